What follows belongs to an exercise in optimizing a design on an open flow for small area; a production flow would make more cautious choices. At most, simulation tests tie the RTL to the original design; equivalence was not proved. Runs are listed by start time; runs that overlapped did not see each other's results, and the first one shown may already differ from the original design. Not every run is shown, and edits may drop behaviour that the tests do not exercise. Function not checked in run 1: the RTL went through the layout flow alone. No activity file was given, so power comes from the tool's default toggle rates.

==> flow/run.sh <==
#!/bin/bash
# synth_recipe.tcl (not shown) runs the flow's synth.tcl, then flattens the netlist and writes it again
# the make line also repeats each setting of config.mk as NAME=value (left out here)
make -C /OpenROAD-flow-scripts/flow DESIGN_CONFIG=/design/flow/config.mk WORK_HOME=/design/flow/orfs CLKGATE_MAP_FILE= SYNTH_SCRIPT=/design/flow/synth_recipe.tcl finish
==> flow/config.mk <==
export PLATFORM = sky130hd
export DESIGN_NAME = irrig_node
export DESIGN_NICKNAME = irrig_node
export VERILOG_FILES = /design/flow/design.v
export SDC_FILE = /design/flow/constraint.sdc
export NUM_CORES = 4
export LEC_CHECK = 0
export CAP_MARGIN = 20
export CORE_MARGIN = 2
export CORE_UTILIZATION = 40
export PLACE_DENSITY = 0.6
export SLEW_MARGIN = 20
==> flow/constraint.sdc <==
create_clock -name core_clock -period 20.0 [get_ports {clk}]
set_input_delay 4.0000 -clock core_clock [delete_from_list [all_inputs] [get_ports {clk}]]
set_output_delay 4.0000 -clock core_clock [all_outputs]
set_load 0.01 [all_outputs]
==> flow/design.v <==
module sw_decoder #(
    parameter integer T_START_US        = 1000,
    parameter integer TIMER_BOUND_US    = 255,
    parameter integer BIT_THRESHOLD_US  = 30,
    parameter integer TEMP_RESET_TENTHS = 0
) (
    input  wire               clk,
    input  wire               rst,
    input  wire               start,        
    input  wire               line_in,      
    output reg                sw_drive,     
    output reg                done,         
    output reg         [1:0]  result,       
    output reg  signed [11:0] temp_tenths,  
    output reg         [11:0] hum_tenths,   
    output reg                temp_valid
);
    localparam [1:0] R_OK = 2'd0, R_NORESP = 2'd1, R_TIMEOUT = 2'd2, R_CHKERR = 2'd3;
    localparam [2:0] D_IDLE      = 3'd0,
                     D_START     = 3'd1,
                     D_WAIT_RESP = 3'd2,
                     D_ACK_LOW   = 3'd3,
                     D_ACK_HIGH  = 3'd4,
                     D_BIT_LOW   = 3'd5,
                     D_BIT_HIGH  = 3'd6,
                     D_CHECK     = 3'd7;
    reg [2:0]  state;
    reg [10:0] start_cnt;
    reg [7:0]  tmr_cnt;
    reg [5:0]  bit_idx;
    reg [39:0] frame;
    wire meas_level = (state == D_WAIT_RESP) || (state == D_ACK_HIGH) || (state == D_BIT_HIGH);
    wire meas_end   = (line_in != meas_level);
    wire meas_limit = (tmr_cnt == TIMER_BOUND_US - 1);
    wire [7:0] b0 = frame[39:32];
    wire [7:0] b1 = frame[31:24];
    wire [7:0] b2 = frame[23:16];
    wire [7:0] b3 = frame[15:8];
    wire [7:0] b4 = frame[7:0];
    wire [7:0] sum = b0 + b1 + b2 + b3;
    wire [11:0] temp_mag = 12'd10 * {5'd0, b2[6:0]} + {4'd0, b3};
    wire [11:0] hum_val  = 12'd10 * {4'd0, b0} + {4'd0, b1};
    always @(posedge clk) begin
        if (rst) begin
            state       <= D_IDLE;
            start_cnt   <= 11'd0;
            tmr_cnt     <= 8'd0;
            bit_idx     <= 6'd0;
            frame       <= 40'd0;
            sw_drive    <= 1'b0;
            done        <= 1'b0;
            result      <= R_NORESP;
            temp_tenths <= TEMP_RESET_TENTHS;
            hum_tenths  <= 12'd0;
            temp_valid  <= 1'b0;
        end else begin
            done <= 1'b0;
            case (state)
                D_IDLE: begin
                    if (start) begin
                        frame     <= 40'd0;
                        bit_idx   <= 6'd0;
                        start_cnt <= 11'd0;
                        sw_drive  <= 1'b1;
                        state     <= D_START;
                    end
                end
                D_START: begin
                    if (start_cnt == T_START_US - 1) begin
                        sw_drive <= 1'b0;
                        tmr_cnt  <= 8'd0;
                        state    <= D_WAIT_RESP;
                    end else begin
                        start_cnt <= start_cnt + 11'd1;
                    end
                end
                D_WAIT_RESP, D_ACK_LOW, D_ACK_HIGH, D_BIT_LOW, D_BIT_HIGH: begin
                    if (meas_end) begin
                        tmr_cnt <= 8'd1;
                        case (state)
                            D_WAIT_RESP: state <= D_ACK_LOW;
                            D_ACK_LOW:   state <= D_ACK_HIGH;
                            D_ACK_HIGH:  state <= D_BIT_LOW;
                            D_BIT_LOW:   state <= D_BIT_HIGH;
                            default: begin
                                frame   <= {frame[38:0], (tmr_cnt >= BIT_THRESHOLD_US)};
                                bit_idx <= bit_idx + 6'd1;
                                if (bit_idx == 6'd39)
                                    state <= D_CHECK;
                                else
                                    state <= D_BIT_LOW;
                            end
                        endcase
                    end else if (meas_limit) begin
                        tmr_cnt <= 8'd0;
                        done    <= 1'b1;
                        state   <= D_IDLE;
                        if (state == D_BIT_LOW || state == D_BIT_HIGH)
                            result <= R_TIMEOUT;
                        else
                            result <= R_NORESP;
                    end else begin
                        tmr_cnt <= tmr_cnt + 8'd1;
                    end
                end
                D_CHECK: begin
                    done  <= 1'b1;
                    state <= D_IDLE;
                    if (sum == b4) begin
                        temp_tenths <= b2[7] ? -$signed(temp_mag) : $signed(temp_mag);
                        hum_tenths  <= hum_val;
                        temp_valid  <= 1'b1;
                        result      <= R_OK;
                    end else begin
                        result <= R_CHKERR;
                    end
                end
                default: state <= D_IDLE;
            endcase
        end
    end
endmodule
module dev_uart #(
    parameter integer BYTE_TIME_US = 87
) (
    input  wire       clk,
    input  wire       rst,
    input  wire       rx_valid,
    input  wire [7:0] rx_data,
    output reg        tx_valid,
    output reg  [7:0] tx_data,
    output reg        rx_full,
    output reg  [7:0] rxd,
    input  wire       rx_take,      
    output reg        tx_ready,
    input  wire       tx_write,     
    input  wire [7:0] tx_byte
);
    reg [7:0] tx_remain;
    always @(posedge clk) begin
        if (rst) begin
            rx_full   <= 1'b0;
            rxd       <= 8'd0;
            tx_valid  <= 1'b0;
            tx_data   <= 8'd0;
            tx_ready  <= 1'b1;
            tx_remain <= 8'd0;
        end else begin
            if (rx_valid && !rx_full) begin
                rxd     <= rx_data;
                rx_full <= 1'b1;
            end else if (rx_take) begin
                rx_full <= 1'b0;
            end
            tx_valid <= 1'b0;
            if (tx_write) begin
                tx_data   <= tx_byte;
                tx_ready  <= 1'b0;
                tx_remain <= BYTE_TIME_US - 1;
            end else if (!tx_ready) begin
                if (tx_remain == 8'd0) begin
                    tx_valid <= 1'b1;
                    tx_ready <= 1'b1;
                end else begin
                    tx_remain <= tx_remain - 8'd1;
                end
            end
        end
    end
endmodule
module irrig_node #(
    parameter integer T_START_US        = 1000,
    parameter integer TIMER_BOUND_US    = 255,
    parameter integer BIT_THRESHOLD_US  = 30,
    parameter integer TEMP_RESET_TENTHS = 0,
    parameter integer BYTE_TIME_US      = 87
) (
    input  wire       clk,
    input  wire       rst,         
    input  wire       line_in,     
    output wire       sw_drive,    
    input  wire [7:0] moist,
    input  wire       rx_valid,
    input  wire [7:0] rx_data,
    output wire       tx_valid,
    output wire [7:0] tx_data,
    output reg        zdata,
    output reg        zclk,
    output reg        zlatch
);
    localparam [3:0] S_AWAIT   = 4'd0,
                     S_DECODE  = 4'd1,
                     S_MOIST   = 4'd2,
                     S_ZONE    = 4'd3,
                     S_ZCLK_HI = 4'd4,
                     S_ZCLK_LO = 4'd5,
                     S_ZLATCH  = 4'd6,
                     S_CONV    = 4'd7,
                     S_SEND    = 4'd8;
    reg  [3:0] state;
    reg  [7:0] req;
    reg  [7:0] moist_r;
    reg  [7:0] cur_zone;
    reg  [7:0] zmask;
    reg  [2:0] zbit;
    reg  signed [9:0] temp_f;
    reg  [5:0] txidx;
    wire              rx_full;
    wire [7:0]        rxd;
    wire              tx_ready;
    wire              rx_take  = (state == S_AWAIT) && rx_full;
    wire              tx_write = (state == S_SEND) && tx_ready;
    wire [7:0]        tx_byte;
    wire              dec_done;
    wire [1:0]        dec_result;
    wire signed [11:0] temp_tenths;
    wire [11:0]       hum_tenths;
    wire              temp_valid;
    sw_decoder #(
        .T_START_US(T_START_US),
        .TIMER_BOUND_US(TIMER_BOUND_US),
        .BIT_THRESHOLD_US(BIT_THRESHOLD_US),
        .TEMP_RESET_TENTHS(TEMP_RESET_TENTHS)
    ) u_dec (
        .clk(clk),
        .rst(rst),
        .start(rx_take),
        .line_in(line_in),
        .sw_drive(sw_drive),
        .done(dec_done),
        .result(dec_result),
        .temp_tenths(temp_tenths),
        .hum_tenths(hum_tenths),
        .temp_valid(temp_valid)
    );
    dev_uart #(
        .BYTE_TIME_US(BYTE_TIME_US)
    ) u_uart (
        .clk(clk),
        .rst(rst),
        .rx_valid(rx_valid),
        .rx_data(rx_data),
        .tx_valid(tx_valid),
        .tx_data(tx_data),
        .rx_full(rx_full),
        .rxd(rxd),
        .rx_take(rx_take),
        .tx_ready(tx_ready),
        .tx_write(tx_write),
        .tx_byte(tx_byte)
    );
    wire signed [15:0] f_n    = $signed(temp_tenths) * 16'sd9 + 16'sd1600;
    wire        [15:0] f_abs  = f_n[15] ? -f_n : f_n;
    wire        [15:0] f_quot = (f_abs + 16'd25) / 16'd50;
    wire signed [9:0]  c_to_f = f_n[15] ? -$signed(f_quot[9:0]) : $signed(f_quot[9:0]);
    wire       t_neg  = temp_f[9];
    wire [8:0] t_mag  = t_neg ? -temp_f[8:0] : temp_f[8:0];
    wire [3:0] t_d2   = t_mag / 100;
    wire [3:0] t_d1   = (t_mag / 10) % 10;
    wire [3:0] t_d0   = t_mag % 10;
    wire [2:0] t_ndig = (t_mag >= 100) ? 3'd3 : (t_mag >= 10) ? 3'd2 : 3'd1;
    wire [2:0] t_len  = t_ndig + {2'd0, t_neg};
    wire [3:0] m_d2   = moist_r / 100;
    wire [3:0] m_d1   = (moist_r / 10) % 10;
    wire [3:0] m_d0   = moist_r % 10;
    wire [2:0] m_len  = (moist_r >= 100) ? 3'd3 : (moist_r >= 10) ? 3'd2 : 3'd1;
    wire [7:0] t_c2 = 8'h30 + {4'd0, t_d2};
    wire [7:0] t_c1 = 8'h30 + {4'd0, t_d1};
    wire [7:0] t_c0 = 8'h30 + {4'd0, t_d0};
    wire [7:0] m_c2 = 8'h30 + {4'd0, m_d2};
    wire [7:0] m_c1 = 8'h30 + {4'd0, m_d1};
    wire [7:0] m_c0 = 8'h30 + {4'd0, m_d0};
    reg [23:0] t_dig;
    reg [31:0] t_str;
    reg [23:0] m_str;
    always @(*) begin
        case (t_ndig)
            3'd3:    t_dig = {t_c2, t_c1, t_c0};
            3'd2:    t_dig = {t_c1, t_c0, 8'h20};
            default: t_dig = {t_c0, 8'h20, 8'h20};
        endcase
        if (t_neg)
            t_str = {8'h2D, t_dig};
        else
            t_str = {t_dig, 8'h20};
        case (m_len)
            3'd3:    m_str = {m_c2, m_c1, m_c0};
            3'd2:    m_str = {m_c1, m_c0, 8'h20};
            default: m_str = {m_c0, 8'h20, 8'h20};
        endcase
    end
    function [7:0] lit_temp(input [2:0] k);    
        case (k)
            3'd0: lit_temp = "T";
            3'd1: lit_temp = "e";
            3'd2: lit_temp = "m";
            3'd3: lit_temp = "p";
            3'd4: lit_temp = ":";
            default: lit_temp = " ";
        endcase
    endfunction
    function [7:0] lit_moist(input [3:0] k);   
        case (k)
            4'd0:  lit_moist = " ";
            4'd1:  lit_moist = "F";
            4'd2:  lit_moist = ",";
            4'd3:  lit_moist = " ";
            4'd4:  lit_moist = "M";
            4'd5:  lit_moist = "o";
            4'd6:  lit_moist = "i";
            4'd7:  lit_moist = "s";
            4'd8:  lit_moist = "t";
            4'd9:  lit_moist = "u";
            4'd10: lit_moist = "r";
            4'd11: lit_moist = "e";
            4'd12: lit_moist = ":";
            default: lit_moist = " ";
        endcase
    endfunction
    function [7:0] lit_zone(input [3:0] k);    
        case (k)
            4'd0:  lit_zone = ",";
            4'd1:  lit_zone = " ";
            4'd2:  lit_zone = "C";
            4'd3:  lit_zone = "u";
            4'd4:  lit_zone = "r";
            4'd5:  lit_zone = "r";
            4'd6:  lit_zone = "e";
            4'd7:  lit_zone = "n";
            4'd8:  lit_zone = "t";
            4'd9:  lit_zone = " ";
            4'd10: lit_zone = "Z";
            4'd11: lit_zone = "o";
            4'd12: lit_zone = "n";
            4'd13: lit_zone = "e";
            4'd14: lit_zone = ":";
            default: lit_zone = " ";
        endcase
    endfunction
    wire [5:0] p_temp  = 6'd6;                      
    wire [5:0] p_lit2  = p_temp + {3'd0, t_len};    
    wire [5:0] p_moist = p_lit2 + 6'd14;            
    wire [5:0] p_lit3  = p_moist + {3'd0, m_len};   
    wire [5:0] p_zone  = p_lit3 + 6'd16;            
    wire [5:0] p_nl    = p_zone + 6'd1;             
    wire [5:0] off_temp  = txidx - p_temp;
    wire [5:0] off_lit2  = txidx - p_lit2;
    wire [5:0] off_moist = txidx - p_moist;
    wire [5:0] off_lit3  = txidx - p_lit3;
    reg [7:0] msg_byte;
    always @(*) begin
        if (txidx < p_temp)
            msg_byte = lit_temp(txidx[2:0]);
        else if (txidx < p_lit2)
            msg_byte = t_str[8 * (3 - off_temp[1:0]) +: 8];
        else if (txidx < p_moist)
            msg_byte = lit_moist(off_lit2[3:0]);
        else if (txidx < p_lit3)
            msg_byte = m_str[8 * (2 - off_moist[1:0]) +: 8];
        else if (txidx < p_zone)
            msg_byte = lit_zone(off_lit3[3:0]);
        else if (txidx == p_zone)
            msg_byte = cur_zone;
        else
            msg_byte = 8'h0A;
    end
    assign tx_byte = msg_byte;
    wire       is_zone_digit = (req >= 8'h31) && (req <= 8'h38);
    wire [2:0] zone_idx      = req[2:0] - 3'd1;       
    wire [7:0] new_mask      = 8'd1 << zone_idx;
    always @(posedge clk) begin
        if (rst) begin
            state    <= S_AWAIT;
            req      <= 8'h00;
            moist_r  <= 8'h00;
            cur_zone <= 8'h30;
            zmask    <= 8'h00;
            zbit     <= 3'd0;
            temp_f   <= 10'sd0;
            txidx    <= 6'd0;
            zdata    <= 1'b0;
            zclk     <= 1'b0;
            zlatch   <= 1'b0;
        end else begin
            case (state)
                S_AWAIT: begin
                    if (rx_full) begin
                        req   <= rxd;
                        state <= S_DECODE;
                    end
                end
                S_DECODE: begin
                    if (dec_done)
                        state <= S_MOIST;
                end
                S_MOIST: begin
                    moist_r <= moist;
                    state   <= S_ZONE;
                end
                S_ZONE: begin
                    if (is_zone_digit) begin
                        cur_zone <= req;
                        zmask    <= new_mask;
                        zdata    <= new_mask[7];
                        zclk     <= 1'b1;
                        zbit     <= 3'd7;
                        state    <= S_ZCLK_HI;
                    end else begin
                        state <= S_CONV;
                    end
                end
                S_ZCLK_HI: begin
                    zclk  <= 1'b0;
                    state <= S_ZCLK_LO;
                end
                S_ZCLK_LO: begin
                    if (zbit == 3'd0) begin
                        zlatch <= 1'b1;
                        state  <= S_ZLATCH;
                    end else begin
                        zbit  <= zbit - 3'd1;
                        zdata <= zmask[zbit - 3'd1];
                        zclk  <= 1'b1;
                        state <= S_ZCLK_HI;
                    end
                end
                S_ZLATCH: begin
                    zlatch <= 1'b0;
                    state  <= S_CONV;
                end
                S_CONV: begin
                    temp_f <= c_to_f;
                    txidx  <= 6'd0;
                    state  <= S_SEND;
                end
                S_SEND: begin
                    if (tx_ready) begin
                        if (txidx == p_nl)
                            state <= S_AWAIT;
                        else
                            txidx <= txidx + 6'd1;
                    end
                end
                default: state <= S_AWAIT;
            endcase
        end
    end
endmodule
==> notes.md, run 1 <==
status=complete, no violations; Final ANT Viol Nets=0; Worst Setup SP=u_dec.temp_tenths[2]; Slew Limit Fails=0; Peak Freq=0.09103 GHz; RePlAce Congestion=0.8656; MaxCap Viol Count=0; core region area=40,010 um2; switching power=0.0004618 W; Fin Clk Skew=0.01175 ns; r2r endpoint=temp_f[0]; root buf cell=clkbuf_16; diode count=0; Setup Total Neg Slack=0 ns; count leader, synth=nor2_1; Area Growth Syn to Fin=7.802%; CTS max path bufs=2; vias=15.12k; Worst slew margin=0.2907; Setup-failing EPs final=0; Critical Path RT=20.29 ns; flop2flop setup slack=9.01 ns; Final Hold Fails=0; worst skew pair latency=0.44 ns; Die ar.=42,410 um2; first-pass GRT wire length=67,240 um; GRT Util Overall=0.1861; peak fanout along the critical path=30; Max stage delay on crit path=0.84 ns; ys flop type=dfxtp_1; Clock power frac=0.262; maximum VDD drop=67.24 uV; sequential power share=0.353; Netlist Area Pre-Place=16,310 um2; pwr dens=67.94 nW/um2; sequential element share of the synthesized area=0.2050; nets=2,262; clock sinks=167; Pint=0.0007328 W; Synth cell types=124; R2R Path Start=u_dec.temp_tenths[2]; Worst-path clk slew=0.07 ns; crit path DAT=11.28 ns; top cells by area, synth=dfxtp_1, ha_1, nor2_1; synth cell count leaders=nor2_1, nand2_1, a21oi_1, dfxtp_1, ha_1; Async S/R FF share, synth=0; Tcrit/Tclk final=0.5493; hold crit path type=reg2reg; wirelength, routed=39,280 um; initial detailed-routing violation count=1,006; initial antenna violation count=0; Comb power frac=0.385; dpl hpwl=29,620 um; R2R depth=31; RSZ-0062 raised after global routing=false; postcts setup bufs=0; layout cell share with drive strength beyond 1=0.06309; WL per Instance=14.92 um; number of global-route vias before repair=13.82k; # DRC=0; Post-Synthesis Cells=2,126; slowest cell on the critical path=a211o_1; grt total ovfl=0; vias per inst=5.743; count of state elements after synthesis=167; Die Ht=205.9 um; syn_area_per_cell=7.671 um2; Yosys warning total=3; IO Pins=33; Crit path top cell by count=ha_1; CP endpoint kind=flip-flop; largest net degree at the start of global routing=54; top-area cell type share of the netlist area=0.2050; Critical Path Sink=temp_f[0]; # hold bufs at CTS=0; CTS tree=done; CP Launch Type=flip-flop; Die X=205.9 um; Least-Margin Pin Slew=1.054 ns; EDFF count, synth=0; Synth area leader=dfxtp_1; Final min period=10.99 ns; Setup CP Type=reg2reg; TritonCTS Buffers=17; First-pass DRT Iterations=7; initial core utilization=0.4077; CTS resizes=0; static leakage=6.804 nW; H-tree lvl count=4; Final Power=0.001195 W; port buffer count=32; Rows=73; Net Sw Frac=0.3865
[cells in the final DEF, fill, tap and decap left out, drive strengths merged, types with 51 or more instances in the layout]
master,n
nor2,257
nand2,204
a21oi,173
dfxtp,167
o21ai,131
ha,122
xnor2,102
inv,94
nor3,54
nand3,51
[power groups by stage]
stage | registers (W) | logic [W] | clock network (W)
finish | 0.000422 | 0.000460 | 0.000313
global route | 0.000429 | 0.000525 | 0.000335
CTS | 0.000422 | 0.000463 | 0.000320
detailed placement | 0.000429 | 0.000459 | 0
global placement | 0.000427 | 0.000449 | 0
floorplan | 0.000405 | 0.000382 | 0
[kinds of logic after synthesis]
group	synth area share
simple gates	0.2288
compound gates	0.2759
buf+inv	0.04457
flops	0.2050
fa+ha+maj	0.1286
xor+xnor	0.08109
mux	0.03567
other cells	0.0004605
[worst min-delay path by stage]
| stage | slack (ns) | to | startpoint | depth (start not counted) |
|---|---|---|---|---|
| 2_1_floorplan | 0.42 | cur_zone[4] | cur_zone[4] | 1 |
| 3_3_place_gp | 0.44 | cur_zone[5] | cur_zone[5] | 1 |
| 3_5_place_dp | 0.44 | zmask[0] | zmask[0] | 2 |
| 4_1_cts | 0.45 | zmask[0] | zmask[0] | 2 |
| 5_1_grt | 0.47 | zmask[0] | zmask[0] | 2 |
| 6_report | 0.45 | zmask[2] | zmask[2] | 2 |
[final cells by class]
class	count	area (um2)
clock inverter	13	115.1
tap	525	656.9
multi-input combinational	1777	12300
clock buffer	19	432.9
inverter	90	337.8
timing repair buffer	42	392.9
sequential	167	3343
fill	4076	22420
[state kept, by name, summed over array words and instances (netlist names), 8 cells and up]
register / cells
cur_zone: 8
u_uart.tx_remain: 8
zmask: 8
u_dec.start_cnt: 11
u_uart.rxd: 8
moist_r: 8
u_dec.tmr_cnt: 8
temp_f: 10
u_dec.temp_tenths: 12
u_uart.tx_data: 8
u_dec.frame: 40
req: 8
[metrics by stage]
step	hold WS (ns)	util	instances	cell area (um2)	setup WS (ns)
2_1_floorplan	0.4151	-	2128	16320	10.70
3_3_place_gp	0.4403	0.4253	2601	17010	9.479
3_5_place_dp	0.4421	0.4253	2601	17010	9.141
4_1_cts	0.4520	0.4390	2633	17560	9.083
5_1_grt	0.4680	0.4395	2633	17580	8.072
6_report	0.4502	0.4395	2633	17580	9.014
[per-layer routing]
| layer | global-route usage | share of wire |
|---|---|---|
| met2 | 0.3091 | 0.47 |
| met1 | 0.2603 | 0.50 |
| met5 | 0 | 0 |
| met3 | 0.02286 | 0.028 |
| met4 | 0.03342 | 0.0076 |
[critical path, delay by kind of cell (launching register included)]
kind,cells,cell delay (ns)
compound gates,20,6.77
mux,3,1.43
flops,1,0.58
simple gates,4,0.70
fa+ha+maj,4,1.34
==> inputs of run 2 (changes only) <==
==> flow/design.v (replaced) <==
module irrig_node (
    input  wire       clk,
    input  wire       rst,
    input  wire       line_in,
    output wire       sw_drive,
    input  wire [7:0] moist,
    input  wire       rx_valid,
    input  wire [7:0] rx_data,
    output wire       tx_valid,
    output reg  [7:0] tx_data,
    output wire       zdata,
    output wire       zclk,
    output wire       zlatch
);
    localparam [3:0] S_AWAIT = 4'd0,
                     S_START = 4'd1,
                     S_MEAS  = 4'd2,
                     S_CHECK = 4'd3,
                     S_DONE  = 4'd4,
                     S_MOIST = 4'd5,
                     S_ZONE  = 4'd6,
                     S_ZHI   = 4'd7,
                     S_ZLO   = 4'd8,
                     S_ZLAT  = 4'd9,
                     S_CONV  = 4'd10,
                     S_SEND  = 4'd11;
    reg [3:0]  st;
    reg        rx_full;
    reg [3:0]  rxz;       
    reg [3:0]  zcur;      
    reg        zflag;     
    reg [6:0]  p;
    reg [7:0]  tmr;
    reg [7:0]  S;
    reg [15:0] R;
    reg        fs;        
    reg [1:0]  fh;
    reg [3:0]  ft, fu;
    reg        cact, chalf;
    reg        ml;        
    reg [6:0]  txc;
    wire take      = (st == S_AWAIT) && rx_full;
    wire meas_end  = (line_in == p[0]);
    wire tmr_lim   = (tmr == 8'd254);
    wire bitv      = (tmr >= 8'd30);
    wire bit_phase = !p[0] && (p[6:4] != 3'd0);
    wire b4_phase  = p[6] && p[4];
    wire byte_end  = bit_phase && (p[3:0] == 4'd14) && !b4_phase;
    wire last_ph   = (p == 7'd94);
    wire tx_ready  = (txc[6:1] == 6'd0);
    assign tx_valid = (txc == 7'd1);
    wire write     = (st == S_SEND) && tx_ready;
    assign sw_drive = (st == S_START);
    assign zclk     = (st == S_ZHI);
    assign zlatch   = (st == S_ZLAT);
    assign zdata    = ((p[2:0] + zcur[2:0]) == 3'd0);
    localparam [6:0] P_SIGN = 7'd7, P_TH = 7'd8, P_TT = 7'd9, P_TU = 7'd10,
                     P_MH = 7'd25, P_MT = 7'd26, P_MU = 7'd27,
                     P_ZONE = 7'd44;
    wire mag_zero = (fh == 2'd0) && (ft == 4'd0) && (fu == 4'd0);
    wire in_moist = (p == P_MH) || (p == P_MT) || (p == P_MU);
    reg  [7:0] dsub;
    always @(*) begin
        case (p[1:0])
            2'd1:    dsub = 8'h9C;    
            2'd2:    dsub = 8'hF6;    
            default: dsub = 8'hFF;    
        endcase
    end
    reg  [7:0] s_op;
    always @(*) begin
        if (st == S_MEAS)       s_op = {R[6:0], bitv};
        else if (st == S_START) s_op = 8'd1;
        else                    s_op = dsub;
    end
    wire [8:0] s_sum = {1'b0, S} + {1'b0, s_op};
    wire       s_ge  = s_sum[8];
    wire eng_digit_done = !s_ge;
    wire d_zero = (tmr[3:0] == 4'd0);
    reg slot_empty;
    always @(*) begin
        case (p)
            P_SIGN: slot_empty = !fs;
            P_TH:   slot_empty = (fh == 2'd0);
            P_TT:   slot_empty = (fh == 2'd0) && (ft == 4'd0);
            P_MH:   slot_empty = eng_digit_done && d_zero;
            P_MT:   slot_empty = eng_digit_done && d_zero && !ml;
            default: slot_empty = 1'b0;
        endcase
    end
    always @(*) begin
        case (p)
            7'd1:  tx_data = "T";
            7'd2:  tx_data = "e";
            7'd3:  tx_data = "m";
            7'd4:  tx_data = "p";
            7'd5:  tx_data = ":";
            7'd6:  tx_data = " ";
            7'd7:  tx_data = "-";
            7'd8:  tx_data = {6'b001100, fh};
            7'd9:  tx_data = {4'h3, ft};
            7'd10: tx_data = {4'h3, fu};
            7'd11: tx_data = " ";
            7'd12: tx_data = "F";
            7'd13: tx_data = ",";
            7'd14: tx_data = " ";
            7'd15: tx_data = "M";
            7'd16: tx_data = "o";
            7'd17: tx_data = "i";
            7'd18: tx_data = "s";
            7'd19: tx_data = "t";
            7'd20: tx_data = "u";
            7'd21: tx_data = "r";
            7'd22: tx_data = "e";
            7'd23: tx_data = ":";
            7'd24: tx_data = " ";
            7'd25: tx_data = {4'h3, tmr[3:0]};
            7'd26: tx_data = {4'h3, tmr[3:0]};
            7'd27: tx_data = {4'h3, tmr[3:0]};
            7'd28: tx_data = ",";
            7'd29: tx_data = " ";
            7'd30: tx_data = "C";
            7'd31: tx_data = "u";
            7'd32: tx_data = "r";
            7'd33: tx_data = "r";
            7'd34: tx_data = "e";
            7'd35: tx_data = "n";
            7'd36: tx_data = "t";
            7'd37: tx_data = " ";
            7'd38: tx_data = "Z";
            7'd39: tx_data = "o";
            7'd40: tx_data = "n";
            7'd41: tx_data = "e";
            7'd42: tx_data = ":";
            7'd43: tx_data = " ";
            7'd44: tx_data = {4'h3, zcur};
            default: tx_data = 8'h0A;
        endcase
    end
    wire       neg    = R[15];
    wire       m_nz   = (R[14:8] != 7'd0);
    wire       b_nz   = (R[7:0] != 8'd0);
    wire [5:0] r      = tmr[5:0];
    wire       big    = m_nz;                        
    wire       rcarry = big ? (r >= 6'd5) : (r >= 6'd41);
    reg  [5:0] r_next;
    always @(*) begin
        case ({big, rcarry})
            2'b11:   r_next = r - 6'd5;
            2'b10:   r_next = r + 6'd45;
            2'b01:   r_next = r - 6'd41;
            default: r_next = r + 6'd9;
        endcase
    end
    wire fin_corr = neg && (r == 6'd49) && (fs || mag_zero);
    wire q_step   = cact && ((m_nz || b_nz) ? rcarry : fin_corr);
    wire q_up     = !neg || fs || mag_zero;          
    reg [1:0] fh_n;
    reg [3:0] ft_n, fu_n;
    always @(*) begin
        fh_n = fh; ft_n = ft; fu_n = fu;
        if (q_up) begin
            if (fu == 4'd9) begin
                fu_n = 4'd0;
                if (ft == 4'd9) begin ft_n = 4'd0; fh_n = fh + 2'd1; end
                else ft_n = ft + 4'd1;
            end else fu_n = fu + 4'd1;
        end else begin
            if (fu == 4'd0) begin
                fu_n = 4'd9;
                if (ft == 4'd0) begin ft_n = 4'd9; fh_n = fh - 2'd1; end
                else ft_n = ft - 4'd1;
            end else fu_n = fu - 4'd1;
        end
    end
    always @(posedge clk) begin
        if (rst) begin
            st      <= S_AWAIT;
            rx_full <= 1'b0;
            zcur    <= 4'd0;
            fs      <= 1'b0;
            fh      <= 2'd0;
            ft      <= 4'd3;
            fu      <= 4'd2;
            cact    <= 1'b0;
            txc     <= 7'd0;
        end else begin
            if (rx_valid && !rx_full) begin
                rx_full <= 1'b1;
            end else if (take) begin
                rx_full <= 1'b0;
            end
            if (write)
                txc <= 7'd88;
            else if (txc != 7'd0)
                txc <= txc - 7'd1;
            if (cact) begin
                if (q_step) begin
                    fh <= fh_n; ft <= ft_n; fu <= fu_n;
                    if (!q_up || !fs) fs <= fs;
                    if (neg && !fs && mag_zero) fs <= 1'b1;
                end
                if (!(m_nz || b_nz))
                    cact <= 1'b0;
            end
            case (st)
                S_AWAIT: if (rx_full) begin
                    st <= S_START;
                    if (rxz != 4'd0) zcur <= rxz;
                end
                S_START: if (S[1:0] == 2'd3 && tmr_lim) st <= S_MEAS;
                S_MEAS: begin
                    if (meas_end) begin
                        if (last_ph) st <= S_CHECK;
                    end else if (tmr_lim) begin
                        st <= S_DONE;
                    end
                end
                S_CHECK: begin
                    st <= S_DONE;
                    if (S == 8'd0) begin
                        fs <= 1'b0; fh <= 2'd0; ft <= 4'd3; fu <= 4'd2;
                        cact <= 1'b1;
                    end
                end
                S_DONE:  st <= S_MOIST;
                S_MOIST: st <= S_ZONE;
                S_ZONE:  st <= zflag ? S_ZHI : S_CONV;
                S_ZHI:   st <= S_ZLO;
                S_ZLO:   st <= (p[2:0] == 3'd7) ? S_ZLAT : S_ZHI;
                S_ZLAT:  st <= S_CONV;
                S_CONV:  st <= S_SEND;
                S_SEND:  if (write && p == P_ZONE) st <= S_AWAIT;
                default: st <= S_AWAIT;
            endcase
        end
    end
    always @(posedge clk) begin
        if (rx_valid && !rx_full)
            rxz <= (rx_data >= 8'h31 && rx_data <= 8'h38) ? rx_data[3:0] : 4'd0;
        if (take)
            zflag <= (rxz != 4'd0);
        case (st)
            S_AWAIT: tmr <= 8'd23;
            S_START: tmr <= (S[1:0] == 2'd3 && tmr_lim) ? 8'd0 : tmr + 8'd1;
            S_MEAS:  tmr <= meas_end ? 8'd1 : tmr + 8'd1;
            S_CHECK: tmr <= {2'b00, neg ? 6'd24 : 6'd25};
            S_SEND: begin
                if (in_moist) begin
                    if (write) tmr[3:0] <= 4'd0;
                    else if (s_ge) tmr[3:0] <= tmr[3:0] + 4'd1;
                end else if (write && p == 7'd24) tmr[3:0] <= 4'd0;
                else if (cact && (m_nz || b_nz)) tmr[5:0] <= r_next;
            end
            default: if (cact && (m_nz || b_nz)) tmr[5:0] <= r_next;
        endcase
        case (st)
            S_START: if (S[1:0] == 2'd3 && tmr_lim) p <= 7'd12;
            S_MEAS:  if (meas_end) p <= p + 7'd1;
            S_ZONE:  p <= 7'd0;
            S_ZLO:   p <= p + 7'd1;
            S_CONV:  p <= 7'd0;
            S_SEND:  if (write || slot_empty) p <= p + 7'd1;
            default: ;
        endcase
        case (st)
            S_AWAIT: S <= 8'd0;
            S_START: begin
                if (S[1:0] == 2'd3 && tmr_lim) S <= 8'd0;
                else if (tmr == 8'd255) S <= s_sum[7:0];
            end
            S_MEAS: if (meas_end && bit_phase) begin
                if (b4_phase) S <= {S[6:0], S[7] ^ bitv};
                else if (byte_end) S <= s_sum[7:0];
            end
            S_MOIST: S <= moist;
            S_SEND: if (in_moist && !write && s_ge) S <= s_sum[7:0];
            default: ;
        endcase
        if (st == S_MEAS) begin
            if (meas_end && bit_phase && !b4_phase) R <= {R[14:0], bitv};
        end else if (cact) begin
            if (m_nz) begin
                if (chalf) R[14:8] <= R[14:8] - 7'd1;
            end else if (b_nz) begin
                R[7:0] <= R[7:0] - 8'd1;
            end
        end
        if (st == S_CHECK) chalf <= 1'b0;
        else if (cact && m_nz) chalf <= !chalf;
        if (st == S_MOIST) ml <= 1'b0;
        else if (st == S_SEND && write && p == P_MH) ml <= 1'b1;
    end
endmodule
==> run 2 against run 1 <==
Compared with the run above:
- still clean
- clock power shrank about 40%
- synthesized area down 61%
- maximum frequency rose by 41%
- critical path type is now reg2out
- highest routed layer unchanged
==> notes.md, run 2 <==
status=complete, no violations (unchanged); TritonCTS Buffers=9 (was 17); Synth cell types=84 (was 124); initial detailed-routing violation count=700 (was 1,006); postcts setup bufs=0 (unchanged); vias per inst=6.016 (was 5.743); layout cell share with drive strength beyond 1=0.06600 (was 0.06309); # hold bufs at CTS=0 (unchanged); core region area=15,710 um2 (was 40,010 um2); Yosys warning total=1 (was 3); maximum VDD drop=69.89 uV (was 67.24 uV); root buf cell=clkbuf_16 (unchanged); register area=1922 um2 (was 3343 um2); max reg flops=16 (was 40); static leakage=2.507 nW (was 6.804 nW); vias=6,130 (was 15.12k); post-synthesis xor/xnor area fraction=0.05342 (was 0.08109); peak fanout along the critical path=22 (was 30); RePlAce Congestion=0.9180 (was 0.8656); synth cell count leaders=nor2_1, o21ai_0, a21oi_1, nand2_1, edfxtp_1 (was nor2_1, nand2_1, a21oi_1, dfxtp_1, ha_1); Peak Freq=0.1285 GHz (was 0.09103 GHz); Final Util=0.4532 (was 0.4395); Netlist Area Pre-Place=6371 um2 (was 16,310 um2); Tcrit/Tclk final=0.3893 (was 0.5493); Comb power frac=0.537 (was 0.385); Worst slew margin=0.3364 (was 0.2907); flop2flop setup slack=15.17 ns (was 9.01 ns); biggest regs=R: 16 flops, S: 8 flops, tmr: 8 flops (was u_dec.frame: 40 flops, u_dec.temp_tenths: 12 flops, u_dec.start_cnt: 11 flops); crit path DAT=3.79 ns (was 11.28 ns); EDFF count, synth=44 (was 0); WL per Instance=17.97 um (was 14.92 um); worst skew pair latency=0.35 ns (was 0.44 ns); switching power=0.0004595 W (was 0.0004618 W); Post-Layout Cell Count=1,019 (was 2,633); hold crit path type=reg2reg (unchanged); multi-input combinational cell area=4090 um2 (was 12,300 um2); CP endpoint kind=output port (was flip-flop); post-synthesis simple-gate area fraction=0.2618 (was 0.2288); initial antenna violation count=0 (unchanged); most common cell after layout, fill and taps aside=nor2_1 (unchanged); Slew Limit Fails=0 (unchanged); diode count=0 (unchanged); IO Pins=33 (unchanged); First-pass DRT Iterations=5 (was 7); # DRC=0 (unchanged); first-pass GRT wire length=29,640 um (was 67,240 um); Critical Path RT=16.00 ns (was 20.29 ns); largest family of logic cells by synthesized area=simple AND/OR/NAND/NOR gates (was compound AO/OA/AOI/OAI gates); Die X=130.2 um (was 205.9 um); CTS max path bufs=2 (unchanged); CP Launch Type=flip-flop (unchanged); Die ar.=16,950 um2 (was 42,410 um2); placed insts=1,002 (was 2,601); Final Hold Fails=0 (unchanged); Net Sw Frac=0.4488 (was 0.3865); syn_area_per_cell=7.954 um2 (was 7.671 um2); nets=847 (was 2,262); pwr dens=143.8 nW/um2 (was 67.94 nW/um2); Setup Total Neg Slack=0 ns (unchanged); count leader, synth=nor2_1 (unchanged); Pint=0.0005644 W (was 0.0007328 W); top cells by area, synth=edfxtp_1, dfxtp_1, ha_1 (was dfxtp_1, ha_1, nor2_1); Fin Clk Skew=0.006691 ns (was 0.01175 ns); Compound-Gate Fraction of Synth Area=0.2547 (was 0.2759); Rows=46 (was 73); Final ANT Viol Nets=0 (unchanged); Fill cells=1,507 (was 4,076); sequential element share of the synthesized area=0.3016 (was 0.2050); adder-cell share of the synthesized area=0.06088 (was 0.1286); Area Growth Syn to Fin=11.76% (was 7.802%); Setup CP Type=reg2out (was reg2reg); initial core utilization=0.4055 (was 0.4077); dpl hpwl=13,350 um (was 29,620 um); count of state elements after synthesis=74 (was 167); commonest cells after routing, fill and taps aside=nor2_1, o21ai_0, nand2_1, a21oi_1, edfxtp_1 (was nor2_1, nand2_1, a21oi_1, dfxtp_1, ha_1); Setup-failing EPs final=0 (unchanged); Die Ht=130.2 um (was 205.9 um); Clock power frac=0.182 (was 0.262); GRT Util Overall=0.2215 (was 0.1861); ys flop type=edfxtp_1 (was dfxtp_1); largest net degree at the start of global routing=36 (was 54); wirelength, routed=18,310 um (was 39,280 um); CTS tree=done (unchanged); post-synthesis mux area share=0.009819 (was 0.03567); clock sinks=74 (was 167); Async S/R FF share, synth=0 (unchanged); MaxCap Viol Count=0 (unchanged); Post-Synthesis Cells=801 (was 2,126); CTS resizes=0 (unchanged); Worst-path clk slew=0.05 ns (was 0.07 ns); RSZ-0062 raised after global routing=false (unchanged); H-tree lvl count=3 (was 4); Final min period=7.785 ns (was 10.99 ns); port buffer count=31 (was 32); Most flops, register=R (was u_dec.frame); Least-Margin Pin Slew=0.9864 ns (was 1.054 ns); number of global-route vias before repair=5,657 (was 13.82k); top-area cell type share of the netlist area=0.2074 (was 0.2050); Synth area leader=edfxtp_1 (was dfxtp_1); grt total ovfl=0 (unchanged); sequential power share=0.280 (was 0.353)
==> run 2: cell count changes in the layout (fill, tap and decap cells not counted), moves of 24 or more <==
cell and delta:
nand2_1 -145, edfxtp_1 +44, o21ai_0 -44, inv_1 -54
a211oi_1 -24, xnor2_1 -82, ha_1 -95, nor3_1 -24
nor2_1 -166, nand3_1 -28, xor2_1 -32, a21oi_1 -112
dfxtp_1 -137, mux2i_1 -31
==> run 2: cell type report <==
type                    instances  area share
multi-input cells             640      0.5744
flip-flops and latches         74      0.2699
repair buffers                 40     0.05359
well taps                     216     0.03795
clock buffers                   9     0.03163
inverters                      33     0.01740
clock inverters                 7     0.01511
==> run 2: metal layers <==
metal  vias to the layer above  GRT usage  wire length, um
met5                         -          0                0
met4                         0    0.07464              365
met3                        25    0.03075              890
met2                       183     0.3520             8555
met1                      2954     0.3102             8498
li1                       2968          -                -
==> run 2: worst paths after layout <==
path,start,end,cells after the start
max,p[0],tx_data[3],8
min,txc[6],txc[6],2
max reg2reg,st[1],p[1],11
min reg2reg,txc[6],txc[6],2
==> run 2: kinds of logic after synthesis <==
logic type | count (synthesis)
mux | 6
other cells | 1
xor+xnor | 38
fa+ha+maj | 30
compound gates | 244
flops | 74
buf+inv | 87
simple gates | 321
==> run 2: critical path, cell delays in order (launching register included) <==
cell	delay [ns]
edfxtp_1	0.54
ha_1	0.74
or4b_2	0.70
nor2_1	0.11
o21ai_0	0.10
nand3_1	0.16
nor3b_1	0.08
or4_1	0.53
clkdlybuf4s50_1	0.50
==> run 2: through the flow <==
stage	setup slack, ns	hold slack [ns]	cell area [um2]	power (W)
finish	12.21	0.4971	7121	0.001024
global route	12.06	0.5262	7121	0.001104
CTS	12.22	0.4904	7109	0.001023
detailed placement	12.60	0.4826	6777	0.0008306
global placement	12.68	0.4586	6777	0.0008210
floorplan	13.69	0.4367	6371	0.0006655
==> run 2: power by group through the flow <==
stage	sequential (W)	combinational, W	clock (W)
floorplan	0.000241	0.000425	0
global placement	0.000286	0.000535	0
detailed placement	0.000289	0.000542	0
CTS	0.000286	0.000547	0.000190
global route	0.000295	0.000613	0.000196
finish	0.000287	0.000550	0.000187
==> inputs of run 3 (changes only) <==
--- a/flow/design.v
+++ b/flow/design.v
@@ -39,17 +39,26 @@
     reg        cact, chalf;
     reg        ml;        
-    reg [6:0]  txc;
-    wire take      = (st == S_AWAIT) && rx_full;
+    reg [6:0]  txc;       
+    localparam [6:0] TX_A = 7'd44, TX_V = 7'd127;    
+    wire a_await = (st == S_AWAIT);
+    wire a_start = (st == S_START);
+    wire a_meas  = (st == S_MEAS);
+    wire a_send  = (st == S_SEND);
+    wire take      = a_await && rx_full;
     wire meas_end  = (line_in == p[0]);
+    wire [7:0] tmr_inc = tmr + 8'd1;
+    wire [6:0] p_inc   = p + 7'd1;
     wire tmr_lim   = (tmr == 8'd254);
     wire bitv      = (tmr >= 8'd30);
     wire bit_phase = !p[0] && (p[6:4] != 3'd0);
     wire b4_phase  = p[6] && p[4];
-    wire byte_end  = bit_phase && (p[3:0] == 4'd14) && !b4_phase;
+    wire byte_end  = (p[3:0] == 4'd14) && !b4_phase;
     wire last_ph   = (p == 7'd94);
-    wire tx_ready  = (txc[6:1] == 6'd0);
-    assign tx_valid = (txc == 7'd1);
-    wire write     = (st == S_SEND) && tx_ready;
-    assign sw_drive = (st == S_START);
+    wire start_end = (p[1:0] == 2'd3) && tmr_lim;
+    wire tx_v      = (txc == TX_V);
+    wire tx_ready  = (txc == 7'd0) || tx_v;
+    assign tx_valid = tx_v;
+    wire write     = a_send && tx_ready;
+    assign sw_drive = a_start;
     assign zclk     = (st == S_ZHI);
     assign zlatch   = (st == S_ZLAT);
@@ -60,22 +69,16 @@
     wire mag_zero = (fh == 2'd0) && (ft == 4'd0) && (fu == 4'd0);
     wire in_moist = (p == P_MH) || (p == P_MT) || (p == P_MU);
-    reg  [7:0] dsub;
-    always @(*) begin
-        case (p[1:0])
-            2'd1:    dsub = 8'h9C;    
-            2'd2:    dsub = 8'hF6;    
-            default: dsub = 8'hFF;    
-        endcase
-    end
     reg  [7:0] s_op;
     always @(*) begin
-        if (st == S_MEAS)       s_op = {R[6:0], bitv};
-        else if (st == S_START) s_op = 8'd1;
-        else                    s_op = dsub;
+        if (a_meas)             s_op = {R[6:0], bitv};
+        else case (p[1:0])
+            2'd1:    s_op = 8'h9C;    
+            2'd2:    s_op = 8'hF6;    
+            default: s_op = 8'hFF;    
+        endcase
     end
     wire [8:0] s_sum = {1'b0, S} + {1'b0, s_op};
     wire       s_ge  = s_sum[8];
-    wire eng_digit_done = !s_ge;
-    wire d_zero = (tmr[3:0] == 4'd0);
+    wire       d_zero = (tmr[3:0] == 4'd0);
     reg slot_empty;
     always @(*) begin
@@ -84,6 +87,6 @@
             P_TH:   slot_empty = (fh == 2'd0);
             P_TT:   slot_empty = (fh == 2'd0) && (ft == 4'd0);
-            P_MH:   slot_empty = eng_digit_done && d_zero;
-            P_MT:   slot_empty = eng_digit_done && d_zero && !ml;
+            P_MH:   slot_empty = !s_ge && d_zero;
+            P_MT:   slot_empty = !s_ge && d_zero && !ml;
             default: slot_empty = 1'b0;
         endcase
@@ -141,10 +144,10 @@
     wire       m_nz   = (R[14:8] != 7'd0);
     wire       b_nz   = (R[7:0] != 8'd0);
+    wire       c_run  = cact && (m_nz || b_nz);
     wire [5:0] r      = tmr[5:0];
-    wire       big    = m_nz;                        
-    wire       rcarry = big ? (r >= 6'd5) : (r >= 6'd41);
+    wire       rcarry = m_nz ? (r >= 6'd5) : (r >= 6'd41);
     reg  [5:0] r_next;
     always @(*) begin
-        case ({big, rcarry})
+        case ({m_nz, rcarry})
             2'b11:   r_next = r - 6'd5;
             2'b10:   r_next = r + 6'd45;
@@ -186,28 +189,32 @@
             txc     <= 7'd0;
         end else begin
-            if (rx_valid && !rx_full) begin
+            if (rx_valid && !rx_full)
                 rx_full <= 1'b1;
-            end else if (take) begin
+            else if (take)
                 rx_full <= 1'b0;
-            end
             if (write)
-                txc <= 7'd88;
-            else if (txc != 7'd0)
-                txc <= txc - 7'd1;
-            if (cact) begin
+                txc <= TX_A;
+            else if (tx_v)
+                txc <= 7'd0;
+            else
+                txc <= {txc[5:0], txc[6] ^ txc[5]};
+            if (st == S_CHECK) begin
+                if (S == 8'd0) begin
+                    fs <= 1'b0; fh <= 2'd0; ft <= 4'd3; fu <= 4'd2;
+                    cact <= 1'b1;
+                end
+            end else begin
                 if (q_step) begin
                     fh <= fh_n; ft <= ft_n; fu <= fu_n;
-                    if (!q_up || !fs) fs <= fs;
-                    if (neg && !fs && mag_zero) fs <= 1'b1;
+                    if (neg && mag_zero) fs <= 1'b1;
                 end
-                if (!(m_nz || b_nz))
+                if (!c_run)
                     cact <= 1'b0;
             end
+            if (take && rxz != 4'd0)
+                zcur <= rxz;
             case (st)
-                S_AWAIT: if (rx_full) begin
-                    st <= S_START;
-                    if (rxz != 4'd0) zcur <= rxz;
-                end
-                S_START: if (S[1:0] == 2'd3 && tmr_lim) st <= S_MEAS;
+                S_AWAIT: if (rx_full) st <= S_START;
+                S_START: if (start_end) st <= S_MEAS;
                 S_MEAS: begin
                     if (meas_end) begin
@@ -217,11 +224,5 @@
                     end
                 end
-                S_CHECK: begin
-                    st <= S_DONE;
-                    if (S == 8'd0) begin
-                        fs <= 1'b0; fh <= 2'd0; ft <= 4'd3; fu <= 4'd2;
-                        cact <= 1'b1;
-                    end
-                end
+                S_CHECK: st <= S_DONE;
                 S_DONE:  st <= S_MOIST;
                 S_MOIST: st <= S_ZONE;
@@ -241,42 +242,45 @@
         if (take)
             zflag <= (rxz != 4'd0);
-        case (st)
-            S_AWAIT: tmr <= 8'd23;
-            S_START: tmr <= (S[1:0] == 2'd3 && tmr_lim) ? 8'd0 : tmr + 8'd1;
-            S_MEAS:  tmr <= meas_end ? 8'd1 : tmr + 8'd1;
-            S_CHECK: tmr <= {2'b00, neg ? 6'd24 : 6'd25};
-            S_SEND: begin
-                if (in_moist) begin
-                    if (write) tmr[3:0] <= 4'd0;
-                    else if (s_ge) tmr[3:0] <= tmr[3:0] + 4'd1;
-                end else if (write && p == 7'd24) tmr[3:0] <= 4'd0;
-                else if (cact && (m_nz || b_nz)) tmr[5:0] <= r_next;
-            end
-            default: if (cact && (m_nz || b_nz)) tmr[5:0] <= r_next;
-        endcase
-        case (st)
-            S_START: if (S[1:0] == 2'd3 && tmr_lim) p <= 7'd12;
-            S_MEAS:  if (meas_end) p <= p + 7'd1;
-            S_ZONE:  p <= 7'd0;
-            S_ZLO:   p <= p + 7'd1;
-            S_CONV:  p <= 7'd0;
-            S_SEND:  if (write || slot_empty) p <= p + 7'd1;
-            default: ;
-        endcase
-        case (st)
-            S_AWAIT: S <= 8'd0;
-            S_START: begin
-                if (S[1:0] == 2'd3 && tmr_lim) S <= 8'd0;
-                else if (tmr == 8'd255) S <= s_sum[7:0];
-            end
-            S_MEAS: if (meas_end && bit_phase) begin
+        if (a_await)
+            tmr <= 8'd23;
+        else if (a_start)
+            tmr <= start_end ? 8'd0 : tmr_inc;
+        else if (a_meas)
+            tmr <= meas_end ? 8'd1 : tmr_inc;
+        else if (st == S_CHECK)
+            tmr <= {2'b00, neg ? 6'd24 : 6'd25};
+        else if (a_send && in_moist) begin
+            if (write) tmr[3:0] <= 4'd0;
+            else if (s_ge) tmr[3:0] <= tmr_inc[3:0];
+        end else if (a_send && write && p == 7'd24)
+            tmr[3:0] <= 4'd0;
+        else if (c_run)
+            tmr[5:0] <= r_next;
+        if (take)
+            p <= 7'd0;
+        else if (a_start) begin
+            if (start_end) p <= 7'd12;
+            else if (tmr == 8'd255) p <= p_inc;
+        end else if (a_meas) begin
+            if (meas_end) p <= p_inc;
+        end else if (st == S_ZONE || st == S_CONV)
+            p <= 7'd0;
+        else if (st == S_ZLO)
+            p <= p_inc;
+        else if (a_send) begin
+            if (write || slot_empty) p <= p_inc;
+        end
+        if (take)
+            S <= 8'd0;
+        else if (a_meas) begin
+            if (meas_end && bit_phase) begin
                 if (b4_phase) S <= {S[6:0], S[7] ^ bitv};
                 else if (byte_end) S <= s_sum[7:0];
             end
-            S_MOIST: S <= moist;
-            S_SEND: if (in_moist && !write && s_ge) S <= s_sum[7:0];
-            default: ;
-        endcase
-        if (st == S_MEAS) begin
+        end else if (st == S_MOIST)
+            S <= moist;
+        else if (a_send && in_moist && !write && s_ge)
+            S <= s_sum[7:0];
+        if (a_meas) begin
             if (meas_end && bit_phase && !b4_phase) R <= {R[14:0], bitv};
         end else if (cact) begin
@@ -290,5 +294,5 @@
         else if (cact && m_nz) chalf <= !chalf;
         if (st == S_MOIST) ml <= 1'b0;
-        else if (st == S_SEND && write && p == P_MH) ml <= 1'b1;
+        else if (write && p == P_MH) ml <= 1'b1;
     end
 endmodule
==> run 3 against run 2 <==
Compared with the run above:
- via count is 3.7% higher
- maximum frequency grew 0.44%
- synthesized area is 3.0% lower
- setup slack better by 0.034 ns
- synthesized cell count rose by 2.6%
- sequential share of layout area is 2.2 points lower
- non-clock buffer count is 4 lower
- sequential cell count is the same
- total power fell by 12%
- die area down 2.9%
- clock skew increased by 0.0045 ns
==> notes.md, run 3 <==
CTS max path bufs=2 (unchanged); worst skew pair latency=0.35 ns (about the same); Setup-failing EPs final=0 (unchanged); Setup Total Neg Slack=0 ns (unchanged); initial antenna violation count=0 (unchanged); postcts setup bufs=0 (unchanged); crit path DAT=3.75 ns (was 3.79 ns); Post-Layout Cell Count=1,008 (was 1,019); peak fanout along the critical path=11 (was 22); Critical Path RT=16.00 ns (about the same); first-pass GRT wire length=30,490 um (was 29,640 um); top-area cell type share of the netlist area=0.1716 (was 0.2074); pre-CTS WS=12.65 ns (was 12.60 ns); First-pass DRT Iterations=5 (unchanged); count of state elements after synthesis=74 (unchanged); Synth area leader=dfxtp_1 (was edfxtp_1); Worst-path clk slew=0.06 ns (was 0.05 ns); Fill cells=1,517 (was 1,507); static leakage=2.406 nW (was 2.507 nW); Yosys warning total=1 (unchanged); ys flop type=dfxtp_1 (was edfxtp_1); Worst slew margin=0.3663 (was 0.3364); pwr dens=131.7 nW/um2 (was 143.8 nW/um2); flop2flop setup slack=15.59 ns (was 15.17 ns); Least-Margin Pin Slew=0.9432 ns (was 0.9864 ns); # hold bufs at CTS=0 (unchanged); MaxCap Viol Count=0 (unchanged); CTS resizes=0 (unchanged); layout cell share with drive strength beyond 1=0.05610 (was 0.06600); commonest cells after routing, fill and taps aside=nand2_1, nor2_1, a21oi_1, o21ai_0, dfxtp_1 (was nor2_1, o21ai_0, nand2_1, a21oi_1, edfxtp_1); Slew Limit Fails=0 (unchanged); RePlAce Congestion=0.9232 (was 0.9180); # DRC=0 (unchanged); diode count=0 (unchanged); largest net degree at the start of global routing=33 (was 36); CTS tree=done (unchanged); Async S/R FF share, synth=0 (unchanged); Max stage delay on crit path=0.57 ns (was 0.74 ns); EDFF count, synth=21 (was 44); WL per Instance=19.05 um (was 17.97 um); CP Launch Type=flip-flop (unchanged); syn_area_per_cell=7.521 um2 (was 7.954 um2); placed insts=992 (was 1,002); slowest cell on the critical path=or4_1 (was ha_1); Netlist Area Pre-Place=6182 um2 (was 6371 um2); most common cell after layout, fill and taps aside=nand2_1 (was nor2_1); Peak Freq=0.1290 GHz (was 0.1285 GHz); Tcrit/Tclk final=0.3876 (was 0.3893); Most flops, register=R (unchanged); Die ar.=16,470 um2 (was 16,950 um2); Die Ht=128.3 um (was 130.2 um); H-tree lvl count=3 (unchanged); sequential element share of the synthesized area=0.2736 (was 0.3016); Crit path top cell by count=nor3_1; IO Pins=33 (unchanged); dpl hpwl=14,050 um (was 13,350 um); Setup CP Type=reg2out (unchanged); top cells by area, synth=dfxtp_1, edfxtp_1, a21oi_1 (was edfxtp_1, dfxtp_1, ha_1); number of global-route vias before repair=5,709 (was 5,657); hold crit path type=reg2reg (unchanged); Final ANT Viol Nets=0 (unchanged); clock sinks=74 (unchanged); CP delay by family, top=simple AND/OR/NAND/NOR gates (unchanged); initial core utilization=0.4082 (was 0.4055); Buf+Inv Stages, Crit Path=2 (was 1); Synth cell types=90 (was 84); initial detailed-routing violation count=659 (was 700); biggest regs=R: 16 flops, S: 8 flops, tmr: 8 flops (unchanged); root buf cell=clkbuf_16 (unchanged); max reg flops=16 (unchanged); TritonCTS Buffers=9 (unchanged); nets=859 (was 847); Area Growth Syn to Fin=10.30% (was 11.76%); RSZ-0062 raised after global routing=false (unchanged); CP endpoint kind=output port (unchanged); Rows=45 (was 46); maximum VDD drop=89.37 uV (was 69.89 uV); count leader, synth=nand2_1 (was nor2_1); vias per inst=6.308 (was 6.016); grt total ovfl=0 (unchanged); wirelength, routed=19,210 um (was 18,310 um); Final Hold Fails=0 (unchanged); core region area=15,150 um2 (was 15,710 um2); Die X=128.3 um (was 130.2 um); Setup WS post-layout=12.25 ns (was 12.21 ns); Final min period=7.751 ns (was 7.785 ns); vias=6,358 (was 6,130); synth cell count leaders=nand2_1, nor2_1, a21oi_1, o21ai_0, dfxtp_1 (was nor2_1, o21ai_0, a21oi_1, nand2_1, edfxtp_1); Fin Clk Skew=0.01118 ns (was 0.006691 ns); status=complete, no violations (unchanged); Post-Synthesis Cells=822 (was 801); port buffer count=31 (unchanged); final hold slack=0.4838 ns (was 0.4971 ns); GRT Util Overall=0.2354 (was 0.2215); CP Cell Sequence=inv_1 > ha_1 > nor3_1 > nor3_1 > a311oi_1 > and3_1 > o211ai_1 > or4_1 > nand3_1 > clkdlybuf4s50_1 (was ha_1 > or4b_2 > nor2_1 > o21ai_0 > nand3_1 > nor3b_1 > or4_1 > clkdlybuf4s50_1)
run 3: logic make-up after synthesis:
kind of cell	after synthesis	share of synthesized area
muxes	7	0.01194
other	1	0.0006066
adders and majority gates	24	0.05100
DFF	74	0.2736
buffers and inverters	85	0.05545
and+or+nand+nor	353	0.3052
AOI/OAI and AO/OA	248	0.2597
xor gates and xnor gates	30	0.04250
run 3: path summary, 6_finish.rpt:
| check | from | to | cells after the start |
|---|---|---|---|
| max | p[0] | tx_data[3] | 10 |
| max reg2reg | st[1] | p[3] | 12 |
| min | ml | ml | 2 |
| min reg2reg | ml | ml | 2 |
run 3: through the flow:
| stage | power (W) | cell area (um2) | util |
|---|---|---|---|
| CTS | 0.0008896 | 6810 | 0.4496 |
| detailed placement | 0.0007335 | 6539 | 0.4317 |
| floorplan | 0.0005919 | 6182 | - |
| global placement | 0.0007291 | 6539 | 0.4317 |
| global route | 0.0009671 | 6819 | 0.4502 |
| finish | 0.0008984 | 6819 | 0.4502 |
run 3: worst reg2reg max path: stages, from the launching register on:
cell and delay [ns]:
dfxtp_1 0.72, or4b_1 0.90, a21oi_1 0.30, ha_1 0.22, inv_1 0.06, fa_1 0.40, nor2b_1 0.20, o2111ai_1 0.19
a21oi_1 0.30, nor3_1 0.12, o21ai_1 0.54, o21ai_0 0.19, a21oi_1 0.18
run 3: layout make-up:
type	instances	area, um2	area share
well taps	188	235.2	0.03450
clock inverters	7	46.29	0.006789
repair buffers	36	347.8	0.05101
clock buffers	9	225.2	0.03303
flip-flops and latches	74	1692	0.2481
multi-input cells	663	4156	0.6095
inverters	31	116.4	0.01706
run 3: layer usage:
metal  vias up  global-route usage  routed length (um)  part of all wire
met5         -                   0                   0                 0
met1      3038              0.3326                8851              0.46
li1       3030                   -                   -                 -
met2       250              0.3514                8474              0.44
met4         0             0.09502                 561             0.029
met3        40             0.04716                1320             0.069
run 3: report_power, final:
part	internal, W	switching, W
clock	0.0000833	0.0000684
combinational	0.000208	0.000289
sequential	0.000188	0.0000617
==> inputs of run 4 (changes only) <==
--- a/flow/config.mk
+++ b/flow/config.mk
@@ -8,5 +8,6 @@
 export CAP_MARGIN = 20
 export CORE_MARGIN = 2
-export CORE_UTILIZATION = 40
-export PLACE_DENSITY = 0.6
+export CORE_UTILIZATION = 65
+export CTS_BUF_LIST = sky130_fd_sc_hd__clkbuf_8
+export PLACE_DENSITY = 0.75
 export SLEW_MARGIN = 20
==> run 4 against run 3 <==
Compared with the run above:
- largest power group unchanged
- sequential cell count unchanged
- register-to-register slack improved by 0.20 ns
- die area decreased by 37%
- total power decreased by 6.2%
- critical path depth unchanged
- routed wire length decreased by 8.8%
==> notes.md, run 4 <==
top cells by area, synth=dfxtp_1, edfxtp_1, a21oi_1 (unchanged); layout cell share with drive strength beyond 1=0.05366 (was 0.05610); vias per inst=6.754 (was 6.308); switching power=0.0004029 W (was 0.0004193 W); Area Growth Syn to Fin=7.164% (was 10.30%); Setup-failing EPs final=0 (unchanged); Die Ht=101.5 um (was 128.3 um); Post-Synthesis Cells=822 (unchanged); CP endpoint kind=output port (unchanged); count of state elements after synthesis=74 (unchanged); Max stage delay on crit path=0.56 ns (was 0.57 ns); crit path DAT=3.71 ns (was 3.75 ns); synth cell count leaders=nand2_1, nor2_1, a21oi_1, o21ai_0, dfxtp_1 (unchanged); static leakage=2.367 nW (was 2.406 nW); Hold Path End=ml (unchanged); Comb power frac=0.581 (was 0.553); # DRC=0 (unchanged); vias=6,410 (was 6,358); peak fanout along the critical path=11 (unchanged); CTS max path bufs=2 (unchanged); R2R Path Start=st[1] (unchanged); flop2flop setup slack=15.79 ns (was 15.59 ns); Least-Margin Pin Slew=1.020 ns (was 0.9432 ns); TritonCTS Buffers=9 (unchanged); placed insts=933 (was 992); Fin Clk Skew=0.009751 ns (was 0.01118 ns); ys flop type=dfxtp_1 (unchanged); max reg flops=16 (unchanged); number of global-route vias before repair=5,607 (was 5,709); Synth area leader=dfxtp_1 (unchanged); r2r endpoint=p[3] (unchanged); Net Sw Frac=0.4782 (was 0.4667); pwr dens=127.2 nW/um2 (was 131.7 nW/um2); Worst-path clk slew=0.08 ns (was 0.06 ns); postcts setup bufs=0 (unchanged); largest family of logic cells by synthesized area=simple AND/OR/NAND/NOR gates (unchanged); CTS resizes=0 (unchanged); most common cell after layout, fill and taps aside=nand2_1 (unchanged); count leader, synth=nand2_1 (unchanged); Most flops, register=R (unchanged); register area=1692 um2 (unchanged); first-pass GRT wire length=27,950 um (was 30,490 um); Setup CP Type=reg2out (unchanged); Worst Hold Depth=2 (unchanged); clock sinks=74 (unchanged); Die ar.=10,310 um2 (was 16,470 um2); Async S/R FF share, synth=0 (unchanged); Post-Layout Cell Count=949 (was 1,008); diode count=0 (unchanged); Netlist Area Pre-Place=6182 um2 (unchanged); EDFF count, synth=21 (unchanged); multi-input combinational cell area=4148 um2 (was 4156 um2); CP Cell Sequence=inv_1 > ha_1 > nor3_1 > nor3_1 > a311oi_1 > and3_1 > o211ai_1 > or4_1 > nand3_1 > clkdlybuf4s50_1 (unchanged); # hold bufs at CTS=0 (unchanged); post-synthesis simple-gate area fraction=0.3052 (unchanged); Peak Freq=0.1297 GHz (was 0.1290 GHz); hold crit path type=reg2reg (unchanged); WL per Instance=18.46 um (was 19.05 um); RSZ-0062 raised after global routing=false (unchanged); dpl hpwl=12,660 um (was 14,050 um); core region area=9240 um2 (was 15,150 um2); initial detailed-routing violation count=895 (was 659); MaxCap Viol Count=0 (unchanged); GRT Util Overall=0.3403 (was 0.2354); Crit path top cell by count=nor3_1 (unchanged); Slew Limit Fails=0 (unchanged); Yosys warning total=1 (unchanged); root buf cell=clkbuf_8 (was clkbuf_16); post-synthesis xor/xnor area fraction=0.04250 (unchanged); largest net degree at the start of global routing=36 (was 33); H-tree lvl count=3 (unchanged); biggest regs=R: 16 flops, S: 8 flops, tmr: 8 flops (unchanged); top-area cell type share of the netlist area=0.1716 (unchanged); Compound-Gate Fraction of Synth Area=0.2597 (unchanged); Setup Total Neg Slack=0 ns (unchanged); slowest cell on the critical path=or4_1 (unchanged); post-synthesis mux area share=0.01194 (unchanged); First-pass DRT Iterations=6 (was 5); Synth cell types=90 (unchanged); hold_sp=ml (unchanged); Final min period=7.713 ns (was 7.751 ns); Worst slew margin=0.3106 (was 0.3663); Die X=101.5 um (was 128.3 um); initial core utilization=0.6691 (was 0.4082); commonest cells after routing, fill and taps aside=nand2_1, nor2_1, a21oi_1, o21ai_0, dfxtp_1 (unchanged); nets=859 (unchanged); Pint=0.0004396 W (was 0.0004791 W); RePlAce Congestion=1.035 (was 0.9232); status=complete, no violations (unchanged); initial antenna violation count=0 (unchanged); Tcrit/Tclk final=0.3856 (was 0.3876); Critical Path RT=16.00 ns (about the same); sequential power share=0.295 (was 0.278); CTS tree=done (unchanged); Final ANT Viol Nets=0 (unchanged); CP Launch Type=flip-flop (unchanged); port buffer count=31 (unchanged); grt total ovfl=0 (unchanged); Clock power frac=0.124 (was 0.169); Final Hold Fails=0 (unchanged); R2R depth=12 (unchanged); Rows=35 (was 45); sequential element share of the synthesized area=0.2736 (unchanged); IO Pins=33 (unchanged); maximum VDD drop=98.66 uV (was 89.37 uV); adder-cell share of the synthesized area=0.05100 (unchanged); worst skew pair latency=0.36 ns (was 0.35 ns); wirelength, routed=17,520 um (was 19,210 um); Fill cells=728 (was 1,517); syn_area_per_cell=7.521 um2 (unchanged)
run 4: worst max-delay path by stage:
stage	startpoint	end	slack (ns)
floorplan	p[1]	tx_data[3]	13.58
global placement	p[0]	tx_data[3]	12.88
detailed placement	p[0]	tx_data[3]	12.74
CTS	p[0]	tx_data[3]	12.35
global route	p[0]	tx_data[3]	12.05
finish	p[0]	tx_data[3]	12.29
run 4: metrics by stage:
step	setup slack, ns	hold slack (ns)	total power (W)	utilization	area [um2]
finish	12.29	0.4866	0.0008425	0.7170	6625
detailed placement	12.74	0.4701	0.0007227	0.6997	6465
global placement	12.88	0.4516	0.0007126	0.6997	6465
CTS	12.35	0.4881	0.0008279	0.7170	6625
floorplan	13.58	0.4374	0.0005919	-	6182
global route	12.05	0.5154	0.0008961	0.7170	6625
run 4: logic make-up (layout without fill, tap and decap cells):
family          Yosys count  in the layout
other cells               1              1
xor+xnor                 30             30
simple gates            353            353
buf+inv                  85             83
mux                       7              7
fa+ha+maj                24             24
compound gates          248            248
flops                    74             74
run 4: layer usage:
layer | GRT usage | share of wire
met5 | 0 | 0
met4 | 0.1071 | 0.024
met3 | 0.06142 | 0.10
met2 | 0.5218 | 0.45
met1 | 0.4865 | 0.42
run 4: critical path: cells and delay by family (launching register included):
| family | cells | cell delay, ns |
|---|---|---|
| simple gates | 5 | 1.40 |
| buf+inv | 2 | 0.70 |
| flops | 1 | 0.52 |
| fa+ha+maj | 1 | 0.39 |
| compound gates | 2 | 0.35 |
run 4: cell type report:
cell class	count	share of cell area
flip-flops and latches	74	0.2553
clock inverters	7	0.005477
inverters	31	0.01756
well taps	129	0.02436
multi-input cells	663	0.6261
repair buffers	36	0.05250
clock buffers	9	0.01870
run 4: power groups by stage:
stage               logic (W)  registers, W  clock network, W
floorplan            0.000379      0.000213                 0
global placement     0.000466      0.000246                 0
detailed placement   0.000474      0.000248                 0
CTS                  0.000478      0.000245          0.000105
global route         0.000533      0.000253          0.000110
finish               0.000490      0.000248          0.000104
==> inputs of run 5 (changes only) <==
--- a/flow/design.v
+++ b/flow/design.v
@@ -51,9 +51,9 @@
     wire tmr_lim   = (tmr == 8'd254);
     wire bitv      = (tmr >= 8'd30);
-    wire bit_phase = !p[0] && (p[6:4] != 3'd0);
-    wire b4_phase  = p[6] && p[4];
-    wire byte_end  = (p[3:0] == 4'd14) && !b4_phase;
-    wire last_ph   = (p == 7'd94);
-    wire start_end = (p[1:0] == 2'd3) && tmr_lim;
+    wire bit_phase = !p[0] && (p[6:3] != 4'd0);
+    wire b4_phase  = p[6] && (p[5:3] != 3'd0);
+    wire byte_end  = (p[3:0] == 4'd6) && !b4_phase;
+    wire last_ph   = (p == 7'd86);
+    wire start_end = (p[1:0] == 2'd3) && (tmr == 8'd231);
     wire tx_v      = (txc == TX_V);
     wire tx_ready  = (txc == 7'd0) || tx_v;
@@ -72,4 +72,5 @@
     always @(*) begin
         if (a_meas)             s_op = {R[6:0], bitv};
+        else if (cact)          s_op = r_op;
         else case (p[1:0])
             2'd1:    s_op = 8'h9C;    
@@ -93,5 +94,5 @@
     end
     always @(*) begin
-        case (p)
+        case (p[5:0])
             7'd1:  tx_data = "T";
             7'd2:  tx_data = "e";
@@ -145,13 +146,13 @@
     wire       b_nz   = (R[7:0] != 8'd0);
     wire       c_run  = cact && (m_nz || b_nz);
-    wire [5:0] r      = tmr[5:0];
+    wire [5:0] r      = S[5:0];
     wire       rcarry = m_nz ? (r >= 6'd5) : (r >= 6'd41);
-    reg  [5:0] r_next;
+    reg  [7:0] r_op;
     always @(*) begin
         case ({m_nz, rcarry})
-            2'b11:   r_next = r - 6'd5;
-            2'b10:   r_next = r + 6'd45;
-            2'b01:   r_next = r - 6'd41;
-            default: r_next = r + 6'd9;
+            2'b11:   r_op = 8'hFB;    
+            2'b10:   r_op = 8'd45;
+            2'b01:   r_op = 8'hD7;    
+            default: r_op = 8'd9;
         endcase
     end
@@ -243,11 +244,11 @@
             zflag <= (rxz != 4'd0);
         if (a_await)
-            tmr <= 8'd23;
+            tmr <= 8'd0;
         else if (a_start)
             tmr <= start_end ? 8'd0 : tmr_inc;
         else if (a_meas)
             tmr <= meas_end ? 8'd1 : tmr_inc;
-        else if (st == S_CHECK)
-            tmr <= {2'b00, neg ? 6'd24 : 6'd25};
+        else if (st == S_MOIST)
+            tmr <= moist;
         else if (a_send && in_moist) begin
             if (write) tmr[3:0] <= 4'd0;
@@ -255,11 +256,8 @@
         end else if (a_send && write && p == 7'd24)
             tmr[3:0] <= 4'd0;
-        else if (c_run)
-            tmr[5:0] <= r_next;
         if (take)
             p <= 7'd0;
         else if (a_start) begin
-            if (start_end) p <= 7'd12;
-            else if (tmr == 8'd255) p <= p_inc;
+            if (start_end || tmr == 8'd255) p <= p_inc;
         end else if (a_meas) begin
             if (meas_end) p <= p_inc;
@@ -278,6 +276,10 @@
                 else if (byte_end) S <= s_sum[7:0];
             end
-        end else if (st == S_MOIST)
-            S <= moist;
+        end else if (st == S_CHECK)
+            S <= neg ? 8'd24 : 8'd25;
+        else if (c_run)
+            S <= s_sum[7:0];
+        else if (a_send && write && p == 7'd24)
+            S <= tmr;
         else if (a_send && in_moist && !write && s_ge)
             S <= s_sum[7:0];
==> run 5 against run 4 <==
Compared with the run above:
- largest power group unchanged
- highest routed layer unchanged
- sequential cell count is the same
- synthesized cell count shrank 4.0%
- clock skew is essentially flat
- hold slack gained 0.0027 ns
- design area shrank 3.4%
- cell count shrank 5.6%
- utilization grew 1.3 points
- global-route usage shrank 0.18 points
- register-to-register slack lost 0.69 ns
- still clean
- count of clock-buffer cells in the layout grew 1
- routed wire length shrank 4.1%
- via count shrank 2.4%
==> notes.md, run 5 <==
status=complete, no violations (unchanged); most common cell after layout, fill and taps aside=nor2_1 (was nand2_1); Setup-failing EPs final=0 (unchanged); CTS tree=done (unchanged); Yosys warning total=1 (unchanged); pwr dens=135.3 nW/um2 (was 127.2 nW/um2); Final min period=7.434 ns (was 7.713 ns); Final ANT Viol Nets=0 (unchanged); Post-DP Area=6197 um2 (was 6465 um2); syn_area_per_cell=7.512 um2 (was 7.521 um2); WL per Instance=18.74 um (was 18.46 um); # hold bufs at CTS=0 (unchanged); count leader, synth=nor2_1 (was nand2_1); final hold slack=0.4893 ns (was 0.4866 ns); Final Util=0.7303 (was 0.7170); diode count=0 (unchanged); maximum VDD drop=99.42 uV (was 98.66 uV); Worst-path clk slew=0.08 ns (about the same); Tcrit/Tclk final=0.3717 (was 0.3856); IO Pins=33 (unchanged); CP Launch Type=flip-flop (unchanged); root buf cell=clkbuf_8 (unchanged); slowest cell on the critical path=dfxtp_1 (was or4_1); CP delay by family, top=compound AO/OA/AOI/OAI gates (was simple AND/OR/NAND/NOR gates); adder-cell share of the synthesized area=0.05109 (was 0.05100); MaxCap Viol Count=0 (unchanged); Rows=34 (was 35); first-pass GRT wire length=27,310 um (was 27,950 um); Most flops, register=R (unchanged); initial core utilization=0.6763 (was 0.6691); port buffer count=31 (unchanged); Die X=99.49 um (was 101.5 um); largest net degree at the start of global routing=31 (was 36); ys flop type=dfxtp_1 (unchanged); nets=826 (was 859); Area Growth Syn to Fin=7.980% (was 7.164%); peak fanout along the critical path=13 (was 11); post-synthesis simple-gate area fraction=0.2660 (was 0.3052); Synth cell types=73 (was 90); RSZ-0062 raised after global routing=false (unchanged); Synth area leader=dfxtp_1 (unchanged); flop2flop setup slack=15.10 ns (was 15.79 ns); layout cell share with drive strength beyond 1=0.04569 (was 0.05366); number of global-route vias before repair=5,552 (was 5,607); final instance area=6400 um2 (was 6625 um2); Slew Limit Fails=0 (unchanged); max reg flops=16 (unchanged); Compound-Gate Fraction of Synth Area=0.2888 (was 0.2597); top cells by area, synth=dfxtp_1, edfxtp_1, a21oi_1 (unchanged); Final Hold Fails=0 (unchanged); Fin Clk Skew=0.01017 ns (was 0.009751 ns); post-synthesis xor/xnor area fraction=0.02512 (was 0.04250); switching power=0.0004050 W (was 0.0004029 W); top-area cell type share of the netlist area=0.1790 (was 0.1716); crit path DAT=3.43 ns (was 3.71 ns); Critical Path RT=16.00 ns (about the same); core region area=8763 um2 (was 9240 um2); synth cell count leaders=nor2_1, nand2_1, a21oi_1, dfxtp_1, o21ai_0 (was nand2_1, nor2_1, a21oi_1, o21ai_0, dfxtp_1); clock sinks=74 (unchanged); Net Sw Frac=0.4677 (was 0.4782); static leakage=2.274 nW (was 2.367 nW); Setup Total Neg Slack=0 ns (unchanged); sequential element share of the synthesized area=0.2854 (was 0.2736); Buf+Inv Stages, Crit Path=2 (unchanged); Post-Synthesis Cells=789 (was 822); EDFF count, synth=21 (unchanged); hold crit path type=reg2reg (unchanged); First-pass DRT Iterations=5 (was 6); sequential power share=0.265 (was 0.295); CTS max path bufs=2 (unchanged); vias=6,254 (was 6,410); wirelength, routed=16,790 um (was 17,520 um); dpl hpwl=12,060 um (was 12,660 um); Netlist Area Pre-Place=5927 um2 (was 6182 um2); CP endpoint kind=output port (unchanged); Max stage delay on crit path=0.53 ns (was 0.56 ns); Clock power frac=0.142 (was 0.124); CP Cell Sequence=inv_1 > ha_1 > or3_1 > and3_1 > o21bai_1 > a311oi_1 > o21a_1 > o2111ai_1 > clkdlybuf4s50_1 (was inv_1 > ha_1 > nor3_1 > nor3_1 > a311oi_1 > and3_1 > o211ai_1 > or4_1 > nand3_1 > clkdlybuf4s50_1); initial detailed-routing violation count=824 (was 895); Peak Freq=0.1345 GHz (was 0.1297 GHz); TritonCTS Buffers=9 (unchanged); postcts setup bufs=0 (unchanged); Least-Margin Pin Slew=1.032 ns (was 1.020 ns); Worst slew margin=0.3055 (was 0.3106); GRT Util Overall=0.3384 (was 0.3403); biggest regs=R: 16 flops, S: 8 flops, tmr: 8 flops (unchanged); # DRC=0 (unchanged); post-synthesis mux area share=0.02808 (was 0.01194); Pint=0.0004609 W (was 0.0004396 W); CTS resizes=0 (unchanged); worst skew pair latency=0.36 ns (about the same); vias per inst=6.980 (was 6.754); count of state elements after synthesis=74 (unchanged); RePlAce Congestion=0.9997 (was 1.035); H-tree lvl count=3 (unchanged); Die Ht=99.49 um (was 101.5 um); largest family of logic cells by synthesized area=compound AO/OA/AOI/OAI gates (was simple AND/OR/NAND/NOR gates); Async S/R FF share, synth=0 (unchanged); initial antenna violation count=0 (unchanged); Die ar.=9898 um2 (was 10,310 um2); grt total ovfl=0 (unchanged); Comb power frac=0.593 (was 0.581); commonest cells after routing, fill and taps aside=nor2_1, nand2_1, a21oi_1, dfxtp_1, o21ai_0 (was nand2_1, nor2_1, a21oi_1, o21ai_0, dfxtp_1); Setup CP Type=reg2out (unchanged)
## run 5: path summary, 6_finish.rpt
check	cells after the start	end	startpoint
worst max-delay path	9	tx_data[4]	p[0]
worst max register to register	15	S[4]	st[2]
worst min register to register	2	ml	ml
worst min-delay path	2	ml	ml
## run 5: stage by stage
step                worst slack (ns)  std cells   power, W
finish                         12.57        896  0.0008659
global route                   12.40        896  0.0009242
CTS                            12.61        896  0.0008500
detailed placement             13.00        880  0.0007277
global placement               13.11        880  0.0007085
floorplan                      13.83        789  0.0005885
## run 5: layout make-up
type / count / area (um2)
fillers: 696 / 2364
multi-input cells: 630 / 3910
repair buffers: 34 / 332.8
inverters: 34 / 127.6
clock buffers: 10 / 137.6
flip-flops and latches: 74 / 1692
clock inverters: 6 / 65.06
well taps: 108 / 135.1
## run 5: layer usage
layer / global-route usage / routed length [um] / vias up
met1: 0.4745 / 7012 / 2873
met3: 0.05130 / 1456 / 62
met4: 0.1454 / 585 / 0
met2: 0.5208 / 7735 / 388
met5: 0 / 0 / -
li1: - / - / 2931
## run 5: kinds of logic (layout without fill, tap and decap cells)
family                   after synthesis  in the layout
buffers and inverters                 85             84
flip-flops                            74             74
AO/OA/AOI/OAI                        260            260
adder cells (fa/ha/maj)               23             23
multiplexers                          16             16
AND/OR/NAND/NOR                      313            313
other                                  1              1
XOR/XNOR                              17             17
## run 5: worst reg2reg max path: stages, from the launching register on
cell	delay [ns]
dfxtp_1	0.69
nand2b_1	0.29
nor2_1	0.13
nand2_1	0.78
nor2_1	0.19
a31oi_1	0.20
ha_1	0.22
inv_1	0.06
fa_1	0.39
nor2b_1	0.16
o2111a_1	0.22
nor2_1	0.09
o21a_1	0.21
o2bb2ai_1	0.75
nand2_1	0.23
o22ai_1	0.23
## run 5: power groups by stage
stage	sequential, W	combinational [W]	clock, W
floorplan	0.000208	0.000380	0
global placement	0.000228	0.000481	0
detailed placement	0.000231	0.000497	0
CTS	0.000227	0.000500	0.000123
global route	0.000234	0.000562	0.000128
finish	0.000230	0.000513	0.000123
==> inputs of run 6 (changes only) <==
==> flow/flow/run.sh (new file) <==
#!/bin/bash
# Layout flow: the standard flow, except that synthesis maps the logic with an
# area-oriented ABC script (flow/abc_map.script) and leaves adders to ABC instead of
# the adder cell map. Everything from floorplan on is the standard flow unchanged.
set -euo pipefail
here=$(pwd)
# a private copy of the ORFS scripts, differing only in the ABC mapping script
rm -rf "$here/synth_scripts"
cp -r "$FLOW_HOME/scripts" "$here/synth_scripts"
cp "$here/flow/abc_map.script" "$here/synth_scripts/abc_speed.script"
bash standard.sh SCRIPTS_DIR="$here/synth_scripts" ADDER_MAP_FILE= synth > "$here/standard_synth.log" 2>&1
bash standard.sh finish > "$here/standard_finish.log" 2>&1
==> flow/flow/abc_map.script (new file) <==
strash
&get -n
&fraig -x
&put
scorr
dc2
strash
&get -n
&dch -f
&nf -R 1000 -p -C 32
&put
==> flow/standard.sh (new file) <==
#!/bin/bash
# synth_recipe.tcl (not shown) runs the flow's synth.tcl, then flattens the netlist and writes it again
# the make line also repeats each setting of config.mk as NAME=value (left out here)
make -C /OpenROAD-flow-scripts/flow DESIGN_CONFIG=/design/flow/config.mk WORK_HOME=/design/flow/orfs CLKGATE_MAP_FILE= SYNTH_SCRIPT=/design/flow/synth_recipe.tcl "${@:-finish}"
removed: flow/run.sh
==> run 6 against run 5 <==
Compared with the run above:
- sequential power down 6%
- total power is 23% lower
- count of clock-buffer cells in the layout fell by 1
- synthesized area shrank 17%
- cell count decreased by 9.8%
- synthesized cell count shrank 16%
- sequential cell count stayed put
- first-iteration DRC count is 8.4% lower
- largest cell class unchanged
- largest power group unchanged
==> notes.md, run 6 <==
top-area cell type share of the netlist area=0.2153 (was 0.1790); GRT Util Overall=0.3688 (was 0.3384); pwr dens=118.6 nW/um2 (was 135.3 nW/um2); grt total ovfl=0 (unchanged); count of state elements after synthesis=74 (unchanged); nets=724 (was 826); Post-Synthesis Cells=660 (was 789); Die X=91.08 um (was 99.49 um); Final Hold Fails=0 (unchanged); synth cell count leaders=nor2_1, nand2_1, a21oi_1, o21ai_0, dfxtp_1 (was nor2_1, nand2_1, a21oi_1, dfxtp_1, o21ai_0); wirelength, routed=15,270 um (was 16,790 um); sequential element share of the synthesized area=0.3432 (was 0.2854); hold_sp=txc[2] (was ml); Tcrit/Tclk final=0.3533 (was 0.3717); Synth area leader=dfxtp_1 (unchanged); Die ar.=8295 um2 (was 9898 um2); Worst slew margin=0.3058 (was 0.3055); WL per Instance=18.89 um (was 18.74 um); Yosys warning total=1 (unchanged); root buf cell=clkbuf_8 (unchanged); top cells by area, synth=dfxtp_1, edfxtp_1, nor2_1 (was dfxtp_1, edfxtp_1, a21oi_1); vias per inst=6.884 (was 6.980); TritonCTS Buffers=9 (unchanged); initial core utilization=0.6759 (was 0.6763); CTS max path bufs=2 (unchanged); largest net degree at the start of global routing=28 (was 31); MaxCap Viol Count=0 (unchanged); Slew Limit Fails=0 (unchanged); worst skew pair latency=0.36 ns (about the same); Rows=31 (was 34); Worst-path clk slew=0.08 ns (about the same); Post-DP Area=5378 um2 (was 6197 um2); r2r endpoint=p[1] (was S[4]); hold crit path type=reg2reg (unchanged); CP Launch Type=flip-flop (unchanged); First-pass DRT Iterations=7 (was 5); CP endpoint kind=output port (unchanged); max reg flops=16 (unchanged); commonest cells after routing, fill and taps aside=nor2_1, nand2_1, a21oi_1, o21ai_0, dfxtp_1 (was nor2_1, nand2_1, a21oi_1, dfxtp_1, o21ai_0); Final min period=7.066 ns (was 7.434 ns); biggest regs=R: 16 flops, S: 8 flops, tmr: 8 flops (unchanged); EDFF count, synth=21 (unchanged); Final Power=0.0006636 W (was 0.0008659 W); H-tree lvl count=3 (unchanged); Worst Hold Depth=1 (was 2); CTS resizes=0 (unchanged); # hold bufs at CTS=0 (unchanged); flop2flop setup slack=13.88 ns (was 15.10 ns); Post-Layout Cell Count=808 (was 896); # DRC=0 (unchanged); Final ANT Viol Nets=0 (unchanged); vias=5,562 (was 6,254); RSZ-0062 raised after global routing=false (unchanged); initial detailed-routing violation count=755 (was 824); ys flop type=dfxtp_1 (unchanged); Critical Path RT=16.00 ns (about the same); Synth cell types=55 (was 73); dpl hpwl=11,200 um (was 12,060 um); static leakage=1.913 nW (was 2.274 nW); Async S/R FF share, synth=0 (unchanged); final instance area=5594 um2 (was 6400 um2); register area=1692 um2 (unchanged); first-pass GRT wire length=24,960 um (was 27,310 um); peak fanout along the critical path=18 (was 13); Peak Freq=0.1415 GHz (was 0.1345 GHz); Die Ht=91.08 um (was 99.49 um); most common cell after layout, fill and taps aside=nor2_1 (unchanged); port buffer count=31 (unchanged); Netlist Area Pre-Place=4928 um2 (was 5927 um2); clock sinks=74 (unchanged); multi-input combinational cell area=3214 um2 (was 3910 um2); Setup-failing EPs final=0 (unchanged); Worst Setup SP=p[1] (was p[0]); CTS tree=done (unchanged); Most flops, register=R (unchanged); Fin Clk Skew=0.01157 ns (was 0.01017 ns); Setup CP Type=reg2out (unchanged); R2R Path Start=R[8] (was st[2]); crit path DAT=3.07 ns (was 3.43 ns); core region area=7292 um2 (was 8763 um2); syn_area_per_cell=7.467 um2 (was 7.512 um2); layout cell share with drive strength beyond 1=0.02398 (was 0.04569); Setup Total Neg Slack=0 ns (unchanged); R2R depth=23 (was 15); status=complete, no violations (unchanged); count leader, synth=nor2_1 (unchanged); Hold Path End=txc[3] (was ml); initial antenna violation count=0 (unchanged); RePlAce Congestion=1.022 (was 0.9997); diode count=0 (unchanged); postcts setup bufs=0 (unchanged); Fill cells=531 (was 696); IO Pins=33 (unchanged); Final Util=0.7672 (was 0.7303); Area Growth Syn to Fin=13.51% (was 7.980%); number of global-route vias before repair=5,215 (was 5,552); placed insts=792 (was 880); maximum VDD drop=80.03 uV (was 99.42 uV); Least-Margin Pin Slew=1.034 ns (was 1.032 ns)
## run 6: changes by cell type after synthesis, sizes merged, moves of 9 or more
| cell | change |
|---|---|
| nor3 | +11 |
| mux2i | -11 |
| buf | -9 |
| inv | -34 |
| clkbuf | -41 |
| nor2 | +24 |
| ha | -21 |
| a21oi | -13 |
## run 6: worst max-delay path, stage by stage (launching register included)
cell and delay [ns]:
dfxtp_1 0.49, and2_0 0.35, nand2_1 0.16, nor2_1 0.05
a31oi_1 0.21, o21ai_0 0.19, nand2b_1 0.20, nor4_1 0.28
nand3_1 0.13, nand4_1 0.11, clkdlybuf4s50_1 0.54
## run 6: layout make-up
| type | instances | area share |
|---|---|---|
| well taps | 99 | 0.02214 |
| clock inverters | 7 | 0.01521 |
| flip-flops and latches | 74 | 0.3024 |
| inverters | 6 | 0.004026 |
| clock buffers | 9 | 0.02214 |
| multi-input cells | 579 | 0.5746 |
| repair buffers | 34 | 0.05949 |
## run 6: logic make-up after synthesis
kind of cell             count (synthesis)  share of synthesized area
AND/OR/NAND/NOR                        345                     0.3394
AO/OA/AOI/OAI                          199                     0.2491
flip-flops                              74                     0.3432
XOR/XNOR                                30                    0.05331
buffers and inverters                    7                   0.006093
adder cells (fa/ha/maj)                  4                   0.008124
other                                    1                  0.0007609
## run 6: metal layers
layer,vias up,global-route usage,share of wire
met1,2526,0.4655,0.39
met3,70,0.06556,0.099
met2,396,0.6123,0.46
met5,-,0,0
li1,2570,-,-
met4,0,0.1730,0.043
## run 6: report_power, final
group / internal (W) / total (W) / switching (W) / leakage, nW
clock: 0.0000691 / 0.000130 / 0.0000605 / 0.109
sequential: 0.000176 / 0.000216 / 0.0000401 / 0.623
combinational: 0.000138 / 0.000318 / 0.000179 / 1.18
total: 0.000383 / 0.000664 / 0.000280 / 1.91
## run 6: stage by stage
stage	setup slack (ns)	hold slack, ns
2_1_floorplan	14.17	0.4485
3_3_place_gp	13.45	0.4596
3_5_place_dp	13.37	0.4683
4_1_cts	12.98	0.4926
5_1_grt	12.75	0.5093
6_report	12.93	0.4930
## run 6: worst max path at each step
stage                 end  slack, ns  depth (start not counted)
6_report       tx_data[3]      12.93                         10
5_1_grt        tx_data[1]      12.75                         10
4_1_cts        tx_data[3]      12.98                         10
3_5_place_dp   tx_data[3]      13.37                         10
3_3_place_gp   tx_data[0]      13.45                          7
2_1_floorplan  tx_data[1]      14.17                          9
==> inputs of run 7 (changes only) <==
--- a/flow/design.v
+++ b/flow/design.v
@@ -37,5 +37,5 @@
     reg [1:0]  fh;
     reg [3:0]  ft, fu;
-    reg        cact, chalf;
+    reg        cact, lm;
     reg        ml;        
     reg [6:0]  txc;       
@@ -143,12 +143,11 @@
     end
     wire       neg    = R[15];
-    wire       m_nz   = (R[14:8] != 7'd0);
-    wire       b_nz   = (R[7:0] != 8'd0);
-    wire       c_run  = cact && (m_nz || b_nz);
+    wire       t_full = (tmr == 8'd255);
+    wire       c_run  = cact && !t_full;
     wire [5:0] r      = S[5:0];
-    wire       rcarry = m_nz ? (r >= 6'd5) : (r >= 6'd41);
+    wire       rcarry = lm ? (r >= 6'd5) : (r >= 6'd41);
     reg  [7:0] r_op;
     always @(*) begin
-        case ({m_nz, rcarry})
+        case ({lm, rcarry})
             2'b11:   r_op = 8'hFB;    
             2'b10:   r_op = 8'd45;
@@ -158,5 +157,5 @@
     end
     wire fin_corr = neg && (r == 6'd49) && (fs || mag_zero);
-    wire q_step   = cact && ((m_nz || b_nz) ? rcarry : fin_corr);
+    wire q_step   = cact && (!t_full ? rcarry : (lm && fin_corr));
     wire q_up     = !neg || fs || mag_zero;          
     reg [1:0] fh_n;
@@ -210,5 +209,5 @@
                     if (neg && mag_zero) fs <= 1'b1;
                 end
-                if (!c_run)
+                if (t_full && lm)
                     cact <= 1'b0;
             end
@@ -249,7 +248,12 @@
         else if (a_meas)
             tmr <= meas_end ? 8'd1 : tmr_inc;
-        else if (st == S_MOIST)
-            tmr <= moist;
-        else if (a_send && in_moist) begin
+        else if (st == S_CHECK)
+            tmr <= ~R[7:0];
+        else if (cact) begin
+            if (!t_full)
+                tmr <= tmr_inc;
+            else if (!lm)
+                tmr <= ~{R[14:8], 1'b0};
+        end else if (a_send && in_moist) begin
             if (write) tmr[3:0] <= 4'd0;
             else if (s_ge) tmr[3:0] <= tmr_inc[3:0];
@@ -281,18 +285,15 @@
             S <= s_sum[7:0];
         else if (a_send && write && p == 7'd24)
-            S <= tmr;
+            S <= R[7:0];
         else if (a_send && in_moist && !write && s_ge)
             S <= s_sum[7:0];
         if (a_meas) begin
             if (meas_end && bit_phase && !b4_phase) R <= {R[14:0], bitv};
-        end else if (cact) begin
-            if (m_nz) begin
-                if (chalf) R[14:8] <= R[14:8] - 7'd1;
-            end else if (b_nz) begin
-                R[7:0] <= R[7:0] - 8'd1;
-            end
-        end
-        if (st == S_CHECK) chalf <= 1'b0;
-        else if (cact && m_nz) chalf <= !chalf;
+        end else if (st == S_MOIST)
+            R[7:0] <= moist;
+        if (st == S_CHECK)
+            lm <= 1'b0;
+        else if (cact && t_full)
+            lm <= 1'b1;
         if (st == S_MOIST) ml <= 1'b0;
         else if (write && p == P_MH) ml <= 1'b1;
==> run 7 against run 6 <==
Compared with the run above:
- still clean on timing, DRC and antenna
- cell count fell by 0.87%
- register-to-register slack got worse by 0.28 ns
- die area fell by 1.8%
- combinational power rose by 13%
- critical path depth fell by 1
- critical path type unchanged
- largest cell class unchanged
==> notes.md, run 7 <==
switching power=0.0003061 W (was 0.0002802 W); Tcrit/Tclk final=0.3569 (was 0.3533); initial detailed-routing violation count=935 (was 755); Critical Path RT=16.00 ns (about the same); RePlAce Congestion=1.022 (about the same); layout cell share with drive strength beyond 1=0.02707 (was 0.02398); First-pass DRT Iterations=9 (was 7); Most flops, register=R (unchanged); port buffer count=31 (unchanged); Setup-failing EPs final=0 (unchanged); first-pass GRT wire length=24,500 um (was 24,960 um); # DRC=0 (unchanged); most common cell after layout, fill and taps aside=nor2_1 (unchanged); CP endpoint kind=output port (unchanged); dpl hpwl=11,150 um (was 11,200 um); RSZ-0062 raised after global routing=false (unchanged); nets=717 (was 724); Fin Clk Skew=0.01445 ns (was 0.01157 ns); MaxCap Viol Count=0 (unchanged); Hold Path End=R[13] (was txc[3]); Post-Synthesis Cells=654 (was 660); IO Pins=33 (unchanged); biggest regs=R: 16 flops, S: 8 flops, tmr: 8 flops (unchanged); core region area=7214 um2 (was 7292 um2); WL per Instance=18.54 um (was 18.89 um); postcts setup bufs=0 (unchanged); final instance area=5489 um2 (was 5594 um2); register area=1692 um2 (unchanged); Max stage delay on crit path=0.57 ns (was 0.54 ns); R2R depth=22 (was 23); slowest cell on the critical path=or2_0 (was clkdlybuf4s50_1); maximum VDD drop=130.1 uV (was 80.03 uV); count leader, synth=nor2_1 (unchanged); diode count=0 (unchanged); hold crit path type=reg2reg (unchanged); Netlist Area Pre-Place=4836 um2 (was 4928 um2); Clock power frac=0.175 (was 0.195); static leakage=1.906 nW (was 1.913 nW); Die ar.=8146 um2 (was 8295 um2); synth cell count leaders=nor2_1, nand2_1, a21oi_1, dfxtp_1, o21ai_0 (was nor2_1, nand2_1, a21oi_1, o21ai_0, dfxtp_1); count of state elements after synthesis=74 (unchanged); root buf cell=clkbuf_8 (unchanged); top cells by area, synth=dfxtp_1, edfxtp_1, nor2_1 (unchanged); Die X=90.26 um (was 91.08 um); peak fanout along the critical path=11 (was 18); R2R Path Start=st[2] (was R[8]); Final ANT Viol Nets=0 (unchanged); commonest cells after routing, fill and taps aside=nor2_1, nand2_1, a21oi_1, dfxtp_1, o21ai_0 (was nor2_1, nand2_1, a21oi_1, o21ai_0, dfxtp_1); CTS resizes=0 (unchanged); status=complete, no violations (unchanged); Area Growth Syn to Fin=13.51% (about the same); Synth cell types=54 (was 55); Worst-path clk slew=0.08 ns (about the same); Net Sw Frac=0.4419 (was 0.4222); pwr dens=126.2 nW/um2 (was 118.6 nW/um2); Rows=31 (unchanged); ys flop type=dfxtp_1 (unchanged); Setup Total Neg Slack=0 ns (unchanged); CP Launch Type=flip-flop (unchanged); flop2flop setup slack=13.60 ns (was 13.88 ns); Synth area leader=dfxtp_1 (unchanged); # hold bufs at CTS=0 (unchanged); CTS max path bufs=2 (unchanged); r2r endpoint=p[6] (was p[1]); Pint=0.0003867 W (was 0.0003834 W); Fill cells=540 (was 531); EDFF count, synth=21 (unchanged); Least-Margin Pin Slew=0.9419 ns (was 1.034 ns); top-area cell type share of the netlist area=0.2194 (was 0.2153); initial antenna violation count=0 (unchanged); clock sinks=74 (unchanged); initial core utilization=0.6703 (was 0.6759); Comb power frac=0.519 (was 0.479); Slew Limit Fails=0 (unchanged); hold_sp=R[12] (was txc[2]); syn_area_per_cell=7.394 um2 (was 7.467 um2); H-tree lvl count=3 (unchanged); sequential power share=0.306 (was 0.326); wirelength, routed=14,850 um (was 15,270 um); crit path DAT=3.14 ns (was 3.07 ns); Setup CP Type=reg2out (unchanged); grt total ovfl=0 (unchanged); Async S/R FF share, synth=0 (unchanged); sequential element share of the synthesized area=0.3498 (was 0.3432); CP Cell Sequence=or2_0 > o22ai_1 > a31oi_1 > nor2b_1 > nand3_1 > nor2_1 > nand4_1 > nand4_1 > clkdlybuf4s50_1 (was and2_0 > nand2_1 > nor2_1 > a31oi_1 > o21ai_0 > nand2b_1 > nor4_1 > nand3_1 > nand4_1 > clkdlybuf4s50_1); multi-input combinational cell area=3115 um2 (was 3214 um2); Yosys warning total=1 (unchanged); number of global-route vias before repair=5,044 (was 5,215); TritonCTS Buffers=9 (unchanged); Crit path top cell by count=nand4_1; largest net degree at the start of global routing=26 (was 28); Final min period=7.137 ns (was 7.066 ns); Worst slew margin=0.3663 (was 0.3058); Die Ht=90.26 um (was 91.08 um); Final Hold Fails=0 (unchanged); GRT Util Overall=0.3668 (was 0.3688); CTS tree=done (unchanged); Peak Freq=0.1401 GHz (was 0.1415 GHz); Worst Hold Depth=0 (was 1); max reg flops=16 (unchanged); Post-DP Area=5278 um2 (was 5378 um2); vias per inst=6.795 (was 6.884); worst skew pair latency=0.36 ns (about the same); vias=5,443 (was 5,562)
==> run 7: cell families after synthesis <==
logic type,after synthesis,synth area share
buffers and inverters,9,0.007763
adder cells (fa/ha/maj),5,0.01035
XOR/XNOR,29,0.05252
AND/OR/NAND/NOR,344,0.3307
multiplexers,1,0.002070
other,1,0.0007755
flip-flops,74,0.3498
AO/OA/AOI/OAI,191,0.2461
==> run 7: area by class of cell <==
class,count,area share
Inverter,8,0.005471
Sequential cell,74,0.3082
Clock inverter,6,0.01185
Timing Repair Buffer,33,0.05927
Tap cell,99,0.02257
Clock buffer,10,0.02507
Multi-Input combinational cell,571,0.5676
==> run 7: critical path, delay by kind of cell, from the launching register on <==
| kind | cells | cell delay (ns) |
|---|---|---|
| AOI/OAI and AO/OA | 2 | 0.47 |
| buffers and inverters | 1 | 0.54 |
| DFF | 1 | 0.46 |
| and+or+nand+nor | 6 | 1.30 |
==> run 7: worst max path at each step <==
stage | from | cells after the start | to | slack (ns)
2_1_floorplan | p[4] | 7 | tx_data[5] | 14.23
3_3_place_gp | p[0] | 9 | tx_data[1] | 13.36
3_5_place_dp | p[4] | 9 | tx_data[1] | 13.32
4_1_cts | p[4] | 9 | tx_data[1] | 12.94
5_1_grt | p[4] | 9 | tx_data[1] | 12.58
6_report | p[4] | 9 | tx_data[3] | 12.86
==> run 7: stage by stage <==
step                power [W]  cells    util  worst slack (ns)  hold slack (ns)
floorplan           0.0004615    654       -             14.23           0.4208
global placement    0.0005485    785  0.7315             13.36           0.4380
detailed placement  0.0005586    785  0.7315             13.32           0.4462
CTS                 0.0006795    801  0.7596             12.94           0.4661
global route        0.0007373    801  0.7608             12.58           0.4772
finish              0.0006928    801  0.7608             12.86           0.4651
==> run 7: power by group through the flow <==
stage               sequential (W)  clock [W]  combinational (W)
finish                    0.000212   0.000121           0.000360
detailed placement        0.000213          0           0.000345
floorplan                 0.000204          0           0.000258
CTS                       0.000210   0.000121           0.000348
global route              0.000215   0.000128           0.000394
global placement          0.000212          0           0.000337
==> run 7: metal layers <==
metal  part of all wire  wire length [um]  track usage  vias up
met2               0.45              6734       0.5846      419
met3               0.12              1841      0.09599       64
met4              0.026               393       0.1128        0
met1               0.40              5882       0.4912     2454
met5                  0                 0            0        -
li1                   -                 -            -     2506
==> inputs of run 8 (changes only) <==
==> flow/flow/run.sh (replaced) <==
#!/bin/bash
# Layout flow: the standard flow with three changes.
#  1. Synthesis maps the logic with an area-oriented ABC script (flow/abc_map.script)
#     and leaves adders to ABC instead of the adder cell map. Registers, their names
#     and cell types are those of the standard synthesis.
#  2. Clock tree synthesis adds no dummy loads (the tree itself is the standard one).
#  3. Port buffering uses the smallest buffer cell (one buffer on every port, as before).
# Everything else is the standard flow unchanged.
set -euo pipefail
here=$(pwd)
# a private copy of the ORFS scripts, differing only in the ABC mapping script
rm -rf "$here/synth_scripts"
cp -r "$FLOW_HOME/scripts" "$here/synth_scripts"
cp "$here/flow/abc_map.script" "$here/synth_scripts/abc_speed.script"
bash standard.sh SCRIPTS_DIR="$here/synth_scripts" ADDER_MAP_FILE= synth > "$here/standard_synth.log" 2>&1
bash standard.sh \
  CTS_ARGS="-sink_clustering_enable -repair_clock_nets -buf_list sky130_fd_sc_hd__clkbuf_8 -dont_use_dummy_load" \
  BUFFER_PORTS_ARGS="-buffer_cell sky130_fd_sc_hd__buf_1" \
  finish > "$here/standard_finish.log" 2>&1
==> run 8 against run 7 <==
Compared with the run above:
- non-clock buffer count up 1
- utilization down 3.7 points
- count of clock-buffer cells in the layout down 1
- synthesized area unchanged
==> notes.md, run 8 <==
status=complete, no violations (unchanged); CP endpoint kind=output port (unchanged); top cells by area, synth=dfxtp_1, edfxtp_1, nor2_1 (unchanged); CTS resizes=0 (unchanged); Final Util=0.7241 (was 0.7608); wirelength, routed=15,100 um (was 14,850 um); dpl hpwl=11,240 um (was 11,150 um); ys flop type=dfxtp_1 (unchanged); crit path DAT=2.74 ns (was 3.14 ns); Most flops, register=R (unchanged); postcts setup bufs=0 (unchanged); Worst-path clk slew=0.09 ns (was 0.08 ns); peak fanout along the critical path=15 (was 11); sequential element share of the synthesized area=0.3498 (unchanged); CP delay by family, top=simple AND/OR/NAND/NOR gates (unchanged); layout cell share with drive strength beyond 1=0.02011 (was 0.02707); max reg flops=16 (unchanged); top-area cell type share of the netlist area=0.2194 (unchanged); Worst slew margin=0.3763 (was 0.3663); Async S/R FF share, synth=0 (unchanged); IO Pins=33 (unchanged); Setup CP Type=reg2out (unchanged); Slew Limit Fails=0 (unchanged); RePlAce Congestion=1.002 (was 1.022); first-pass GRT wire length=24,110 um (was 24,500 um); Critical Path RT=16.00 ns (about the same); WL per Instance=19.00 um (was 18.54 um); diode count=0 (unchanged); hold crit path type=reg2reg (unchanged); clock sinks=74 (unchanged); count of state elements after synthesis=74 (unchanged); # hold bufs at CTS=0 (unchanged); RSZ-0062 raised after global routing=false (unchanged); Comb power frac=0.532 (was 0.519); Fill cells=596 (was 540); worst skew pair latency=0.35 ns (was 0.36 ns); Setup Total Neg Slack=0 ns (unchanged); synth cell count leaders=nor2_1, nand2_1, a21oi_1, dfxtp_1, o21ai_0 (unchanged); core region area=7214 um2 (unchanged); Post-Layout Cell Count=795 (was 801); Die X=90.26 um (unchanged); Die ar.=8146 um2 (unchanged); Die Ht=90.26 um (unchanged); Tcrit/Tclk final=0.3371 (was 0.3569); count leader, synth=nor2_1 (unchanged); Least-Margin Pin Slew=0.9356 ns (was 0.9419 ns); Clock power frac=0.140 (was 0.175); Buf+Inv Stages, Crit Path=1 (unchanged); Final Hold Fails=0 (unchanged); Yosys warning total=1 (unchanged); Final ANT Viol Nets=0 (unchanged); largest net degree at the start of global routing=26 (unchanged); commonest cells after routing, fill and taps aside=nor2_1, nand2_1, a21oi_1, dfxtp_1, o21ai_0 (unchanged); root buf cell=clkbuf_8 (unchanged); initial core utilization=0.6703 (unchanged); syn_area_per_cell=7.394 um2 (unchanged); placed insts=786 (was 785); switching power=0.0002999 W (was 0.0003061 W); most common cell after layout, fill and taps aside=nor2_1 (unchanged); Net Sw Frac=0.4612 (was 0.4419); EDFF count, synth=21 (unchanged); Pint=0.0003504 W (was 0.0003867 W); initial antenna violation count=0 (unchanged); TritonCTS Buffers=9 (unchanged); static leakage=1.789 nW (was 1.906 nW); grt total ovfl=0 (unchanged); Max stage delay on crit path=0.64 ns (was 0.57 ns); vias per inst=6.828 (was 6.795); CP Launch Type=flip-flop (unchanged); slowest cell on the critical path=dfxtp_1 (was or2_0); nets=718 (was 717); CP Cell Sequence=nor2b_1 > nand2_1 > nor2_1 > a211oi_1 > nand3_1 > nor2_1 > nand4_1 > nand4_1 > buf_1 (was or2_0 > o22ai_1 > a31oi_1 > nor2b_1 > nand3_1 > nor2_1 > nand4_1 > nand4_1 > clkdlybuf4s50_1); vias=5,428 (was 5,443); CTS max path bufs=2 (unchanged); MaxCap Viol Count=0 (unchanged); number of global-route vias before repair=5,114 (was 5,044); Netlist Area Pre-Place=4836 um2 (unchanged); initial detailed-routing violation count=761 (was 935); pwr dens=124.5 nW/um2 (was 126.2 nW/um2); H-tree lvl count=3 (unchanged); Post-Synthesis Cells=654 (unchanged); # DRC=0 (unchanged); Fin Clk Skew=0.02726 ns (was 0.01445 ns); CTS tree=done (unchanged); Area Growth Syn to Fin=8.021% (was 13.51%); Synth area leader=dfxtp_1 (unchanged); Synth cell types=54 (unchanged); Rows=31 (unchanged); biggest regs=R: 16 flops, S: 8 flops, tmr: 8 flops (unchanged); GRT Util Overall=0.3649 (was 0.3668); maximum VDD drop=136.2 uV (was 130.1 uV); First-pass DRT Iterations=5 (was 9); sequential power share=0.328 (was 0.306); Setup-failing EPs final=0 (unchanged); Peak Freq=0.1483 GHz (was 0.1401 GHz); Final min period=6.742 ns (was 7.137 ns); port buffer count=31 (unchanged)
==> run 8: cell counts after synthesis <==
No cell type changed its count.
==> run 8: per-stage QoR <==
stage	hold WS, ns	setup WS, ns	instance area (um2)	total power (W)
6_report	0.4374	13.26	5224	0.0006502
4_1_cts	0.4458	13.33	5215	0.0006356
5_1_grt	0.4610	13.05	5224	0.0006891
3_5_place_dp	0.4289	13.71	5091	0.0005461
3_3_place_gp	0.4408	13.64	5091	0.0005380
2_1_floorplan	0.4208	14.23	4836	0.0004615
==> run 8: path summary, 6_finish.rpt <==
kind / start / endpoint / slack, ns / cells past startpoint
max reg2reg: st[1] / p[6] / 13.50 / 21
min reg2reg: R[12] / R[13] / 0.44 / 0
max: p[3] / tx_data[1] / 13.26 / 9
min: R[12] / R[13] / 0.44 / 0
==> run 8: logic make-up (layout without fill, tap and decap cells) <==
logic type,after synthesis,after routing,share of synthesized area
xor gates and xnor gates,29,29,0.05252
and+or+nand+nor,344,344,0.3307
muxes,1,1,0.002070
AOI/OAI and AO/OA,191,191,0.2461
buffers and inverters,9,51,0.007763
DFF,74,74,0.3498
adders and majority gates,5,5,0.01035
other,1,1,0.0007755
==> run 8: power groups by stage <==
stage / Sequential [W] / Clock [W] / Combinational (W)
floorplan: 0.000204 / 0 / 0.000258
global placement: 0.000213 / 0 / 0.000325
detailed placement: 0.000215 / 0 / 0.000332
CTS: 0.000211 / 0.0000904 / 0.000334
global route: 0.000217 / 0.0000945 / 0.000378
finish: 0.000213 / 0.0000910 / 0.000346
==> run 8: per-layer routing <==
layer,global-route usage,up-vias,part of all wire
li1,-,2512,-
met1,0.4772,2436,0.40
met2,0.5752,405,0.45
met3,0.09766,75,0.12
met5,0,-,0
met4,0.1500,0,0.036
==> run 8: area by class of cell <==
class | instances | area (um2) | share of cell area
Tap cell | 99 | 123.9 | 0.02371
Clock buffer | 9 | 123.9 | 0.02371
Timing Repair Buffer | 34 | 138.9 | 0.02659
Sequential cell | 74 | 1692 | 0.3238
Inverter | 8 | 30.03 | 0.005749
Multi-Input combinational cell | 571 | 3115 | 0.5964
==> run 8: worst reg2reg max path, cell delays in order, from the launching register on <==
cell,delay [ns]
dfxtp_1,0.56
and2_0,0.56
nand2_1,0.54
nand2_1,0.27
nor2_1,0.11
nor3_1,0.38
xnor2_1,0.22
nor2_1,0.07
a21oi_1,0.22
a21oi_1,0.14
maj3_1,0.41
maj3_1,0.41
maj3_1,0.41
maj3_1,0.41
maj3_1,0.46
o21ai_0,0.20
o211ai_1,0.25
nor2_1,0.25
and2_0,0.21
nand2_1,0.10
xor2_1,0.18
nor2_1,0.05
==> inputs of run 9 (changes only) <==
==> flow/flow/abc_map.script (replaced) <==
strash
&get -n
&fraig -x
&put
scorr
dc2
strash
&get -n
&deepsyn -T 60
&put
strash
&get -n
&dch -f
&nf -R 1000 -p -C 32
&put
mfs2 -W 4
strash
&get -n
&dch -f
&nf -R 1000 -p -C 32
&put
==> run 9 against run 8 <==
Compared with the run above:
- critical path depth is 1 lower
- maximum frequency is 4.4% lower
- via count is 15% lower
- hold slack better by 0.031 ns
- die area is 9.3% lower
- global-route usage is 2.2 points lower
- combinational power is 28% lower
- sequential power is 4% higher
- synthesized area is 9.7% lower
- design area is 9.8% lower
- sequential cell count stayed put
- setup slack worse by 0.31 ns
==> notes.md, run 9 <==
Most flops, register=R (unchanged); EDFF count, synth=21 (unchanged); initial antenna violation count=0 (unchanged); sequential element share of the synthesized area=0.3874 (was 0.3498); vias per inst=6.907 (was 6.828); first-pass GRT wire length=20,170 um (was 24,110 um); Critical Path RT=16.00 ns (about the same); TritonCTS Buffers=9 (unchanged); port buffer count=31 (unchanged); vias=4,628 (was 5,428); hold crit path type=reg2reg (unchanged); CTS tree=done (unchanged); initial core utilization=0.6799 (was 0.6703); postcts setup bufs=0 (unchanged); Final Hold Fails=0 (unchanged); ys flop type=dfxtp_1 (unchanged); Setup-failing EPs final=0 (unchanged); Worst-path clk slew=0.08 ns (was 0.09 ns); Final Util=0.7335 (was 0.7241); worst skew pair latency=0.35 ns (about the same); nets=615 (was 718); CTS resizes=0 (unchanged); dpl hpwl=9291 um (was 11,240 um); Worst Hold Depth=0 (unchanged); crit path DAT=3.05 ns (was 2.74 ns); peak fanout along the critical path=24 (was 15); MaxCap Viol Count=0 (unchanged); Rows=29 (was 31); Final min period=7.054 ns (was 6.742 ns); synth cell count leaders=nor2_1, dfxtp_1, a21oi_1, nand2_1, o21ai_0 (was nor2_1, nand2_1, a21oi_1, dfxtp_1, o21ai_0); root buf cell=clkbuf_8 (unchanged); pwr dens=118.4 nW/um2 (was 124.5 nW/um2); # DRC=0 (unchanged); IO Pins=33 (unchanged); First-pass DRT Iterations=8 (was 5); static leakage=1.590 nW (was 1.789 nW); status=complete, no violations (unchanged); grt total ovfl=0 (unchanged); biggest regs=R: 16 flops, S: 8 flops, tmr: 8 flops (unchanged); Post-Synthesis Cells=552 (was 654); Die ar.=7390 um2 (was 8146 um2); CP endpoint kind=output port (unchanged); RSZ-0062 raised after global routing=false (unchanged); Async S/R FF share, synth=0 (unchanged); Yosys warning total=1 (unchanged); Fill cells=525 (was 596); # hold bufs at CTS=0 (unchanged); top-area cell type share of the netlist area=0.2430 (was 0.2194); R2R depth=25 (was 21); CTS max path bufs=2 (unchanged); wirelength, routed=12,470 um (was 15,100 um); Synth cell types=53 (was 54); H-tree lvl count=3 (unchanged); Synth area leader=dfxtp_1 (unchanged); layout cell share with drive strength beyond 1=0.01855 (was 0.02011); most common cell after layout, fill and taps aside=nor2_1 (unchanged); core region area=6422 um2 (was 7214 um2); WL per Instance=18.62 um (was 19.00 um); maximum VDD drop=74.05 uV (was 136.2 uV); Peak Freq=0.1418 GHz (was 0.1483 GHz); Setup Total Neg Slack=0 ns (unchanged); Setup CP Type=reg2out (unchanged); top cells by area, synth=dfxtp_1, edfxtp_1, nor2_1 (unchanged); Fin Clk Skew=0.01830 ns (was 0.02726 ns); clock sinks=74 (unchanged); Least-Margin Pin Slew=0.9065 ns (was 0.9356 ns); RePlAce Congestion=0.9829 (was 1.002); max reg flops=16 (unchanged); initial detailed-routing violation count=583 (was 761); largest net degree at the start of global routing=26 (unchanged); Die Ht=85.97 um (was 90.26 um); Tcrit/Tclk final=0.3527 (was 0.3371); Worst slew margin=0.3957 (was 0.3763); GRT Util Overall=0.3433 (was 0.3649); number of global-route vias before repair=4,224 (was 5,114); Final ANT Viol Nets=0 (unchanged); Die X=85.97 um (was 90.26 um); diode count=0 (unchanged); Netlist Area Pre-Place=4367 um2 (was 4836 um2); commonest cells after routing, fill and taps aside=nor2_1, dfxtp_1, nand2_1, a21oi_1, o21ai_0 (was nor2_1, nand2_1, a21oi_1, dfxtp_1, o21ai_0); Area Growth Syn to Fin=7.880% (was 8.021%); syn_area_per_cell=7.911 um2 (was 7.394 um2); count of state elements after synthesis=74 (unchanged); CP Launch Type=flip-flop (unchanged); count leader, synth=nor2_1 (unchanged); Slew Limit Fails=0 (unchanged)
## run 9: cell types whose count changed in the layout (fill, tap and decap cells not counted), sizes merged, moves of 7 or more
cell,before,now
a211oi,9,2
a21oi,58,43
and2,5,13
nand2,72,43
nand3,13,24
nor2,129,103
nor3,40,24
o21ai,51,35
## run 9: final timing paths
kind | end | slack (ns) | start
worst min-delay path | R[9] | 0.47 | R[8]
worst max register to register | p[6] | 13.30 | st[2]
worst max-delay path | tx_data[1] | 12.95 | p[0]
worst min register to register | R[9] | 0.47 | R[8]
## run 9: where the power goes
group / leakage, nW / internal, W / switching, W
clock network: 0.0647 / 0.0000401 / 0.0000478
logic: 0.902 / 0.0000979 / 0.000151
registers: 0.623 / 0.000175 / 0.0000458
## run 9: layer usage
metal	share of wire	vias up	routed length (um)	track usage
met2	0.45	300	5639	0.5525
li1	-	2131	-	-
met3	0.11	38	1311	0.07218
met5	0	-	0	0
met1	0.42	2159	5205	0.4611
met4	0.025	0	316	0.1126
## run 9: final cells by class
class | count | area (um2) | share of cell area
clock buffers | 9 | 123.9 | 0.02629
inverters | 10 | 37.54 | 0.007968
multi-input cells | 467 | 2630 | 0.5583
flip-flops and latches | 74 | 1692 | 0.3591
well taps | 77 | 96.34 | 0.02045
repair buffers | 33 | 131.4 | 0.02789
## run 9: worst max-delay path: stages, from the launching register on
cell	delay, ns
dfxtp_1	0.87
clkinv_1	0.49
nand2_1	0.28
a211oi_1	0.15
a32oi_1	0.25
nand2_1	0.10
a222oi_1	0.35
nand2_1	0.10
buf_1	0.13
## run 9: metrics by stage
stage               hold WS, ns  worst slack, ns   power, W  cells  area, um2
finish                   0.4684            12.95  0.0005579    670       4711
global route             0.4713            12.74  0.0005917    670       4711
CTS                      0.4673            13.03  0.0005497    670       4711
detailed placement       0.4505            13.40  0.0004621    661       4587
global placement         0.4367            13.45  0.0004549    661       4587
floorplan                0.4208            13.98  0.0003923    552       4367
## run 9: cells by family (layout without fill, tap and decap cells)
kind of cell	Yosys count	after routing	share of synthesized area
compound gates	160	160	0.2387
flops	74	74	0.3874
simple gates	277	277	0.3040
buf+inv	11	52	0.01032
xor+xnor	27	27	0.05416
fa+ha+maj	2	2	0.004585
other cells	1	1	0.0008588
==> inputs of run 10 (changes only) <==
==> flow/design.v (replaced) <==
module irrig_node (
    input  wire       clk,
    input  wire       rst,
    input  wire       line_in,
    output wire       sw_drive,
    input  wire [7:0] moist,
    input  wire       rx_valid,
    input  wire [7:0] rx_data,
    output wire       tx_valid,
    output reg  [7:0] tx_data,
    output wire       zdata,
    output wire       zclk,
    output wire       zlatch
);
    localparam [3:0] S_AWAIT = 4'd0,
                     S_START = 4'd1,
                     S_MEAS  = 4'd2,
                     S_CHECK = 4'd3,
                     S_DONE  = 4'd4,
                     S_MOIST = 4'd5,
                     S_ZONE  = 4'd6,
                     S_ZHI   = 4'd7,
                     S_ZLO   = 4'd8,
                     S_ZLAT  = 4'd9,
                     S_CONV  = 4'd10,
                     S_SEND  = 4'd11;
    reg [3:0]  st;
    reg        rx_full;
    reg [3:0]  rxz;       
    reg [3:0]  zcur;      
    reg        zflag;     
    reg [6:0]  p;
    reg [7:0]  tmr;
    reg [8:0]  S;
    reg [15:0] R;
    reg        fs;        
    reg [8:0]  fm;
    reg        cact, lm;
    reg [6:0]  txc;       
    localparam [6:0] TX_A = 7'd44, TX_V = 7'd127;    
    wire a_await = (st == S_AWAIT);
    wire a_start = (st == S_START);
    wire a_meas  = (st == S_MEAS);
    wire a_send  = (st == S_SEND);
    wire take      = a_await && rx_full;
    wire meas_end  = (line_in == p[0]);
    wire [7:0] tmr_inc = tmr + 8'd1;
    wire [6:0] p_inc   = p + 7'd1;
    wire tmr_lim   = (tmr == 8'd254);
    wire bitv      = (tmr >= 8'd30);
    wire bit_phase = !p[0] && (p[6:3] != 4'd0);
    wire b4_phase  = p[6] && (p[5:3] != 3'd0);
    wire byte_end  = (p[3:0] == 4'd6) && !b4_phase;
    wire last_ph   = (p == 7'd86);
    wire start_end = (p[1:0] == 2'd3) && (tmr == 8'd231);
    wire tx_v      = (txc == TX_V);
    wire tx_ready  = (txc == 7'd0) || tx_v;
    assign tx_valid = tx_v;
    wire write     = a_send && tx_ready;
    assign sw_drive = a_start;
    assign zclk     = (st == S_ZHI);
    assign zlatch   = (st == S_ZLAT);
    assign zdata    = ((p[2:0] + zcur[2:0]) == 3'd0);
    localparam [6:0] P_SIGN = 7'd7, P_TH = 7'd8, P_TT = 7'd9, P_TU = 7'd10,
                     P_MH = 7'd25, P_MT = 7'd26, P_MU = 7'd27,
                     P_ZONE = 7'd44;
    wire mag_zero = (fm == 9'd0);
    wire e_h = (p == P_TH) || (p == P_MH);
    wire e_t = (p == P_TT) || (p == P_MT);
    wire e_u = (p == P_TU) || (p == P_MU);
    wire in_eng = e_h || e_t || e_u;
    wire       neg    = R[15];
    wire       t_full = (tmr == 8'd255);
    wire       c_run  = cact && !t_full;
    wire [5:0] r      = S[5:0];
    wire       rcarry = lm ? (r >= 6'd5) : (r >= 6'd41);
    reg  [8:0] r_op;
    always @(*) begin
        case ({lm, rcarry})
            2'b11:   r_op = 9'h1FB;    
            2'b10:   r_op = 9'd45;
            2'b01:   r_op = 9'h1D7;    
            default: r_op = 9'd9;
        endcase
    end
    wire fin_corr = neg && (r == 6'd49) && (fs || mag_zero);
    wire q_step   = cact && (!t_full ? rcarry : (lm && fin_corr));
    wire q_up     = !neg || fs || mag_zero;          
    reg  [8:0] s_op;
    always @(*) begin
        if (a_meas)     s_op = {1'b0, R[6:0], bitv};
        else if (cact)  s_op = r_op;
        else if (e_h)   s_op = 9'h19C;    
        else if (e_t)   s_op = 9'h1F6;    
        else            s_op = 9'h1FF;    
    end
    wire [9:0] s_sum = {1'b0, S} + {1'b0, s_op};
    wire       s_ge  = s_sum[9];
    wire       d_zero = (tmr[3:0] == 4'd0);
    wire       lead   = tmr[4];         
    reg slot_empty;
    always @(*) begin
        if (p == P_SIGN)  slot_empty = !fs;
        else if (e_h)     slot_empty = !s_ge && d_zero;
        else if (e_t)     slot_empty = !s_ge && d_zero && !lead;
        else              slot_empty = 1'b0;
    end
    always @(*) begin
        case (p[5:0])
            6'd1:  tx_data = "T";
            6'd2:  tx_data = "e";
            6'd3:  tx_data = "m";
            6'd4:  tx_data = "p";
            6'd5:  tx_data = ":";
            6'd6:  tx_data = " ";
            6'd7:  tx_data = "-";
            6'd8:  tx_data = {4'h3, tmr[3:0]};
            6'd9:  tx_data = {4'h3, tmr[3:0]};
            6'd10: tx_data = {4'h3, tmr[3:0]};
            6'd11: tx_data = " ";
            6'd12: tx_data = "F";
            6'd13: tx_data = ",";
            6'd14: tx_data = " ";
            6'd15: tx_data = "M";
            6'd16: tx_data = "o";
            6'd17: tx_data = "i";
            6'd18: tx_data = "s";
            6'd19: tx_data = "t";
            6'd20: tx_data = "u";
            6'd21: tx_data = "r";
            6'd22: tx_data = "e";
            6'd23: tx_data = ":";
            6'd24: tx_data = " ";
            6'd25: tx_data = {4'h3, tmr[3:0]};
            6'd26: tx_data = {4'h3, tmr[3:0]};
            6'd27: tx_data = {4'h3, tmr[3:0]};
            6'd28: tx_data = ",";
            6'd29: tx_data = " ";
            6'd30: tx_data = "C";
            6'd31: tx_data = "u";
            6'd32: tx_data = "r";
            6'd33: tx_data = "r";
            6'd34: tx_data = "e";
            6'd35: tx_data = "n";
            6'd36: tx_data = "t";
            6'd37: tx_data = " ";
            6'd38: tx_data = "Z";
            6'd39: tx_data = "o";
            6'd40: tx_data = "n";
            6'd41: tx_data = "e";
            6'd42: tx_data = ":";
            6'd43: tx_data = " ";
            6'd44: tx_data = {4'h3, zcur};
            default: tx_data = 8'h0A;
        endcase
    end
    always @(posedge clk) begin
        if (rst) begin
            st      <= S_AWAIT;
            rx_full <= 1'b0;
            zcur    <= 4'd0;
            fs      <= 1'b0;
            fm      <= 9'd32;
            cact    <= 1'b0;
            txc     <= 7'd0;
        end else begin
            if (rx_valid && !rx_full)
                rx_full <= 1'b1;
            else if (take)
                rx_full <= 1'b0;
            if (write)
                txc <= TX_A;
            else if (tx_v)
                txc <= 7'd0;
            else
                txc <= {txc[5:0], txc[6] ^ txc[5]};
            if (st == S_CHECK) begin
                if (S[7:0] == 8'd0) begin
                    fs   <= 1'b0;
                    fm   <= 9'd32;
                    cact <= 1'b1;
                end
            end else begin
                if (q_step) begin
                    fm <= q_up ? fm + 9'd1 : fm - 9'd1;
                    if (neg && mag_zero) fs <= 1'b1;
                end
                if (t_full && lm)
                    cact <= 1'b0;
            end
            if (take && rxz != 4'd0)
                zcur <= rxz;
            case (st)
                S_AWAIT: if (rx_full) st <= S_START;
                S_START: if (start_end) st <= S_MEAS;
                S_MEAS: begin
                    if (meas_end) begin
                        if (last_ph) st <= S_CHECK;
                    end else if (tmr_lim) begin
                        st <= S_DONE;
                    end
                end
                S_CHECK: st <= S_DONE;
                S_DONE:  st <= S_MOIST;
                S_MOIST: st <= S_ZONE;
                S_ZONE:  st <= zflag ? S_ZHI : S_CONV;
                S_ZHI:   st <= S_ZLO;
                S_ZLO:   st <= (p[2:0] == 3'd7) ? S_ZLAT : S_ZHI;
                S_ZLAT:  st <= S_CONV;
                S_CONV:  st <= S_SEND;
                S_SEND:  if (write && p == P_ZONE) st <= S_AWAIT;
                default: st <= S_AWAIT;
            endcase
        end
    end
    wire fld_start = write && (p == 7'd6 || p == 7'd24);    
    always @(posedge clk) begin
        if (rx_valid && !rx_full)
            rxz <= (rx_data >= 8'h31 && rx_data <= 8'h38) ? rx_data[3:0] : 4'd0;
        if (take)
            zflag <= (rxz != 4'd0);
        if (a_await)
            tmr <= 8'd0;
        else if (a_start)
            tmr <= start_end ? 8'd0 : tmr_inc;
        else if (a_meas)
            tmr <= meas_end ? 8'd1 : tmr_inc;
        else if (st == S_CHECK)
            tmr <= ~R[7:0];
        else if (cact) begin
            if (!t_full)
                tmr <= tmr_inc;
            else if (!lm)
                tmr <= ~{R[14:8], 1'b0};
        end else if (a_send) begin
            if (write) begin
                tmr[3:0] <= 4'd0;
                if (fld_start) tmr[4] <= 1'b0;
                else if (e_h) tmr[4] <= 1'b1;      
            end else if (in_eng && s_ge) tmr[3:0] <= tmr_inc[3:0];
        end
        if (take)
            p <= 7'd0;
        else if (a_start) begin
            if (start_end || tmr == 8'd255) p <= p_inc;
        end else if (a_meas) begin
            if (meas_end) p <= p_inc;
        end else if (st == S_ZONE || st == S_CONV)
            p <= 7'd0;
        else if (st == S_ZLO)
            p <= p_inc;
        else if (a_send) begin
            if (write || slot_empty) p <= p_inc;
        end
        if (take)
            S <= 9'd0;
        else if (a_meas) begin
            if (meas_end && bit_phase) begin
                if (b4_phase) S[7:0] <= {S[6:0], S[7] ^ bitv};
                else if (byte_end) S[7:0] <= s_sum[7:0];
            end
        end else if (st == S_CHECK)
            S <= neg ? 9'd24 : 9'd25;
        else if (c_run)
            S <= s_sum[8:0];
        else if (a_send && write && p == 7'd6)
            S <= fm;
        else if (a_send && write && p == 7'd24)
            S <= {1'b0, R[7:0]};
        else if (a_send && in_eng && !write && s_ge)
            S <= s_sum[8:0];
        if (a_meas) begin
            if (meas_end && bit_phase && !b4_phase) R <= {R[14:0], bitv};
        end else if (st == S_MOIST)
            R[7:0] <= moist;
        if (st == S_CHECK)
            lm <= 1'b0;
        else if (cact && t_full)
            lm <= 1'b1;
    end
endmodule
--- a/flow/flow/abc_map.script
+++ b/flow/flow/abc_map.script
@@ -20,2 +20,17 @@
 &nf -R 1000 -p -C 32
 &put
+strash
+&get -n
+&deepsyn -T 60
+&put
+strash
+&get -n
+&dch -f
+&nf -R 1000 -p -C 32
+&put
+mfs2 -W 4
+strash
+&get -n
+&dch -f
+&nf -R 1000 -p -C 32
+&put
==> run 10 against run 9 <==
Compared with the run above:
- still clean on timing, DRC and antenna
- utilization is 0.64 points lower
- first-iteration DRC count rose by 25%
- hold slack worse by 0.0066 ns
- clock skew rose by 0.0028 ns
- sequential power hardly changed
- sequential share of layout area rose by 0.30 points
- die area fell by 1.9%
- routed wire length fell by 1.5%
- critical endpoint is now tx_data[3]
- highest routed layer unchanged
==> notes.md, run 10 <==
CTS max path bufs=2 (unchanged); static leakage=1.649 nW (was 1.590 nW); # DRC=0 (unchanged); Hold Path End=R[10] (was R[9]); Rows=29 (unchanged); Final ANT Viol Nets=0 (unchanged); Worst-path clk slew=0.08 ns (about the same); layout cell share with drive strength beyond 1=0.01739 (was 0.01855); Post-Synthesis Cells=535 (was 552); # hold bufs at CTS=0 (unchanged); CP delay by family, top=flip-flops (unchanged); max reg flops=16 (unchanged); Worst slew margin=0.3515 (was 0.3957); Final min period=6.753 ns (was 7.054 ns); Die Ht=85.15 um (was 85.97 um); Die X=85.15 um (was 85.97 um); Tcrit/Tclk final=0.3377 (was 0.3527); CP Launch Type=flip-flop (unchanged); wirelength, routed=12,290 um (was 12,470 um); core region area=6350 um2 (was 6422 um2); Setup-failing EPs final=0 (unchanged); Die ar.=7251 um2 (was 7390 um2); Synth area leader=dfxtp_1 (unchanged); initial core utilization=0.6741 (was 0.6799); Max stage delay on crit path=0.90 ns (was 0.87 ns); pwr dens=126.2 nW/um2 (was 118.4 nW/um2); hold_sp=R[9] (was R[8]); TritonCTS Buffers=9 (unchanged); synth cell count leaders=nor2_1, dfxtp_1, nand2_1, o21ai_0, nor3_1 (was nor2_1, dfxtp_1, a21oi_1, nand2_1, o21ai_0); peak fanout along the critical path=27 (was 24); Async S/R FF share, synth=0 (unchanged); Synth cell types=55 (was 53); clock sinks=73 (was 74); sequential element share of the synthesized area=0.3905 (was 0.3874); ys flop type=dfxtp_1 (unchanged); Yosys warning total=1 (unchanged); largest net degree at the start of global routing=28 (was 26); IO Pins=33 (unchanged); Most flops, register=R (unchanged); Worst Hold Depth=0 (unchanged); GRT Util Overall=0.3446 (was 0.3433); number of global-route vias before repair=4,048 (was 4,224); postcts setup bufs=0 (unchanged); status=complete, no violations (unchanged); biggest regs=R: 16 flops, S: 9 flops, fm: 9 flops (was R: 16 flops, S: 8 flops, tmr: 8 flops); Critical Path RT=16.00 ns (about the same); r2r endpoint=p[6] (unchanged); CP Cell Sequence=clkinv_1 > nor3_1 > a31oi_1 > nor2_1 > a21oi_1 > nand3_1 > buf_1 (was clkinv_1 > nand2_1 > a211oi_1 > a32oi_1 > nand2_1 > a222oi_1 > nand2_1 > buf_1); R2R Path Start=st[2] (unchanged); R2R depth=26 (was 25); commonest cells after routing, fill and taps aside=nor2_1, dfxtp_1, nand2_1, o21ai_0, nor3_1 (was nor2_1, dfxtp_1, nand2_1, a21oi_1, o21ai_0); Setup Total Neg Slack=0 ns (unchanged); vias=4,556 (was 4,628); CTS resizes=0 (unchanged); diode count=0 (unchanged); Setup WS post-layout=13.25 ns (was 12.95 ns); hold crit path type=reg2reg (unchanged); MaxCap Viol Count=0 (unchanged); RePlAce Congestion=0.9962 (was 0.9829); Fin Clk Skew=0.02109 ns (was 0.01830 ns); maximum VDD drop=121.0 uV (was 74.05 uV); root buf cell=clkbuf_8 (unchanged); EDFF count, synth=21 (unchanged); grt total ovfl=0 (unchanged); Peak Freq=0.1481 GHz (was 0.1418 GHz); worst skew pair latency=0.35 ns (about the same); Least-Margin Pin Slew=0.9654 ns (was 0.9065 ns); Worst Setup SP=p[0] (unchanged); port buffer count=31 (unchanged); count of state elements after synthesis=73 (was 74); pre-CTS WS=13.67 ns (was 13.40 ns); WL per Instance=18.85 um (was 18.62 um); initial antenna violation count=0 (unchanged); initial detailed-routing violation count=728 (was 583); top cells by area, synth=dfxtp_1, edfxtp_1, nor2_1 (unchanged); flop2flop setup slack=13.60 ns (was 13.30 ns); Setup CP Type=reg2out (unchanged); Buf+Inv Stages, Crit Path=2 (unchanged); nets=597 (was 615); syn_area_per_cell=8.001 um2 (was 7.911 um2); crit path DAT=2.75 ns (was 3.05 ns); First-pass DRT Iterations=6 (was 8); vias per inst=6.988 (was 6.907); first-pass GRT wire length=19,750 um (was 20,170 um); most common cell after layout, fill and taps aside=nor2_1 (unchanged); Slew Limit Fails=0 (unchanged); slowest cell on the critical path=dfxtp_1 (unchanged); top-area cell type share of the netlist area=0.2432 (was 0.2430); Final Hold Fails=0 (unchanged); dpl hpwl=9035 um (was 9291 um); Fill cells=501 (was 525); RSZ-0062 raised after global routing=false (unchanged); Area Growth Syn to Fin=7.863% (was 7.880%); Netlist Area Pre-Place=4280 um2 (was 4367 um2); CTS tree=done (unchanged); count leader, synth=nor2_1 (unchanged); H-tree lvl count=3 (unchanged); CP endpoint kind=output port (unchanged)
## run 10: changes by cell type after synthesis, moves of 6 or more
| cell | before | now |
|---|---|---|
| o21a_1 | 7 | 1 |
| nor2_1 | 103 | 92 |
| nand2_1 | 43 | 50 |
| a22oi_1 | 8 | 2 |
| a22o_1 | 7 | 15 |
| nand2b_1 | 16 | 9 |
| nor2b_1 | 15 | 9 |
| o211ai_1 | 6 | 0 |
| nor4_1 | 7 | 13 |
| o21ai_0 | 35 | 41 |
| xnor2_1 | 18 | 8 |
| nor3_1 | 24 | 37 |
| a21oi_1 | 43 | 29 |
## run 10: cells by family after synthesis
| kind of cell | count (synthesis) | synth area share |
|---|---|---|
| other | 1 | 0.0008761 |
| multiplexers | 5 | 0.01198 |
| flip-flops | 73 | 0.3905 |
| AO/OA/AOI/OAI | 150 | 0.2350 |
| XOR/XNOR | 20 | 0.04414 |
| adder cells (fa/ha/maj) | 3 | 0.007016 |
| AND/OR/NAND/NOR | 269 | 0.2973 |
| buffers and inverters | 14 | 0.01316 |
## run 10: cell type report
class                      count  area (um2)  area share
multi-input combinational    448        2552      0.5528
timing repair buffer          32       123.9     0.02683
sequential                    73        1672      0.3621
clock buffer                   9       123.9     0.02683
tap                           77       96.34     0.02087
inverter                      13       48.80     0.01057
## run 10: worst max path at each step
stage	slack, ns	end	cells after the start
final	13.25	tx_data[3]	7
after floorplan	14.08	tx_data[1]	6
after CTS	13.34	tx_data[3]	7
after global routing	13.01	tx_data[0]	7
after global placement	13.66	tx_data[0]	7
after detailed placement	13.67	tx_data[3]	7
## run 10: stage by stage
stage          area [um2]  utilization  instances  hold WS [ns]  power (W)
2_1_floorplan        4280            -        535        0.4208  0.0004114
3_3_place_gp         4493       0.7076        643        0.4403  0.0004786
3_5_place_dp         4493       0.7076        643        0.4424  0.0004832
4_1_cts              4617       0.7271        652        0.4626  0.0005710
5_1_grt              4617       0.7271        652        0.4715  0.0006175
6_report             4617       0.7271        652        0.4617  0.0005828
## run 10: per-layer routing
| layer | vias up | GRT usage | wire [um] |
|---|---|---|---|
| li1 | 2093 | - | - |
| met2 | 355 | 0.5305 | 5516 |
| met4 | 0 | 0.1371 | 391 |
| met1 | 2053 | 0.4584 | 4817 |
| met5 | - | 0 | 0 |
| met3 | 55 | 0.09922 | 1564 |
## run 10: worst reg2reg max path: stages (launching register included)
cell	delay [ns]
dfxtp_1	0.46
or2_0	0.55
nor2_1	0.36
a21oi_1	0.27
clkinv_1	0.09
o22ai_1	0.26
nand2_1	0.14
xor2_1	0.18
nor2b_1	0.15
nor3_1	0.07
o21bai_1	0.18
maj3_1	0.42
maj3_1	0.42
maj3_1	0.38
nand2_1	0.09
o21ai_0	0.11
or2_0	0.28
o21bai_1	0.22
nand4_1	0.13
nand2_1	0.09
nor3_1	0.05
nor4_1	0.55
and3_1	0.29
and3_1	0.22
nand2_1	0.09
xor2_1	0.16
nor2_1	0.05
## run 10: power breakdown
part / switching (W) / internal (W)
logic: 0.000164 / 0.000109
clock network: 0.0000478 / 0.0000401
registers: 0.0000470 / 0.000174
total: 0.000259 / 0.000324
==> inputs of run 11 (changes only) <==
--- a/flow/design.v
+++ b/flow/design.v
@@ -32,8 +32,9 @@
     reg [6:0]  p;
     reg [7:0]  tmr;
-    reg [8:0]  S;
+    reg [7:0]  S;
     reg [15:0] R;
     reg        fs;        
-    reg [8:0]  fm;
+    reg [1:0]  fh;
+    reg [3:0]  ft, fu;
     reg        cact, lm;
     reg [6:0]  txc;       
@@ -65,9 +66,80 @@
                      P_MH = 7'd25, P_MT = 7'd26, P_MU = 7'd27,
                      P_ZONE = 7'd44;
-    wire mag_zero = (fm == 9'd0);
-    wire e_h = (p == P_TH) || (p == P_MH);
-    wire e_t = (p == P_TT) || (p == P_MT);
-    wire e_u = (p == P_TU) || (p == P_MU);
-    wire in_eng = e_h || e_t || e_u;
+    wire mag_zero = (fh == 2'd0) && (ft == 4'd0) && (fu == 4'd0);
+    wire in_moist = (p == P_MH) || (p == P_MT) || (p == P_MU);
+    reg  [7:0] s_op;
+    always @(*) begin
+        if (a_meas)             s_op = {R[6:0], bitv};
+        else if (cact)          s_op = r_op;
+        else case (p[1:0])
+            2'd1:    s_op = 8'h9C;    
+            2'd2:    s_op = 8'hF6;    
+            default: s_op = 8'hFF;    
+        endcase
+    end
+    wire [8:0] s_sum = {1'b0, S} + {1'b0, s_op};
+    wire       s_ge  = s_sum[8];
+    wire       d_zero = (tmr[3:0] == 4'd0);
+    wire       ml     = tmr[4];         
+    reg slot_empty;
+    always @(*) begin
+        case (p)
+            P_SIGN: slot_empty = !fs;
+            P_TH:   slot_empty = (fh == 2'd0);
+            P_TT:   slot_empty = (fh == 2'd0) && (ft == 4'd0);
+            P_MH:   slot_empty = !s_ge && d_zero;
+            P_MT:   slot_empty = !s_ge && d_zero && !ml;
+            default: slot_empty = 1'b0;
+        endcase
+    end
+    always @(*) begin
+        case (p[5:0])
+            7'd1:  tx_data = "T";
+            7'd2:  tx_data = "e";
+            7'd3:  tx_data = "m";
+            7'd4:  tx_data = "p";
+            7'd5:  tx_data = ":";
+            7'd6:  tx_data = " ";
+            7'd7:  tx_data = "-";
+            7'd8:  tx_data = {6'b001100, fh};
+            7'd9:  tx_data = {4'h3, ft};
+            7'd10: tx_data = {4'h3, fu};
+            7'd11: tx_data = " ";
+            7'd12: tx_data = "F";
+            7'd13: tx_data = ",";
+            7'd14: tx_data = " ";
+            7'd15: tx_data = "M";
+            7'd16: tx_data = "o";
+            7'd17: tx_data = "i";
+            7'd18: tx_data = "s";
+            7'd19: tx_data = "t";
+            7'd20: tx_data = "u";
+            7'd21: tx_data = "r";
+            7'd22: tx_data = "e";
+            7'd23: tx_data = ":";
+            7'd24: tx_data = " ";
+            7'd25: tx_data = {4'h3, tmr[3:0]};
+            7'd26: tx_data = {4'h3, tmr[3:0]};
+            7'd27: tx_data = {4'h3, tmr[3:0]};
+            7'd28: tx_data = ",";
+            7'd29: tx_data = " ";
+            7'd30: tx_data = "C";
+            7'd31: tx_data = "u";
+            7'd32: tx_data = "r";
+            7'd33: tx_data = "r";
+            7'd34: tx_data = "e";
+            7'd35: tx_data = "n";
+            7'd36: tx_data = "t";
+            7'd37: tx_data = " ";
+            7'd38: tx_data = "Z";
+            7'd39: tx_data = "o";
+            7'd40: tx_data = "n";
+            7'd41: tx_data = "e";
+            7'd42: tx_data = ":";
+            7'd43: tx_data = " ";
+            7'd44: tx_data = {4'h3, zcur};
+            default: tx_data = 8'h0A;
+        endcase
+    end
     wire       neg    = R[15];
     wire       t_full = (tmr == 8'd255);
@@ -75,11 +147,11 @@
     wire [5:0] r      = S[5:0];
     wire       rcarry = lm ? (r >= 6'd5) : (r >= 6'd41);
-    reg  [8:0] r_op;
+    reg  [7:0] r_op;
     always @(*) begin
         case ({lm, rcarry})
-            2'b11:   r_op = 9'h1FB;    
-            2'b10:   r_op = 9'd45;
-            2'b01:   r_op = 9'h1D7;    
-            default: r_op = 9'd9;
+            2'b11:   r_op = 8'hFB;    
+            2'b10:   r_op = 8'd45;
+            2'b01:   r_op = 8'hD7;    
+            default: r_op = 8'd9;
         endcase
     end
@@ -87,71 +159,21 @@
     wire q_step   = cact && (!t_full ? rcarry : (lm && fin_corr));
     wire q_up     = !neg || fs || mag_zero;          
-    reg  [8:0] s_op;
-    always @(*) begin
-        if (a_meas)     s_op = {1'b0, R[6:0], bitv};
-        else if (cact)  s_op = r_op;
-        else if (e_h)   s_op = 9'h19C;    
-        else if (e_t)   s_op = 9'h1F6;    
-        else            s_op = 9'h1FF;    
-    end
-    wire [9:0] s_sum = {1'b0, S} + {1'b0, s_op};
-    wire       s_ge  = s_sum[9];
-    wire       d_zero = (tmr[3:0] == 4'd0);
-    wire       lead   = tmr[4];         
-    reg slot_empty;
-    always @(*) begin
-        if (p == P_SIGN)  slot_empty = !fs;
-        else if (e_h)     slot_empty = !s_ge && d_zero;
-        else if (e_t)     slot_empty = !s_ge && d_zero && !lead;
-        else              slot_empty = 1'b0;
-    end
-    always @(*) begin
-        case (p[5:0])
-            6'd1:  tx_data = "T";
-            6'd2:  tx_data = "e";
-            6'd3:  tx_data = "m";
-            6'd4:  tx_data = "p";
-            6'd5:  tx_data = ":";
-            6'd6:  tx_data = " ";
-            6'd7:  tx_data = "-";
-            6'd8:  tx_data = {4'h3, tmr[3:0]};
-            6'd9:  tx_data = {4'h3, tmr[3:0]};
-            6'd10: tx_data = {4'h3, tmr[3:0]};
-            6'd11: tx_data = " ";
-            6'd12: tx_data = "F";
-            6'd13: tx_data = ",";
-            6'd14: tx_data = " ";
-            6'd15: tx_data = "M";
-            6'd16: tx_data = "o";
-            6'd17: tx_data = "i";
-            6'd18: tx_data = "s";
-            6'd19: tx_data = "t";
-            6'd20: tx_data = "u";
-            6'd21: tx_data = "r";
-            6'd22: tx_data = "e";
-            6'd23: tx_data = ":";
-            6'd24: tx_data = " ";
-            6'd25: tx_data = {4'h3, tmr[3:0]};
-            6'd26: tx_data = {4'h3, tmr[3:0]};
-            6'd27: tx_data = {4'h3, tmr[3:0]};
-            6'd28: tx_data = ",";
-            6'd29: tx_data = " ";
-            6'd30: tx_data = "C";
-            6'd31: tx_data = "u";
-            6'd32: tx_data = "r";
-            6'd33: tx_data = "r";
-            6'd34: tx_data = "e";
-            6'd35: tx_data = "n";
-            6'd36: tx_data = "t";
-            6'd37: tx_data = " ";
-            6'd38: tx_data = "Z";
-            6'd39: tx_data = "o";
-            6'd40: tx_data = "n";
-            6'd41: tx_data = "e";
-            6'd42: tx_data = ":";
-            6'd43: tx_data = " ";
-            6'd44: tx_data = {4'h3, zcur};
-            default: tx_data = 8'h0A;
-        endcase
+    reg [1:0] fh_n;
+    reg [3:0] ft_n, fu_n;
+    always @(*) begin
+        fh_n = fh; ft_n = ft; fu_n = fu;
+        if (q_up) begin
+            if (fu == 4'd9) begin
+                fu_n = 4'd0;
+                if (ft == 4'd9) begin ft_n = 4'd0; fh_n = fh + 2'd1; end
+                else ft_n = ft + 4'd1;
+            end else fu_n = fu + 4'd1;
+        end else begin
+            if (fu == 4'd0) begin
+                fu_n = 4'd9;
+                if (ft == 4'd0) begin ft_n = 4'd9; fh_n = fh - 2'd1; end
+                else ft_n = ft - 4'd1;
+            end else fu_n = fu - 4'd1;
+        end
     end
     always @(posedge clk) begin
@@ -161,5 +183,7 @@
             zcur    <= 4'd0;
             fs      <= 1'b0;
-            fm      <= 9'd32;
+            fh      <= 2'd0;
+            ft      <= 4'd3;
+            fu      <= 4'd2;
             cact    <= 1'b0;
             txc     <= 7'd0;
@@ -176,12 +200,11 @@
                 txc <= {txc[5:0], txc[6] ^ txc[5]};
             if (st == S_CHECK) begin
-                if (S[7:0] == 8'd0) begin
-                    fs   <= 1'b0;
-                    fm   <= 9'd32;
+                if (S == 8'd0) begin
+                    fs <= 1'b0; fh <= 2'd0; ft <= 4'd3; fu <= 4'd2;
                     cact <= 1'b1;
                 end
             end else begin
                 if (q_step) begin
-                    fm <= q_up ? fm + 9'd1 : fm - 9'd1;
+                    fh <= fh_n; ft <= ft_n; fu <= fu_n;
                     if (neg && mag_zero) fs <= 1'b1;
                 end
@@ -214,5 +237,4 @@
         end
     end
-    wire fld_start = write && (p == 7'd6 || p == 7'd24);    
     always @(posedge clk) begin
         if (rx_valid && !rx_full)
@@ -233,11 +255,11 @@
             else if (!lm)
                 tmr <= ~{R[14:8], 1'b0};
-        end else if (a_send) begin
+        end else if (a_send && in_moist) begin
             if (write) begin
                 tmr[3:0] <= 4'd0;
-                if (fld_start) tmr[4] <= 1'b0;
-                else if (e_h) tmr[4] <= 1'b1;      
-            end else if (in_eng && s_ge) tmr[3:0] <= tmr_inc[3:0];
-        end
+                if (p == P_MH) tmr[4] <= 1'b1;     
+            end else if (s_ge) tmr[3:0] <= tmr_inc[3:0];
+        end else if (a_send && write && p == 7'd24)
+            tmr[4:0] <= 5'd0;
         if (take)
             p <= 7'd0;
@@ -254,20 +276,18 @@
         end
         if (take)
-            S <= 9'd0;
+            S <= 8'd0;
         else if (a_meas) begin
             if (meas_end && bit_phase) begin
-                if (b4_phase) S[7:0] <= {S[6:0], S[7] ^ bitv};
-                else if (byte_end) S[7:0] <= s_sum[7:0];
+                if (b4_phase) S <= {S[6:0], S[7] ^ bitv};
+                else if (byte_end) S <= s_sum[7:0];
             end
         end else if (st == S_CHECK)
-            S <= neg ? 9'd24 : 9'd25;
+            S <= neg ? 8'd24 : 8'd25;
         else if (c_run)
-            S <= s_sum[8:0];
-        else if (a_send && write && p == 7'd6)
-            S <= fm;
+            S <= s_sum[7:0];
         else if (a_send && write && p == 7'd24)
-            S <= {1'b0, R[7:0]};
-        else if (a_send && in_eng && !write && s_ge)
-            S <= s_sum[8:0];
+            S <= R[7:0];
+        else if (a_send && in_moist && !write && s_ge)
+            S <= s_sum[7:0];
         if (a_meas) begin
             if (meas_end && bit_phase && !b4_phase) R <= {R[14:0], bitv};
==> run 11 against run 10 <==
Compared with the run above:
- utilization up 0.49 points
- total power fell by 4.5%
- synthesized area up 1.2%
- count of clock-buffer cells in the layout stayed put
- clock skew fell by 0.0013 ns
- die area rose by 1.1%
- non-clock buffer count stayed put
- maximum frequency down 2.2%
- first-iteration DRC count is 1.6% higher
- cell count grew 2.3%
- global-route usage increased by 0.50 points
- critical path type unchanged
- critical endpoint is now tx_data[5]
- highest routed layer unchanged
==> notes.md, run 11 <==
status=complete, no violations (unchanged); # hold bufs at CTS=0 (unchanged); Fin Clk Skew=0.01983 ns (was 0.02109 ns); syn_area_per_cell=7.876 um2 (was 8.001 um2); CTS tree=done (unchanged); sequential element share of the synthesized area=0.3859 (was 0.3905); r2r endpoint=p[6] (unchanged); H-tree lvl count=3 (unchanged); Pint=0.0003088 W (was 0.0003237 W); static leakage=1.639 nW (was 1.649 nW); Peak Freq=0.1449 GHz (was 0.1481 GHz); maximum VDD drop=84.81 uV (was 121.0 uV); first-pass GRT wire length=20,380 um (was 19,750 um); top cells by area, synth=dfxtp_1, edfxtp_1, nor2_1 (unchanged); Async S/R FF share, synth=0 (unchanged); RePlAce Congestion=1.051 (was 0.9962); Critical Path RT=16.00 ns (about the same); R2R Path Start=st[3] (was st[2]); RSZ-0062 raised after global routing=false (unchanged); switching power=0.0002475 W (was 0.0002590 W); Worst Hold Depth=0 (unchanged); diode count=0 (unchanged); peak fanout along the critical path=23 (was 27); Setup CP Type=reg2out (unchanged); pre-CTS WS=13.60 ns (was 13.67 ns); Net Sw Frac=0.4449 (was 0.4445); max reg flops=16 (unchanged); Synth area leader=dfxtp_1 (unchanged); EDFF count, synth=21 (unchanged); Netlist Area Pre-Place=4332 um2 (was 4280 um2); Most flops, register=R (unchanged); CTS resizes=0 (unchanged); postcts setup bufs=0 (unchanged); R2R depth=24 (was 26); Final ANT Viol Nets=0 (unchanged); Fill cells=511 (was 501); worst skew pair latency=0.35 ns (about the same); Hold Path End=R[9] (was R[10]); hold_sp=R[8] (was R[9]); final instance area=4674 um2 (was 4617 um2); Final Hold Fails=0 (unchanged); MaxCap Viol Count=0 (unchanged); Tcrit/Tclk final=0.3451 (was 0.3377); initial antenna violation count=0 (unchanged); root buf cell=clkbuf_8 (unchanged); Post-DP Area=4544 um2 (was 4493 um2); pwr dens=119.0 nW/um2 (was 126.2 nW/um2); grt total ovfl=0 (unchanged); most common cell after layout, fill and taps aside=nor2_1 (unchanged); GRT Util Overall=0.3496 (was 0.3446); number of global-route vias before repair=4,227 (was 4,048); nets=612 (was 597); initial core utilization=0.6783 (was 0.6741); count leader, synth=nor2_1 (unchanged); synth cell count leaders=nor2_1, nand2_1, dfxtp_1, nor3_1, a21oi_1 (was nor2_1, dfxtp_1, nand2_1, o21ai_0, nor3_1); wirelength, routed=12,400 um (was 12,290 um); commonest cells after routing, fill and taps aside=nor2_1, nand2_1, dfxtp_1, nor3_1, a21oi_1 (was nor2_1, dfxtp_1, nand2_1, o21ai_0, nor3_1); Area Growth Syn to Fin=7.914% (was 7.863%); Slew Limit Fails=0 (unchanged); hold crit path type=reg2reg (unchanged); CP endpoint kind=output port (unchanged); Final min period=6.902 ns (was 6.753 ns); count of state elements after synthesis=73 (unchanged); vias=4,638 (was 4,556); largest net degree at the start of global routing=24 (was 28); sequential power share=0.389 (was 0.380); crit path DAT=2.90 ns (was 2.75 ns); Worst Setup SP=p[0] (unchanged); core region area=6386 um2 (was 6350 um2); initial detailed-routing violation count=740 (was 728); Clock power frac=0.160 (was 0.151); TritonCTS Buffers=9 (unchanged); Setup WS post-layout=13.10 ns (was 13.25 ns); Worst slew margin=0.3227 (was 0.3515); Worst-path clk slew=0.06 ns (was 0.08 ns); WL per Instance=18.59 um (was 18.85 um); Yosys warning total=1 (unchanged); Comb power frac=0.451 (was 0.469); port buffer count=31 (unchanged); CTS max path bufs=2 (unchanged); # DRC=0 (unchanged); CP Launch Type=flip-flop (unchanged); First-pass DRT Iterations=10 (was 6); Setup-failing EPs final=0 (unchanged); Post-Synthesis Cells=550 (was 535); Setup Total Neg Slack=0 ns (unchanged); Synth cell types=55 (unchanged); IO Pins=33 (unchanged); biggest regs=R: 16 flops, S: 8 flops, tmr: 8 flops (was R: 16 flops, S: 9 flops, fm: 9 flops); vias per inst=6.954 (was 6.988); top-area cell type share of the netlist area=0.2403 (was 0.2432); ys flop type=dfxtp_1 (unchanged); Least-Margin Pin Slew=1.014 ns (was 0.9654 ns); Die Ht=85.64 um (was 85.15 um); Die ar.=7333 um2 (was 7251 um2); flop2flop setup slack=13.50 ns (was 13.60 ns); dpl hpwl=9049 um (was 9035 um); Die X=85.64 um (was 85.15 um); clock sinks=73 (unchanged); Rows=29 (unchanged); layout cell share with drive strength beyond 1=0.01864 (was 0.01739)
run 11: cell count changes in the layout (fill, tap and decap cells not counted), moves of 5 or more:
cell     change
o21ai_0     -10
xnor2_1     +14
nand2_1     +11
xor2_1       -8
a221o_1      +5
nor2_1      +10
o31ai_1      +5
a22o_1      -11
or2_0        +5
run 11: final cells by class:
cell class / instances / area (um2) / share of cell area
multi-input combinational: 465 / 2618 / 0.5600
sequential: 73 / 1672 / 0.3576
clock buffer: 9 / 123.9 / 0.02650
timing repair buffer: 32 / 123.9 / 0.02650
tap: 77 / 96.34 / 0.02061
inverter: 11 / 41.29 / 0.008833
run 11: critical path, stage by stage, from the launching register on:
cell       delay, ns
dfxtp_1         0.90
clkinv_1        0.47
nand2_1         0.20
nor3_1          0.08
a2111oi_0       0.39
o21ai_0         0.20
nor2_1          0.12
a221oi_1        0.05
buf_1           0.15
run 11: kinds of logic after synthesis:
group | count (synthesis) | synth area share
flops | 73 | 0.3859
xor+xnor | 25 | 0.05055
simple gates | 290 | 0.3151
fa+ha+maj | 3 | 0.006933
mux | 3 | 0.007510
other cells | 1 | 0.0008657
compound gates | 143 | 0.2218
buf+inv | 12 | 0.01127
run 11: routing by layer:
layer	track usage	wire length, um
met3	0.1020	1551
met4	0.1270	386
met2	0.5334	5487
met5	0	0
met1	0.4734	4972
run 11: power groups by stage:
stage | Combinational, W | Clock, W | Sequential (W)
after floorplan | 0.000185 | 0 | 0.000203
after global placement | 0.000235 | 0 | 0.000216
after detailed placement | 0.000239 | 0 | 0.000217
after CTS | 0.000241 | 0.0000894 | 0.000214
after global routing | 0.000274 | 0.0000973 | 0.000218
final | 0.000251 | 0.0000891 | 0.000216
run 11: worst max path at each step:
| stage | to | slack [ns] | cells past startpoint |
|---|---|---|---|
| final | tx_data[5] | 13.10 | 8 |
| after global routing | tx_data[5] | 12.94 | 8 |
| after CTS | tx_data[5] | 13.23 | 8 |
| after detailed placement | tx_data[5] | 13.60 | 8 |
| after global placement | tx_data[5] | 13.59 | 8 |
| after floorplan | tx_data[5] | 14.24 | 7 |
run 11: through the flow:
step | total power [W] | cells | hold WS [ns] | util
2_1_floorplan | 0.0003881 | 550 | 0.4267 | -
3_3_place_gp | 0.0004517 | 658 | 0.4390 | 0.7116
3_5_place_dp | 0.0004557 | 658 | 0.4353 | 0.7116
4_1_cts | 0.0005439 | 667 | 0.4511 | 0.7310
5_1_grt | 0.0005893 | 667 | 0.4665 | 0.7320
6_report | 0.0005563 | 667 | 0.4486 | 0.7320
==> inputs of run 12 (changes only) <==
==> flow/design.v: back to that of run 10 <==
--- a/flow/flow/run.sh
+++ b/flow/flow/run.sh
@@ -15,5 +15,5 @@
 bash standard.sh SCRIPTS_DIR="$here/synth_scripts" ADDER_MAP_FILE= synth > "$here/standard_synth.log" 2>&1
 bash standard.sh \
-  CTS_ARGS="-sink_clustering_enable -repair_clock_nets -buf_list sky130_fd_sc_hd__clkbuf_8 -dont_use_dummy_load" \
+  CTS_ARGS="-sink_clustering_enable -repair_clock_nets -buf_list sky130_fd_sc_hd__clkbuf_4 -dont_use_dummy_load" \
   BUFFER_PORTS_ARGS="-buffer_cell sky130_fd_sc_hd__buf_1" \
   finish > "$here/standard_finish.log" 2>&1
--- a/flow/config.mk
+++ b/flow/config.mk
@@ -8,6 +8,6 @@
 export CAP_MARGIN = 20
 export CORE_MARGIN = 2
-export CORE_UTILIZATION = 65
-export CTS_BUF_LIST = sky130_fd_sc_hd__clkbuf_8
-export PLACE_DENSITY = 0.75
+export CORE_UTILIZATION = 85
+export CTS_BUF_LIST = sky130_fd_sc_hd__clkbuf_4
+export PLACE_DENSITY = 0.92
 export SLEW_MARGIN = 20
==> run 12 against run 11 <==
Compared with the run above:
- the flow now stops in global placement without I/O
- synthesized cell count is 2.7% lower
- synthesized area is 1.2% lower
==> notes.md, run 12 <==
Die X=74.96 um (was 85.64 um); count of state elements after synthesis=73 (unchanged); initial core utilization=0.8944 (was 0.6783); Netlist Area Pre-Place=4280 um2 (was 4332 um2); Die Ht=74.96 um (was 85.64 um); Async S/R FF share, synth=0 (unchanged); Yosys warning total=1 (unchanged); top cells by area, synth=dfxtp_1, edfxtp_1, nor2_1 (unchanged); Post-Synthesis Cells=535 (was 550); count leader, synth=nor2_1 (unchanged); ys flop type=dfxtp_1 (unchanged); Synth area leader=dfxtp_1 (unchanged); synth cell count leaders=nor2_1, dfxtp_1, nand2_1, o21ai_0, nor3_1 (was nor2_1, nand2_1, dfxtp_1, nor3_1, a21oi_1); top-area cell type share of the netlist area=0.2432 (was 0.2403); syn_area_per_cell=8.001 um2 (was 7.876 um2); EDFF count, synth=21 (unchanged); sequential element share of the synthesized area=0.3905 (was 0.3859); Synth cell types=55 (unchanged); Rows=25 (was 29); tool error=[ERROR GPL-0301] Utilization 104.496 % exceeds 100%.; Stop stage=global placement without I/O; status=stopped before the end (was complete, no violations)
## run 12: changes by cell type after synthesis, moves of 8 or more
| cell | before | now |
|---|---|---|
| a22o_1 | 4 | 15 |
| nand2_1 | 61 | 50 |
| nor2_1 | 102 | 92 |
| o21ai_0 | 31 | 41 |
| xnor2_1 | 22 | 8 |
| xor2_1 | 3 | 11 |
## run 12: cell families after synthesis
logic type	share of synthesized area
XOR/XNOR	0.04414
AND/OR/NAND/NOR	0.2973
AO/OA/AOI/OAI	0.2350
buffers and inverters	0.01316
adder cells (fa/ha/maj)	0.007016
multiplexers	0.01198
other	0.0008761
flip-flops	0.3905

[afterwards: timing with drivers on the ports]
No port has a modelled driver above. Below, the same layouts with a new extraction and two added sets of constraints.
Step 1, drivers: a clkbuf_16 drives clk and a buf_2 each remaining input, both assumed.
Step 2 moves the port delays by t, midway between the first and last clock arrival at a register: inputs arrive t later, outputs are due t later. That takes back most of the time a late clock gives input paths.
Three values: ideal, step 1, step 2; two values: the first two.
| run | t (ns) | setup WS [ns] | worst hold slack (ns) | latest minus earliest clock arrival (ns) | worst slew at a driven data input, ns |
|---|---|---|---|---|---|
| run 1 | 0.480 | 9.014 / 9.014 / 9.014 | 0.450 / 0.450 / 0.450 | 0.012 / 0.011 | 0.04 |
| run 2 | 0.385 | 12.215 / 12.174 / 12.558 | 0.497 / 0.497 / 0.497 | 0.007 / 0.007 | 0.04 |
| run 3 | 0.391 | 12.249 / 12.205 / 12.596 | 0.484 / 0.484 / 0.484 | 0.011 / 0.012 | 0.04 |
| run 4 | 0.390 | 12.287 / 12.250 / 12.640 | 0.487 / 0.487 / 0.487 | 0.012 / 0.012 | 0.03 |
| run 5 | 0.387 | 12.566 / 12.531 / 12.918 | 0.489 / 0.489 / 0.489 | 0.010 / 0.010 | 0.03 |
| run 6 | 0.388 | 12.934 / 12.901 / 13.289 | 0.493 / 0.493 / 0.493 | 0.012 / 0.011 | 0.04 |
| run 7 | 0.380 | 12.863 / 12.832 / 13.212 | 0.465 / 0.465 / 0.465 | 0.015 / 0.015 | 0.04 |
| run 8 | 0.372 | 13.258 / 13.224 / 13.501 | 0.437 / 0.437 / 0.437 | 0.027 / 0.028 | 0.04 |
| run 9 | 0.372 | 12.946 / 12.917 / 13.289 | 0.468 / 0.468 / 0.468 | 0.018 / 0.018 | 0.04 |
| run 10 | 0.375 | 13.247 / 13.213 / 13.588 | 0.462 / 0.462 / 0.462 | 0.021 / 0.022 | 0.04 |
| run 11 | 0.368 | 13.098 / 13.067 / 13.435 | 0.449 / 0.449 / 0.449 | 0.021 / 0.020 | 0.03 |
After both steps every run listed still meets setup and hold.
